Context: an optimization exercise on an open-source flow, tuned for small area, a short achievable clock period and few clock cycles. The choices shown serve that exercise and are no tape-out recipe.
The RTL was checked by simulation tests, not by an equivalence proof against the original design.
The runs stand in the order in which they began. Some may have run side by side, so a run need not build on the results above it, and the first need not be the original design.
Some runs may be left out. An edit can pass the tests and still lose a function that they never use.
Power and IR drop assume default switching activity.

==> design/flow/design.v <==
module f64_round (
    input         sign,
    input  [68:0] pn,
    input  [11:0] pexp,
    output [63:0] result,
    output        is_inf
);
    wire [52:0] m    = pn[68:16];
    wire        up   = pn[15] && ((|pn[14:0]) || pn[16]);
    wire [53:0] mr   = {1'b0, m} + {53'd0, up};
    wire [11:0] ex   = pexp + {11'd0, mr[53]};
    wire        norm = mr[53] || mr[52];
    assign is_inf = ex >= 12'd2047;
    assign result = is_inf ? {sign, 11'h7FF, 52'd0}
                           : {sign, norm ? ex[10:0] : 11'd0, mr[51:0]};
endmodule
module f64_mul_nat (
    input  [68:0] pn,
    input  [68:0] sg,
    input  [11:0] pexp,
    output [68:0] pn_next,
    output [68:0] sg_next,
    output [11:0] pexp_next
);
    wire [69:0] s  = {1'b0, pn} + {1'b0, sg};
    wire        up = s[69];
    assign pn_next   = up ? s[69:1] : s[68:0];
    assign sg_next   = up ? {1'b0, sg[68:1]} : sg;
    assign pexp_next = pexp + {11'd0, up};
endmodule
module f64_add (
    input  [63:0] a,
    input  [63:0] b,
    input         b_nan,
    input         b_inf,
    output [63:0] result
);
    wire        sa = a[63];
    wire        sb = b[63];
    wire [10:0] ea = a[62:52];
    wire [51:0] fa = a[51:0];
    wire a_nan = (&ea) && (|fa);
    wire a_inf = (&ea) && !(|fa);
    wire        a_big = a[62:0] >= b[62:0];
    wire        mag_eq = a[62:0] == b[62:0];
    wire [62:0] big = a_big ? a[62:0] : b[62:0];
    wire [62:0] sml = a_big ? b[62:0] : a[62:0];
    wire        s_big = a_big ? sa : sb;
    wire        sub = sa ^ sb;
    wire [10:0] eB = big[62:52];
    wire [10:0] eS = sml[62:52];
    wire        hB = |eB;
    wire        hS = |eS;
    wire [10:0] xB = {eB[10:1], eB[0] | !hB};
    wire [10:0] xS = {eS[10:1], eS[0] | !hS};
    wire [52:0] mB = {hB, big[51:0]};
    wire [52:0] mS = {hS, sml[51:0]};
    wire [10:0] d  = xB - xS;
    wire [5:0]  ds = (|d[10:6] || d[5:0] > 6'd56) ? 6'd56 : d[5:0];
    wire [55:0] sml_sh = {mS, 3'b000} >> ds;
    reg  [52:0] st_mask;
    integer j;
    always @* begin
        for (j = 0; j < 53; j = j + 1)
            st_mask[j] = (j + 3 < ds);
    end
    wire        sml_st = |(mS & st_mask);
    wire [55:0] sml_al = {sml_sh[55:1], sml_sh[0] | sml_st};
    wire [56:0] sum = sub ? ({1'b0, mB, 3'b000} - {1'b0, sml_al})
                          : ({1'b0, mB, 3'b000} + {1'b0, sml_al});
    wire        carry = sum[56];
    reg  [55:0] lim;
    always @* begin
        for (j = 0; j < 56; j = j + 1)
            lim[j] = ({5'd0, xB} == 16'd56 - j);
    end
    wire [55:0] lz_in = sum[55:0] | lim;
    reg  [5:0]  lz;
    always @* begin
        lz = 6'd0;
        for (j = 0; j < 56; j = j + 1)
            if (lz_in[j]) lz = 6'd55 - j;
    end
    wire [55:0] y   = carry ? {sum[56:2], sum[1] | sum[0]} : (sum[55:0] << lz);
    wire [11:0] ex  = carry ? {1'b0, xB} + 12'd1 : {1'b0, xB} - {6'd0, lz};
    wire [52:0] mant = y[55:3];
    wire        up   = y[2] && (y[1] || y[0] || y[3]);
    wire [53:0] mr   = {1'b0, mant} + {53'd0, up};
    wire [11:0] ex2  = ex + {11'd0, mr[53]};
    wire        norm = mr[53] || mr[52];
    wire        ovf  = ex2 >= 12'd2047;
    wire [63:0] rounded = ovf ? {s_big, 11'h7FF, 52'd0}
                              : {s_big, norm ? ex2[10:0] : 11'd0, mr[51:0]};
    assign result = (a_nan || b_nan || (a_inf && b_inf && (sa != sb))) ? 64'h7FF8000000000000 :
                    a_inf            ? a :
                    b_inf            ? b :
                    (mag_eq && sub)  ? 64'd0 :
                                       rounded;
endmodule
module pl_ramp (
    input             clk,
    input             rst,
    input             seg_valid,
    output            seg_ready,
    input      [63:0] seg_value,
    input      [63:0] seg_slope,
    input      [15:0] seg_len,
    output            out_valid,
    input             out_ready,
    output     [63:0] out_data
);
    reg        busy;
    reg        last;       
    reg        first;      
    reg [15:0] cnt;        
    reg [63:0] value;
    reg        sx;
    reg        x_spec;     
    reg        x_nan;
    reg [68:0] pn;
    reg [68:0] sg;
    reg [11:0] pexp;
    reg        ov;
    reg [63:0] od;
    reg        sv;
    reg [63:0] sd;
    wire [68:0] pn_next;
    wire [68:0] sg_next;
    wire [11:0] pexp_next;
    f64_mul_nat u_acc (
        .pn       (pn),
        .sg       (sg),
        .pexp     (pexp),
        .pn_next  (pn_next),
        .sg_next  (sg_next),
        .pexp_next(pexp_next)
    );
    wire [63:0] prod_r;
    wire        prod_big;
    f64_round u_round (
        .sign  (sx),
        .pn    (pn),
        .pexp  (pexp),
        .result(prod_r),
        .is_inf(prod_big)
    );
    wire        p_nan = x_nan || (x_spec && first);
    wire        p_inf = prod_big && !p_nan;
    wire [63:0] prod  = p_nan ? 64'h7FF8000000000000 : prod_r;
    wire [63:0] sum;
    f64_add u_add (
        .a     (value),
        .b     (prod),
        .b_nan (p_nan),
        .b_inf (p_inf),
        .result(sum)
    );
    wire issue = busy && !sv;
    wire take  = seg_ready;    
    always @(posedge clk) begin
        if (take) begin
            cnt    <= seg_len;
            last   <= seg_len == 16'd1;
            first  <= 1'b1;
            value  <= seg_value;
            sx     <= seg_slope[63];
            x_spec <= &seg_slope[62:52];
            x_nan  <= (&seg_slope[62:52]) && (|seg_slope[51:0]);
            pn     <= 69'd0;
            sg     <= {|seg_slope[62:52], seg_slope[51:0], 16'd0};
            pexp   <= {1'b0, seg_slope[62:53], seg_slope[52] | ~|seg_slope[62:52]};
        end else if (issue) begin
            cnt    <= cnt - 16'd1;
            last   <= cnt == 16'd2;
            first  <= 1'b0;
            pn     <= pn_next;
            sg     <= sg_next;
            pexp   <= pexp_next;
        end
        if (rst)
            busy <= 1'b0;
        else if (take)
            busy <= seg_valid && (seg_len != 16'd0);
        else if (issue && last)
            busy <= 1'b0;
        if (rst) begin
            ov <= 1'b0;
            sv <= 1'b0;
        end else if (!ov || out_ready) begin
            ov <= sv || issue;
            sv <= 1'b0;
        end else if (issue) begin
            sv <= 1'b1;
        end
        if (!ov || out_ready)
            od <= sv ? sd : sum;
        if (issue && ov && !out_ready)
            sd <= sum;
    end
    assign seg_ready = !busy || (last && !sv);
    assign out_valid = ov;
    assign out_data  = od;
endmodule
==> design/flow/run.sh <==
#!/bin/bash
# synth_recipe.tcl (not shown) runs the flow's synth.tcl, then flattens the netlist and writes it again
# the make line also repeats each setting of config.mk as NAME=value (left out here)
make -C /OpenROAD-flow-scripts/flow DESIGN_CONFIG=/design/flow/config.mk WORK_HOME=/design/flow/orfs CLKGATE_MAP_FILE= SYNTH_SCRIPT=/design/flow/synth_recipe.tcl finish
==> design/flow/config.mk <==
export PLATFORM = sky130hd
export DESIGN_NAME = pl_ramp
export DESIGN_NICKNAME = pl_ramp
export VERILOG_FILES = /design/flow/design.v
export SDC_FILE = /design/flow/constraint.sdc
export NUM_CORES = 4
export LEC_CHECK = 0
export CAP_MARGIN = 20
export CORE_MARGIN = 2
export CORE_UTILIZATION = 25
export SLEW_MARGIN = 20
==> design/flow/constraint.sdc <==
create_clock -name core_clock -period 55.0 [get_ports {clk}]
set_input_delay 11.0000 -clock core_clock [delete_from_list [all_inputs] [get_ports {clk}]]
set_output_delay 11.0000 -clock core_clock [all_outputs]
set_load 0.01 [all_outputs]
==> metrics.md, run 1 <==
| Metric | Value |
|---|---|
| Outcome | `complete, no violations` |
| R2r setup slk | `25.90 ns` |
| Die W | `424.1 um` |
| CTS resizes | `0` |
| Mapped Area | `44120 um2` |
| Post-synth top area cell | `edfxtp_1` |
| Antenna-violating nets left | `0` |
| Residual DRC count | `0` |
| CP Launch Type | `flip-flop` |
| VDD IR-drop max | `0.00003592 V` |
| Cell area after layout | `49850 um2` |
| Layout Skew | `0.02235 ns` |
| Syn. warnings | `2` |
| Port Buffers | `213` |
| Synth Instances | `5981` |
| Hold slack | `0.4562 ns` |
| Tightest Hold Check Type | `reg -> reg` |
| 1st-pass router iterations | `7` |
| Avg WL per Cell | `25.63 um` |
| Core box area | `175700 um2` |
| Worst Max-Slew Pin Slew | `1.369 ns` |
| Setup TNS | `0 ns` |
| Dpl hpwl | `168800 um` |
| Vias in the first global route | `45160` |
| Area after DPL | `48300 um2` |
| Count leader, synth | `nand2_1` |
| Avg Cell Area, Syn | `7.377 um2` |
| Filler cell count | `19330` |
| Worst EP arrival | `29.47 ns` |
| First-pass GRT wire length | `310200 um` |
| DIE HEIGHT | `424.1 um` |
| Worst Hold End | `sg[0]` |
| Share of layout cells above drive strength 1 | `6.426%` |
| Data required, critical path | `55.37 ns` |
| Slowest Stage Delay on Critical Path | `1.03 ns` |
| P_leak | `18.46 nW` |
| GRT overflow | `0` |
| H-tree depth | `2` |
| Vias/cell | `5.822` |
| CP most frequent cell | `a21oi_1` |
| Slew Limit Fails | `0` |
| WL final | `214000 um` |
| CTS Hold Bufs | `0` |
| Slowest CP cell | `nor2b_1` |
| Post-synth EDFFs | `276` |
| CTS Sinks | `366` |
| Crit-path max FO | `76` |
| Final Cycle Share | `52.90%` |
| Setup Buffers After CTS | `0` |
| Post-layout util | `28.36%` |
| Crit. End Element | `flip-flop` |
| Post-synth cell types | `127` |
| Power per cell area | `50.75 nW/um2` |
| Die area | `179900 um2` |
| Final setup violation count | `0` |
| Starting density of the core | `25.11%` |
| Clk buf depth | `3` |
| Ys flop type | `edfxtp_1` |
| Clock transition at path regs | `0.06 ns` |
| Worst R2R Start | `pn[23]` |
| Area Overhead vs Synth | `12.97%` |
| Iteration-0 DRC Markers | `6115` |
| Largest net degree at the start of global routing | `94` |
| Critical path class | `reg -> reg` |
| Yosys top cell area share | `18.78%` |
| Synth Register Bits | `366` |
| Post-Syn Nets | `6395` |
| Hold Path Depth | `2` |
| Slew Limit Headroom | `7.793%` |
| I/O pin total | `214` |
| Layout Nets | `6385` |
| Synth area leaders | `edfxtp_1 (19%), ha_1 (7.5%), nand2_1 (6.7%)` |
| Fin crit period | `29.10 ns` |
| Tot Pwr | `2.530 mW` |
| Max Clk Rate | `34.37 MHz` |
| Worst hold start | `sg[0]` |
| Post-synth ARST share | `0%` |
| GRT Total Usage | `22.71%` |
| FF-to-FF End | `od[8]` |
| Via Count | `48610` |
| Gpl congestion | `1.080` |
| Initial antenna violation count | `6` |
| CP Launch Point | `pn[23]` |
| TritonCTS clock tree | `built` |
| Number of core rows | `154` |
| Seq/Total Area, Yosys | `22.87%` |
| Worst r2r path cells | `95` |
| Final Hold Fails | `0` |
| Synth top cells by count | `nand2_1 (784), nor2_1 (664), o21ai_0 (468)` |
| CTS root buffer | `clkbuf_16` |
| Worst-Skew Late Latency | `0.64 ns` |
| RSZ-0062 raised after global routing | `no` |
| Max Cap Violations | `0` |
| CTS Buf Count | `45` |
[power by group]
group          internal, mW  switching (mW)  total (mW)
clock                 0.184           0.128       0.312
combinational         0.560            1.25        1.81
sequential            0.374          0.0357       0.410
[cells by family after synthesis]
group	after synthesis	share of synthesized area (%)
flops	366	22.87
compound gates	1874	27.92
simple gates	2434	25.94
xor+xnor	231	4.628
buf+inv	611	6.236
fa+ha+maj	266	7.594
mux	199	4.815
[per-stage QoR]
stage / setup WS [ns] / instances
2_1_floorplan: 32.81 / 5981
3_3_place_gp: 27.10 / 8263
3_5_place_dp: 26.70 / 8263
4_1_cts: 26.62 / 8346
5_1_grt: 24.21 / 8347
6_report: 25.90 / 8349
[critical path: cells and delay by family (launching register included)]
kind / cells / cell delay (ns)
buffers and inverters: 8 / 3.15
adder cells (fa/ha/maj): 8 / 2.63
multiplexers: 2 / 0.76
XOR/XNOR: 2 / 0.53
AO/OA/AOI/OAI: 35 / 9.77
AND/OR/NAND/NOR: 40 / 11.32
flip-flops: 1 / 0.45
[placed cells by master, fill, tap and decap left out, drive strengths merged, types with 48 or more instances in the layout]
cell           instances
nand2                787
nor2                 671
o21ai                494
a21oi                438
edfxtp               276
ha                   263
nor3                 239
inv                  237
clkdlybuf4s50        213
nand3                171
mux2i                138
xnor2                137
a211oi               131
buf                  105
nand4                 97
xor2                  94
dfxtp                 90
nor4                  88
o31ai                 86
a21o                  78
o211ai                72
a31oi                 64
clkbuf                60
or3                   59
nand2b                57
mux2                  57
and3                  56
o22ai                 51
and2                  48
[worst max path at each step]
stage	to	slack (ns)	cells after the start
after floorplan	sd[19]	32.81	113
after global placement	od[6]	27.10	96
after detailed placement	od[6]	26.70	96
after CTS	od[6]	26.62	96
after global routing	od[6]	24.21	96
final	od[8]	25.90	95
[metal layers]
layer	part of all wire, %	GRT usage [%]
met5	0.018	0
met1	42	29.91
met3	9.5	5.247
met4	6.0	11.83
met2	43	34.38
[area by class of cell]
type / count / area [um2] / area share, %
antenna: 2 / 5.005 / 0.01004
clock buffer: 59 / 1210 / 2.427
clock inverter: 24 / 302.8 / 0.6075
inverter: 235 / 889.6 / 1.785
multi-input combinational: 5004 / 31490 / 63.17
sequential: 366 / 10090 / 20.25
tap: 2340 / 2928 / 5.874
timing repair buffer: 319 / 2928 / 5.874
[sequential cells by signal, indices dropped and copies added (netlist names)]
signal,flops
sg,69
ov,1
x_spec,1
sd,64
od,64
pn,69
pexp,12
busy,1
first,1
sx,1
last,1
value,64
x_nan,1
cnt,16
sv,1
Testbench counts, summed over its fixed seeds: cycles 127,440.
==> inputs of run 2 (changes only) <==
==> design/flow/design.v (replaced) <==
module f64_round (
    input         sign,
    input  [68:0] pn,
    input  [11:0] pexp,
    output [63:0] result,
    output        is_inf
);
    wire [52:0] m    = pn[68:16];
    wire        up   = pn[15] && ((|pn[14:0]) || pn[16]);
    wire [53:0] mr   = {1'b0, m} + {53'd0, up};
    wire [11:0] ex   = pexp + {11'd0, mr[53]};
    wire        norm = mr[53] || mr[52];
    assign is_inf = ex >= 12'd2047;
    assign result = is_inf ? {sign, 11'h7FF, 52'd0}
                           : {sign, norm ? ex[10:0] : 11'd0, mr[51:0]};
endmodule
module f64_mul_nat (
    input  [68:0] pn,
    input  [68:0] sg,
    input  [11:0] pexp,
    output [68:0] pn_next,
    output [68:0] sg_next,
    output [11:0] pexp_next
);
    wire [69:0] s  = {1'b0, pn} + {1'b0, sg};
    wire        up = s[69];
    assign pn_next   = up ? s[69:1] : s[68:0];
    assign sg_next   = up ? {1'b0, sg[68:1]} : sg;
    assign pexp_next = pexp + {11'd0, up};
endmodule
module f64_add_order (
    input  [62:0] a,
    input  [62:0] b,
    output        a_big,
    output [5:0]  shift
);
    assign a_big = a >= b;
    wire [10:0] xa = {a[62:53], a[52] | ~|a[62:52]};
    wire [10:0] xb = {b[62:53], b[52] | ~|b[62:52]};
    wire [10:0] d  = a_big ? xa - xb : xb - xa;
    assign shift = (|d[10:6] || d[5:0] > 6'd56) ? 6'd56 : d[5:0];
endmodule
module f64_add_align (
    input  [63:0] a,
    input  [63:0] b,
    input         b_nan,
    input         b_inf,
    input         a_big,       
    input  [5:0]  ds,          
    output [56:0] sum,
    output [10:0] x_big,
    output        s_big,
    output        r_nan,       
    output        r_inf,       
    output        r_sign,
    output        r_zero       
);
    wire        sa = a[63];
    wire        sb = b[63];
    wire [10:0] ea = a[62:52];
    wire [51:0] fa = a[51:0];
    wire a_nan = (&ea) && (|fa);
    wire a_inf = (&ea) && !(|fa);
    wire        mag_eq = a[62:0] == b[62:0];
    wire [62:0] big = a_big ? a[62:0] : b[62:0];
    wire [62:0] sml = a_big ? b[62:0] : a[62:0];
    wire        sub = sa ^ sb;
    wire [10:0] eB = big[62:52];
    wire        hB = |eB;
    wire        hS = |sml[62:52];
    wire [10:0] xB = {eB[10:1], eB[0] | !hB};
    wire [52:0] mB = {hB, big[51:0]};
    wire [52:0] mS = {hS, sml[51:0]};
    wire [55:0] sml_sh = {mS, 3'b000} >> ds;
    reg  [52:0] st_mask;
    integer j;
    always @* begin
        for (j = 0; j < 53; j = j + 1)
            st_mask[j] = (j + 3 < ds);
    end
    wire        sml_st = |(mS & st_mask);
    wire [55:0] sml_al = {sml_sh[55:1], sml_sh[0] | sml_st};
    assign sum = sub ? ({1'b0, mB, 3'b000} - {1'b0, sml_al})
                     : ({1'b0, mB, 3'b000} + {1'b0, sml_al});
    assign x_big  = xB;
    assign s_big  = a_big ? sa : sb;
    assign r_nan  = a_nan || b_nan || (a_inf && b_inf && sub);
    assign r_inf  = a_inf || b_inf;
    assign r_sign = a_inf ? sa : sb;
    assign r_zero = mag_eq && sub;
endmodule
module f64_add_norm (
    input  [56:0] sum,
    input  [10:0] x_big,
    input         s_big,
    input         r_nan,
    input         r_inf,
    input         r_sign,
    input         r_zero,
    output [63:0] result
);
    integer j;
    wire        carry = sum[56];
    reg  [55:0] lim;
    always @* begin
        for (j = 0; j < 56; j = j + 1)
            lim[j] = ({5'd0, x_big} == 16'd56 - j);
    end
    wire [55:0] lz_in = sum[55:0] | lim;
    reg  [5:0]  lz;
    always @* begin
        lz = 6'd0;
        for (j = 0; j < 56; j = j + 1)
            if (lz_in[j]) lz = 6'd55 - j;
    end
    wire [55:0] y   = carry ? {sum[56:2], sum[1] | sum[0]} : (sum[55:0] << lz);
    wire [11:0] ex  = carry ? {1'b0, x_big} + 12'd1 : {1'b0, x_big} - {6'd0, lz};
    wire [52:0] mant = y[55:3];
    wire        up   = y[2] && (y[1] || y[0] || y[3]);
    wire [53:0] mr   = {1'b0, mant} + {53'd0, up};
    wire [11:0] ex2  = ex + {11'd0, mr[53]};
    wire        norm = mr[53] || mr[52];
    wire        ovf  = ex2 >= 12'd2047;
    assign result = r_nan  ? 64'h7FF8000000000000 :
                    r_inf  ? {r_sign, 11'h7FF, 52'd0} :
                    r_zero ? 64'd0 :
                    ovf    ? {s_big, 11'h7FF, 52'd0} :
                             {s_big, norm ? ex2[10:0] : 11'd0, mr[51:0]};
endmodule
module pl_ramp (
    input             clk,
    input             rst,
    input             seg_valid,
    output            seg_ready,
    input      [63:0] seg_value,
    input      [63:0] seg_slope,
    input      [15:0] seg_len,
    output            out_valid,
    input             out_ready,
    output     [63:0] out_data
);
    reg        busy;
    reg        last;       
    reg [15:0] cnt;        
    reg [63:0] value;
    reg        sx;
    reg        x_nan;      
    reg [68:0] pn;         
    reg [68:0] sg;
    reg [11:0] pexp;
    reg [63:0] prod;       
    reg        p_nan;
    reg        p_inf;
    reg        a_big;      
    reg [5:0]  ds;         
    reg        v2;
    reg [56:0] sum2;
    reg [10:0] xb2;
    reg        sb2;
    reg        nan2, inf2, sgn2, zero2;
    reg        ov;
    reg [63:0] od;
    reg        sv;
    reg [63:0] sd;
    wire [68:0] pn_next;
    wire [68:0] sg_next;
    wire [11:0] pexp_next;
    f64_mul_nat u_acc (
        .pn       (pn),
        .sg       (sg),
        .pexp     (pexp),
        .pn_next  (pn_next),
        .sg_next  (sg_next),
        .pexp_next(pexp_next)
    );
    wire [63:0] prod_next;
    wire        prod_big;
    f64_round u_round (
        .sign  (sx),
        .pn    (pn),
        .pexp  (pexp),
        .result(prod_next),
        .is_inf(prod_big)
    );
    wire       a_big_n;
    wire [5:0] ds_n;
    f64_add_order u_order (
        .a    (value[62:0]),
        .b    (prod_next[62:0]),
        .a_big(a_big_n),
        .shift(ds_n)
    );
    wire [56:0] sum_a;
    wire [10:0] xb_a;
    wire        sb_a, nan_a, inf_a, sgn_a, zero_a;
    f64_add_align u_align (
        .a     (value),
        .b     (prod),
        .b_nan (p_nan),
        .b_inf (p_inf),
        .a_big (a_big),
        .ds    (ds),
        .sum   (sum_a),
        .x_big (xb_a),
        .s_big (sb_a),
        .r_nan (nan_a),
        .r_inf (inf_a),
        .r_sign(sgn_a),
        .r_zero(zero_a)
    );
    wire [63:0] res;
    f64_add_norm u_norm (
        .sum   (sum2),
        .x_big (xb2),
        .s_big (sb2),
        .r_nan (nan2),
        .r_inf (inf2),
        .r_sign(sgn2),
        .r_zero(zero2),
        .result(res)
    );
    wire adv   = !sv;
    wire issue = busy && adv;
    wire take  = seg_ready;    
    wire       s_exp_max = &seg_slope[62:52];
    wire       s_hid     = |seg_slope[62:52];
    always @(posedge clk) begin
        if (take) begin
            cnt   <= seg_len;
            last  <= seg_len == 16'd1;
            value <= seg_value;
            sx    <= seg_slope[63];
            x_nan <= s_exp_max && (|seg_slope[51:0]);
            pn    <= {s_hid, seg_slope[51:0], 16'd0};
            sg    <= {s_hid, seg_slope[51:0], 16'd0};
            pexp  <= {1'b0, seg_slope[62:53], seg_slope[52] | !s_hid};
            prod  <= s_exp_max ? 64'h7FF8000000000000 : {seg_slope[63], 63'd0};
            p_nan <= s_exp_max;
            p_inf <= 1'b0;
            a_big <= 1'b1;
            ds    <= 6'd0;
        end else if (issue) begin
            cnt   <= cnt - 16'd1;
            last  <= cnt == 16'd2;
            pn    <= pn_next;
            sg    <= sg_next;
            pexp  <= pexp_next;
            prod  <= x_nan ? 64'h7FF8000000000000 : prod_next;
            p_nan <= x_nan;
            p_inf <= prod_big && !x_nan;
            a_big <= a_big_n;
            ds    <= ds_n;
        end
        if (rst)
            busy <= 1'b0;
        else if (take)
            busy <= seg_valid && (seg_len != 16'd0);
        else if (issue && last)
            busy <= 1'b0;
        if (adv) begin
            sum2  <= sum_a;
            xb2   <= xb_a;
            sb2   <= sb_a;
            nan2  <= nan_a;
            inf2  <= inf_a;
            sgn2  <= sgn_a;
            zero2 <= zero_a;
        end
        if (rst) begin
            v2 <= 1'b0;
            ov <= 1'b0;
            sv <= 1'b0;
        end else begin
            if (adv)
                v2 <= issue;
            if (!ov || out_ready) begin
                ov <= sv || v2;
                sv <= 1'b0;
            end else if (adv && v2) begin
                sv <= 1'b1;
            end
        end
        if (!ov || out_ready)
            od <= sv ? sd : res;
        if (adv && v2 && ov && !out_ready)
            sd <= res;
    end
    assign seg_ready = !busy || (last && !sv);
    assign out_valid = ov;
    assign out_data  = od;
endmodule
==> run 2 against run 1 <==
Effect of this change:
- still clean
- sequential cell count increased by 145
- synthesized area up 13%
- sequential share of layout area is 6.2 points higher
- clock power grew 29%
- largest cell class unchanged
==> metrics.md, run 2 <==
| Metric | Value |
|---|---|
| Largest regs | `pn: 69 flops, sg: 69 flops (unchanged)` |
| P_leak | `21.21 nW (was 18.46 nW)` |
| Fin crit period | `13.96 ns (was 29.10 ns)` |
| Critical path class | `reg -> out (was reg -> reg)` |
| DIE HEIGHT | `450.4 um (was 424.1 um)` |
| Post-synth cell types | `123 (was 127)` |
| Storage cell area | `14910 um2 (was 10090 um2)` |
| Cell area after layout | `56380 um2 (was 49850 um2)` |
| Number of core rows | `163 (was 154)` |
| VDD IR-drop max | `0.00003400 V (was 0.00003592 V)` |
| Inst Count DP | `8338 (was 8263)` |
| Clk network pwr share | `14.5% (was 12.3%)` |
| Crit-path max FO | `67 (was 76)` |
| Gpl congestion | `1.005 (was 1.080)` |
| Mapped Area | `49820 um2 (was 44120 um2)` |
| Final Cycle Share | `25.39% (was 52.90%)` |
| TritonCTS clock tree | `built (unchanged)` |
| Worst EP arrival | `2.96 ns (was 29.47 ns)` |
| Initial antenna violation count | `10 (was 6)` |
| Crit. End Element | `primary output (was flip-flop)` |
| Synth Instances | `5789 (was 5981)` |
| Synth area leaders | `edfxtp_1 (28%), ha_1 (6.8%), nand2_1 (5.0%) (was edfxtp_1 (19%), ha_1 (7.5%), nand2_1 (6.7%))` |
| WL final | `206700 um (was 214000 um)` |
| Synth top cells by count | `nand2_1 (657), nor2_1 (536), edfxtp_1 (466) (was nand2_1 (784), nor2_1 (664), o21ai_0 (468))` |
| Seq/Total Area, Yosys | `29.90% (was 22.87%)` |
| Max Clk Rate | `71.61 MHz (was 34.37 MHz)` |
| Post-synth top area cell | `edfxtp_1 (unchanged)` |
| Outcome | `complete, no violations (unchanged)` |
| First-pass GRT wire length | `303200 um (was 310200 um)` |
| Layout Skew | `0.04758 ns (was 0.02235 ns)` |
| Worst Max-Slew Pin Slew | `1.217 ns (was 1.369 ns)` |
| Post-synth ARST share | `0% (unchanged)` |
| Clock transition at path regs | `0.06 ns (about the same)` |
| CP Launch Point | `sv (was pn[23])` |
| Switch share | `50.77% (was 55.78%)` |
| Post-synth EDFFs | `466 (was 276)` |
| Multi-input gate area | `32660 um2 (was 31490 um2)` |
| CP Launch Type | `flip-flop (unchanged)` |
| Layout Nets | `6186 (was 6385)` |
| Avg Cell Area, Syn | `8.606 um2 (was 7.377 um2)` |
| Die area | `202900 um2 (was 179900 um2)` |
| Area after DPL | `54420 um2 (was 48300 um2)` |
| Setup Buffers After CTS | `0 (unchanged)` |
| Share of layout cells above drive strength 1 | `9.225% (was 6.426%)` |
| Area Overhead vs Synth | `13.17% (was 12.97%)` |
| Synth Register Bits | `511 (was 366)` |
| Largest net degree at the start of global routing | `147 (was 94)` |
| Setup TNS | `0 ns (unchanged)` |
| Worst-Skew Late Latency | `0.70 ns (was 0.64 ns)` |
| Max Cap Violations | `0 (unchanged)` |
| CTS Sinks | `511 (was 366)` |
| Starting density of the core | `25.21% (was 25.11%)` |
| CTS Buf Count | `59 (was 45)` |
| Ys flop type | `edfxtp_1 (unchanged)` |
| Most frequent cells in the layout | `nand2_1 (656), nor2_1 (535), edfxtp_1 (466) (was nand2_1 (782), nor2_1 (659), o21ai_0 (459))` |
| Commonest non-fill, non-tap cell in the layout | `nand2_1 (unchanged)` |
| Syn. warnings | `3 (was 2)` |
| 1st-pass router iterations | `9 (was 7)` |
| I/O pin total | `214 (unchanged)` |
| Slew Limit Fails | `0 (unchanged)` |
| Vias in the first global route | `45380 (was 45160)` |
| Post-Syn Nets | `6214 (was 6395)` |
| Iteration-0 DRC Markers | `5103 (was 6115)` |
| CTS resizes | `0 (unchanged)` |
| Final Hold Fails | `0 (unchanged)` |
| CTS Hold Bufs | `0 (unchanged)` |
| Yosys top cell area share | `28.09% (was 18.78%)` |
| Residual DRC count | `0 (unchanged)` |
| Data required, critical path | `44.00 ns (was 55.37 ns)` |
| GRT overflow | `0 (unchanged)` |
| Worst R2R Start | `xb2[10] (was pn[23])` |
| Die W | `450.4 um (was 424.1 um)` |
| GRT Total Usage | `19.46% (was 22.71%)` |
| Clk buf depth | `3 (unchanged)` |
| Slew Limit Headroom | `17.85% (was 7.793%)` |
| NetSw | `1.405 mW (was 1.411 mW)` |
| P_int | `1.362 mW (was 1.119 mW)` |
| CTS root buffer | `clkbuf_16 (unchanged)` |
| Tightest Hold Check Type | `reg -> reg (unchanged)` |
| Avg WL per Cell | `24.45 um (was 25.63 um)` |
| Gate power share | `59.5% (was 71.4%)` |
| Core box area | `197600 um2 (was 175700 um2)` |
| Antenna-violating nets left | `0 (unchanged)` |
| Non-Filler Instances | `8453 (was 8349)` |
| H-tree depth | `2 (unchanged)` |
| Via Count | `47830 (was 48610)` |
| Worst hold start | `sg[0] (unchanged)` |
| Dpl hpwl | `157600 um (was 168800 um)` |
| Port Buffers | `213 (unchanged)` |
| RSZ-0062 raised after global routing | `no (unchanged)` |
| Power per cell area | `49.08 nW/um2 (was 50.75 nW/um2)` |
| Vias/cell | `5.659 (was 5.822)` |
| Filler cell count | `20940 (was 19330)` |
| Tot Pwr | `2.767 mW (was 2.530 mW)` |
| Final setup violation count | `0 (unchanged)` |
| Count leader, synth | `nand2_1 (unchanged)` |
| Seq pwr share | `26.0% (was 16.2%)` |
[run 2: cell types whose count changed after synthesis, sizes merged, moves of 51 or more]
cell	change
edfxtp	+190
xnor2	+51
mux4	+91
nor3	-82
mux2	+56
nand2	-127
xor2	+55
nor2	-130
o21ai	-133
[run 2: final timing paths]
kind / to / slack (ns) / cells past startpoint
worst max register to register: od[10] / 42.83 / 31
worst min register to register: sg[0] / 0.47 / 2
worst max-delay path: seg_ready / 41.04 / 5
worst min-delay path: sg[0] / 0.47 / 2
[run 2: cells by family after synthesis]
logic type / Yosys count / synth area share (%)
AND/OR/NAND/NOR: 2022 / 19.46
XOR/XNOR: 338 / 6.023
buffers and inverters: 599 / 4.900
multiplexers: 360 / 9.911
flip-flops: 511 / 29.90
adder cells (fa/ha/maj): 277 / 7.032
AO/OA/AOI/OAI: 1682 / 22.78
[run 2: layout make-up]
type                    instances  area share, %
inverters                     216          1.451
well taps                    2640          5.859
clock buffers                  72          2.761
flip-flops and latches        511          26.45
diodes                          3        0.01332
repair buffers                294          4.882
multi-input cells            4679          57.93
clock inverters                38         0.6525
[run 2: power groups by stage]
stage | sequential [mW] | combinational (mW) | clock [mW]
after floorplan | 0.614 | 1.10 | 0
after global placement | 0.715 | 1.59 | 0
after detailed placement | 0.715 | 1.59 | 0
after CTS | 0.708 | 1.60 | 0.409
after global routing | 0.721 | 1.76 | 0.424
final | 0.720 | 1.65 | 0.401
[run 2: metal layers]
layer,vias to the layer above,global-route usage (%),routed length [um]
met2,2421,31.05,92580
met3,554,3.081,16040
met5,-,0,47
li1,21730,-,-
met1,23130,25.21,85500
met4,6,10.30,12490
[run 2: per-stage QoR]
stage / worst slack (ns) / hold slack (ns) / util, %
2_1_floorplan: 37.04 / 0.4400 / -
3_3_place_gp: 41.56 / 0.4493 / 27.53
6_report: 41.04 / 0.4659 / 28.53
4_1_cts: 41.04 / 0.4637 / 28.51
3_5_place_dp: 41.50 / 0.4554 / 27.54
5_1_grt: 40.91 / 0.4877 / 28.53
[run 2: critical path, stage by stage (launching register included)]
cell and delay, ns:
dfxtp_4 0.44, inv_4 0.37, a21boi_2 0.10, buf_4 0.23, inv_6 0.38, clkdlybuf4s50_1 0.65
Testbench counts for the RTL of run 2, summed over its fixed seeds: cycles 127,448.
==> inputs of run 3 (changes only) <==
--- a/design/flow/design.v
+++ b/design/flow/design.v
@@ -35,5 +35,18 @@
     output [5:0]  shift
 );
-    assign a_big = a >= b;
+    reg [63:0] gt, eq;
+    integer i, l;
+    always @* begin
+        for (i = 0; i < 64; i = i + 1) begin
+            gt[i] = (i < 63) ? (a[i] && !b[i]) : 1'b0;
+            eq[i] = (i < 63) ? (a[i] == b[i]) : 1'b1;
+        end
+        for (l = 1; l < 64; l = l * 2)
+            for (i = 0; i < 64; i = i + 2 * l) begin
+                gt[i] = gt[i + l] || (eq[i + l] && gt[i]);
+                eq[i] = eq[i + l] && eq[i];
+            end
+    end
+    assign a_big = gt[0] || eq[0];
     wire [10:0] xa = {a[62:53], a[52] | ~|a[62:52]};
     wire [10:0] xb = {b[62:53], b[52] | ~|b[62:52]};
@@ -54,5 +67,5 @@
     output        r_inf,       
     output        r_sign,
-    output        r_zero       
+    output        sub          
 );
     wire        sa = a[63];
@@ -62,8 +75,7 @@
     wire a_nan = (&ea) && (|fa);
     wire a_inf = (&ea) && !(|fa);
-    wire        mag_eq = a[62:0] == b[62:0];
     wire [62:0] big = a_big ? a[62:0] : b[62:0];
     wire [62:0] sml = a_big ? b[62:0] : a[62:0];
-    wire        sub = sa ^ sb;
+    assign      sub = sa ^ sb;
     wire [10:0] eB = big[62:52];
     wire        hB = |eB;
@@ -88,5 +100,4 @@
     assign r_inf  = a_inf || b_inf;
     assign r_sign = a_inf ? sa : sb;
-    assign r_zero = mag_eq && sub;
 endmodule
 module f64_add_norm (
@@ -97,5 +108,5 @@
     input         r_inf,
     input         r_sign,
-    input         r_zero,
+    input         sub,
     output [63:0] result
 );
@@ -122,9 +133,9 @@
     wire        norm = mr[53] || mr[52];
     wire        ovf  = ex2 >= 12'd2047;
+    wire        sign = s_big && !(sub && sum == 57'd0);
     assign result = r_nan  ? 64'h7FF8000000000000 :
                     r_inf  ? {r_sign, 11'h7FF, 52'd0} :
-                    r_zero ? 64'd0 :
-                    ovf    ? {s_big, 11'h7FF, 52'd0} :
-                             {s_big, norm ? ex2[10:0] : 11'd0, mr[51:0]};
+                    ovf    ? {sign, 11'h7FF, 52'd0} :
+                             {sign, norm ? ex2[10:0] : 11'd0, mr[51:0]};
 endmodule
 module pl_ramp (
@@ -149,5 +160,5 @@
     reg [68:0] sg;
     reg [11:0] pexp;
-    reg [63:0] prod;       
+    reg [62:0] prod;       
     reg        p_nan;
     reg        p_inf;
@@ -158,6 +169,8 @@
     reg [10:0] xb2;
     reg        sb2;
-    reg        nan2, inf2, sgn2, zero2;
+    reg        nan2, inf2, sgn2, sub2;
     reg        ov;
+    reg        ov_q;       
+    reg        rdy_q;      
     reg [63:0] od;
     reg        sv;
@@ -193,8 +206,8 @@
     wire [56:0] sum_a;
     wire [10:0] xb_a;
-    wire        sb_a, nan_a, inf_a, sgn_a, zero_a;
+    wire        sb_a, nan_a, inf_a, sgn_a, sub_a;
     f64_add_align u_align (
         .a     (value),
-        .b     (prod),
+        .b     ({sx, prod}),
         .b_nan (p_nan),
         .b_inf (p_inf),
@@ -207,5 +220,5 @@
         .r_inf (inf_a),
         .r_sign(sgn_a),
-        .r_zero(zero_a)
+        .sub   (sub_a)
     );
     wire [63:0] res;
@@ -217,16 +230,24 @@
         .r_inf (inf2),
         .r_sign(sgn2),
-        .r_zero(zero2),
+        .sub   (sub2),
         .result(res)
     );
     wire adv   = !sv;
     wire issue = busy && adv;
-    wire take  = seg_ready;    
+    wire take  = !busy || (last && !sv);    
     wire       s_exp_max = &seg_slope[62:52];
     wire       s_hid     = |seg_slope[62:52];
+    wire out_free = !ov || out_ready;
+    wire busy_n   = rst  ? 1'b0 :
+                    take ? seg_valid && (seg_len != 16'd0) :
+                           busy && !(issue && last);
+    wire last_n   = take  ? seg_len == 16'd1 :
+                    issue ? cnt == 16'd2 :
+                            last;
+    wire sv_n     = !rst && !out_free && (sv || v2);
+    wire ov_n     = !rst && (out_free ? sv || v2 : 1'b1);
     always @(posedge clk) begin
         if (take) begin
             cnt   <= seg_len;
-            last  <= seg_len == 16'd1;
             value <= seg_value;
             sx    <= seg_slope[63];
@@ -235,5 +256,5 @@
             sg    <= {s_hid, seg_slope[51:0], 16'd0};
             pexp  <= {1'b0, seg_slope[62:53], seg_slope[52] | !s_hid};
-            prod  <= s_exp_max ? 64'h7FF8000000000000 : {seg_slope[63], 63'd0};
+            prod  <= 63'd0;
             p_nan <= s_exp_max;
             p_inf <= 1'b0;
@@ -242,9 +263,8 @@
         end else if (issue) begin
             cnt   <= cnt - 16'd1;
-            last  <= cnt == 16'd2;
             pn    <= pn_next;
             sg    <= sg_next;
             pexp  <= pexp_next;
-            prod  <= x_nan ? 64'h7FF8000000000000 : prod_next;
+            prod  <= prod_next[62:0];
             p_nan <= x_nan;
             p_inf <= prod_big && !x_nan;
@@ -252,10 +272,10 @@
             ds    <= ds_n;
         end
-        if (rst)
-            busy <= 1'b0;
-        else if (take)
-            busy <= seg_valid && (seg_len != 16'd0);
-        else if (issue && last)
-            busy <= 1'b0;
+        busy <= busy_n;
+        last <= last_n;
+        sv   <= sv_n;
+        ov   <= ov_n;
+        rdy_q <= !busy_n || (last_n && !sv_n);
+        ov_q  <= ov_n;
         if (adv) begin
             sum2  <= sum_a;
@@ -265,27 +285,17 @@
             inf2  <= inf_a;
             sgn2  <= sgn_a;
-            zero2 <= zero_a;
+            sub2  <= sub_a;
         end
-        if (rst) begin
+        if (rst)
             v2 <= 1'b0;
-            ov <= 1'b0;
-            sv <= 1'b0;
-        end else begin
-            if (adv)
-                v2 <= issue;
-            if (!ov || out_ready) begin
-                ov <= sv || v2;
-                sv <= 1'b0;
-            end else if (adv && v2) begin
-                sv <= 1'b1;
-            end
-        end
-        if (!ov || out_ready)
+        else if (adv)
+            v2 <= issue;
+        if (out_free)
             od <= sv ? sd : res;
-        if (adv && v2 && ov && !out_ready)
+        if (!sv)
             sd <= res;
     end
-    assign seg_ready = !busy || (last && !sv);
-    assign out_valid = ov;
+    assign seg_ready = rdy_q;
+    assign out_valid = ov_q;
     assign out_data  = od;
 endmodule
==> run 3 against run 2 <==
Effect of this change:
- core utilization up 0.13 points
- still clean on timing, DRC and antenna
- clock skew increased by 0.017 ns
- synthesized cell count rose by 2.4%
==> metrics.md, run 3 <==
| Metric | Value |
|---|---|
| Slew Limit Headroom | `25.32% (was 17.85%)` |
| Share of layout cells above drive strength 1 | `9.430% (was 9.225%)` |
| Worst r2r path cells | `32 (was 31)` |
| Gpl congestion | `1.015 (was 1.005)` |
| Antenna-violating nets left | `0 (unchanged)` |
| First-pass GRT wire length | `307400 um (was 303200 um)` |
| Post-Syn Nets | `6354 (was 6214)` |
| Avg WL per Cell | `24.50 um (was 24.45 um)` |
| Vias/cell | `5.652 (was 5.659)` |
| Power per cell area | `51.51 nW/um2 (was 49.08 nW/um2)` |
| Outcome | `complete, no violations (unchanged)` |
| Gate power share | `60.0% (was 59.5%)` |
| Worst EP arrival | `1.81 ns (was 2.96 ns)` |
| Post-synth ARST share | `0% (unchanged)` |
| DIE HEIGHT | `446.9 um (was 450.4 um)` |
| Count leader, synth | `nand2_1 (unchanged)` |
| Filler cell count | `20950 (was 20940)` |
| Largest regs | `pn: 69 flops, sg: 69 flops (unchanged)` |
| NetSw | `1.472 mW (was 1.405 mW)` |
| CTS Hold Bufs | `0 (unchanged)` |
| Dpl hpwl | `158600 um (was 157600 um)` |
| CTS root buffer | `clkbuf_16 (unchanged)` |
| Seq/Total Area, Yosys | `27.74% (was 29.90%)` |
| RSZ-0062 raised after global routing | `no (unchanged)` |
| Avg Cell Area, Syn | `8.270 um2 (was 8.606 um2)` |
| Slowest CP cell | `clkdlybuf4s50_1 (unchanged)` |
| Final setup violation count | `0 (unchanged)` |
| Synth top cells by count | `nand2_1 (743), nor2_1 (488), a21oi_1 (431) (was nand2_1 (657), nor2_1 (536), edfxtp_1 (466))` |
| Cell count along the critical path | `1 (was 5)` |
| Post-layout util | `28.65% (was 28.53%)` |
| Switch share | `51.14% (was 50.77%)` |
| TritonCTS clock tree | `built (unchanged)` |
| CP top delay family | `buffers and inverters (unchanged)` |
| Die W | `446.9 um (was 450.4 um)` |
| Port Buffers | `213 (unchanged)` |
| Worst-Skew Late Latency | `0.71 ns (was 0.70 ns)` |
| Via Count | `48590 (was 47830)` |
| Final Hold Fails | `0 (unchanged)` |
| Initial antenna violation count | `3 (was 10)` |
| WL final | `210600 um (was 206700 um)` |
| Crit. End Element | `primary output (unchanged)` |
| P_int | `1.406 mW (was 1.362 mW)` |
| I/O pin total | `214 (unchanged)` |
| Commonest non-fill, non-tap cell in the layout | `nand2_1 (unchanged)` |
| Largest net degree at the start of global routing | `156 (was 147)` |
| Core box area | `195000 um2 (was 197600 um2)` |
| Cell area after layout | `55870 um2 (was 56380 um2)` |
| 1st-pass router iterations | `6 (was 9)` |
| CTS Sinks | `511 (unchanged)` |
| Post-synth cell types | `124 (was 123)` |
| CTS Buf Count | `66 (was 59)` |
| Max Cap Violations | `0 (unchanged)` |
| Number of core rows | `162 (was 163)` |
| Layout Nets | `6341 (was 6186)` |
| Clk network pwr share | `15.3% (was 14.5%)` |
| Multi-input gate area | `33050 um2 (was 32660 um2)` |
| Iteration-0 DRC Markers | `5015 (was 5103)` |
| Area Overhead vs Synth | `13.94% (was 13.17%)` |
| Most frequent cells in the layout | `nand2_1 (741), nor2_1 (483), a21oi_1 (430) (was nand2_1 (656), nor2_1 (535), edfxtp_1 (466))` |
| Critical path class | `reg -> out (unchanged)` |
| Synth Register Bits | `511 (unchanged)` |
| Critical path cell sequence | `clkdlybuf4s50_1 (was inv_4, a21boi_2, buf_4, inv_6, clkdlybuf4s50_1)` |
| Post-synth EDFFs | `337 (was 466)` |
| CTS resizes | `0 (unchanged)` |
| Clock transition at path regs | `0.05 ns (was 0.06 ns)` |
| Area after DPL | `53670 um2 (was 54420 um2)` |
| Storage cell area | `13620 um2 (was 14910 um2)` |
| VDD IR-drop max | `0.00004456 V (was 0.00003400 V)` |
| Syn. warnings | `4 (was 3)` |
| H-tree depth | `3 (was 2)` |
| Starting density of the core | `25.15% (was 25.21%)` |
| Bufs and invs on worst path | `1 (was 4)` |
| GRT overflow | `0 (unchanged)` |
| Mapped Area | `49040 um2 (was 49820 um2)` |
| Synth Instances | `5929 (was 5789)` |
| Crit-path max FO | `1 (was 67)` |
| Final Cycle Share | `23.29% (was 25.39%)` |
| Hold Path Depth | `2 (unchanged)` |
| Fin crit period | `12.81 ns (was 13.96 ns)` |
| Slew Limit Fails | `0 (unchanged)` |
| P_leak | `21.49 nW (was 21.21 nW)` |
| Residual DRC count | `0 (unchanged)` |
| Max Clk Rate | `78.06 MHz (was 71.61 MHz)` |
| CP Launch Type | `flip-flop (unchanged)` |
| GRT Total Usage | `20.31% (was 19.46%)` |
| Layout Skew | `0.06438 ns (was 0.04758 ns)` |
| Vias in the first global route | `46470 (was 45380)` |
| Synth area leaders | `edfxtp_1 (21%), dfxtp_1 (7.1%), ha_1 (6.9%) (was edfxtp_1 (28%), ha_1 (6.8%), nand2_1 (5.0%))` |
| Die area | `199700 um2 (was 202900 um2)` |
| Setup TNS | `0 ns (unchanged)` |
| Worst Max-Slew Pin Slew | `1.109 ns (was 1.217 ns)` |
| Yosys top cell area share | `20.64% (was 28.09%)` |
| Slowest Stage Delay on Critical Path | `0.60 ns (was 0.65 ns)` |
| Clk buf depth | `3 (unchanged)` |
| Data required, critical path | `44.00 ns (about the same)` |
| Setup Buffers After CTS | `0 (unchanged)` |
| Seq pwr share | `24.7% (was 26.0%)` |
| Post-synth top area cell | `edfxtp_1 (unchanged)` |
| Tightest Hold Check Type | `reg -> reg (unchanged)` |
| Ys flop type | `edfxtp_1 (unchanged)` |
run 3: changes by cell type in the layout (fill, tap and decap cells not counted), moves of 49 or more:
cell,delta
edfxtp_1,-129
dfxtp_1,+127
nand2_1,+85
xor2_1,-63
nor2b_1,+59
nor2_1,-52
mux2i_1,+49
run 3: worst paths after layout:
path         slack (ns)           end  startpoint
max reg2reg       43.12        od[27]      xb2[4]
min                0.47        sd[28]      sd[28]
min reg2reg        0.47        sd[28]      sd[28]
max               42.19  out_data[27]      od[27]
run 3: final cells by class:
cell class	instances	area share [%]
inverters	220	1.487
clock inverters	27	0.4770
diodes	3	0.01344
repair buffers	313	5.182
multi-input cells	4804	59.15
flip-flops and latches	511	24.38
well taps	2624	5.876
clock buffers	95	3.429
run 3: stage by stage:
stage                     hold slack [ns]  total power [mW]  setup slack, ns  instances
after floorplan                    0.4225             1.736            41.92       5929
after global placement             0.4525             2.378            42.06       8472
after detailed placement           0.4585             2.386            42.05       8472
after CTS                          0.4675             2.838            42.09       8594
after global routing               0.4998             3.011            42.14       8594
final                              0.4703             2.878            42.19       8597
run 3: logic make-up after synthesis:
| logic type | synth area share, % |
|---|---|
| AND/OR/NAND/NOR | 20.86 |
| AO/OA/AOI/OAI | 23.25 |
| buffers and inverters | 5.157 |
| flip-flops | 27.74 |
| multiplexers | 11.24 |
| adder cells (fa/ha/maj) | 7.206 |
| XOR/XNOR | 4.544 |
run 3: power by group through the flow:
stage / logic [mW] / registers [mW] / clock network, mW
floorplan: 1.12 / 0.612 / 0
global placement: 1.67 / 0.706 / 0
detailed placement: 1.68 / 0.707 / 0
CTS: 1.69 / 0.700 / 0.450
global route: 1.84 / 0.711 / 0.463
finish: 1.73 / 0.710 / 0.440
run 3: per-layer routing:
layer  wire [um]  up-vias  part of all wire (%)  global-route usage (%)
met5          12        -                0.0057                       0
met4       12930        2                   6.1                   10.90
met3       15420      534                   7.3                   3.233
met2       96410     2387                    46                   33.28
met1       85850    23560                    41                   25.52
li1            -    22100                     -                       -
run 3: tightest hold or removal path: stages (launching register included):
cell,delay [ns]
dfxtp_1,0.31
nand2_1,0.04
o21ai_0,0.08
Testbench counts for the RTL of run 3, summed over its fixed seeds: cycles 127,448.
==> inputs of run 4 (changes only) <==
--- a/design/flow/design.v
+++ b/design/flow/design.v
@@ -67,5 +67,6 @@
     output        r_inf,       
     output        r_sign,
-    output        sub          
+    output        sub,         
+    output reg [5:0] lz        
 );
     wire        sa = a[63];
@@ -95,4 +96,15 @@
     assign sum = sub ? ({1'b0, mB, 3'b000} - {1'b0, sml_al})
                      : ({1'b0, mB, 3'b000} + {1'b0, sml_al});
+    reg  [55:0] lim;
+    always @* begin
+        for (j = 0; j < 56; j = j + 1)
+            lim[j] = ({5'd0, xB} == 16'd56 - j);
+    end
+    wire [55:0] lz_in = sum[55:0] | lim;
+    always @* begin
+        lz = 6'd0;
+        for (j = 0; j < 56; j = j + 1)
+            if (lz_in[j]) lz = 6'd55 - j;
+    end
     assign x_big  = xB;
     assign s_big  = a_big ? sa : sb;
@@ -109,20 +121,8 @@
     input         r_sign,
     input         sub,
+    input  [5:0]  lz,
     output [63:0] result
 );
-    integer j;
     wire        carry = sum[56];
-    reg  [55:0] lim;
-    always @* begin
-        for (j = 0; j < 56; j = j + 1)
-            lim[j] = ({5'd0, x_big} == 16'd56 - j);
-    end
-    wire [55:0] lz_in = sum[55:0] | lim;
-    reg  [5:0]  lz;
-    always @* begin
-        lz = 6'd0;
-        for (j = 0; j < 56; j = j + 1)
-            if (lz_in[j]) lz = 6'd55 - j;
-    end
     wire [55:0] y   = carry ? {sum[56:2], sum[1] | sum[0]} : (sum[55:0] << lz);
     wire [11:0] ex  = carry ? {1'b0, x_big} + 12'd1 : {1'b0, x_big} - {6'd0, lz};
@@ -170,4 +170,5 @@
     reg        sb2;
     reg        nan2, inf2, sgn2, sub2;
+    reg [5:0]  lz2;
     reg        ov;
     reg        ov_q;       
@@ -207,4 +208,5 @@
     wire [10:0] xb_a;
     wire        sb_a, nan_a, inf_a, sgn_a, sub_a;
+    wire [5:0]  lz_a;
     f64_add_align u_align (
         .a     (value),
@@ -220,5 +222,6 @@
         .r_inf (inf_a),
         .r_sign(sgn_a),
-        .sub   (sub_a)
+        .sub   (sub_a),
+        .lz    (lz_a)
     );
     wire [63:0] res;
@@ -231,4 +234,5 @@
         .r_sign(sgn2),
         .sub   (sub2),
+        .lz    (lz2),
         .result(res)
     );
@@ -286,4 +290,5 @@
             sgn2  <= sgn_a;
             sub2  <= sub_a;
+            lz2   <= lz_a;
         end
         if (rst)
==> design/flow/flow/run.sh (new file) <==
#!/bin/bash
# Layout flow: the standard layout, with the port buffers that placement
# inserts on every input and output made buf_2 cells (the standard flow
# picks a clkdlybuf4s50_1 delay cell). Everything else is the standard flow.
set -e
export BUFFER_PORTS_ARGS="-buffer_cell sky130_fd_sc_hd__buf_2"
bash standard.sh > standard.log 2>&1
==> design/flow/standard.sh (new file) <==
#!/bin/bash
# synth_recipe.tcl (not shown) runs the flow's synth.tcl, then flattens the netlist and writes it again
# the make line also repeats each setting of config.mk as NAME=value (left out here)
make -C /OpenROAD-flow-scripts/flow DESIGN_CONFIG=/design/flow/config.mk WORK_HOME=/design/flow/orfs CLKGATE_MAP_FILE= SYNTH_SCRIPT=/design/flow/synth_recipe.tcl "${@:-finish}"
removed: design/flow/run.sh
==> run 4 against run 3 <==
Effect of this change:
- power fell by 15%
- via count fell by 14%
- synthesized cell count fell by 10%
- critical path depth did not move
- synthesized area fell by 6.8%
- register-to-register slack improved by 0.74 ns
==> metrics.md, run 4 <==
| Metric | Value |
|---|---|
| Worst EP arrival | `1.26 ns (was 1.81 ns)` |
| Place WS | `42.42 ns (was 42.05 ns)` |
| Ys flop type | `edfxtp_1 (unchanged)` |
| Port Buffers | `213 (unchanged)` |
| Antenna-violating nets left | `0 (unchanged)` |
| R2r setup slk | `43.86 ns (was 43.12 ns)` |
| Worst R2R Start | `pn[16] (was xb2[4])` |
| Crit path capture | `out_valid (was out_data[27])` |
| I/O pin total | `214 (unchanged)` |
| Max Clk Rate | `81.59 MHz (was 78.06 MHz)` |
| Storage cell area | `13800 um2 (was 13620 um2)` |
| Most frequent cells in the layout | `nand2_1 (701), a21oi_1 (429), nor2_1 (381) (was nand2_1 (741), nor2_1 (483), a21oi_1 (430))` |
| Mapped Area | `45700 um2 (was 49040 um2)` |
| Slew Limit Headroom | `29.70% (was 25.32%)` |
| CTS Hold Bufs | `0 (unchanged)` |
| Largest regs | `pn: 69 flops, sg: 69 flops (unchanged)` |
| Largest net degree at the start of global routing | `93 (was 156)` |
| Gate power share | `56.1% (was 60.0%)` |
| CTS Sinks | `517 (was 511)` |
| Seq/Total Area, Yosys | `30.16% (was 27.74%)` |
| Worst r2r path cells | `40 (was 32)` |
| Switch share | `45.83% (was 51.14%)` |
| Power per cell area | `47.70 nW/um2 (was 51.51 nW/um2)` |
| Max Cap Violations | `0 (unchanged)` |
| Data required, critical path | `44.00 ns (about the same)` |
| NetSw | `1.115 mW (was 1.472 mW)` |
| Synth top cells by count | `nand2_1 (701), a21oi_1 (429), nor2_1 (384) (was nand2_1 (743), nor2_1 (488), a21oi_1 (431))` |
| Number of core rows | `156 (was 162)` |
| Starting density of the core | `25.23% (was 25.15%)` |
| CTS Buf Count | `56 (was 66)` |
| CTS root buffer | `clkbuf_16 (unchanged)` |
| Post-Syn Nets | `5734 (was 6354)` |
| Post-synth EDFFs | `343 (was 337)` |
| Initial antenna violation count | `6 (was 3)` |
| Worst Max-Slew Pin Slew | `1.043 ns (was 1.109 ns)` |
| P_leak | `20.35 nW (was 21.49 nW)` |
| Commonest non-fill, non-tap cell in the layout | `nand2_1 (unchanged)` |
| Clock transition at path regs | `0.07 ns (was 0.05 ns)` |
| Setup TNS | `0 ns (unchanged)` |
| Area Overhead vs Synth | `11.62% (was 13.94%)` |
| Worst-Skew Late Latency | `0.71 ns (about the same)` |
| Die area | `186200 um2 (was 199700 um2)` |
| Post-synth cell types | `107 (was 124)` |
| Yosys top cell area share | `22.54% (was 20.64%)` |
| Layout Nets | `5767 (was 6341)` |
| Post-synth top area cell | `edfxtp_1 (unchanged)` |
| N_diodes | `0 (was 3)` |
| Iteration-0 DRC Markers | `3689 (was 5015)` |
| Synth area leaders | `edfxtp_1 (23%), dfxtp_1 (7.6%), ha_1 (7.4%) (was edfxtp_1 (21%), dfxtp_1 (7.1%), ha_1 (6.9%))` |
| Synth Instances | `5309 (was 5929)` |
| GRT Total Usage | `16.71% (was 20.31%)` |
| Core box area | `181100 um2 (was 195000 um2)` |
| 1st-pass router iterations | `6 (unchanged)` |
| Gpl congestion | `0.9520 (was 1.015)` |
| Avg WL per Cell | `20.92 um (was 24.50 um)` |
| Share of layout cells above drive strength 1 | `12.80% (was 9.430%)` |
| Multi-input gate area | `29950 um2 (was 33050 um2)` |
| H-tree depth | `2 (was 3)` |
| GRT overflow | `0 (unchanged)` |
| Vias/cell | `5.388 (was 5.652)` |
| Critical path cell sequence | `buf_2 (was clkdlybuf4s50_1)` |
| CP top delay family | `flip-flops (was buffers and inverters)` |
| Slowest CP cell | `dfxtp_1 (was clkdlybuf4s50_1)` |
| Final setup violation count | `0 (unchanged)` |
| Clk buf depth | `3 (unchanged)` |
| CTS resizes | `0 (unchanged)` |
| Filler cell count | `19230 (was 20950)` |
| Bufs and invs on worst path | `1 (unchanged)` |
| First-pass GRT wire length | `244100 um (was 307400 um)` |
| DIE HEIGHT | `431.6 um (was 446.9 um)` |
| Tightest Hold Check Type | `reg -> reg (unchanged)` |
| WL final | `162300 um (was 210600 um)` |
| RSZ-0062 raised after global routing | `no (unchanged)` |
| Worst setup margin | `42.74 ns (was 42.19 ns)` |
| Crit-path max FO | `2 (was 1)` |
| Die W | `431.6 um (was 446.9 um)` |
| Via Count | `41810 (was 48590)` |
| Crit. End Element | `primary output (unchanged)` |
| Syn. warnings | `3 (was 4)` |
| FF-to-FF End | `ds[2] (was od[27])` |
| VDD IR-drop max | `0.00002748 V (was 0.00004456 V)` |
| Critical path class | `reg -> out (unchanged)` |
| Count leader, synth | `nand2_1 (unchanged)` |
| Vias in the first global route | `39730 (was 46470)` |
| Dpl hpwl | `126500 um (was 158600 um)` |
| TritonCTS clock tree | `built (unchanged)` |
| Layout Skew | `0.06503 ns (was 0.06438 ns)` |
| Residual DRC count | `0 (unchanged)` |
| P_int | `1.318 mW (was 1.406 mW)` |
| Slowest Stage Delay on Critical Path | `0.39 ns (was 0.60 ns)` |
| Seq pwr share | `27.3% (was 24.7%)` |
| CP Launch Point | `ov_q (was od[27])` |
| Slew Limit Fails | `0 (unchanged)` |
| Cell count along the critical path | `1 (unchanged)` |
| Clk network pwr share | `16.6% (was 15.3%)` |
| Final Cycle Share | `22.28% (was 23.29%)` |
| Outcome | `complete, no violations (unchanged)` |
| Final Hold Fails | `0 (unchanged)` |
| Fin crit period | `12.26 ns (was 12.81 ns)` |
| Avg Cell Area, Syn | `8.608 um2 (was 8.270 um2)` |
| CP Launch Type | `flip-flop (unchanged)` |
| Setup Buffers After CTS | `0 (unchanged)` |
| Synth Register Bits | `517 (was 511)` |
| Post-synth ARST share | `0% (unchanged)` |
## run 4: cell types whose count changed after synthesis, moves of 32 or more
cell / delta
mux4_2: +41
o22ai_1: -41
nand2_1: -42
nor3_1: +44
o21ai_0: -46
nand3_1: -50
a211oi_1: -41
nor2_1: -104
buf_2: -50
a22o_1: +42
mux2_2: -32
## run 4: area by class of cell
cell class / instances / share of cell area, %
Inverter: 208 / 1.550
Timing Repair Buffer: 275 / 3.002
Sequential cell: 517 / 27.06
Clock buffer: 75 / 3.108
Clock inverter: 31 / 0.7604
Tap cell: 2370 / 5.813
Multi-Input combinational cell: 4284 / 58.71
## run 4: per-stage QoR
stage | power (mW) | area, um2 | util, % | std cells | hold slack (ns)
floorplan | 1.601 | 45700 | - | 5309 | 0.4225
global placement | 1.998 | 49020 | 27.06 | 7653 | 0.4481
detailed placement | 2.009 | 49020 | 27.06 | 7653 | 0.4593
CTS | 2.424 | 51000 | 28.15 | 7759 | 0.4686
global route | 2.598 | 51010 | 28.16 | 7760 | 0.4964
finish | 2.433 | 51010 | 28.16 | 7760 | 0.4655
## run 4: worst min path at each step
stage / end / cells after the start / start
5_1_grt: sg[5] / 2 / sg[6]
3_5_place_dp: v2 / 2 / v2
2_1_floorplan: sd[63] / 2 / sd[63]
3_3_place_gp: sd[63] / 2 / sd[63]
6_report: sg[0] / 2 / sg[0]
4_1_cts: v2 / 2 / v2
## run 4: cells by family after synthesis
| family | Yosys count | share of synthesized area [%] |
|---|---|---|
| xor gates and xnor gates | 269 | 5.155 |
| and+or+nand+nor | 1895 | 19.55 |
| DFF | 517 | 30.16 |
| buffers and inverters | 508 | 4.460 |
| muxes | 404 | 12.67 |
| AOI/OAI and AO/OA | 1437 | 20.30 |
| adders and majority gates | 279 | 7.710 |
## run 4: routing by layer
metal	wire [um]	up-vias	global-route usage (%)
met5	40	-	0
met4	6240	6	6.156
met3	10670	293	2.131
met2	72280	1684	26.41
met1	73080	20080	23.18
li1	-	19750	-
## run 4: power by group through the flow
stage	Combinational [mW]	Clock [mW]	Sequential, mW
6_report	1.37	0.404	0.663
5_1_grt	1.49	0.429	0.674
4_1_cts	1.35	0.415	0.660
3_5_place_dp	1.34	0	0.667
3_3_place_gp	1.33	0	0.663
2_1_floorplan	0.974	0	0.628
Testbench counts for the RTL of run 4, summed over its fixed seeds: cycles 127,448.
==> inputs of run 5 (changes only) <==
--- a/design/flow/design.v
+++ b/design/flow/design.v
@@ -94,6 +94,7 @@
     wire        sml_st = |(mS & st_mask);
     wire [55:0] sml_al = {sml_sh[55:1], sml_sh[0] | sml_st};
-    assign sum = sub ? ({1'b0, mB, 3'b000} - {1'b0, sml_al})
-                     : ({1'b0, mB, 3'b000} + {1'b0, sml_al});
+    wire [57:0] sum_c = {1'b0, mB, 3'b000, 1'b1}
+                      + {sub, sml_al ^ {56{sub}}, sub};
+    assign sum = sum_c[57:1];
     reg  [55:0] lim;
     always @* begin
@@ -126,5 +127,5 @@
     wire        carry = sum[56];
     wire [55:0] y   = carry ? {sum[56:2], sum[1] | sum[0]} : (sum[55:0] << lz);
-    wire [11:0] ex  = carry ? {1'b0, x_big} + 12'd1 : {1'b0, x_big} - {6'd0, lz};
+    wire [11:0] ex  = {1'b0, x_big} + (carry ? 12'd0 : {6'h3F, ~lz}) + 12'd1;
     wire [52:0] mant = y[55:3];
     wire        up   = y[2] && (y[1] || y[0] || y[3]);
==> design/flow/run.sh (new file) <==
#!/bin/bash
# synth_recipe.tcl (not shown) runs the flow's synth.tcl, then flattens the netlist and writes it again
# the make line also repeats each setting of config.mk as NAME=value (left out here)
make -C /OpenROAD-flow-scripts/flow DESIGN_CONFIG=/design/flow/config.mk WORK_HOME=/design/flow/orfs CLKGATE_MAP_FILE= SYNTH_SCRIPT=/design/flow/synth_recipe.tcl finish
removed: design/flow/flow/run.sh
removed: design/flow/standard.sh
==> run 5 against run 4 <==
Effect of this change:
- sequential cell count is the same
- die area decreased by 5.4%
- hold slack better by 0.0033 ns
- core utilization is 0.78 points higher
- clock skew shrank 0.0076 ns
- clock power barely moved
- power rose by 0.43%
- sequential power is 0.9% lower
- synthesized area fell by 5.5%
- setup slack got worse by 0.38 ns
- synthesized cell count down 7.1%
- combinational power about the same
- critical path type unchanged
- largest cell class unchanged
==> metrics.md, run 5 <==
| Metric | Value |
|---|---|
| Port Buffers | `213 (unchanged)` |
| Layout Nets | `5385 (was 5767)` |
| Switch share | `45.08% (was 45.83%)` |
| Commonest non-fill, non-tap cell in the layout | `nand2_1 (unchanged)` |
| Area after DPL | `47670 um2 (was 49020 um2)` |
| First-pass GRT wire length | `225100 um (was 244100 um)` |
| CTS Buf Count | `59 (was 56)` |
| Avg Cell Area, Syn | `8.761 um2 (was 8.608 um2)` |
| Share of layout cells above drive strength 1 | `9.057% (was 12.80%)` |
| H-tree depth | `2 (unchanged)` |
| Vias/cell | `5.236 (was 5.388)` |
| Slew Limit Headroom | `29.67% (was 29.70%)` |
| Inst Count DP | `7255 (was 7653)` |
| Largest regs | `pn: 69 flops, sg: 69 flops (unchanged)` |
| Residual DRC count | `0 (unchanged)` |
| VDD IR-drop max | `0.00002811 V (was 0.00002748 V)` |
| Seq/Total Area, Yosys | `31.91% (was 30.16%)` |
| Synth area leaders | `edfxtp_1 (24%), dfxtp_1 (8.1%), ha_1 (6.6%) (was edfxtp_1 (23%), dfxtp_1 (7.6%), ha_1 (7.4%))` |
| CTS resizes | `0 (unchanged)` |
| Avg WL per Cell | `20.22 um (was 20.92 um)` |
| Gpl congestion | `0.9539 (was 0.9520)` |
| P_leak | `19.33 nW (was 20.35 nW)` |
| WL final | `149000 um (was 162300 um)` |
| GRT Total Usage | `16.35% (was 16.71%)` |
| Die W | `419.7 um (was 431.6 um)` |
| P_int | `1.342 mW (was 1.318 mW)` |
| Synth top cells by count | `nand2_1 (652), nor2_1 (393), a21oi_1 (375) (was nand2_1 (701), a21oi_1 (429), nor2_1 (384))` |
| Iteration-0 DRC Markers | `3546 (was 3689)` |
| Core box area | `171500 um2 (was 181100 um2)` |
| Final Hold Fails | `0 (unchanged)` |
| Slowest Stage Delay on Critical Path | `0.57 ns (was 0.39 ns)` |
| Worst-Skew Late Latency | `0.69 ns (was 0.71 ns)` |
| Non-Filler Instances | `7369 (was 7760)` |
| Mapped Area | `43190 um2 (was 45700 um2)` |
| Slowest CP cell | `clkdlybuf4s50_1 (was dfxtp_1)` |
| Initial antenna violation count | `4 (was 6)` |
| Layout Skew | `0.05744 ns (was 0.06503 ns)` |
| Largest net degree at the start of global routing | `94 (was 93)` |
| Setup Buffers After CTS | `0 (unchanged)` |
| Clk network pwr share | `16.5% (was 16.6%)` |
| Dpl hpwl | `116200 um (was 126500 um)` |
| Outcome | `complete, no violations (unchanged)` |
| CTS root buffer | `clkbuf_16 (unchanged)` |
| R2r setup slk | `44.19 ns (was 43.86 ns)` |
| Antenna-violating nets left | `0 (unchanged)` |
| Max Cap Violations | `0 (unchanged)` |
| Crit-path max FO | `2 (unchanged)` |
| CP Launch Type | `flip-flop (unchanged)` |
| Final setup violation count | `0 (unchanged)` |
| Ys flop type | `edfxtp_1 (unchanged)` |
| Final Cycle Share | `22.98% (was 22.28%)` |
| Starting density of the core | `25.18% (was 25.23%)` |
| Number of core rows | `152 (was 156)` |
| NetSw | `1.102 mW (was 1.115 mW)` |
| Syn. warnings | `3 (unchanged)` |
| Most frequent cells in the layout | `nand2_1 (652), nor2_1 (392), a21oi_1 (375) (was nand2_1 (701), a21oi_1 (429), nor2_1 (381))` |
| Yosys top cell area share | `23.85% (was 22.54%)` |
| Synth Register Bits | `517 (unchanged)` |
| Die area | `176100 um2 (was 186200 um2)` |
| Seq pwr share | `26.9% (was 27.3%)` |
| CTS Sinks | `517 (unchanged)` |
| Post-synth ARST share | `0% (unchanged)` |
| Worst Max-Slew Pin Slew | `1.055 ns (was 1.043 ns)` |
| Fin crit period | `12.64 ns (was 12.26 ns)` |
| Post-Syn Nets | `5309 (was 5734)` |
| 1st-pass router iterations | `6 (unchanged)` |
| Cell area after layout | `49650 um2 (was 51010 um2)` |
| Clk buf depth | `3 (unchanged)` |
| Data required, critical path | `44.00 ns (about the same)` |
| Count leader, synth | `nand2_1 (unchanged)` |
| Post-synth cell types | `118 (was 107)` |
| CP top delay family | `buffers and inverters (was flip-flops)` |
| GRT overflow | `0 (unchanged)` |
| Via Count | `38580 (was 41810)` |
| Slew Limit Fails | `0 (unchanged)` |
| RSZ-0062 raised after global routing | `no (unchanged)` |
| Critical path cell sequence | `clkdlybuf4s50_1 (was buf_2)` |
| Max Clk Rate | `79.11 MHz (was 81.59 MHz)` |
| Post-synth EDFFs | `343 (unchanged)` |
| DIE HEIGHT | `419.7 um (was 431.6 um)` |
| Post-synth top area cell | `edfxtp_1 (unchanged)` |
| Bufs and invs on worst path | `1 (unchanged)` |
| Gate power share | `56.6% (was 56.1%)` |
| Area Overhead vs Synth | `14.94% (was 11.62%)` |
| Worst EP arrival | `1.64 ns (was 1.26 ns)` |
| Power per cell area | `49.22 nW/um2 (was 47.70 nW/um2)` |
| Vias in the first global route | `36530 (was 39730)` |
| Crit. End Element | `primary output (unchanged)` |
| I/O pin total | `214 (unchanged)` |
| Critical path class | `reg -> out (unchanged)` |
| Setup TNS | `0 ns (unchanged)` |
| TritonCTS clock tree | `built (unchanged)` |
| Tightest Hold Check Type | `reg -> reg (unchanged)` |
| Clock transition at path regs | `0.06 ns (was 0.07 ns)` |
| CTS Hold Bufs | `0 (unchanged)` |
| Synth Instances | `4930 (was 5309)` |
run 5: changes by cell type after synthesis, moves of 30 or more:
cell | before | now
mux2_2 | 97 | 137
mux2i_1 | 177 | 209
nand2_1 | 701 | 652
nor3_1 | 179 | 139
a21oi_1 | 429 | 375
nand3_1 | 109 | 79
mux4_2 | 130 | 83
ha_1 | 272 | 227
inv_1 | 197 | 126
run 5: logic make-up after synthesis:
kind of cell / count (synthesis) / synth area share, %
compound gates: 1309 / 19.60
xor+xnor: 298 / 6.043
fa+ha+maj: 235 / 6.854
buf+inv: 394 / 3.740
flops: 517 / 31.91
mux: 433 / 12.85
simple gates: 1744 / 19.00
run 5: power groups by stage:
stage	clock network, mW	logic, mW	registers, mW
detailed placement	0	1.36	0.662
finish	0.403	1.38	0.657
CTS	0.413	1.37	0.654
floorplan	0	0.974	0.625
global route	0.427	1.52	0.668
global placement	0	1.35	0.659
run 5: cell type report:
| cell class | count | area, um2 |
|---|---|---|
| fill | 18340 | 121900 |
| multi-input combinational | 4019 | 27860 |
| sequential | 517 | 13800 |
| tap | 2310 | 2890 |
| timing repair buffer | 279 | 2628 |
| clock buffer | 77 | 1625 |
| inverter | 130 | 490.5 |
| clock inverter | 35 | 347.8 |
| antenna | 2 | 5.005 |
run 5: routing by layer:
layer / vias up / track usage (%) / wire length, um
li1: 18440 / - / -
met2: 1384 / 25.66 / 65950
met3: 235 / 2.059 / 9221
met5: - / 0 / 0
met4: 0 / 5.627 / 5304
met1: 18520 / 22.98 / 68560
run 5: path summary, 6_finish.rpt:
kind / from / to / depth (start not counted)
worst max-delay path: ov_q / out_valid / 1
worst min-delay path: sd[44] / sd[44] / 2
worst max register to register: lz2[0] / od[5] / 34
worst min register to register: sd[44] / sd[44] / 2
run 5: stage by stage:
step | hold slack [ns] | power (mW) | setup slack, ns | util [%]
global route | 0.4943 | 2.612 | 42.32 | 28.94
CTS | 0.4700 | 2.438 | 42.31 | 28.94
detailed placement | 0.4561 | 2.024 | 42.04 | 27.79
global placement | 0.4495 | 2.011 | 42.06 | 27.79
finish | 0.4687 | 2.444 | 42.36 | 28.94
floorplan | 0.4225 | 1.598 | 41.92 | -
Testbench counts for the RTL of run 5, summed over its fixed seeds: cycles 127,448.
==> inputs of run 6 (changes only) <==
==> design/flow/flow/run.sh (new file) <==
#!/bin/bash
# Layout flow: the standard layout, with the port buffers that placement
# inserts on every input and output made buf_2 cells (the standard flow
# picks a clkdlybuf4s50_1 delay cell). Everything else is the standard flow.
set -e
export BUFFER_PORTS_ARGS="-buffer_cell sky130_fd_sc_hd__buf_2"
bash standard.sh > standard.log 2>&1
==> design/flow/standard.sh (new file) <==
#!/bin/bash
# synth_recipe.tcl (not shown) runs the flow's synth.tcl, then flattens the netlist and writes it again
# the make line also repeats each setting of config.mk as NAME=value (left out here)
make -C /OpenROAD-flow-scripts/flow DESIGN_CONFIG=/design/flow/config.mk WORK_HOME=/design/flow/orfs CLKGATE_MAP_FILE= SYNTH_SCRIPT=/design/flow/synth_recipe.tcl "${@:-finish}"
--- a/design/flow/config.mk
+++ b/design/flow/config.mk
@@ -8,4 +8,6 @@
 export CAP_MARGIN = 20
 export CORE_MARGIN = 2
-export CORE_UTILIZATION = 25
+export CORE_UTILIZATION = 50
+export CTS_CLUSTER_DIAMETER = 150
+export CTS_CLUSTER_SIZE = 20
 export SLEW_MARGIN = 20
removed: design/flow/run.sh
==> run 6 against run 5 <==
Effect of this change:
- clock power down about 40%
- setup slack better by 0.47 ns
- final area shrank 7.4%
- critical endpoint is now out_data[57]
- sequential share of layout area up 2.2 points
- via count up 0.22%
- still clean
- synthesized cell count unchanged
==> metrics.md, run 6 <==
| Metric | Value |
|---|---|
| Outcome | `complete, no violations (unchanged)` |
| VDD IR-drop max | `0.00003505 V (was 0.00002811 V)` |
| Share of layout cells above drive strength 1 | `12.03% (was 9.057%)` |
| GRT Total Usage | `32.75% (was 16.35%)` |
| Post-synth EDFFs | `343 (unchanged)` |
| H-tree depth | `1 (was 2)` |
| Seq/Total Area, Yosys | `31.91% (unchanged)` |
| Synth Register Bits | `517 (unchanged)` |
| Max Clk Rate | `82.19 MHz (was 79.11 MHz)` |
| Cell count along the critical path | `1 (unchanged)` |
| Setup Buffers After CTS | `0 (unchanged)` |
| Commonest non-fill, non-tap cell in the layout | `nand2_1 (unchanged)` |
| Post-Syn Nets | `5309 (unchanged)` |
| Dpl hpwl | `117900 um (was 116200 um)` |
| Non-Filler Instances | `6136 (was 7369)` |
| CP Launch Type | `flip-flop (unchanged)` |
| Data required, critical path | `44.00 ns (about the same)` |
| Clock transition at path regs | `0.09 ns (was 0.06 ns)` |
| Synth area leaders | `edfxtp_1 (24%), dfxtp_1 (8.1%), ha_1 (6.6%) (unchanged)` |
| Power per cell area | `49.51 nW/um2 (was 49.22 nW/um2)` |
| P_leak | `18.74 nW (was 19.33 nW)` |
| CTS root buffer | `clkbuf_16 (unchanged)` |
| Port Buffers | `213 (unchanged)` |
| Post-synth cell types | `118 (unchanged)` |
| Worst EP arrival | `1.17 ns (was 1.64 ns)` |
| TritonCTS clock tree | `built (unchanged)` |
| CP top delay family | `flip-flops (was buffers and inverters)` |
| Largest net degree at the start of global routing | `96 (was 94)` |
| Count leader, synth | `nand2_1 (unchanged)` |
| CTS Hold Bufs | `0 (unchanged)` |
| Setup TNS | `0 ns (unchanged)` |
| Final Cycle Share | `22.12% (was 22.98%)` |
| Final setup violation count | `0 (unchanged)` |
| I/O pin total | `214 (unchanged)` |
| WL final | `151000 um (was 149000 um)` |
| Gpl congestion | `1.014 (was 0.9539)` |
| Vias in the first global route | `36340 (was 36530)` |
| DIE HEIGHT | `297.9 um (was 419.7 um)` |
| Critical path class | `reg -> out (unchanged)` |
| Number of core rows | `107 (was 152)` |
| Critical path cell sequence | `buf_2 (was clkdlybuf4s50_1)` |
| Worst r2r path cells | `33 (was 34)` |
| Avg Cell Area, Syn | `8.761 um2 (unchanged)` |
| Worst-Skew Late Latency | `0.65 ns (was 0.69 ns)` |
| Slowest CP cell | `edfxtp_1 (was clkdlybuf4s50_1)` |
| 1st-pass router iterations | `6 (unchanged)` |
| Synth Instances | `4930 (unchanged)` |
| RSZ-0062 raised after global routing | `no (unchanged)` |
| Bufs and invs on worst path | `1 (unchanged)` |
| Final Hold Fails | `0 (unchanged)` |
| Yosys top cell area share | `23.85% (unchanged)` |
| Starting density of the core | `50.57% (was 25.18%)` |
| Layout Nets | `5345 (was 5385)` |
| Area Overhead vs Synth | `6.414% (was 14.94%)` |
| Post-layout util | `53.81% (was 28.94%)` |
| CTS Buf Count | `30 (was 59)` |
| Fin crit period | `12.17 ns (was 12.64 ns)` |
| Hold Path Depth | `2 (unchanged)` |
| Crit-path max FO | `1 (was 2)` |
| Worst Max-Slew Pin Slew | `1.052 ns (was 1.055 ns)` |
| Slew Limit Headroom | `29.00% (was 29.67%)` |
| GRT overflow | `0 (unchanged)` |
| Layout Skew | `0.05123 ns (was 0.05744 ns)` |
| CTS Sinks | `517 (unchanged)` |
| Vias/cell | `6.301 (was 5.236)` |
| Crit. End Element | `primary output (unchanged)` |
| Residual DRC count | `0 (unchanged)` |
| Antenna-violating nets left | `0 (unchanged)` |
| Tightest Hold Check Type | `reg -> reg (unchanged)` |
| Hold slack | `0.4704 ns (was 0.4687 ns)` |
| Die area | `88750 um2 (was 176100 um2)` |
| Core box area | `85410 um2 (was 171500 um2)` |
| Clk buf depth | `3 (unchanged)` |
| Slew Limit Fails | `0 (unchanged)` |
| Avg WL per Cell | `24.61 um (was 20.22 um)` |
| Mapped Area | `43190 um2 (unchanged)` |
| Initial antenna violation count | `6 (was 4)` |
| Via Count | `38670 (was 38580)` |
| Slowest Stage Delay on Critical Path | `0.41 ns (was 0.57 ns)` |
| Iteration-0 DRC Markers | `3873 (was 3546)` |
| Most frequent cells in the layout | `nand2_1 (652), nor2_1 (390), a21oi_1 (375) (was nand2_1 (652), nor2_1 (392), a21oi_1 (375))` |
| Largest regs | `pn: 69 flops, sg: 69 flops (unchanged)` |
| Post-synth top area cell | `edfxtp_1 (unchanged)` |
| Worst setup margin | `42.83 ns (was 42.36 ns)` |
| First-pass GRT wire length | `225100 um (about the same)` |
| Post-synth ARST share | `0% (unchanged)` |
| Place WS | `42.16 ns (was 42.04 ns)` |
| Max Cap Violations | `0 (unchanged)` |
| CTS resizes | `0 (unchanged)` |
| Ys flop type | `edfxtp_1 (unchanged)` |
| Syn. warnings | `3 (unchanged)` |
| Inst Count DP | `6078 (was 7255)` |
| Synth top cells by count | `nand2_1 (652), nor2_1 (393), a21oi_1 (375) (unchanged)` |
| Die W | `297.9 um (was 419.7 um)` |
run 6: through the flow:
step	cell area, um2	total power [mW]
6_report	45960	2.276
5_1_grt	45960	2.419
4_1_cts	45950	2.259
3_5_place_dp	45070	2.015
3_3_place_gp	45070	2.014
2_1_floorplan	43190	1.598
run 6: cell families (layout without fill, tap and decap cells):
kind of cell,count (synthesis),in the layout,synth area share (%)
AOI/OAI and AO/OA,1309,1309,19.60
xor gates and xnor gates,298,298,6.043
adders and majority gates,235,235,6.854
buffers and inverters,394,452,3.740
DFF,517,517,31.91
muxes,433,433,12.85
other,0,4,0
and+or+nand+nor,1744,1744,19.00
run 6: layout make-up:
cell class	count	area, um2
antenna	4	10.01
clock buffer	51	850.8
clock inverter	3	28.78
fill	8223	39450
inverter	130	490.5
multi-input combinational	4019	27870
sequential	517	13800
tap	1144	1431
timing repair buffer	268	1479
run 6: per-layer routing:
layer	wire, um	global-route usage (%)	vias to the layer above
met5	29	0	-
met2	69820	53.24	1489
met4	5671	10.79	4
li1	-	-	18300
met1	62160	43.09	18620
met3	13350	7.424	255
run 6: tightest hold or removal path, stage by stage, from the launching register on:
cell	delay (ns)
dfxtp_1	0.32
nand2_1	0.06
a21oi_1	0.05
run 6: where the power goes:
group	internal (mW)	switching (mW)	total (mW)	leakage (nW)
sequential	0.555	0.109	0.664	5.11
combinational	0.528	0.844	1.37	13.2
clock	0.106	0.134	0.240	0.417
run 6: worst paths after layout:
kind | endpoint | slack, ns | start
worst min-delay path | v2 | 0.47 | v2
worst max-delay path | out_data[57] | 42.83 | od[57]
worst min register to register | v2 | 0.47 | v2
worst max register to register | od[5] | 44.90 | lz2[1]
==> inputs of run 7 (changes only) <==
--- a/design/flow/design.v
+++ b/design/flow/design.v
@@ -51,5 +51,7 @@
     wire [10:0] xa = {a[62:53], a[52] | ~|a[62:52]};
     wire [10:0] xb = {b[62:53], b[52] | ~|b[62:52]};
-    wire [10:0] d  = a_big ? xa - xb : xb - xa;
+    wire [11:0] dab = {1'b0, xa} - {1'b0, xb};
+    wire [10:0] dba = xb - xa;
+    wire [10:0] d   = dab[11] ? dba : dab[10:0];
     assign shift = (|d[10:6] || d[5:0] > 6'd56) ? 6'd56 : d[5:0];
 endmodule
--- a/design/flow/config.mk
+++ b/design/flow/config.mk
@@ -6,8 +6,7 @@
 export NUM_CORES = 4
 export LEC_CHECK = 0
+export ABC_AREA = 1
 export CAP_MARGIN = 20
 export CORE_MARGIN = 2
 export CORE_UTILIZATION = 50
-export CTS_CLUSTER_DIAMETER = 150
-export CTS_CLUSTER_SIZE = 20
 export SLEW_MARGIN = 20
==> run 7 against run 6 <==
Effect of this change:
- still clean on timing, DRC and antenna
- final area is 1.4% lower
- setup slack worse by 0.013 ns
- clock skew fell by 0.020 ns
- largest cell class unchanged
==> metrics.md, run 7 <==
| Metric | Value |
|---|---|
| Post-synth ARST share | `0% (unchanged)` |
| RSZ-0062 raised after global routing | `no (unchanged)` |
| Setup Buffers After CTS | `0 (unchanged)` |
| Worst EP arrival | `1.18 ns (was 1.17 ns)` |
| Clk buf depth | `3 (unchanged)` |
| Post-synth cell types | `85 (was 118)` |
| Worst Max-Slew Pin Slew | `1.141 ns (was 1.052 ns)` |
| Tightest Hold Check Type | `reg -> reg (unchanged)` |
| Post-Syn Nets | `6258 (was 5309)` |
| Yosys top cell area share | `24.75% (was 23.85%)` |
| H-tree depth | `2 (was 1)` |
| Avg Cell Area, Syn | `7.078 um2 (was 8.761 um2)` |
| Residual DRC count | `0 (unchanged)` |
| Largest regs | `pn: 69 flops, sg: 69 flops (unchanged)` |
| Antenna-violating nets left | `0 (unchanged)` |
| Layout Skew | `0.03153 ns (was 0.05123 ns)` |
| Power per cell area | `51.07 nW/um2 (was 49.51 nW/um2)` |
| Port Buffers | `213 (unchanged)` |
| CP Launch Type | `flip-flop (unchanged)` |
| CTS Hold Bufs | `0 (unchanged)` |
| NetSw | `1.140 mW (was 1.087 mW)` |
| CTS Sinks | `517 (unchanged)` |
| Slowest CP cell | `edfxtp_1 (unchanged)` |
| Vias in the first global route | `38330 (was 36340)` |
| Layout Nets | `6329 (was 5345)` |
| Hold Path Depth | `2 (unchanged)` |
| Most frequent cells in the layout | `nand2_1 (1510), inv_1 (569), o21ai_0 (533) (was nand2_1 (652), nor2_1 (390), a21oi_1 (375))` |
| First-pass GRT wire length | `222800 um (was 225100 um)` |
| Post-synth EDFFs | `343 (unchanged)` |
| DIE HEIGHT | `292.5 um (was 297.9 um)` |
| Outcome | `complete, no violations (unchanged)` |
| Worst-Skew Late Latency | `0.65 ns (about the same)` |
| CTS Buf Count | `58 (was 30)` |
| Tot Pwr | `2.315 mW (was 2.276 mW)` |
| Worst hold start | `sd[47] (was v2)` |
| Critical path cell sequence | `buf_2 (unchanged)` |
| Share of layout cells above drive strength 1 | `8.200% (was 12.03%)` |
| Count leader, synth | `nand2_1 (unchanged)` |
| Starting density of the core | `50.60% (was 50.57%)` |
| Max Clk Rate | `82.11 MHz (was 82.19 MHz)` |
| TritonCTS clock tree | `built (unchanged)` |
| Worst r2r path cells | `49 (was 33)` |
| Via Count | `40800 (was 38670)` |
| Synth area leaders | `edfxtp_1 (25%), nand2_1 (14%), dfxtp_1 (8.4%) (was edfxtp_1 (24%), dfxtp_1 (8.1%), ha_1 (6.6%))` |
| Clock transition at path regs | `0.06 ns (was 0.09 ns)` |
| Die W | `292.5 um (was 297.9 um)` |
| Critical path class | `reg -> out (unchanged)` |
| VDD IR-drop max | `0.00003553 V (was 0.00003505 V)` |
| Seq/Total Area, Yosys | `33.12% (was 31.91%)` |
| GRT Total Usage | `33.51% (was 32.75%)` |
| Inst Count DP | `6960 (was 6078)` |
| Final setup violation count | `0 (unchanged)` |
| Number of core rows | `105 (was 107)` |
| P_int | `1.175 mW (was 1.189 mW)` |
| P_leak | `20.64 nW (was 18.74 nW)` |
| Hold slack | `0.4590 ns (was 0.4704 ns)` |
| Core box area | `82240 um2 (was 85410 um2)` |
| Synth Instances | `5879 (was 4930)` |
| Area Overhead vs Synth | `8.912% (was 6.414%)` |
| Dpl hpwl | `115000 um (was 117900 um)` |
| Crit. End Element | `primary output (unchanged)` |
| Bufs and invs on worst path | `1 (unchanged)` |
| WL final | `146700 um (was 151000 um)` |
| Die area | `85550 um2 (was 88750 um2)` |
| Worst R2R Start | `lz2[1] (unchanged)` |
| Gate power share | `56.0% (was 60.3%)` |
| CTS resizes | `0 (unchanged)` |
| Max Cap Violations | `0 (unchanged)` |
| Data required, critical path | `44.00 ns (about the same)` |
| Slew Limit Fails | `0 (unchanged)` |
| Switch share | `49.23% (was 47.76%)` |
| Worst Hold End | `sd[47] (was v2)` |
| Post-synth top area cell | `edfxtp_1 (unchanged)` |
| Seq pwr share | `27.2% (was 29.2%)` |
| Slew Limit Headroom | `23.14% (was 29.00%)` |
| Synth top cells by count | `nand2_1 (1513), inv_1 (576), o21ai_0 (534) (was nand2_1 (652), nor2_1 (393), a21oi_1 (375))` |
| Mapped Area | `41610 um2 (was 43190 um2)` |
| 1st-pass router iterations | `7 (was 6)` |
| Commonest non-fill, non-tap cell in the layout | `nand2_1 (unchanged)` |
| Gpl congestion | `1.047 (was 1.014)` |
| Non-Filler Instances | `7075 (was 6136)` |
| Setup TNS | `0 ns (unchanged)` |
| Clk network pwr share | `16.8% (was 10.5%)` |
| Syn. warnings | `3 (unchanged)` |
| Filler cell count | `8226 (was 8223)` |
| Ys flop type | `edfxtp_1 (unchanged)` |
| Synth Register Bits | `517 (unchanged)` |
| I/O pin total | `214 (unchanged)` |
| Fin crit period | `12.18 ns (was 12.17 ns)` |
| FF-to-FF End | `od[43] (was od[5])` |
| Largest net degree at the start of global routing | `105 (was 96)` |
| Vias/cell | `5.767 (was 6.301)` |
| GRT overflow | `0 (unchanged)` |
| CP top delay family | `flip-flops (unchanged)` |
| CTS root buffer | `clkbuf_16 (unchanged)` |
| Crit-path max FO | `1 (unchanged)` |
| Avg WL per Cell | `20.74 um (was 24.61 um)` |
| Iteration-0 DRC Markers | `3403 (was 3873)` |
| Slowest Stage Delay on Critical Path | `0.38 ns (was 0.41 ns)` |
| Final Cycle Share | `22.14% (was 22.12%)` |
| Initial antenna violation count | `4 (was 6)` |
| R2r setup slk | `43.86 ns (was 44.90 ns)` |
| Final Hold Fails | `0 (unchanged)` |
-- run 7: cell count changes after synthesis, sizes merged, moves of 59 or more --
cell and change:
a21o -110, mux4 -83, nor2b -108, xnor2 -127, o21ai +267, inv +461
mux2 -140, nand2b -76, mux2i -149, nand3 +282, nor2 +59, nand2 +875
-- run 7: stage by stage --
stage               util (%)  setup slack (ns)  cell area [um2]
floorplan                  -             42.29            41610
global placement       52.76             42.40            43390
detailed placement     52.77             42.43            43400
CTS                    55.09             42.78            45310
global route           55.10             42.76            45320
finish                 55.11             42.82            45320
-- run 7: worst reg2reg max path, delay by kind of cell (launching register included) --
family,cells,cell delay (ns)
flip-flops,1,0.36
AND/OR/NAND/NOR,25,3.68
adder cells (fa/ha/maj),3,0.93
AO/OA/AOI/OAI,11,2.27
multiplexers,2,1.12
XOR/XNOR,1,0.26
buffers and inverters,7,2.31
-- run 7: cells by family (layout without fill, tap and decap cells) --
kind of cell | count (synthesis) | count (layout) | share of synthesized area [%]
other cells | 0 | 5 | 0
buf+inv | 859 | 980 | 8.034
xor+xnor | 229 | 229 | 4.820
flops | 517 | 517 | 33.12
simple gates | 2654 | 2654 | 27.18
fa+ha+maj | 231 | 231 | 7.018
compound gates | 1328 | 1328 | 18.36
mux | 61 | 61 | 1.467
-- run 7: metal layers --
metal | vias up | wire [um] | track usage [%]
met3 | 280 | 8878 | 4.446
met4 | 0 | 9073 | 18.59
met5 | - | 0 | 0
met2 | 1354 | 69080 | 56.47
met1 | 18930 | 59710 | 41.46
li1 | 20240 | - | -
-- run 7: worst max-delay path by stage --
stage,to,depth (start not counted),startpoint,slack (ns)
3_3_place_gp,x_nan,5,seg_slope[3],42.40
4_1_cts,out_data[40],1,od[40],42.78
3_5_place_dp,x_nan,5,seg_slope[3],42.43
5_1_grt,out_data[40],1,od[40],42.76
6_report,out_data[40],1,od[40],42.82
2_1_floorplan,od[0],2,out_ready,42.29
-- run 7: area by class of cell --
cell class	count	area (um2)	share of cell area (%)
Clock inverter	28	285.3	0.6295
Sequential cell	517	13790	30.43
Clock buffer	82	1624	3.583
Multi-Input combinational cell	4503	24520	54.10
Tap cell	1070	1339	2.954
Timing Repair Buffer	269	1486	3.280
Inverter	601	2263	4.994
Antenna cell	5	12.51	0.02761
-- run 7: power by group through the flow --
stage,Combinational (mW),Sequential (mW),Clock (mW)
floorplan,0.875,0.607,0
global placement,1.27,0.635,0
detailed placement,1.27,0.635,0
CTS,1.28,0.628,0.395
global route,1.43,0.637,0.409
finish,1.30,0.630,0.389
Testbench counts for the RTL of run 7, summed over its fixed seeds: cycles 127,448.
==> inputs of run 8 (changes only) <==
--- a/design/flow/design.v
+++ b/design/flow/design.v
@@ -3,15 +3,18 @@
     input  [68:0] pn,
     input  [11:0] pexp,
+    input         ones,
     output [63:0] result,
-    output        is_inf
+    output        is_inf,
+    output [62:0] trunc,
+    output        up,
+    output [11:0] e_round
 );
-    wire [52:0] m    = pn[68:16];
-    wire        up   = pn[15] && ((|pn[14:0]) || pn[16]);
-    wire [53:0] mr   = {1'b0, m} + {53'd0, up};
-    wire [11:0] ex   = pexp + {11'd0, mr[53]};
-    wire        norm = mr[53] || mr[52];
-    assign is_inf = ex >= 12'd2047;
-    assign result = is_inf ? {sign, 11'h7FF, 52'd0}
-                           : {sign, norm ? ex[10:0] : 11'd0, mr[51:0]};
+    wire [11:0] e_field = pn[68] ? pexp : 12'd0;
+    assign up      = pn[15] && ((|pn[14:0]) || pn[16]);
+    assign trunc   = {e_field[10:0], pn[67:16]};
+    assign e_round = e_field + {11'd0, up && ones};
+    assign is_inf  = e_round >= 12'd2047;
+    wire [62:0] rounded = trunc + {62'd0, up};
+    assign result = is_inf ? {sign, 11'h7FF, 52'd0} : {sign, rounded};
 endmodule
 module f64_mul_nat (
@@ -21,5 +24,6 @@
     output [68:0] pn_next,
     output [68:0] sg_next,
-    output [11:0] pexp_next
+    output [11:0] pexp_next,
+    output        ones_next    
 );
     wire [69:0] s  = {1'b0, pn} + {1'b0, sg};
@@ -28,8 +32,11 @@
     assign sg_next   = up ? {1'b0, sg[68:1]} : sg;
     assign pexp_next = pexp + {11'd0, up};
+    assign ones_next = up ? &s[68:17] : &s[67:16];
 endmodule
 module f64_add_order (
     input  [62:0] a,
-    input  [62:0] b,
+    input  [62:0] b_trunc,
+    input         b_up,
+    input  [10:0] b_exp,
     output        a_big,
     output [5:0]  shift
@@ -39,6 +46,6 @@
     always @* begin
         for (i = 0; i < 64; i = i + 1) begin
-            gt[i] = (i < 63) ? (a[i] && !b[i]) : 1'b0;
-            eq[i] = (i < 63) ? (a[i] == b[i]) : 1'b1;
+            gt[i] = (i < 63) ? (a[i] && !b_trunc[i]) : 1'b0;
+            eq[i] = (i < 63) ? (a[i] == b_trunc[i]) : 1'b1;
         end
         for (l = 1; l < 64; l = l * 2)
@@ -48,7 +55,7 @@
             end
     end
-    assign a_big = gt[0] || eq[0];
+    assign a_big = gt[0] || (eq[0] && !b_up);
     wire [10:0] xa = {a[62:53], a[52] | ~|a[62:52]};
-    wire [10:0] xb = {b[62:53], b[52] | ~|b[62:52]};
+    wire [10:0] xb = {b_exp[10:1], b_exp[0] | ~|b_exp};
     wire [11:0] dab = {1'b0, xa} - {1'b0, xb};
     wire [10:0] dba = xb - xa;
@@ -163,4 +170,5 @@
     reg [68:0] sg;
     reg [11:0] pexp;
+    reg        ones;       
     reg [62:0] prod;       
     reg        p_nan;
@@ -183,4 +191,5 @@
     wire [68:0] sg_next;
     wire [11:0] pexp_next;
+    wire        ones_next;
     f64_mul_nat u_acc (
         .pn       (pn),
@@ -189,20 +198,30 @@
         .pn_next  (pn_next),
         .sg_next  (sg_next),
-        .pexp_next(pexp_next)
+        .pexp_next(pexp_next),
+        .ones_next(ones_next)
     );
     wire [63:0] prod_next;
     wire        prod_big;
+    wire [62:0] prod_trunc;
+    wire        prod_up;
+    wire [11:0] prod_exp;
     f64_round u_round (
         .sign  (sx),
         .pn    (pn),
         .pexp  (pexp),
+        .ones  (ones),
         .result(prod_next),
-        .is_inf(prod_big)
+        .is_inf(prod_big),
+        .trunc (prod_trunc),
+        .up    (prod_up),
+        .e_round(prod_exp)
     );
     wire       a_big_n;
     wire [5:0] ds_n;
     f64_add_order u_order (
-        .a    (value[62:0]),
-        .b    (prod_next[62:0]),
+        .a      (value[62:0]),
+        .b_trunc(prod_trunc),
+        .b_up   (prod_up),
+        .b_exp  (prod_exp[10:0]),
         .a_big(a_big_n),
         .shift(ds_n)
@@ -263,4 +282,5 @@
             sg    <= {s_hid, seg_slope[51:0], 16'd0};
             pexp  <= {1'b0, seg_slope[62:53], seg_slope[52] | !s_hid};
+            ones  <= &seg_slope[51:0];
             prod  <= 63'd0;
             p_nan <= s_exp_max;
@@ -273,4 +293,5 @@
             sg    <= sg_next;
             pexp  <= pexp_next;
+            ones  <= ones_next;
             prod  <= prod_next[62:0];
             p_nan <= x_nan;
--- a/design/flow/config.mk
+++ b/design/flow/config.mk
@@ -10,3 +10,5 @@
 export CORE_MARGIN = 2
 export CORE_UTILIZATION = 50
+export CTS_CLUSTER_DIAMETER = 150
+export CTS_CLUSTER_SIZE = 20
 export SLEW_MARGIN = 20
==> run 8 against run 7 <==
Effect of this change:
- synthesized area grew 1.5%
- largest power group unchanged
- clock power shrank 37%
- maximum frequency up 0.12%
- still clean on timing, DRC and antenna
- hold slack better by 0.0093 ns
- critical endpoint is now out_data[14]
- non-clock buffer count fell by 4
==> metrics.md, run 8 <==
| Metric | Value |
|---|---|
| DIE HEIGHT | `294.6 um (was 292.5 um)` |
| Post-synth top area cell | `edfxtp_1 (unchanged)` |
| Post-synth ARST share | `0% (unchanged)` |
| Slowest CP cell | `edfxtp_1 (unchanged)` |
| Max Clk Rate | `82.21 MHz (was 82.11 MHz)` |
| GRT overflow | `0 (unchanged)` |
| CTS root buffer | `clkbuf_16 (unchanged)` |
| Place WS | `42.48 ns (was 42.43 ns)` |
| Seq/Total Area, Yosys | `32.71% (was 33.12%)` |
| Clock transition at path regs | `0.08 ns (was 0.06 ns)` |
| WL final | `152500 um (was 146700 um)` |
| VDD IR-drop max | `0.00003080 V (was 0.00003553 V)` |
| Layout Skew | `0.03818 ns (was 0.03153 ns)` |
| Synth area leaders | `edfxtp_1 (24%), nand2_1 (13%), dfxtp_1 (8.2%) (was edfxtp_1 (25%), nand2_1 (14%), dfxtp_1 (8.4%))` |
| Number of core rows | `106 (was 105)` |
| Max Cap Violations | `0 (unchanged)` |
| Slew Limit Headroom | `27.15% (was 23.14%)` |
| Power per cell area | `47.31 nW/um2 (was 51.07 nW/um2)` |
| Synth top cells by count | `nand2_1 (1462), o21ai_0 (602), inv_1 (580) (was nand2_1 (1513), inv_1 (576), o21ai_0 (534))` |
| R2r setup slk | `44.61 ns (was 43.86 ns)` |
| Synth Register Bits | `518 (was 517)` |
| Most frequent cells in the layout | `nand2_1 (1459), o21ai_0 (601), inv_1 (576) (was nand2_1 (1510), inv_1 (569), o21ai_0 (533))` |
| Avg WL per Cell | `21.39 um (was 20.74 um)` |
| Worst hold start | `sd[17] (was sd[47])` |
| Critical path cell sequence | `buf_2 (unchanged)` |
| Seq pwr share | `30.3% (was 27.2%)` |
| GRT Total Usage | `34.16% (was 33.51%)` |
| Port Buffers | `213 (unchanged)` |
| Final Hold Fails | `0 (unchanged)` |
| P_int | `1.044 mW (was 1.175 mW)` |
| M1 WL | `64120 um (was 59710 um)` |
| Bufs and invs on worst path | `1 (unchanged)` |
| Commonest non-fill, non-tap cell in the layout | `nand2_1 (unchanged)` |
| Worst-Skew Late Latency | `0.66 ns (was 0.65 ns)` |
| I/O pin total | `214 (unchanged)` |
| Hold slack | `0.4684 ns (was 0.4590 ns)` |
| Mapped Area | `42230 um2 (was 41610 um2)` |
| Final setup violation count | `0 (unchanged)` |
| Worst EP arrival | `1.16 ns (was 1.18 ns)` |
| Slew Limit Fails | `0 (unchanged)` |
| Clk buf depth | `3 (unchanged)` |
| Via Count | `41250 (was 40800)` |
| Crit path capture | `out_data[14] (was out_data[40])` |
| Share of layout cells above drive strength 1 | `7.205% (was 8.200%)` |
| Data required, critical path | `44.00 ns (about the same)` |
| First-pass GRT wire length | `227500 um (was 222800 um)` |
| RSZ-0062 raised after global routing | `no (unchanged)` |
| Layout Nets | `6361 (was 6329)` |
| Syn. warnings | `3 (unchanged)` |
| CTS resizes | `0 (unchanged)` |
| Largest net degree at the start of global routing | `114 (was 105)` |
| Worst R2R Start | `lz2[1] (unchanged)` |
| CP top delay family | `flip-flops (unchanged)` |
| Clk network pwr share | `11.6% (was 16.8%)` |
| Iteration-0 DRC Markers | `3699 (was 3403)` |
| Cell count along the critical path | `1 (unchanged)` |
| CTS Buf Count | `30 (was 58)` |
| Top Layer Used | `met5 (was met4)` |
| CP Launch Type | `flip-flop (unchanged)` |
| Met2 wire len | `70910 um (was 69080 um)` |
| CP Launch Point | `od[14] (was od[40])` |
| FF-to-FF End | `od[9] (was od[43])` |
| Largest regs | `pn: 69 flops, sg: 69 flops (unchanged)` |
| Crit-path max FO | `1 (unchanged)` |
| Die area | `86800 um2 (was 85550 um2)` |
| Outcome | `complete, no violations (unchanged)` |
| Setup TNS | `0 ns (unchanged)` |
| Post-synth cell types | `88 (was 85)` |
| CTS Hold Bufs | `0 (unchanged)` |
| Post-layout util | `53.52% (was 55.11%)` |
| TritonCTS clock tree | `built (unchanged)` |
| Fin crit period | `12.16 ns (was 12.18 ns)` |
| Tightest Hold Check Type | `reg -> reg (unchanged)` |
| Worst r2r path cells | `53 (was 49)` |
| Synth Instances | `5923 (was 5879)` |
| Starting density of the core | `50.46% (was 50.60%)` |
| Switch share | `50.71% (was 49.23%)` |
| Core box area | `83690 um2 (was 82240 um2)` |
| Ys flop type | `edfxtp_1 (unchanged)` |
| Crit. End Element | `primary output (unchanged)` |
| Post-Syn Nets | `6312 (was 6258)` |
| P_leak | `20.09 nW (was 20.64 nW)` |
| Dpl hpwl | `121400 um (was 115000 um)` |
| Worst Max-Slew Pin Slew | `1.081 ns (was 1.141 ns)` |
| Avg Cell Area, Syn | `7.130 um2 (was 7.078 um2)` |
| Setup Buffers After CTS | `0 (unchanged)` |
| Gpl congestion | `1.020 (was 1.047)` |
| Gate power share | `58.1% (was 56.0%)` |
| NetSw | `1.075 mW (was 1.140 mW)` |
| Post-synth EDFFs | `344 (was 343)` |
| Area Overhead vs Synth | `6.065% (was 8.912%)` |
| 1st-pass router iterations | `6 (was 7)` |
| Count leader, synth | `nand2_1 (unchanged)` |
| Worst setup margin | `42.84 ns (was 42.82 ns)` |
| Die W | `294.6 um (was 292.5 um)` |
| CTS Sinks | `518 (was 517)` |
| Vias/cell | `5.785 (was 5.767)` |
| Yosys top cell area share | `24.46% (was 24.75%)` |
| Antenna-violating nets left | `0 (unchanged)` |
| H-tree depth | `1 (was 2)` |
| Initial antenna violation count | `8 (was 4)` |
| Vias in the first global route | `37870 (was 38330)` |
| Slowest Stage Delay on Critical Path | `0.39 ns (was 0.38 ns)` |
| Critical path class | `reg -> out (unchanged)` |
| Residual DRC count | `0 (unchanged)` |
| Routed met3 length | `10470 um (was 8878 um)` |
| Final Cycle Share | `22.12% (was 22.14%)` |
[run 8: how the worst min path moves through the flow]
| stage | to | cells after the start |
|---|---|---|
| after global routing | sd[7] | 1 |
| final | sd[17] | 2 |
| after CTS | sd[45] | 2 |
| after global placement | sd[17] | 2 |
| after detailed placement | sd[45] | 2 |
| after floorplan | sd[45] | 2 |
[run 8: logic make-up (layout without fill, tap and decap cells)]
kind of cell / after synthesis / after routing / share of synthesized area [%]
simple gates: 2669 / 2669 / 26.94
compound gates: 1339 / 1339 / 18.11
buf+inv: 847 / 920 / 8.379
flops: 518 / 518 / 32.71
fa+ha+maj: 241 / 241 / 7.212
xor+xnor: 234 / 234 / 4.871
mux: 75 / 75 / 1.778
other cells: 0 / 1 / 0
[run 8: power groups by stage]
stage	combinational [mW]	clock, mW	sequential (mW)
after floorplan	0.847	0	0.607
after global placement	1.20	0	0.648
after detailed placement	1.21	0	0.648
after CTS	1.22	0.252	0.640
after global routing	1.36	0.262	0.647
final	1.23	0.245	0.642
[run 8: layout make-up]
type                       count  area, um2
fill                        8481      38900
timing repair buffer         265       1464
tap                         1134       1419
sequential                   518      13820
clock buffer                  53      858.3
multi-input combinational   4558      24910
clock inverter                 3      53.80
inverter                     599       2261
antenna                        1      2.502
[run 8: per-layer routing]
layer / global-route usage (%) / vias to the layer above
li1: - / 20310
met1: 44.16 / 19260
met2: 57.33 / 1407
met3: 5.256 / 262
met4: 13.18 / 14
met5: 0 / -
[run 8: metrics by stage]
step / area [um2] / total power [mW] / instances
3_5_place_dp: 43860 / 1.856 / 7073
4_1_cts: 44770 / 2.107 / 7129
2_1_floorplan: 42230 / 1.454 / 5923
6_report: 44790 / 2.119 / 7131
5_1_grt: 44790 / 2.265 / 7130
3_3_place_gp: 43860 / 1.852 / 7073
Testbench counts for the RTL of run 8, summed over its fixed seeds: cycles 127,448.
==> inputs of run 9 (changes only) <==
--- a/design/flow/design.v
+++ b/design/flow/design.v
@@ -186,6 +186,4 @@
     reg        rdy_q;      
     reg [63:0] od;
-    reg        sv;
-    reg [63:0] sd;
     wire [68:0] pn_next;
     wire [68:0] sg_next;
@@ -259,18 +257,13 @@
         .result(res)
     );
-    wire adv   = !sv;
-    wire issue = busy && adv;
-    wire take  = !busy || (last && !sv);    
+    wire out_free = !ov || out_ready;
+    wire issue    = busy && out_free;
+    wire take     = !busy;    
     wire       s_exp_max = &seg_slope[62:52];
     wire       s_hid     = |seg_slope[62:52];
-    wire out_free = !ov || out_ready;
     wire busy_n   = rst  ? 1'b0 :
                     take ? seg_valid && (seg_len != 16'd0) :
                            busy && !(issue && last);
-    wire last_n   = take  ? seg_len == 16'd1 :
-                    issue ? cnt == 16'd2 :
-                            last;
-    wire sv_n     = !rst && !out_free && (sv || v2);
-    wire ov_n     = !rst && (out_free ? sv || v2 : 1'b1);
+    wire ov_n     = !rst && (out_free ? v2 : 1'b1);
     always @(posedge clk) begin
         if (take) begin
@@ -300,11 +293,13 @@
             ds    <= ds_n;
         end
+        if (take)
+            last <= seg_len == 16'd1;
+        else if (issue)
+            last <= cnt == 16'd2;
         busy <= busy_n;
-        last <= last_n;
-        sv   <= sv_n;
         ov   <= ov_n;
-        rdy_q <= !busy_n || (last_n && !sv_n);
+        rdy_q <= !busy_n;
         ov_q  <= ov_n;
-        if (adv) begin
+        if (out_free) begin
             sum2  <= sum_a;
             xb2   <= xb_a;
@@ -318,10 +313,8 @@
         if (rst)
             v2 <= 1'b0;
-        else if (adv)
+        else if (out_free)
             v2 <= issue;
         if (out_free)
-            od <= sv ? sd : res;
-        if (!sv)
-            sd <= res;
+            od <= res;
     end
     assign seg_ready = rdy_q;
==> run 9 against run 8 <==
Effect of this change:
- power increased by 1.4%
- clock skew decreased by 0.014 ns
- clock-buffer cell count decreased by 7
- maximum frequency decreased by 11%
- final cell count decreased by 5.5%
- combinational power increased by 11%
- sequential share of layout area decreased by 1.5 points
- core utilization decreased by 0.27 points
- synthesized cell count decreased by 5.6%
- largest power group unchanged
==> metrics.md, run 9 <==
| Metric | Value |
|---|---|
| Die area | `83120 um2 (was 86800 um2)` |
| Gate power share | `63.7% (was 58.1%)` |
| Gpl congestion | `1.015 (was 1.020)` |
| Critical path class | `in -> reg (was reg -> out)` |
| CP Launch Type | `input port (was flip-flop)` |
| Critical path cell sequence | `buf_2, nor2_1, buf_4, nor2_2, inv_1, nor2_2, buf_4, clkinv_1, buf_4, o21ai_0, a31oi_1, nor2_1 (was buf_2)` |
| Post-synth ARST share | `0% (unchanged)` |
| RSZ-0062 raised after global routing | `no (unchanged)` |
| Share of layout cells above drive strength 1 | `9.491% (was 7.205%)` |
| Largest regs | `pn: 69 flops, sg: 69 flops (unchanged)` |
| 1st-pass router iterations | `6 (unchanged)` |
| CP Launch Point | `out_ready (was od[14])` |
| Core box area | `80290 um2 (was 83690 um2)` |
| Synth Instances | `5593 (was 5923)` |
| Ys flop type | `edfxtp_1 (unchanged)` |
| Avg WL per Cell | `21.43 um (was 21.39 um)` |
| Slowest Stage Delay on Critical Path | `0.70 ns (was 0.39 ns)` |
| Layout Nets | `6048 (was 6361)` |
| Residual DRC count | `0 (unchanged)` |
| Starting density of the core | `50.34% (was 50.46%)` |
| Area Overhead vs Synth | `5.780% (was 6.065%)` |
| Setup Buffers After CTS | `0 (unchanged)` |
| Post-layout util | `53.25% (was 53.52%)` |
| N_diodes | `0 (was 1)` |
| Worst R2R Start | `lz2[1] (unchanged)` |
| Via Count | `39700 (was 41250)` |
| Tot Pwr | `2.148 mW (was 2.119 mW)` |
| Fin crit period | `13.62 ns (was 12.16 ns)` |
| CTS Buf Count | `26 (was 30)` |
| Die W | `288.3 um (was 294.6 um)` |
| Storage cell area | `12530 um2 (was 13820 um2)` |
| Syn. warnings | `3 (unchanged)` |
| NetSw | `1.143 mW (was 1.075 mW)` |
| Number of core rows | `104 (was 106)` |
| R2r setup slk | `45.56 ns (was 44.61 ns)` |
| Most frequent cells in the layout | `nand2_1 (1304), inv_1 (643), o21ai_0 (432) (was nand2_1 (1459), o21ai_0 (601), inv_1 (576))` |
| CTS root buffer | `clkbuf_16 (unchanged)` |
| Post-synth EDFFs | `345 (was 344)` |
| Seq pwr share | `26.5% (was 30.3%)` |
| Largest net degree at the start of global routing | `110 (was 114)` |
| CP most frequent cell | `buf_4` |
| First-pass GRT wire length | `216200 um (was 227500 um)` |
| Synth area leaders | `edfxtp_1 (26%), nand2_1 (12%), ha_1 (7.3%) (was edfxtp_1 (24%), nand2_1 (13%), dfxtp_1 (8.2%))` |
| P_int | `1.005 mW (was 1.044 mW)` |
| Worst r2r path cells | `37 (was 53)` |
| Initial antenna violation count | `1 (was 8)` |
| Slowest CP cell | `nor2_2 (was edfxtp_1)` |
| H-tree depth | `1 (unchanged)` |
| Port Buffers | `213 (unchanged)` |
| Synth top cells by count | `nand2_1 (1307), inv_1 (647), o21ai_0 (432) (was nand2_1 (1462), o21ai_0 (602), inv_1 (580))` |
| Outcome | `complete, no violations (unchanged)` |
| TritonCTS clock tree | `built (unchanged)` |
| Max Cap Violations | `0 (unchanged)` |
| Cell count along the critical path | `12 (was 1)` |
| Post-synth cell types | `87 (was 88)` |
| Layout Skew | `0.02412 ns (was 0.03818 ns)` |
| Max Clk Rate | `73.43 MHz (was 82.21 MHz)` |
| Crit path capture | `pn[8] (was out_data[14])` |
| Clk buf depth | `3 (unchanged)` |
| Yosys top cell area share | `25.63% (was 24.46%)` |
| Data required, critical path | `55.56 ns (was 44.00 ns)` |
| Synth Register Bits | `453 (was 518)` |
| Power per cell area | `50.24 nW/um2 (was 47.31 nW/um2)` |
| Post-synth top area cell | `edfxtp_1 (unchanged)` |
| VDD IR-drop max | `0.00003006 V (was 0.00003080 V)` |
| Mapped Area | `40410 um2 (was 42230 um2)` |
| Slew Limit Fails | `0 (unchanged)` |
| Dpl hpwl | `115800 um (was 121400 um)` |
| Worst setup margin | `41.38 ns (was 42.84 ns)` |
| Worst-Skew Late Latency | `0.63 ns (was 0.66 ns)` |
| CTS Sinks | `453 (was 518)` |
| Worst Max-Slew Pin Slew | `1.158 ns (was 1.081 ns)` |
| Tightest Hold Check Type | `reg -> reg (unchanged)` |
| Bufs and invs on worst path | `6 (was 1)` |
| Slew Limit Headroom | `22.20% (was 27.15%)` |
| Switch share | `53.22% (was 50.71%)` |
| GRT overflow | `0 (unchanged)` |
| I/O pin total | `214 (unchanged)` |
| Place WS | `40.84 ns (was 42.48 ns)` |
| Clock transition at path regs | `0.09 ns (was 0.08 ns)` |
| Crit-path max FO | `38 (was 1)` |
| Worst EP arrival | `14.18 ns (was 1.16 ns)` |
| Final setup violation count | `0 (unchanged)` |
| Seq/Total Area, Yosys | `30.98% (was 32.71%)` |
| CP top delay family | `buffers and inverters (was flip-flops)` |
| Clk network pwr share | `9.9% (was 11.6%)` |
| Count leader, synth | `nand2_1 (unchanged)` |
| Commonest non-fill, non-tap cell in the layout | `nand2_1 (unchanged)` |
| Final Cycle Share | `24.76% (was 22.12%)` |
| Antenna-violating nets left | `0 (unchanged)` |
| FF-to-FF End | `od[44] (was od[9])` |
| Multi-input gate area | `24200 um2 (was 24910 um2)` |
| Filler cell count | `8151 (was 8481)` |
| Post-Syn Nets | `5982 (was 6312)` |
| Crit. End Element | `flip-flop (was primary output)` |
| CTS Hold Bufs | `0 (unchanged)` |
| Iteration-0 DRC Markers | `4057 (was 3699)` |
| Vias/cell | `5.891 (was 5.785)` |
| Final Hold Fails | `0 (unchanged)` |
| CTS resizes | `0 (unchanged)` |
| P_leak | `19.05 nW (was 20.09 nW)` |
| Avg Cell Area, Syn | `7.226 um2 (was 7.130 um2)` |
| GRT Total Usage | `33.60% (was 34.16%)` |
| Setup TNS | `0 ns (unchanged)` |
| WL final | `144400 um (was 152500 um)` |
| Vias in the first global route | `36310 (was 37870)` |
| DIE HEIGHT | `288.3 um (was 294.6 um)` |
run 9: changes by cell type in the layout (fill, tap and decap cells not counted), moves of 46 or more:
cell / delta
dfxtp_1: -66
o22ai_1: +52
inv_1: +67
o221ai_1: +46
a21oi_1: -51
o21ai_0: -169
nand3_1: -51
nor2_1: -96
nand2_1: -155
run 9: logic make-up after synthesis:
| logic type | share of synthesized area [%] |
|---|---|
| flip-flops | 30.98 |
| XOR/XNOR | 5.279 |
| adder cells (fa/ha/maj) | 7.536 |
| multiplexers | 1.387 |
| buffers and inverters | 9.164 |
| AO/OA/AOI/OAI | 18.00 |
| AND/OR/NAND/NOR | 27.65 |
run 9: layer usage:
| layer | routed length (um) | part of all wire (%) | vias to the layer above | global-route usage [%] |
|---|---|---|---|---|
| met4 | 6093 | 4.2 | 0 | 12.47 |
| met1 | 61540 | 43 | 18620 | 45.63 |
| met3 | 10170 | 7.0 | 270 | 3.934 |
| li1 | - | - | 19330 | - |
| met5 | 0 | 0 | - | 0 |
| met2 | 66640 | 46 | 1483 | 54.98 |
run 9: metrics by stage:
stage	instances	instance area, um2	hold WS [ns]
after global placement	6691	41990	0.4642
after CTS	6739	42740	0.4860
after detailed placement	6691	41990	0.4714
after floorplan	5593	40410	0.4397
final	6739	42750	0.4889
after global routing	6739	42750	0.5143
run 9: power groups by stage:
stage	clock (mW)	sequential, mW	combinational (mW)
2_1_floorplan	0	0.539	0.960
3_3_place_gp	0	0.574	1.33
3_5_place_dp	0	0.573	1.34
4_1_cts	0.215	0.566	1.34
5_1_grt	0.226	0.573	1.51
6_report	0.212	0.568	1.37
run 9: area by class of cell:
| class | instances | area share [%] |
|---|---|---|
| multi-input cells | 4246 | 56.61 |
| flip-flops and latches | 453 | 29.31 |
| inverters | 677 | 5.979 |
| repair buffers | 255 | 3.240 |
| well taps | 1060 | 3.102 |
| clock buffers | 46 | 1.698 |
| clock inverters | 2 | 0.05854 |
run 9: how the worst min path moves through the flow:
stage | start | to | cells after the start
global route | prod[46] | prod[46] | 2
floorplan | v2 | v2 | 2
detailed placement | pexp[11] | pexp[11] | 1
global placement | pexp[11] | pexp[11] | 1
finish | pexp[11] | pexp[11] | 1
CTS | pexp[11] | pexp[11] | 1
Testbench counts for the RTL of run 9, summed over its fixed seeds: cycles 130,640.
==> inputs of run 10 (changes only) <==
--- a/design/flow/design.v
+++ b/design/flow/design.v
@@ -186,4 +186,6 @@
     reg        rdy_q;      
     reg [63:0] od;
+    reg        sv;
+    reg [63:0] sd;
     wire [68:0] pn_next;
     wire [68:0] sg_next;
@@ -257,13 +259,18 @@
         .result(res)
     );
-    wire out_free = !ov || out_ready;
-    wire issue    = busy && out_free;
-    wire take     = !busy;    
+    wire adv   = !sv;
+    wire issue = busy && adv;
+    wire take  = !busy || (last && !sv);    
     wire       s_exp_max = &seg_slope[62:52];
     wire       s_hid     = |seg_slope[62:52];
+    wire out_free = !ov || out_ready;
     wire busy_n   = rst  ? 1'b0 :
                     take ? seg_valid && (seg_len != 16'd0) :
                            busy && !(issue && last);
-    wire ov_n     = !rst && (out_free ? v2 : 1'b1);
+    wire last_n   = take  ? seg_len == 16'd1 :
+                    issue ? cnt == 16'd2 :
+                            last;
+    wire sv_n     = !rst && !out_free && (sv || v2);
+    wire ov_n     = !rst && (out_free ? sv || v2 : 1'b1);
     always @(posedge clk) begin
         if (take) begin
@@ -293,13 +300,11 @@
             ds    <= ds_n;
         end
-        if (take)
-            last <= seg_len == 16'd1;
-        else if (issue)
-            last <= cnt == 16'd2;
         busy <= busy_n;
+        last <= last_n;
+        sv   <= sv_n;
         ov   <= ov_n;
-        rdy_q <= !busy_n;
+        rdy_q <= !busy_n || (last_n && !sv_n);
         ov_q  <= ov_n;
-        if (out_free) begin
+        if (adv) begin
             sum2  <= sum_a;
             xb2   <= xb_a;
@@ -313,8 +318,10 @@
         if (rst)
             v2 <= 1'b0;
-        else if (out_free)
+        else if (adv)
             v2 <= issue;
         if (out_free)
-            od <= res;
+            od <= sv ? sd : res;
+        if (!sv)
+            sd <= res;
     end
     assign seg_ready = rdy_q;
--- a/design/flow/config.mk
+++ b/design/flow/config.mk
@@ -9,6 +9,7 @@
 export CAP_MARGIN = 20
 export CORE_MARGIN = 2
-export CORE_UTILIZATION = 50
+export CORE_UTILIZATION = 60
 export CTS_CLUSTER_DIAMETER = 150
 export CTS_CLUSTER_SIZE = 20
+export PLACE_DENSITY = 0.72
 export SLEW_MARGIN = 20
==> run 10 against run 9 <==
Effect of this change:
- wire length up 0.44%
- synthesized cell count up 5.9%
- die area down 13%
- first-iteration DRC count up 16%
- synthesized area up 4.5%
- final cell count up 2.9%
- register-to-register slack worse by 1.0 ns
- critical path type is now reg -> out
- highest routed layer is now met5
==> metrics.md, run 10 <==
| Metric | Value |
|---|---|
| Commonest non-fill, non-tap cell in the layout | `nand2_1 (unchanged)` |
| Iteration-0 DRC Markers | `4717 (was 4057)` |
| Bufs and invs on worst path | `1 (was 6)` |
| Layout Skew | `0.02517 ns (was 0.02412 ns)` |
| Starting density of the core | `60.41% (was 50.34%)` |
| Worst EP arrival | `1.18 ns (was 14.18 ns)` |
| Ys flop type | `edfxtp_1 (unchanged)` |
| Tightest Hold Check Type | `reg -> reg (unchanged)` |
| I/O pin total | `214 (unchanged)` |
| Crit path capture | `out_data[62] (was pn[8])` |
| Clock transition at path regs | `0.08 ns (was 0.09 ns)` |
| Port Buffers | `213 (unchanged)` |
| CTS Hold Bufs | `0 (unchanged)` |
| Setup Buffers After CTS | `0 (unchanged)` |
| Slew Limit Fails | `0 (unchanged)` |
| Antenna-violating nets left | `0 (unchanged)` |
| Vias/cell | `6.057 (was 5.891)` |
| Synth area leaders | `edfxtp_1 (24%), nand2_1 (13%), dfxtp_1 (8.2%) (was edfxtp_1 (26%), nand2_1 (12%), ha_1 (7.3%))` |
| Die W | `269.3 um (was 288.3 um)` |
| Critical path cell sequence | `buf_2 (was buf_2, nor2_1, buf_4, nor2_2, inv_1, nor2_2, buf_4, clkinv_1, buf_4, o21ai_0, a31oi_1, nor2_1)` |
| WL final | `145100 um (was 144400 um)` |
| Share of layout cells above drive strength 1 | `7.096% (was 9.491%)` |
| Top Layer Used | `met5 (was met4)` |
| Storage cell area | `13820 um2 (was 12530 um2)` |
| P_leak | `20.04 nW (was 19.05 nW)` |
| Max Clk Rate | `82.13 MHz (was 73.43 MHz)` |
| Post-synth top area cell | `edfxtp_1 (unchanged)` |
| GRT overflow | `0 (unchanged)` |
| Seq pwr share | `30.0% (was 26.5%)` |
| CP Launch Point | `od[62] (was out_ready)` |
| Area Overhead vs Synth | `5.378% (was 5.780%)` |
| P_int | `1.044 mW (was 1.005 mW)` |
| Seq/Total Area, Yosys | `32.71% (was 30.98%)` |
| Worst Max-Slew Pin Slew | `1.128 ns (was 1.158 ns)` |
| FF-to-FF End | `od[13] (was od[44])` |
| Routed met3 length | `12820 um (was 10170 um)` |
| Most frequent cells in the layout | `nand2_1 (1459), o21ai_0 (601), inv_1 (576) (was nand2_1 (1304), inv_1 (643), o21ai_0 (432))` |
| Residual DRC count | `0 (unchanged)` |
| RSZ-0062 raised after global routing | `no (unchanged)` |
| DIE HEIGHT | `269.3 um (was 288.3 um)` |
| Critical path class | `reg -> out (was in -> reg)` |
| CP top delay family | `flip-flops (was buffers and inverters)` |
| Post-synth ARST share | `0% (unchanged)` |
| Die area | `72520 um2 (was 83120 um2)` |
| Largest net degree at the start of global routing | `114 (was 110)` |
| Final Cycle Share | `22.14% (was 24.76%)` |
| Worst r2r path cells | `53 (was 37)` |
| Switch share | `50.63% (was 53.22%)` |
| Gpl congestion | `1.069 (was 1.015)` |
| H-tree depth | `1 (unchanged)` |
| Multi-input gate area | `24910 um2 (was 24200 um2)` |
| Max Cap Violations | `0 (unchanged)` |
| Worst hold start | `sd[45] (was pexp[11])` |
| Avg WL per Cell | `20.91 um (was 21.43 um)` |
| First-pass GRT wire length | `219200 um (was 216200 um)` |
| R2r setup slk | `44.53 ns (was 45.56 ns)` |
| Setup TNS | `0 ns (unchanged)` |
| TritonCTS clock tree | `built (unchanged)` |
| Gate power share | `58.5% (was 63.7%)` |
| CTS root buffer | `clkbuf_16 (unchanged)` |
| CTS Sinks | `518 (was 453)` |
| Crit. End Element | `primary output (was flip-flop)` |
| CP Launch Type | `flip-flop (was input port)` |
| Power per cell area | `47.50 nW/um2 (was 50.24 nW/um2)` |
| Layout Nets | `6354 (was 6048)` |
| Synth Register Bits | `518 (was 453)` |
| Slowest Stage Delay on Critical Path | `0.40 ns (was 0.70 ns)` |
| Largest regs | `pn: 69 flops, sg: 69 flops (unchanged)` |
| Initial antenna violation count | `12 (was 1)` |
| Clk buf depth | `3 (unchanged)` |
| 1st-pass router iterations | `7 (was 6)` |
| Synth Instances | `5923 (was 5593)` |
| Data required, critical path | `44.00 ns (was 55.56 ns)` |
| Final setup violation count | `0 (unchanged)` |
| NetSw | `1.070 mW (was 1.143 mW)` |
| Avg Cell Area, Syn | `7.130 um2 (was 7.226 um2)` |
| VDD IR-drop max | `0.00003777 V (was 0.00003006 V)` |
| Synth top cells by count | `nand2_1 (1462), o21ai_0 (602), inv_1 (580) (was nand2_1 (1307), inv_1 (647), o21ai_0 (432))` |
| Count leader, synth | `nand2_1 (unchanged)` |
| Filler cell count | `6622 (was 8151)` |
| Cell count along the critical path | `1 (was 12)` |
| Syn. warnings | `3 (unchanged)` |
| Via Count | `42020 (was 39700)` |
| Tot Pwr | `2.114 mW (was 2.148 mW)` |
| Slew Limit Headroom | `24.03% (was 22.20%)` |
| Worst R2R Start | `lz2[1] (unchanged)` |
| Number of core rows | `97 (was 104)` |
| Final Hold Fails | `0 (unchanged)` |
| Worst-Skew Late Latency | `0.64 ns (was 0.63 ns)` |
| Dpl hpwl | `114400 um (was 115800 um)` |
| GRT Total Usage | `38.39% (was 33.60%)` |
| Vias in the first global route | `38160 (was 36310)` |
| Crit-path max FO | `1 (was 38)` |
| Post-synth EDFFs | `344 (was 345)` |
| Mapped Area | `42230 um2 (was 40410 um2)` |
| Outcome | `complete, no violations (unchanged)` |
| M1 WL | `57610 um (was 61540 um)` |
| Post-Syn Nets | `6312 (was 5982)` |
| Clk network pwr share | `11.5% (was 9.9%)` |
| Met2 wire len | `65900 um (was 66640 um)` |
| Yosys top cell area share | `24.46% (was 25.63%)` |
| Post-synth cell types | `88 (was 87)` |
| CTS Buf Count | `30 (was 26)` |
| Fin crit period | `12.18 ns (was 13.62 ns)` |
| Core box area | `69910 um2 (was 80290 um2)` |
| Slowest CP cell | `edfxtp_1 (was nor2_2)` |
| CTS resizes | `0 (unchanged)` |
run 10: changes by cell type after synthesis, moves of 51 or more:
cell / delta
o21ai_0: +170
nand2_1: +155
nor2_1: +96
nand3_1: +52
dfxtp_1: +66
inv_1: -67
a21oi_1: +51
o22ai_1: -52
run 10: cell families after synthesis:
| family | count (synthesis) | synth area share [%] |
|---|---|---|
| fa+ha+maj | 241 | 7.212 |
| mux | 75 | 1.778 |
| compound gates | 1339 | 18.11 |
| buf+inv | 847 | 8.379 |
| xor+xnor | 234 | 4.871 |
| simple gates | 2669 | 26.94 |
| flops | 518 | 32.71 |
run 10: how the worst min path moves through the flow:
stage,endpoint,slack (ns),cells past startpoint
global route,prod[1],0.50,2
floorplan,sd[45],0.42,2
global placement,sd[45],0.43,2
detailed placement,sd[45],0.44,2
CTS,sd[45],0.46,2
finish,sd[45],0.46,2
run 10: layout make-up:
cell class | instances | share of cell area [%]
well taps | 940 | 2.643
flip-flops and latches | 518 | 31.06
inverters | 599 | 5.081
clock inverters | 2 | 0.05342
diodes | 8 | 0.04499
clock buffers | 54 | 1.985
repair buffers | 258 | 3.155
multi-input cells | 4558 | 55.98
run 10: per-layer routing:
layer / global-route usage [%] / up-vias
met5: 0 / -
met4: 19.68 / 8
met3: 6.554 / 366
met2: 62.62 / 1975
met1: 49.05 / 19330
li1: - / 20340
run 10: per-stage QoR:
stage	setup WS, ns	instances	hold slack [ns]	instance area [um2]	util (%)
3_5_place_dp	42.55	6873	0.4423	43570	62.33
4_1_cts	42.79	6929	0.4608	44480	63.63
5_1_grt	42.77	6933	0.5019	44490	63.64
6_report	42.82	6937	0.4609	44500	63.66
3_3_place_gp	42.57	6873	0.4340	43570	62.33
2_1_floorplan	42.29	5923	0.4184	42230	-
run 10: power groups by stage:
| stage | Combinational (mW) | Clock (mW) | Sequential [mW] |
|---|---|---|---|
| 4_1_cts | 1.21 | 0.244 | 0.631 |
| 6_report | 1.24 | 0.242 | 0.634 |
| 2_1_floorplan | 0.847 | 0 | 0.607 |
| 5_1_grt | 1.35 | 0.256 | 0.639 |
| 3_3_place_gp | 1.19 | 0 | 0.638 |
| 3_5_place_dp | 1.20 | 0 | 0.640 |
Testbench counts for the RTL of run 10, summed over its fixed seeds: cycles 127,448.
==> inputs of run 11 (changes only) <==
--- a/design/flow/design.v
+++ b/design/flow/design.v
@@ -15,6 +15,5 @@
     assign e_round = e_field + {11'd0, up && ones};
     assign is_inf  = e_round >= 12'd2047;
-    wire [62:0] rounded = trunc + {62'd0, up};
-    assign result = is_inf ? {sign, 11'h7FF, 52'd0} : {sign, rounded};
+    assign result = {sign, trunc + {62'd0, up}};
 endmodule
 module f64_mul_nat (
@@ -139,13 +138,12 @@
     wire [52:0] mant = y[55:3];
     wire        up   = y[2] && (y[1] || y[0] || y[3]);
-    wire [53:0] mr   = {1'b0, mant} + {53'd0, up};
-    wire [11:0] ex2  = ex + {11'd0, mr[53]};
-    wire        norm = mr[53] || mr[52];
-    wire        ovf  = ex2 >= 12'd2047;
+    wire [10:0] e_fld = mant[52] ? ex[10:0] : 11'd0;
+    wire [62:0] pat   = {e_fld, mant[51:0]} + {62'd0, up};
+    wire        ovf   = ex >= 12'd2047;    
     wire        sign = s_big && !(sub && sum == 57'd0);
     assign result = r_nan  ? 64'h7FF8000000000000 :
                     r_inf  ? {r_sign, 11'h7FF, 52'd0} :
                     ovf    ? {sign, 11'h7FF, 52'd0} :
-                             {sign, norm ? ex2[10:0] : 11'd0, mr[51:0]};
+                             {sign, pat};
 endmodule
 module pl_ramp (
==> design/flow/flow/run.sh (replaced) <==
#!/bin/bash
# Layout flow: the standard layout (standard.sh) with two changes.
#  - The port buffers that placement inserts on every input and output are
#    buf_2 cells (the standard flow picks clkdlybuf4s50_1 delay cells).
#  - Synthesis maps the logic with flow/abc.script, an area-oriented ABC
#    script, in place of ORFS's abc_speed.script. Everything else in
#    synthesis is ORFS's and the standard flow's own: the flip-flops are mapped before
#    ABC runs and ABC does not touch them.
# ORFS takes its scripts from SCRIPTS_DIR, so this runs the standard flow on
# a copy of ORFS's scripts folder that differs only in that one file.
set -e
export BUFFER_PORTS_ARGS="-buffer_cell sky130_fd_sc_hd__buf_2"
rm -rf scripts
cp -r "$FLOW_HOME/scripts" scripts
cp flow/abc.script scripts/abc_speed.script
export SCRIPTS_DIR="$PWD/scripts"
bash standard.sh > standard.log 2>&1
==> design/flow/flow/abc.script (new file) <==
&get -n
&st
&dch
&nf -R 20
&put
buffer -c
topo
stime -c
upsize -c
dnsize -c
--- a/design/flow/config.mk
+++ b/design/flow/config.mk
@@ -6,10 +6,8 @@
 export NUM_CORES = 4
 export LEC_CHECK = 0
-export ABC_AREA = 1
 export CAP_MARGIN = 20
 export CORE_MARGIN = 2
-export CORE_UTILIZATION = 60
+export CORE_UTILIZATION = 50
 export CTS_CLUSTER_DIAMETER = 150
 export CTS_CLUSTER_SIZE = 20
-export PLACE_DENSITY = 0.72
 export SLEW_MARGIN = 20
==> run 11 against run 10 <==
Effect of this change:
- largest power group unchanged
- global-route usage down 7.1 points
- power down 4.6%
- hold slack worse by 0.014 ns
- critical endpoint is now out_data[14]
- synthesized cell count down 18%
- critical path type unchanged
- setup slack worse by 0.011 ns
- sequential share of layout area up 1.3 points
- combinational power down 6%
==> metrics.md, run 11 <==
| Metric | Value |
|---|---|
| I/O pin total | `214 (unchanged)` |
| Via Count | `36300 (was 42020)` |
| Die W | `286.6 um (was 269.3 um)` |
| 1st-pass router iterations | `6 (was 7)` |
| Residual DRC count | `0 (unchanged)` |
| Worst Max-Slew Pin Slew | `1.115 ns (was 1.128 ns)` |
| Post-synth ARST share | `0% (unchanged)` |
| WL final | `132200 um (was 145100 um)` |
| Largest net degree at the start of global routing | `94 (was 114)` |
| Final setup violation count | `0 (unchanged)` |
| Port Buffers | `213 (unchanged)` |
| Area Overhead vs Synth | `6.835% (was 5.378%)` |
| CTS Hold Bufs | `0 (unchanged)` |
| Iteration-0 DRC Markers | `3207 (was 4717)` |
| Data required, critical path | `44.00 ns (about the same)` |
| Setup TNS | `0 ns (unchanged)` |
| Largest family of logic cells by synthesized area | `simple AND/OR/NAND/NOR gates (unchanged)` |
| CP top delay family | `flip-flops (unchanged)` |
| Slowest CP cell | `edfxtp_1 (unchanged)` |
| Avg Cell Area, Syn | `8.194 um2 (was 7.130 um2)` |
| Starting density of the core | `50.53% (was 60.41%)` |
| Filler cell count | `7664 (was 6622)` |
| Slew Limit Headroom | `25.65% (was 24.03%)` |
| Switch share | `47.58% (was 50.63%)` |
| Xor and xnor area share after synthesis | `6.604% (was 4.871%)` |
| Vias/cell | `6.043 (was 6.057)` |
| Syn. warnings | `3 (unchanged)` |
| Count leader, synth | `nand2_1 (unchanged)` |
| Commonest non-fill, non-tap cell in the layout | `nand2_1 (unchanged)` |
| Clock transition at path regs | `0.08 ns (about the same)` |
| GRT Total Usage | `31.33% (was 38.39%)` |
| Post-synth cell types | `110 (was 88)` |
| Crit-path max FO | `1 (unchanged)` |
| Clk buf depth | `3 (unchanged)` |
| Setup Buffers After CTS | `0 (unchanged)` |
| Seq/Total Area, Yosys | `34.60% (was 32.71%)` |
| Post-Syn Nets | `5250 (was 6312)` |
| TritonCTS clock tree | `built (unchanged)` |
| Synth Register Bits | `518 (unchanged)` |
| Post-synthesis simple-gate area fraction | `20.67% (was 26.94%)` |
| Mux cell area share after synthesis | `6.945% (was 1.778%)` |
| Critical path class | `reg -> out (unchanged)` |
| Synth area leaders | `edfxtp_1 (26%), dfxtp_1 (8.7%), nand2_1 (7.7%) (was edfxtp_1 (24%), nand2_1 (13%), dfxtp_1 (8.2%))` |
| Layout Skew | `0.01831 ns (was 0.02517 ns)` |
| Number of core rows | `103 (was 97)` |
| Adder-cell share of the synthesized area | `7.284% (was 7.212%)` |
| Share of layout cells above drive strength 1 | `11.12% (was 7.096%)` |
| Bufs and invs on worst path | `1 (unchanged)` |
| Final Cycle Share | `22.16% (was 22.14%)` |
| Initial antenna violation count | `2 (was 12)` |
| Antenna-violating nets left | `0 (unchanged)` |
| Max Cap Violations | `0 (unchanged)` |
| Multi-input gate area | `24650 um2 (was 24910 um2)` |
| Worst-Skew Late Latency | `0.64 ns (about the same)` |
| CTS resizes | `0 (unchanged)` |
| Avg WL per Cell | `22.00 um (was 20.91 um)` |
| Seq pwr share | `30.9% (was 30.0%)` |
| RSZ-0062 raised after global routing | `no (unchanged)` |
| Vias in the first global route | `34180 (was 38160)` |
| Power per cell area | `47.26 nW/um2 (was 47.50 nW/um2)` |
| Post-synth top area cell | `edfxtp_1 (unchanged)` |
| Outcome | `complete, no violations (unchanged)` |
| CTS Sinks | `518 (unchanged)` |
| Slew Limit Fails | `0 (unchanged)` |
| Tightest Hold Check Type | `reg -> reg (unchanged)` |
| DIE HEIGHT | `286.6 um (was 269.3 um)` |
| Die area | `82120 um2 (was 72520 um2)` |
| H-tree depth | `1 (unchanged)` |
| Ys flop type | `edfxtp_1 (unchanged)` |
| Crit. End Element | `primary output (unchanged)` |
| Fin crit period | `12.19 ns (was 12.18 ns)` |
| P_int | `1.057 mW (was 1.044 mW)` |
| CTS Buf Count | `29 (was 30)` |
| Synth top cells by count | `nand2_1 (824), a21oi_1 (506), nor2_1 (433) (was nand2_1 (1462), o21ai_0 (602), inv_1 (580))` |
| GRT overflow | `0 (unchanged)` |
| Most frequent cells in the layout | `nand2_1 (823), a21oi_1 (505), nor2_1 (432) (was nand2_1 (1459), o21ai_0 (601), inv_1 (576))` |
| Compound-gate portion of the synthesized area | `19.98% (was 18.11%)` |
| Synth Instances | `4872 (was 5923)` |
| Core box area | `79000 um2 (was 69910 um2)` |
| Max Clk Rate | `82.06 MHz (was 82.13 MHz)` |
| Yosys top cell area share | `25.88% (was 24.46%)` |
| Critical path cell sequence | `buf_2 (unchanged)` |
| Dpl hpwl | `104800 um (was 114400 um)` |
| Gate power share | `57.5% (was 58.5%)` |
| Worst EP arrival | `1.19 ns (was 1.18 ns)` |
| P_leak | `17.21 nW (was 20.04 nW)` |
| Largest regs | `pn: 69 flops, sg: 69 flops (unchanged)` |
| Layout Nets | `5311 (was 6354)` |
| VDD IR-drop max | `0.00003064 V (was 0.00003777 V)` |
| Final Hold Fails | `0 (unchanged)` |
| Slowest Stage Delay on Critical Path | `0.40 ns (about the same)` |
| Post-synth EDFFs | `344 (unchanged)` |
| First-pass GRT wire length | `201600 um (was 219200 um)` |
| Gpl congestion | `0.9667 (was 1.069)` |
| Mapped Area | `39920 um2 (was 42230 um2)` |
| Storage cell area | `13820 um2 (unchanged)` |
| NetSw | `0.9590 mW (was 1.070 mW)` |
| CTS root buffer | `clkbuf_16 (unchanged)` |
| CP Launch Type | `flip-flop (unchanged)` |
| Clk network pwr share | `11.6% (was 11.5%)` |
| Tot Pwr | `2.016 mW (was 2.114 mW)` |
run 11: cell count changes after synthesis, moves of 27 or more:
| cell | change |
|---|---|
| a21oi_1 | +138 |
| nand2b_1 | +33 |
| mux2i_1 | +52 |
| o21ai_0 | -191 |
| xnor2_1 | +129 |
| a21o_1 | +41 |
| mux2_2 | +122 |
| nand2_1 | -638 |
| inv_1 | -454 |
| nand3_1 | -230 |
| xor2_1 | -61 |
| nor2_1 | -65 |
| a31oi_1 | -27 |
run 11: worst paths after layout:
kind / startpoint / endpoint / slack [ns] / cells past startpoint
max reg2reg: a_big / lz2[4] / 44.91 / 40
min reg2reg: sd[30] / sd[30] / 0.45 / 2
max: od[14] / out_data[14] / 42.81 / 1
min: sd[30] / sd[30] / 0.45 / 2
run 11: power by group through the flow:
stage	sequential, mW	combinational, mW	clock [mW]
finish	0.623	1.16	0.233
global route	0.630	1.28	0.251
CTS	0.620	1.15	0.240
detailed placement	0.628	1.14	0
global placement	0.627	1.14	0
floorplan	0.596	0.837	0
run 11: metal layers:
metal | routed length, um | vias up | GRT usage (%)
li1 | - | 17790 | -
met1 | 57200 | 17150 | 41.12
met2 | 62230 | 1138 | 53.09
met3 | 6787 | 220 | 3.140
met4 | 5960 | 0 | 12.25
met5 | 0 | - | 0
run 11: kinds of logic (layout without fill, tap and decap cells):
| family | after synthesis | in the layout |
|---|---|---|
| adders and majority gates | 230 | 230 |
| xor gates and xnor gates | 301 | 301 |
| AOI/OAI and AO/OA | 1349 | 1349 |
| other | 0 | 2 |
| DFF | 518 | 518 |
| and+or+nand+nor | 1839 | 1839 |
| muxes | 257 | 257 |
| buffers and inverters | 378 | 461 |
run 11: through the flow:
step                      hold WS, ns  util, %  worst slack, ns  cell area (um2)  std cells
final                          0.4472    53.99            42.81            42650       6007
after global routing           0.4756    53.98            42.77            42650       6005
after CTS                      0.4546    53.98            42.76            42650       6005
after detailed placement       0.4341    52.93            42.27            41820       5952
after global placement         0.4261    52.93            42.27            41820       5952
after floorplan                0.4117        -            41.92            39920       4872
run 11: worst register-to-register path, delay by kind of cell, from the launching register on:
family / cells / cell delay, ns
AO/OA/AOI/OAI: 23 / 4.33
flip-flops: 1 / 0.75
buffers and inverters: 1 / 0.88
XOR/XNOR: 1 / 0.14
AND/OR/NAND/NOR: 12 / 2.91
multiplexers: 2 / 0.64
adder cells (fa/ha/maj): 1 / 0.27
run 11: area by class of cell:
type,instances,area share [%]
multi-input combinational,3976,57.79
clock inverter,1,0.02054
clock buffer,52,1.927
tap,1050,3.080
sequential,518,32.40
antenna,2,0.01173
inverter,135,1.206
timing repair buffer,273,3.555
Testbench counts for the RTL of run 11, summed over its fixed seeds: cycles 127,448.
==> inputs of run 12 (changes only) <==
==> design/flow/flow/run.sh (replaced) <==
#!/bin/bash
# Layout flow: the standard layout (standard.sh) with two changes.
#  - The port buffers that placement inserts on every input and output are
#    buf_1 cells on the inputs and buf_2 cells on the outputs (the standard
#    flow picks clkdlybuf4s50_1 delay cells for both).
#  - Synthesis maps the logic with flow/abc.script, an area-oriented ABC
#    script, in place of ORFS's abc_speed.script. Everything else in
#    synthesis is ORFS's and the standard flow's own: the flip-flops are mapped before
#    ABC runs and ABC does not touch them.
# ORFS takes its scripts from SCRIPTS_DIR, so this runs the standard flow on
# a copy of ORFS's scripts folder that differs only in those two places.
set -e
rm -rf scripts
cp -r "$FLOW_HOME/scripts" scripts
cp flow/abc.script scripts/abc_speed.script
sed -i 's/^\( *\)buffer_ports {\*}\[env_var_or_empty BUFFER_PORTS_ARGS\]$/\1buffer_ports -inputs -buffer_cell sky130_fd_sc_hd__buf_1\n\1buffer_ports -outputs -buffer_cell sky130_fd_sc_hd__buf_2/' scripts/global_place.tcl
grep -q "buffer_ports -inputs -buffer_cell sky130_fd_sc_hd__buf_1" scripts/global_place.tcl
export SCRIPTS_DIR="$PWD/scripts"
bash standard.sh > standard.log 2>&1
==> run 12 against run 11 <==
Effect of this change:
- via count is essentially flat
- maximum frequency decreased by 0.13%
- clock skew is 0.0020 ns lower
- power is 0.17% lower
- final area shrank 0.49%
- setup slack got worse by 0.016 ns
- non-clock buffer count shrank 3
- critical path depth stayed put
- sequential share of layout area is 0.16 points higher
- register-to-register slack lost 0.52 ns
- clock-buffer cell count increased by 1
- critical path type unchanged
- critical endpoint is now out_data[0]
- largest cell class unchanged
==> metrics.md, run 12 <==
| Metric | Value |
|---|---|
| Fin crit period | `12.20 ns (was 12.19 ns)` |
| Gpl congestion | `0.9697 (was 0.9667)` |
| Avg Cell Area, Syn | `8.194 um2 (unchanged)` |
| CTS Sinks | `518 (unchanged)` |
| Max Cap Violations | `0 (unchanged)` |
| Worst-Skew Late Latency | `0.64 ns (about the same)` |
| RSZ-0062 raised after global routing | `no (unchanged)` |
| Crit. End Element | `primary output (unchanged)` |
| Seq/Total Area, Yosys | `34.60% (unchanged)` |
| Final setup violation count | `0 (unchanged)` |
| Power per cell area | `47.41 nW/um2 (was 47.26 nW/um2)` |
| Initial antenna violation count | `3 (was 2)` |
| Data required, critical path | `44.00 ns (about the same)` |
| Bufs and invs on worst path | `1 (unchanged)` |
| WL final | `132200 um (about the same)` |
| VDD IR-drop max | `0.00002453 V (was 0.00003064 V)` |
| Slew Limit Headroom | `25.85% (was 25.65%)` |
| CP top delay family | `flip-flops (unchanged)` |
| Commonest non-fill, non-tap cell in the layout | `nand2_1 (unchanged)` |
| Post-synth EDFFs | `344 (unchanged)` |
| Post-synth cell types | `110 (unchanged)` |
| Antenna-violating nets left | `0 (unchanged)` |
| Critical path class | `reg -> out (unchanged)` |
| R2r setup slk | `44.39 ns (was 44.91 ns)` |
| Setup Buffers After CTS | `0 (unchanged)` |
| Hold Path Depth | `2 (unchanged)` |
| Post-synth ARST share | `0% (unchanged)` |
| CP Launch Type | `flip-flop (unchanged)` |
| Mapped Area | `39920 um2 (unchanged)` |
| Setup TNS | `0 ns (unchanged)` |
| CTS Hold Bufs | `0 (unchanged)` |
| Iteration-0 DRC Markers | `2990 (was 3207)` |
| H-tree depth | `1 (unchanged)` |
| Hold slack | `0.4468 ns (was 0.4472 ns)` |
| Clk buf depth | `3 (unchanged)` |
| Largest net degree at the start of global routing | `88 (was 94)` |
| Worst EP arrival | `1.20 ns (was 1.19 ns)` |
| GRT Total Usage | `31.38% (was 31.33%)` |
| DIE HEIGHT | `286.6 um (unchanged)` |
| Synth top cells by count | `nand2_1 (824), a21oi_1 (506), nor2_1 (433) (unchanged)` |
| Vias in the first global route | `34360 (was 34180)` |
| Crit-path max FO | `1 (unchanged)` |
| Worst hold start | `sd[30] (unchanged)` |
| Cell area after layout | `42440 um2 (was 42650 um2)` |
| Residual DRC count | `0 (unchanged)` |
| Worst Hold End | `sd[30] (unchanged)` |
| Yosys top cell area share | `25.88% (unchanged)` |
| Largest regs | `pn: 69 flops, sg: 69 flops (unchanged)` |
| Port Buffers | `213 (unchanged)` |
| Final Hold Fails | `0 (unchanged)` |
| Tightest Hold Check Type | `reg -> reg (unchanged)` |
| Ys flop type | `edfxtp_1 (unchanged)` |
| P_leak | `16.79 nW (was 17.21 nW)` |
| Share of layout cells above drive strength 1 | `8.096% (was 11.12%)` |
| Area after DPL | `41600 um2 (was 41820 um2)` |
| CTS resizes | `0 (unchanged)` |
| 1st-pass router iterations | `6 (unchanged)` |
| Vias/cell | `6.050 (was 6.043)` |
| Number of core rows | `103 (unchanged)` |
| Worst R2R Start | `pn[2] (was a_big)` |
| CTS Buf Count | `29 (unchanged)` |
| Layout Skew | `0.01627 ns (was 0.01831 ns)` |
| Avg WL per Cell | `22.02 um (was 22.00 um)` |
| CTS root buffer | `clkbuf_16 (unchanged)` |
| Max Clk Rate | `81.95 MHz (was 82.06 MHz)` |
| Syn. warnings | `3 (unchanged)` |
| Most frequent cells in the layout | `nand2_1 (823), a21oi_1 (505), nor2_1 (432) (unchanged)` |
| Filler cell count | `7756 (was 7664)` |
| N_diodes | `0 (was 2)` |
| Layout Nets | `5308 (was 5311)` |
| Post-Syn Nets | `5250 (unchanged)` |
| Die W | `286.6 um (unchanged)` |
| Final Cycle Share | `22.19% (was 22.16%)` |
| Die area | `82120 um2 (unchanged)` |
| Area Overhead vs Synth | `6.309% (was 6.835%)` |
| Clock transition at path regs | `0.08 ns (about the same)` |
| Post-synth top area cell | `edfxtp_1 (unchanged)` |
| First-pass GRT wire length | `201600 um (unchanged)` |
| Synth Register Bits | `518 (unchanged)` |
| Synth area leaders | `edfxtp_1 (26%), dfxtp_1 (8.7%), nand2_1 (7.7%) (unchanged)` |
| Core box area | `79000 um2 (unchanged)` |
| Critical path cell sequence | `buf_2 (unchanged)` |
| Synth Instances | `4872 (unchanged)` |
| FF-to-FF End | `sg[51] (was lz2[4])` |
| Worst Max-Slew Pin Slew | `1.112 ns (was 1.115 ns)` |
| GRT overflow | `0 (unchanged)` |
| Starting density of the core | `50.53% (unchanged)` |
| Count leader, synth | `nand2_1 (unchanged)` |
| Via Count | `36320 (was 36300)` |
| Slowest CP cell | `edfxtp_1 (unchanged)` |
| Worst r2r path cells | `44 (was 40)` |
| TritonCTS clock tree | `built (unchanged)` |
| Slowest Stage Delay on Critical Path | `0.42 ns (was 0.40 ns)` |
| I/O pin total | `214 (unchanged)` |
| Dpl hpwl | `104300 um (was 104800 um)` |
| Outcome | `complete, no violations (unchanged)` |
| Slew Limit Fails | `0 (unchanged)` |
run 12: layer usage:
metal,global-route usage (%),routed length [um]
met1,41.13,57130
met2,52.82,61900
met3,3.005,6653
met4,13.42,6462
met5,0,33
run 12: cell families after synthesis:
group	share of synthesized area, %
simple gates	20.67
compound gates	19.98
flops	34.60
buf+inv	3.918
xor+xnor	6.604
mux	6.945
fa+ha+maj	7.284
run 12: power breakdown:
part,internal [mW],switching (mW)
Combinational,0.419,0.735
Clock,0.102,0.132
Sequential,0.535,0.0892
run 12: worst max-delay path by stage:
stage	start	endpoint	depth (start not counted)
3_3_place_gp	seg_slope[11]	x_nan	5
5_1_grt	od[0]	out_data[0]	1
4_1_cts	od[14]	out_data[14]	1
3_5_place_dp	seg_slope[11]	x_nan	5
6_report	od[0]	out_data[0]	1
2_1_floorplan	out_ready	rdy_q	3
run 12: cell type report:
cell class	instances	area (um2)	area share [%]
tap	1050	1314	3.096
inverter	135	514.2	1.212
timing repair buffer	270	1308	3.081
clock buffer	53	825.8	1.946
multi-input combinational	3976	24650	58.08
clock inverter	1	8.758	0.02064
sequential	518	13820	32.56
run 12: through the flow:
step | util, % | cells | total power, mW | setup WS (ns)
after global placement | 52.66 | 5948 | 1.766 | 42.25
after floorplan | - | 4872 | 1.434 | 41.92
after CTS | 53.72 | 6002 | 2.005 | 42.75
after detailed placement | 52.66 | 5948 | 1.768 | 42.25
final | 53.72 | 6003 | 2.012 | 42.80
after global routing | 53.72 | 6003 | 2.160 | 42.76
==> inputs of run 13 (changes only) <==
--- a/design/flow/design.v
+++ b/design/flow/design.v
@@ -3,5 +3,4 @@
     input  [68:0] pn,
     input  [11:0] pexp,
-    input         ones,
     output [63:0] result,
     output        is_inf,
@@ -13,5 +12,5 @@
     assign up      = pn[15] && ((|pn[14:0]) || pn[16]);
     assign trunc   = {e_field[10:0], pn[67:16]};
-    assign e_round = e_field + {11'd0, up && ones};
+    assign e_round = e_field + {11'd0, up && (&pn[67:16])};
     assign is_inf  = e_round >= 12'd2047;
     assign result = {sign, trunc + {62'd0, up}};
@@ -23,6 +22,5 @@
     output [68:0] pn_next,
     output [68:0] sg_next,
-    output [11:0] pexp_next,
-    output        ones_next    
+    output [11:0] pexp_next
 );
     wire [69:0] s  = {1'b0, pn} + {1'b0, sg};
@@ -31,5 +29,4 @@
     assign sg_next   = up ? {1'b0, sg[68:1]} : sg;
     assign pexp_next = pexp + {11'd0, up};
-    assign ones_next = up ? &s[68:17] : &s[67:16];
 endmodule
 module f64_add_order (
@@ -168,5 +165,4 @@
     reg [68:0] sg;
     reg [11:0] pexp;
-    reg        ones;       
     reg [62:0] prod;       
     reg        p_nan;
@@ -189,5 +185,4 @@
     wire [68:0] sg_next;
     wire [11:0] pexp_next;
-    wire        ones_next;
     f64_mul_nat u_acc (
         .pn       (pn),
@@ -196,6 +191,5 @@
         .pn_next  (pn_next),
         .sg_next  (sg_next),
-        .pexp_next(pexp_next),
-        .ones_next(ones_next)
+        .pexp_next(pexp_next)
     );
     wire [63:0] prod_next;
@@ -208,5 +202,4 @@
         .pn    (pn),
         .pexp  (pexp),
-        .ones  (ones),
         .result(prod_next),
         .is_inf(prod_big),
@@ -280,5 +273,4 @@
             sg    <= {s_hid, seg_slope[51:0], 16'd0};
             pexp  <= {1'b0, seg_slope[62:53], seg_slope[52] | !s_hid};
-            ones  <= &seg_slope[51:0];
             prod  <= 63'd0;
             p_nan <= s_exp_max;
@@ -291,5 +283,4 @@
             sg    <= sg_next;
             pexp  <= pexp_next;
-            ones  <= ones_next;
             prod  <= prod_next[62:0];
             p_nan <= x_nan;
==> design/flow/flow/run.sh (replaced) <==
#!/bin/bash
# Layout flow: the standard layout (standard.sh) with two changes.
#  - The port buffers that placement inserts on every input and output are
#    buf_2 cells (the standard flow picks clkdlybuf4s50_1 delay cells).
#  - Synthesis maps the logic with flow/abc.script, an area-oriented ABC
#    script, in place of ORFS's abc_speed.script. Everything else in
#    synthesis is ORFS's and the standard flow's own: the flip-flops are mapped before
#    ABC runs and ABC does not touch them.
# ORFS takes its scripts from SCRIPTS_DIR, so this runs the standard flow on
# a copy of ORFS's scripts folder that differs only in that one file.
set -e
export BUFFER_PORTS_ARGS="-buffer_cell sky130_fd_sc_hd__buf_2"
rm -rf scripts
cp -r "$FLOW_HOME/scripts" scripts
cp flow/abc.script scripts/abc_speed.script
export SCRIPTS_DIR="$PWD/scripts"
bash standard.sh > standard.log 2>&1
==> run 13 against run 12 <==
Effect of this change:
- still clean on timing, DRC and antenna
- clock power is 6% higher
- synthesized cell count is 0.55% lower
- final cell count is 0.37% lower
- clock skew is 0.014 ns higher
- synthesized area is 0.75% lower
- setup slack better by 0.0036 ns
- sequential power is 3% higher
- combinational power is 7% higher
==> metrics.md, run 13 <==
| Metric | Value |
|---|---|
| Post-synth top area cell | `edfxtp_1 (unchanged)` |
| Synth Register Bits | `517 (was 518)` |
| Final setup violation count | `0 (unchanged)` |
| Largest net degree at the start of global routing | `100 (was 88)` |
| Layout Nets | `5280 (was 5308)` |
| Port Buffers | `213 (unchanged)` |
| Number of core rows | `103 (unchanged)` |
| Crit. End Element | `primary output (unchanged)` |
| VDD IR-drop max | `0.00002903 V (was 0.00002453 V)` |
| Mapped Area | `39620 um2 (was 39920 um2)` |
| CTS resizes | `0 (unchanged)` |
| Multi-input gate area | `24450 um2 (was 24650 um2)` |
| CTS Sinks | `517 (was 518)` |
| Worst hold start | `sd[31] (was sd[30])` |
| Iteration-0 DRC Markers | `3167 (was 2990)` |
| 1st-pass router iterations | `7 (was 6)` |
| Starting density of the core | `50.32% (was 50.53%)` |
| Storage cell area | `13790 um2 (was 13820 um2)` |
| Max Clk Rate | `81.98 MHz (was 81.95 MHz)` |
| Tightest Hold Check Type | `reg -> reg (unchanged)` |
| Filler cell count | `7668 (was 7756)` |
| Share of layout cells above drive strength 1 | `9.968% (was 8.096%)` |
| Clock transition at path regs | `0.08 ns (about the same)` |
| Critical path class | `reg -> out (unchanged)` |
| Largest regs | `pn: 69 flops, sg: 69 flops (unchanged)` |
| Cell area after layout | `42520 um2 (was 42440 um2)` |
| Worst r2r path cells | `42 (was 44)` |
| Vias in the first global route | `35060 (was 34360)` |
| Slowest Stage Delay on Critical Path | `0.42 ns (about the same)` |
| Most frequent cells in the layout | `nand2_1 (765), a21oi_1 (517), nor2_1 (431), o21ai_0 (431), edfxtp_1 (343) (was nand2_1 (823), a21oi_1 (505), nor2_1 (432))` |
| Antenna-violating nets left | `0 (unchanged)` |
| Outcome | `complete, no violations (unchanged)` |
| Commonest non-fill, non-tap cell in the layout | `nand2_1 (unchanged)` |
| Bufs and invs on worst path | `1 (unchanged)` |
| Max Cap Violations | `0 (unchanged)` |
| Critical path cell sequence | `buf_2 (unchanged)` |
| Post-Syn Nets | `5223 (was 5250)` |
| DIE HEIGHT | `285.5 um (was 286.6 um)` |
| Residual DRC count | `0 (unchanged)` |
| Syn. warnings | `3 (unchanged)` |
| Yosys top cell area share | `25.99% (was 25.88%)` |
| Fin crit period | `12.20 ns (about the same)` |
| GRT overflow | `0 (unchanged)` |
| GRT Total Usage | `33.11% (was 31.38%)` |
| CP top delay family | `flip-flops (unchanged)` |
| Layout Skew | `0.03031 ns (was 0.01627 ns)` |
| Worst setup margin | `42.80 ns (about the same)` |
| Gpl congestion | `1.005 (was 0.9697)` |
| Met2 Use GR | `57.30% (was 52.82%)` |
| Data required, critical path | `44.00 ns (about the same)` |
| Worst Hold End | `sd[31] (was sd[30])` |
| Compound-gate portion of the synthesized area | `19.56% (was 19.98%)` |
| Mux cell area share after synthesis | `7.212% (was 6.945%)` |
| Avg WL per Cell | `23.31 um (was 22.02 um)` |
| Xor and xnor area share after synthesis | `6.963% (was 6.604%)` |
| Setup Buffers After CTS | `0 (unchanged)` |
| Largest family of logic cells by synthesized area | `simple AND/OR/NAND/NOR gates (unchanged)` |
| Slowest CP cell | `edfxtp_1 (unchanged)` |
| Area Overhead vs Synth | `7.300% (was 6.309%)` |
| Core box area | `78740 um2 (was 79000 um2)` |
| CTS Hold Bufs | `0 (unchanged)` |
| Count leader, synth | `nand2_1 (unchanged)` |
| Gr busiest metal | `met2 (unchanged)` |
| Slew Limit Headroom | `24.14% (was 25.85%)` |
| R2r setup slk | `44.73 ns (was 44.39 ns)` |
| Tot Pwr | `2.120 mW (was 2.012 mW)` |
| Worst EP arrival | `1.20 ns (about the same)` |
| Final Cycle Share | `22.18% (was 22.19%)` |
| FF-to-FF End | `lz2[5] (was sg[51])` |
| Synth top cells by count | `nand2_1 (766), a21oi_1 (518), nor2_1 (432) (was nand2_1 (824), a21oi_1 (506), nor2_1 (433))` |
| Post-synth ARST share | `0% (unchanged)` |
| CTS Buf Count | `30 (was 29)` |
| First-pass GRT wire length | `209300 um (was 201600 um)` |
| Seq/Total Area, Yosys | `34.78% (was 34.60%)` |
| Worst R2R Start | `a_big (was pn[2])` |
| Hold Path Depth | `1 (was 2)` |
| Crit-path max FO | `1 (unchanged)` |
| I/O pin total | `214 (unchanged)` |
| RSZ-0062 raised after global routing | `no (unchanged)` |
| Vias/cell | `6.115 (was 6.050)` |
| Die area | `81520 um2 (was 82120 um2)` |
| Synth Instances | `4845 (was 4872)` |
| Clk buf depth | `3 (unchanged)` |
| Power per cell area | `49.87 nW/um2 (was 47.41 nW/um2)` |
| Post-synthesis simple-gate area fraction | `20.40% (was 20.67%)` |
| Via Count | `36570 (was 36320)` |
| Place WS | `42.45 ns (was 42.25 ns)` |
| H-tree depth | `1 (unchanged)` |
| Slew Limit Fails | `0 (unchanged)` |
| CP Launch Type | `flip-flop (unchanged)` |
| Adder-cell share of the synthesized area | `7.338% (was 7.284%)` |
| Post-synth EDFFs | `343 (was 344)` |
| Post-synth cell types | `95 (was 110)` |
| CTS root buffer | `clkbuf_16 (unchanged)` |
| WL final | `139400 um (was 132200 um)` |
| Worst-Skew Late Latency | `0.64 ns (about the same)` |
| Worst Max-Slew Pin Slew | `1.138 ns (was 1.112 ns)` |
| Ys flop type | `edfxtp_1 (unchanged)` |
| Die W | `285.5 um (was 286.6 um)` |
| Met1 track demand over resource | `41.46% (was 41.13%)` |
| Initial antenna violation count | `7 (was 3)` |
| Avg Cell Area, Syn | `8.178 um2 (was 8.194 um2)` |
| Synth area leaders | `edfxtp_1 (26%), dfxtp_1 (8.8%), nand2_1 (7.3%) (was edfxtp_1 (26%), dfxtp_1 (8.7%), nand2_1 (7.7%))` |
| Setup TNS | `0 ns (unchanged)` |
| Dpl hpwl | `108800 um (was 104300 um)` |
| Final Hold Fails | `0 (unchanged)` |
| TritonCTS clock tree | `built (unchanged)` |
| Met3 Use GR | `3.612% (was 3.005%)` |
| P_leak | `17.20 nW (was 16.79 nW)` |
| Area after DPL | `41600 um2 (about the same)` |
## run 13: cell count changes in the layout (fill, tap and decap cells not counted), moves of 12 or more
cell / before / now
nor3_1: 89 / 75
o21ai_2: 13 / 1
o21ai_0: 411 / 431
mux2i_1: 127 / 149
a21o_1: 53 / 71
a211oi_1: 20 / 35
buf_2: 66 / 213
buf_1: 147 / 0
a21oi_1: 505 / 517
nand2_1: 823 / 765
## run 13: cell type report
class,instances,area share (%)
Multi-Input combinational cell,3944,57.51
Sequential cell,517,32.44
Timing Repair Buffer,275,3.602
Tap cell,1050,3.090
Clock buffer,54,2.078
Inverter,134,1.201
Clock inverter,2,0.05297
Antenna cell,5,0.02943
## run 13: worst max-delay path by stage
stage	from	to	slack, ns	cells after the start
2_1_floorplan	out_ready	rdy_q	41.92	3
3_3_place_gp	seg_slope[31]	x_nan	42.46	5
3_5_place_dp	seg_slope[11]	x_nan	42.45	5
4_1_cts	od[35]	out_data[35]	42.77	1
5_1_grt	od[35]	out_data[35]	42.77	1
6_report	od[35]	out_data[35]	42.80	1
## run 13: through the flow
stage                     instances  utilization (%)  hold WS [ns]
after floorplan                4845                -        0.4117
after global placement         5920            52.83        0.4332
after detailed placement       5920            52.83        0.4402
after CTS                      5976            53.98        0.4601
after global routing           5977            53.98        0.4868
final                          5981            54.00        0.4605
## run 13: power breakdown
| group | internal, mW | switching [mW] |
|---|---|---|
| clock | 0.110 | 0.138 |
| combinational | 0.428 | 0.803 |
| sequential | 0.536 | 0.105 |
## run 13: layer usage
| layer | part of all wire [%] | wire length (um) |
|---|---|---|
| met1 | 41 | 57780 |
| met2 | 48 | 67160 |
| met3 | 5.1 | 7146 |
| met4 | 5.2 | 7311 |
| met5 | 0.030 | 42 |
## run 13: cell families after synthesis
group,after synthesis
AND/OR/NAND/NOR,1788
AO/OA/AOI/OAI,1343
flip-flops,517
buffers and inverters,384
XOR/XNOR,315
multiplexers,268
adder cells (fa/ha/maj),230
Testbench counts for the RTL of run 13, summed over its fixed seeds: cycles 127,448.
==> inputs of run 14 (changes only) <==
==> design/flow/flow/run.sh (replaced) <==
#!/bin/bash
# Layout flow: the standard layout (standard.sh) with two changes.
#  - The port buffers that placement inserts on every input and output are
#    buf_1 cells on the inputs and buf_2 cells on the outputs (the standard
#    flow picks clkdlybuf4s50_1 delay cells for both).
#  - Synthesis maps the logic with flow/abc.script, an area-oriented ABC
#    script, in place of ORFS's abc_speed.script. Everything else in
#    synthesis is ORFS's and the standard flow's own: the flip-flops are mapped before
#    ABC runs and ABC does not touch them.
# ORFS takes its scripts from SCRIPTS_DIR, so this runs the standard flow on
# a copy of ORFS's scripts folder that differs only in those two places.
set -e
rm -rf scripts
cp -r "$FLOW_HOME/scripts" scripts
cp flow/abc.script scripts/abc_speed.script
sed -i 's/^\( *\)buffer_ports {\*}\[env_var_or_empty BUFFER_PORTS_ARGS\]$/\1buffer_ports -inputs -buffer_cell sky130_fd_sc_hd__buf_1\n\1buffer_ports -outputs -buffer_cell sky130_fd_sc_hd__buf_2/' scripts/global_place.tcl
grep -q "buffer_ports -inputs -buffer_cell sky130_fd_sc_hd__buf_1" scripts/global_place.tcl
export SCRIPTS_DIR="$PWD/scripts"
bash standard.sh > standard.log 2>&1
==> run 14 against run 13 <==
Effect of this change:
- combinational power is essentially flat
- critical endpoint is now out_data[30]
- sequential share of layout area grew 0.18 points
- clock power shrank 2%
- first-iteration DRC count grew 4.7%
==> metrics.md, run 14 <==
| Metric | Value |
|---|---|
| Post-synth cell types | `95 (unchanged)` |
| Bufs and invs on worst path | `1 (unchanged)` |
| Antenna-violating nets left | `0 (unchanged)` |
| Worst r2r path cells | `45 (was 42)` |
| Seq/Total Area, Yosys | `34.78% (unchanged)` |
| Layout Nets | `5277 (was 5280)` |
| Data required, critical path | `44.00 ns (about the same)` |
| Yosys top cell area share | `25.99% (unchanged)` |
| Post-Syn Nets | `5223 (unchanged)` |
| Final Cycle Share | `22.14% (was 22.18%)` |
| Setup TNS | `0 ns (unchanged)` |
| Hold Path Depth | `2 (was 1)` |
| Worst-Skew Late Latency | `0.64 ns (about the same)` |
| CP top delay family | `flip-flops (unchanged)` |
| I/O pin total | `214 (unchanged)` |
| CTS Buf Count | `30 (unchanged)` |
| Mapped Area | `39620 um2 (unchanged)` |
| Met2 Use GR | `55.29% (was 57.30%)` |
| Clk buf depth | `3 (unchanged)` |
| Iteration-0 DRC Markers | `3316 (was 3167)` |
| CP Launch Type | `flip-flop (unchanged)` |
| Filler cell count | `7779 (was 7668)` |
| GRT overflow | `0 (unchanged)` |
| H-tree depth | `1 (unchanged)` |
| Slew Limit Headroom | `25.79% (was 24.14%)` |
| Synth top cells by count | `nand2_1 (766), a21oi_1 (518), nor2_1 (432) (unchanged)` |
| Final setup violation count | `0 (unchanged)` |
| Critical path class | `reg -> out (unchanged)` |
| P_leak | `16.76 nW (was 17.20 nW)` |
| Avg Cell Area, Syn | `8.178 um2 (unchanged)` |
| 1st-pass router iterations | `9 (was 7)` |
| CTS Sinks | `517 (unchanged)` |
| Commonest non-fill, non-tap cell in the layout | `nand2_1 (unchanged)` |
| Vias in the first global route | `34700 (was 35060)` |
| Area Overhead vs Synth | `6.707% (was 7.300%)` |
| Share of layout cells above drive strength 1 | `6.950% (was 9.968%)` |
| Synth Instances | `4845 (unchanged)` |
| CP Launch Point | `od[30] (was od[35])` |
| Crit-path max FO | `1 (unchanged)` |
| Met1 track demand over resource | `41.53% (was 41.46%)` |
| Gr busiest metal | `met2 (unchanged)` |
| Critical path cell sequence | `buf_2 (unchanged)` |
| Port Buffers | `213 (unchanged)` |
| Outcome | `complete, no violations (unchanged)` |
| Starting density of the core | `50.32% (unchanged)` |
| Power per cell area | `49.39 nW/um2 (was 49.87 nW/um2)` |
| Initial antenna violation count | `4 (was 7)` |
| Max Clk Rate | `82.11 MHz (was 81.98 MHz)` |
| RSZ-0062 raised after global routing | `no (unchanged)` |
| Post-synth ARST share | `0% (unchanged)` |
| Area after DPL | `41390 um2 (was 41600 um2)` |
| TritonCTS clock tree | `built (unchanged)` |
| Largest regs | `pn: 69 flops, sg: 69 flops (unchanged)` |
| CTS root buffer | `clkbuf_16 (unchanged)` |
| Cell area after layout | `42280 um2 (was 42520 um2)` |
| Via Count | `36740 (was 36570)` |
| Ys flop type | `edfxtp_1 (unchanged)` |
| Avg WL per Cell | `22.91 um (was 23.31 um)` |
| First-pass GRT wire length | `206600 um (was 209300 um)` |
| Worst R2R Start | `a_big (unchanged)` |
| Core box area | `78740 um2 (unchanged)` |
| Vias/cell | `6.150 (was 6.115)` |
| Worst Max-Slew Pin Slew | `1.103 ns (was 1.138 ns)` |
| Syn. warnings | `3 (unchanged)` |
| Storage cell area | `13790 um2 (unchanged)` |
| Met3 Use GR | `3.094% (was 3.612%)` |
| Slowest Stage Delay on Critical Path | `0.41 ns (was 0.42 ns)` |
| Slowest CP cell | `edfxtp_1 (unchanged)` |
| Tightest Hold Check Type | `reg -> reg (unchanged)` |
| VDD IR-drop max | `0.00003133 V (was 0.00002903 V)` |
| GRT Total Usage | `32.55% (was 33.11%)` |
| Worst hold start | `sd[58] (was sd[31])` |
| Dpl hpwl | `106900 um (was 108800 um)` |
| Fin crit period | `12.18 ns (was 12.20 ns)` |
| Final Hold Fails | `0 (unchanged)` |
| Synth area leaders | `edfxtp_1 (26%), dfxtp_1 (8.8%), nand2_1 (7.3%) (unchanged)` |
| Most frequent cells in the layout | `nand2_1 (765), a21oi_1 (517), nor2_1 (431), o21ai_0 (431), edfxtp_1 (343) (unchanged)` |
| Die area | `81520 um2 (unchanged)` |
| Post-synth top area cell | `edfxtp_1 (unchanged)` |
| WL final | `136900 um (was 139400 um)` |
| Setup Buffers After CTS | `0 (unchanged)` |
| CTS Hold Bufs | `0 (unchanged)` |
| Synth Register Bits | `517 (unchanged)` |
| Number of core rows | `103 (unchanged)` |
| DIE HEIGHT | `285.5 um (unchanged)` |
| Residual DRC count | `0 (unchanged)` |
| Max Cap Violations | `0 (unchanged)` |
| Gpl congestion | `1.027 (was 1.005)` |
| Clock transition at path regs | `0.08 ns (about the same)` |
| Layout Skew | `0.04112 ns (was 0.03031 ns)` |
| Count leader, synth | `nand2_1 (unchanged)` |
| Worst setup margin | `42.82 ns (was 42.80 ns)` |
| Place WS | `42.44 ns (was 42.45 ns)` |
| Worst EP arrival | `1.18 ns (was 1.20 ns)` |
| CTS resizes | `0 (unchanged)` |
| Tot Pwr | `2.088 mW (was 2.120 mW)` |
| Largest net degree at the start of global routing | `113 (was 100)` |
| Slew Limit Fails | `0 (unchanged)` |
| Multi-input gate area | `24460 um2 (was 24450 um2)` |
| Cell count along the critical path | `1 (unchanged)` |
| Die W | `285.5 um (unchanged)` |
| Post-synth EDFFs | `343 (unchanged)` |
| Crit. End Element | `primary output (unchanged)` |
-- run 14: logic make-up after synthesis --
kind of cell               synth area share [%]
AOI/OAI and AO/OA                         19.56
adders and majority gates                 7.338
DFF                                       34.78
xor gates and xnor gates                  6.963
muxes                                     7.212
and+or+nand+nor                           20.40
buffers and inverters                     3.745
-- run 14: worst register-to-register path, delay by kind of cell (launching register included) --
| kind | cells | cell delay, ns |
|---|---|---|
| fa+ha+maj | 1 | 0.24 |
| mux | 2 | 0.58 |
| compound gates | 21 | 5.23 |
| xor+xnor | 1 | 0.18 |
| simple gates | 17 | 1.98 |
| buf+inv | 3 | 1.34 |
| flops | 1 | 0.59 |
-- run 14: power by group --
part	internal (mW)	leakage, nW	total (mW)	switching (mW)
sequential	0.536	5.10	0.639	0.103
clock	0.106	0.419	0.243	0.136
combinational	0.422	11.2	1.21	0.785
total	1.06	16.8	2.09	1.02
-- run 14: final cells by class --
cell class | count | share of cell area [%]
diodes | 3 | 0.01776
clock buffers | 51 | 2.012
clock inverters | 3 | 0.06214
inverters | 134 | 1.207
multi-input cells | 3944 | 57.84
flip-flops and latches | 517 | 32.62
well taps | 1050 | 3.107
repair buffers | 272 | 3.134
-- run 14: stage by stage --
step / instances / hold WS [ns] / util (%)
floorplan: 4845 / 0.4117 / -
finish: 5974 / 0.4548 / 53.70
CTS: 5971 / 0.4572 / 53.68
global placement: 5917 / 0.4355 / 52.57
global route: 5972 / 0.4815 / 53.69
detailed placement: 5917 / 0.4407 / 52.57
-- run 14: routing by layer --
metal,wire [um],part of all wire (%)
met5,11,0.0080
met4,7954,5.8
met3,7343,5.4
met2,64810,47
met1,56760,41
-- run 14: worst paths after layout --
kind	slack, ns	endpoint
max reg2reg	44.66	lz2[5]
min	0.45	sd[58]
max	42.82	out_data[30]
min reg2reg	0.45	sd[58]
==> inputs of run 15 (changes only) <==
--- a/design/flow/config.mk
+++ b/design/flow/config.mk
@@ -10,4 +10,4 @@
 export CORE_UTILIZATION = 50
 export CTS_CLUSTER_DIAMETER = 150
-export CTS_CLUSTER_SIZE = 20
+export CTS_CLUSTER_SIZE = 25
 export SLEW_MARGIN = 20
==> run 15 against run 14 <==
Effect of this change:
- still clean on timing, DRC and antenna
- final cell count fell by 0.17%
- critical path depth unchanged
- clock-buffer cell count down 10
- synthesized area did not move
- core utilization down 0.18 points
- register-to-register slack worse by 0.10 ns
- first-iteration DRC count fell by 2.9%
- hold slack improved by 0.0031 ns
- largest cell class unchanged
- highest routed layer unchanged
==> metrics.md, run 15 <==
| Metric | Value |
|---|---|
| Outcome | `complete, no violations (unchanged)` |
| Yosys top cell area share | `25.99% (unchanged)` |
| Power per cell area | `49.10 nW/um2 (was 49.39 nW/um2)` |
| Post-synth top area cell | `edfxtp_1 (unchanged)` |
| Post-synth ARST share | `0% (unchanged)` |
| Post-layout util | `53.52% (was 53.70%)` |
| Via Count | `36690 (was 36740)` |
| Tot Pwr | `2.069 mW (was 2.088 mW)` |
| GRT Total Usage | `32.47% (was 32.55%)` |
| Worst Max-Slew Pin Slew | `1.113 ns (was 1.103 ns)` |
| Avg WL per Cell | `23.01 um (was 22.91 um)` |
| Initial antenna violation count | `4 (unchanged)` |
| Ys flop type | `edfxtp_1 (unchanged)` |
| VDD IR-drop max | `0.00002725 V (was 0.00003133 V)` |
| DIE HEIGHT | `285.5 um (unchanged)` |
| Layout Nets | `5272 (was 5277)` |
| Slew Limit Fails | `0 (unchanged)` |
| Worst-Skew Late Latency | `0.62 ns (was 0.64 ns)` |
| Critical path class | `reg -> out (unchanged)` |
| Seq/Total Area, Yosys | `34.78% (unchanged)` |
| P_leak | `16.70 nW (was 16.76 nW)` |
| CTS Hold Bufs | `0 (unchanged)` |
| Largest net degree at the start of global routing | `113 (unchanged)` |
| CTS Buf Count | `25 (was 30)` |
| Residual DRC count | `0 (unchanged)` |
| Final Cycle Share | `22.11% (was 22.14%)` |
| Vias in the first global route | `34570 (was 34700)` |
| Iteration-0 DRC Markers | `3221 (was 3316)` |
| Critical path cell sequence | `buf_2 (unchanged)` |
| Filler cell count | `7788 (was 7779)` |
| CTS resizes | `0 (unchanged)` |
| Storage cell area | `13790 um2 (unchanged)` |
| Crit-path max FO | `1 (unchanged)` |
| Area Overhead vs Synth | `6.353% (was 6.707%)` |
| WL final | `137200 um (was 136900 um)` |
| Synth Register Bits | `517 (unchanged)` |
| TritonCTS clock tree | `built (unchanged)` |
| 1st-pass router iterations | `6 (was 9)` |
| Worst EP arrival | `1.16 ns (was 1.18 ns)` |
| Slowest CP cell | `edfxtp_1 (unchanged)` |
| Bufs and invs on worst path | `1 (unchanged)` |
| Dpl hpwl | `106900 um (unchanged)` |
| Final setup violation count | `0 (unchanged)` |
| Place WS | `42.44 ns (unchanged)` |
| Crit. End Element | `primary output (unchanged)` |
| Multi-input gate area | `24460 um2 (unchanged)` |
| Core box area | `78740 um2 (unchanged)` |
| Starting density of the core | `50.32% (unchanged)` |
| Synth Instances | `4845 (unchanged)` |
| Tightest Hold Check Type | `reg -> reg (unchanged)` |
| Cell area after layout | `42140 um2 (was 42280 um2)` |
| Port Buffers | `213 (unchanged)` |
| Setup Buffers After CTS | `0 (unchanged)` |
| CP Launch Type | `flip-flop (unchanged)` |
| Clk buf depth | `3 (unchanged)` |
| Area after DPL | `41390 um2 (unchanged)` |
| Gpl congestion | `1.027 (unchanged)` |
| Vias/cell | `6.152 (was 6.150)` |
| Setup TNS | `0 ns (unchanged)` |
| Synth area leaders | `edfxtp_1 (26%), dfxtp_1 (8.8%), nand2_1 (7.3%) (unchanged)` |
| Share of layout cells above drive strength 1 | `6.861% (was 6.950%)` |
| Fin crit period | `12.16 ns (was 12.18 ns)` |
| Data required, critical path | `44.00 ns (about the same)` |
| Die W | `285.5 um (unchanged)` |
| Post-synth cell types | `95 (unchanged)` |
| H-tree depth | `1 (unchanged)` |
| Most frequent cells in the layout | `nand2_1 (765), a21oi_1 (517), nor2_1 (431), o21ai_0 (431), edfxtp_1 (343) (unchanged)` |
| RSZ-0062 raised after global routing | `no (unchanged)` |
| Clock transition at path regs | `0.10 ns (was 0.08 ns)` |
| Final Hold Fails | `0 (unchanged)` |
| Number of core rows | `103 (unchanged)` |
| Slew Limit Headroom | `25.81% (was 25.79%)` |
| Worst setup margin | `42.84 ns (was 42.82 ns)` |
| Die area | `81520 um2 (unchanged)` |
| Post-synth EDFFs | `343 (unchanged)` |
| Mapped Area | `39620 um2 (unchanged)` |
| First-pass GRT wire length | `205900 um (was 206600 um)` |
| CTS root buffer | `clkbuf_16 (unchanged)` |
| Syn. warnings | `3 (unchanged)` |
| I/O pin total | `214 (unchanged)` |
| CTS Sinks | `517 (unchanged)` |
| Commonest non-fill, non-tap cell in the layout | `nand2_1 (unchanged)` |
| Post-Syn Nets | `5223 (unchanged)` |
| GRT overflow | `0 (unchanged)` |
| Layout Skew | `0.04386 ns (was 0.04112 ns)` |
| Largest regs | `pn: 69 flops, sg: 69 flops (unchanged)` |
| CP top delay family | `flip-flops (unchanged)` |
| Max Clk Rate | `82.25 MHz (was 82.11 MHz)` |
| Count leader, synth | `nand2_1 (unchanged)` |
| Synth top cells by count | `nand2_1 (766), a21oi_1 (518), nor2_1 (432) (unchanged)` |
| Avg Cell Area, Syn | `8.178 um2 (unchanged)` |
| Antenna-violating nets left | `0 (unchanged)` |
| Max Cap Violations | `0 (unchanged)` |
| Slowest Stage Delay on Critical Path | `0.41 ns (about the same)` |
run 15: cell counts after synthesis:
Identical to the previous run, type by type.
run 15: where the power goes:
| part | switching [mW] | internal, mW |
|---|---|---|
| sequential | 0.103 | 0.536 |
| clock | 0.133 | 0.0901 |
| combinational | 0.785 | 0.422 |
run 15: stage by stage:
stage | hold WS (ns) | std cells
after global routing | 0.4857 | 5963
after global placement | 0.4355 | 5917
after CTS | 0.4589 | 5962
after detailed placement | 0.4407 | 5917
final | 0.4579 | 5964
after floorplan | 0.4117 | 4845
run 15: path summary, 6_finish.rpt:
kind           from      endpoint  slack, ns  cells past startpoint
min reg2reg  sd[58]        sd[58]       0.46                      2
max          od[30]  out_data[30]      42.84                      1
max reg2reg   a_big        lz2[5]      44.56                     45
min          sd[58]        sd[58]       0.46                      2
run 15: metal layers:
metal  vias up  global-route usage (%)  part of all wire (%)
met5         -                       0                 0.017
met4         4                   15.80                   5.8
met3       318                   2.967                   5.2
met2      1284                   55.46                    47
met1     17370                   41.33                    42
li1      17710                       -                     -
run 15: cell families (layout without fill, tap and decap cells):
logic type | count (synthesis) | after routing | synth area share, %
buf+inv | 384 | 451 | 3.745
mux | 268 | 268 | 7.212
other cells | 0 | 2 | 0
fa+ha+maj | 230 | 230 | 7.338
xor+xnor | 315 | 315 | 6.963
flops | 517 | 517 | 34.78
simple gates | 1788 | 1788 | 20.40
compound gates | 1343 | 1343 | 19.56
run 15: worst register-to-register path: cells and delay by family (launching register included):
kind,cells,cell delay (ns)
buf+inv,3,1.34
mux,2,0.58
xor+xnor,1,0.18
compound gates,21,5.29
flops,1,0.60
fa+ha+maj,1,0.25
simple gates,17,2.01
run 15: final cells by class:
cell class | count | share of cell area [%]
Multi-Input combinational cell | 3944 | 58.03
Sequential cell | 517 | 32.73
Timing Repair Buffer | 272 | 3.144
Tap cell | 1050 | 3.117
Clock buffer | 41 | 1.627
Inverter | 134 | 1.211
Clock inverter | 4 | 0.1277
Antenna cell | 2 | 0.01188
==> inputs of run 16 (changes only) <==
--- a/design/flow/config.mk
+++ b/design/flow/config.mk
@@ -6,8 +6,8 @@
 export NUM_CORES = 4
 export LEC_CHECK = 0
-export CAP_MARGIN = 20
+export CAP_MARGIN = 10
 export CORE_MARGIN = 2
 export CORE_UTILIZATION = 50
 export CTS_CLUSTER_DIAMETER = 150
 export CTS_CLUSTER_SIZE = 25
-export SLEW_MARGIN = 20
+export SLEW_MARGIN = 10
==> run 16 against run 15 <==
Effect of this change:
- still clean
- maximum frequency barely moved
- sequential share of layout area barely moved
- synthesized cell count did not move
- register-to-register slack improved by 0.03 ns
- critical endpoint unchanged
==> metrics.md, run 16 <==
| Metric | Value |
|---|---|
| Outcome | `complete, no violations (unchanged)` |
| CTS Buf Count | `25 (unchanged)` |
| Worst Max-Slew Pin Slew | `1.160 ns (was 1.113 ns)` |
| Dpl hpwl | `106900 um (unchanged)` |
| Initial antenna violation count | `4 (unchanged)` |
| Yosys top cell area share | `25.99% (unchanged)` |
| Max Cap Violations | `0 (unchanged)` |
| Max Clk Rate | `82.26 MHz (was 82.25 MHz)` |
| Die W | `285.5 um (unchanged)` |
| Slowest Stage Delay on Critical Path | `0.41 ns (about the same)` |
| RSZ-0062 raised after global routing | `no (unchanged)` |
| Final Hold Fails | `0 (unchanged)` |
| H-tree depth | `1 (unchanged)` |
| Avg Cell Area, Syn | `8.178 um2 (unchanged)` |
| First-pass GRT wire length | `205900 um (unchanged)` |
| I/O pin total | `214 (unchanged)` |
| Worst EP arrival | `1.16 ns (about the same)` |
| Xor and xnor area share after synthesis | `6.963% (unchanged)` |
| Synth Register Bits | `517 (unchanged)` |
| CP Launch Type | `flip-flop (unchanged)` |
| VDD IR-drop max | `0.00002701 V (was 0.00002725 V)` |
| Cell area after layout | `42140 um2 (about the same)` |
| Port Buffers | `213 (unchanged)` |
| Avg WL per Cell | `22.99 um (was 23.01 um)` |
| Slowest CP cell | `edfxtp_1 (unchanged)` |
| Post-Syn Nets | `5223 (unchanged)` |
| GRT Total Usage | `32.47% (unchanged)` |
| Antenna-violating nets left | `0 (unchanged)` |
| Largest family of logic cells by synthesized area | `simple AND/OR/NAND/NOR gates (unchanged)` |
| Largest net degree at the start of global routing | `113 (unchanged)` |
| Vias in the first global route | `34570 (unchanged)` |
| P_leak | `16.70 nW (about the same)` |
| CTS Hold Bufs | `0 (unchanged)` |
| Critical path cell sequence | `buf_2 (unchanged)` |
| Post-synth top area cell | `edfxtp_1 (unchanged)` |
| Mux cell area share after synthesis | `7.212% (unchanged)` |
| WL final | `137100 um (was 137200 um)` |
| Gpl congestion | `1.027 (unchanged)` |
| Largest regs | `pn: 69 flops, sg: 69 flops (unchanged)` |
| Mapped Area | `39620 um2 (unchanged)` |
| CTS resizes | `0 (unchanged)` |
| Synth Instances | `4845 (unchanged)` |
| Most frequent cells in the layout | `nand2_1 (765), a21oi_1 (517), nor2_1 (431), o21ai_0 (431), edfxtp_1 (343) (unchanged)` |
| Post-synth EDFFs | `343 (unchanged)` |
| Starting density of the core | `50.32% (unchanged)` |
| Synth area leaders | `edfxtp_1 (26%), dfxtp_1 (8.8%), nand2_1 (7.3%) (unchanged)` |
| Area Overhead vs Synth | `6.341% (was 6.353%)` |
| Worst-Skew Late Latency | `0.62 ns (about the same)` |
| 1st-pass router iterations | `8 (was 6)` |
| Bufs and invs on worst path | `1 (unchanged)` |
| Vias/cell | `6.140 (was 6.152)` |
| DIE HEIGHT | `285.5 um (unchanged)` |
| Share of layout cells above drive strength 1 | `6.840% (was 6.861%)` |
| Iteration-0 DRC Markers | `3138 (was 3221)` |
| Setup Buffers After CTS | `0 (unchanged)` |
| Post-synth ARST share | `0% (unchanged)` |
| Slew Limit Headroom | `22.17% (was 25.81%)` |
| Setup TNS | `0 ns (unchanged)` |
| Layout Skew | `0.04221 ns (was 0.04386 ns)` |
| Adder-cell share of the synthesized area | `7.338% (unchanged)` |
| Syn. warnings | `3 (unchanged)` |
| Commonest non-fill, non-tap cell in the layout | `nand2_1 (unchanged)` |
| Power per cell area | `49.06 nW/um2 (was 49.10 nW/um2)` |
| Post-synth cell types | `95 (unchanged)` |
| Data required, critical path | `44.00 ns (about the same)` |
| Clk buf depth | `3 (unchanged)` |
| CTS Sinks | `517 (unchanged)` |
| Ys flop type | `edfxtp_1 (unchanged)` |
| Fin crit period | `12.16 ns (about the same)` |
| Critical path class | `reg -> out (unchanged)` |
| Residual DRC count | `0 (unchanged)` |
| Final setup violation count | `0 (unchanged)` |
| TritonCTS clock tree | `built (unchanged)` |
| Post-synthesis simple-gate area fraction | `20.40% (unchanged)` |
| Layout Nets | `5272 (unchanged)` |
| R2r setup slk | `44.59 ns (was 44.56 ns)` |
| CP top delay family | `flip-flops (unchanged)` |
| Final Cycle Share | `22.10% (was 22.11%)` |
| Core box area | `78740 um2 (unchanged)` |
| Die area | `81520 um2 (unchanged)` |
| Count leader, synth | `nand2_1 (unchanged)` |
| Number of core rows | `103 (unchanged)` |
| Compound-gate portion of the synthesized area | `19.56% (unchanged)` |
| Synth top cells by count | `nand2_1 (766), a21oi_1 (518), nor2_1 (432) (unchanged)` |
| Seq/Total Area, Yosys | `34.78% (unchanged)` |
| Crit. End Element | `primary output (unchanged)` |
| GRT overflow | `0 (unchanged)` |
| Clock transition at path regs | `0.10 ns (about the same)` |
| Area after DPL | `41390 um2 (unchanged)` |
| Slew Limit Fails | `0 (unchanged)` |
| Crit-path max FO | `1 (unchanged)` |
| Tightest Hold Check Type | `reg -> reg (unchanged)` |
| Via Count | `36620 (was 36690)` |
| CTS root buffer | `clkbuf_16 (unchanged)` |
## run 16: cell count changes in the layout (fill, tap and decap cells not counted)
cell / delta
a211oi_1: +1
a211oi_2: -1
## run 16: per-layer routing
metal	GRT usage [%]	routed length (um)	share of wire, %
met5	0	24	0.018
met4	15.80	7881	5.7
met3	2.967	6982	5.1
met2	55.46	65000	47
met1	41.33	57240	42
## run 16: final timing paths
path	from	to	cells past startpoint
hold reg to reg	sd[58]	sd[58]	2
hold / removal	sd[58]	sd[58]	2
setup reg to reg	a_big	lz2[5]	45
setup / recovery	od[30]	out_data[30]	1
## run 16: area by class of cell
cell class	count	area, um2
Antenna cell	2	5.005
Clock buffer	41	685.7
Clock inverter	4	53.80
Fill cell	7789	36610
Inverter	134	510.5
Multi-Input combinational cell	3944	24450
Sequential cell	517	13790
Tap cell	1050	1314
Timing Repair Buffer	272	1325
## run 16: worst reg2reg max path, delay by kind of cell (launching register included)
kind	cells	cell delay, ns
AOI/OAI and AO/OA	21	5.28
and+or+nand+nor	17	2.00
buffers and inverters	3	1.33
DFF	1	0.59
muxes	2	0.58
adders and majority gates	1	0.25
xor gates and xnor gates	1	0.18
## run 16: report_power, final
group | switching, mW | internal [mW] | total (mW)
logic | 0.784 | 0.422 | 1.21
registers | 0.103 | 0.536 | 0.638
clock network | 0.133 | 0.0901 | 0.223
total | 1.02 | 1.05 | 2.07
## run 16: cell families after synthesis
group                    count (synthesis)
flip-flops                             517
adder cells (fa/ha/maj)                230
multiplexers                           268
AND/OR/NAND/NOR                       1788
buffers and inverters                  384
XOR/XNOR                               315
AO/OA/AOI/OAI                         1343
## run 16: metrics by stage
step	hold WS [ns]	util, %	total power, mW	worst slack [ns]	cells
final	0.4574	53.51	2.067	42.84	5964
after global routing	0.4857	53.51	2.207	42.79	5963
after CTS	0.4589	53.51	2.053	42.80	5962
after detailed placement	0.4407	52.57	1.825	42.44	5917
after global placement	0.4355	52.57	1.825	42.49	5917
after floorplan	0.4117	-	1.443	41.92	4845

[separate check: timing with driven ports]
How much do the figures lean on ideal ports? The routed layouts below were timed once more, with nothing changed but the port constraints. Step 1 assumes that a clkbuf_16 drives the clock port and a buf_2 every other input. Step 2, shift: input delay + t, output delay - t, t = (earliest + latest rising clock arrival at the registers) / 2. This alone moves slack from input paths to output paths. Slacks: ideal / step 1 / step 2; pairs: ideal / step 1.
| run | t (ns) | slack for setup (ns) | hold WS [ns] | clock arrival spread, ns | cell pins on the clock port's net |
|---|---|---|---|---|---|
| run 1 | 0.707 | 25.905 / 25.905 / 25.905 | 0.456 / 0.456 / 0.456 | 0.023 / 0.022 | 1 |
| run 2 | 0.760 | 41.036 / 40.954 / 41.506 | 0.466 / 0.466 / 0.466 | 0.049 / 0.048 | 1 |
| run 3 | 0.764 | 42.190 / 42.107 / 42.067 | 0.470 / 0.470 / 0.470 | 0.065 / 0.065 | 1 |
| run 4 | 0.752 | 42.744 / 42.669 / 42.507 | 0.465 / 0.465 / 0.465 | 0.065 / 0.065 | 1 |
| run 5 | 0.736 | 42.359 / 42.286 / 42.095 | 0.469 / 0.469 / 0.469 | 0.058 / 0.058 | 1 |
| run 6 | 0.694 | 42.833 / 42.763 / 42.260 | 0.470 / 0.470 / 0.470 | 0.056 / 0.057 | 1 |
| run 7 | 0.701 | 42.821 / 42.754 / 42.466 | 0.459 / 0.459 / 0.459 | 0.032 / 0.031 | 1 |
| run 8 | 0.707 | 42.836 / 42.765 / 42.528 | 0.468 / 0.468 / 0.468 | 0.038 / 0.038 | 1 |
| run 9 | 0.685 | 41.382 / 41.429 / 40.743 | 0.489 / 0.489 / 0.489 | 0.025 / 0.025 | 1 |
| run 10 | 0.694 | 42.825 / 42.754 / 42.547 | 0.461 / 0.461 / 0.461 | 0.026 / 0.025 | 1 |
| run 11 | 0.697 | 42.814 / 42.745 / 42.269 | 0.447 / 0.447 / 0.447 | 0.018 / 0.018 | 1 |
| run 12 | 0.698 | 42.798 / 42.727 / 42.299 | 0.447 / 0.447 / 0.447 | 0.017 / 0.018 | 1 |
| run 13 | 0.699 | 42.801 / 42.727 / 42.492 | 0.460 / 0.460 / 0.460 | 0.031 / 0.030 | 1 |
| run 14 | 0.695 | 42.821 / 42.749 / 42.452 | 0.455 / 0.455 / 0.455 | 0.042 / 0.042 | 1 |
| run 15 | 0.673 | 42.842 / 42.770 / 42.470 | 0.458 / 0.458 / 0.458 | 0.044 / 0.044 | 1 |
| run 16 | 0.671 | 42.843 / 42.772 / 42.472 | 0.457 / 0.457 / 0.457 | 0.043 / 0.043 | 1 |
After both steps every run listed still meets setup and hold. The setup slack of run 9, which loses most, moves by +0.047 ns with the drivers and by -0.639 ns with both steps.
